Background: an optimization exercise with open tools, aiming at small area, a short achievable clock period and few clock cycles per item. Do not read the settings as production practice. RTL that was checked went through simulation tests only; none was proved equivalent to the original. Order is by start time. A run may have started before the one above it ended, and the first run may already hold edits. The series may have gaps, and a smaller design here may also do less where the tests do not look. Only the layout flow was run in runs 2 to 5, 9, 10, 14, 15 and 17 to 20; the RTL was not checked for function there. Power and IR drop assume default switching activity.

**design/flow/run.sh**
```bash
#!/bin/bash
# synth_recipe.tcl (not shown) runs the flow's synth.tcl, then flattens the netlist and writes it again
# the make line also repeats each setting of config.mk as NAME=value (left out here)
make -C /OpenROAD-flow-scripts/flow DESIGN_CONFIG=/design/flow/config.mk WORK_HOME=/design/flow/orfs CLKGATE_MAP_FILE= SYNTH_SCRIPT=/design/flow/synth_recipe.tcl finish
```
**design/flow/config.mk**
```make
export PLATFORM = sky130hd
export DESIGN_NAME = scope_index_unit
export DESIGN_NICKNAME = scope_index_unit
export VERILOG_FILES = /design/flow/design.v
export SDC_FILE = /design/flow/constraint.sdc
export NUM_CORES = 4
export LEC_CHECK = 0
export CAP_MARGIN = 20
export CORE_MARGIN = 2
export CORE_UTILIZATION = 40
export SLEW_MARGIN = 20
```
**design/flow/constraint.sdc**
```tcl
create_clock -name core_clock -period 28.0 [get_ports {clk}]
set_input_delay 5.6000 -clock core_clock [delete_from_list [all_inputs] [get_ports {clk}]]
set_output_delay 5.6000 -clock core_clock [all_outputs]
set_load 0.01 [all_outputs]
```
**design/flow/design.v**
```verilog
module scope_index_unit (
    input  wire        clk,
    input  wire        rst,           
    input  wire        start,
    input  wire [2:0]  cfg_scope,
    input  wire [11:0] cfg_width_m1,  
    input  wire        s_valid,
    output wire        s_ready,
    input  wire [31:0] s_data,        
    output reg         m_valid,
    input  wire        m_ready,
    output reg  [2:0]  m_mask,        
    output reg  [21:0] m_addr0,
    output reg  [21:0] m_addr1,
    output reg  [21:0] m_addr2
);
    localparam [2:0] SC_HIST  = 3'd1;
    localparam [2:0] SC_WFL   = 3'd2;
    localparam [2:0] SC_WFP   = 3'd3;
    localparam [2:0] SC_VSA   = 3'd4;
    localparam [2:0] SC_VSB   = 3'd5;
    reg [2:0]  scope;
    reg [11:0] wm1;
    reg [11:0] col;
    wire accept = s_valid && s_ready;
    assign s_ready = !m_valid || m_ready;
    always @(posedge clk) begin
        if (rst) begin
            scope <= 3'd0;
            wm1   <= 12'd0;
            col   <= 12'd0;
        end else if (start) begin
            scope <= cfg_scope;
            wm1   <= cfg_width_m1;
            col   <= 12'd0;
        end else if (accept) begin
            if (col == wm1)
                col <= 12'd0;
            else
                col <= col + 12'd1;
        end
    end
    wire [7:0] r = s_data[7:0];
    wire [7:0] g = s_data[15:8];
    wire [7:0] b = s_data[23:16];
    wire [12:0] w = {1'b0, wm1} + 13'd1;
    wire [21:0] lnum  = 22'd2126 * r + 22'd7152 * g + 22'd722 * b;
    wire [21:0] luma  = (lnum + 22'd5000) / 22'd10000;
    wire        luma_ok = (luma <= 22'd255);
    wire [31:0] xa_num = 32'd6350000 * r + 32'd1285000000 - 32'd635 * lnum;
    wire [34:0] ya_num = 35'd12850000000 + 35'd5389 * lnum - 35'd53890000 * b;
    wire [31:0] xa     = xa_num / 32'd10000000;
    wire [34:0] ya     = ya_num / 35'd100000000;
    wire        va_ok  = (xa <= 32'd255) && (ya <= 35'd255);
    wire [19:0] ynum   = 20'd299 * r + 20'd587 * g + 20'd114 * b;
    wire [19:0] ub_num = 20'd1000 * b + 20'd256500 - ynum;
    wire [19:0] vb_num = 20'd1000 * r + 20'd256500 - ynum;
    wire [19:0] ub_q   = ub_num / 20'd1000;               
    wire [19:0] vb_q   = vb_num / 20'd1000;               
    wire [9:0]  ub_p   = ub_q[9:0] - 10'd1;               
    wire [9:0]  vb_p   = vb_q[9:0] - 10'd1;               
    wire [16:0] xb     = {ub_p, 7'd0} / 17'd255;
    wire [16:0] yb     = {vb_p, 7'd0} / 17'd255;
    wire        vb_ok  = (ub_q >= 20'd1) && (vb_q >= 20'd1) &&
                         (ub_q <= 20'd511) && (vb_q <= 20'd511) &&
                         (xb <= 17'd255) && (yb <= 17'd255);
    wire [7:0]  row_l = 8'd255 - luma[7:0];
    wire [7:0]  row_r = 8'd255 - r;
    wire [7:0]  row_g = 8'd255 - g;
    wire [7:0]  row_b = 8'd255 - b;
    wire [21:0] wfl_addr  = row_l * w + col;
    wire [21:0] wfp_addr0 = row_r * w + col;
    wire [21:0] wfp_addr1 = {w, 8'd0} + row_g * w + col;
    wire [21:0] wfp_addr2 = {w, 9'd0} + row_b * w + col;
    reg [2:0]  t_mask;
    reg [21:0] t_addr0, t_addr1, t_addr2;
    always @(*) begin
        t_mask  = 3'b000;
        t_addr0 = 22'd0;
        t_addr1 = 22'd0;
        t_addr2 = 22'd0;
        case (scope)
            SC_HIST: begin
                t_mask  = 3'b111;
                t_addr0 = {14'd0, r};
                t_addr1 = 22'd256 + g;
                t_addr2 = 22'd512 + b;
            end
            SC_WFL: begin
                if (luma_ok) begin
                    t_mask  = 3'b001;
                    t_addr0 = wfl_addr;
                end
            end
            SC_WFP: begin
                t_mask  = 3'b111;
                t_addr0 = wfp_addr0;
                t_addr1 = wfp_addr1;
                t_addr2 = wfp_addr2;
            end
            SC_VSA: begin
                if (va_ok) begin
                    t_mask  = 3'b001;
                    t_addr0 = {6'd0, ya[7:0], xa[7:0]};
                end
            end
            SC_VSB: begin
                if (vb_ok) begin
                    t_mask  = 3'b001;
                    t_addr0 = {6'd0, yb[7:0], xb[7:0]};
                end
            end
            default: ;
        endcase
    end
    always @(posedge clk) begin
        if (rst) begin
            m_valid <= 1'b0;
            m_mask  <= 3'd0;
            m_addr0 <= 22'd0;
            m_addr1 <= 22'd0;
            m_addr2 <= 22'd0;
        end else if (accept) begin
            m_valid <= 1'b1;
            m_mask  <= t_mask;
            m_addr0 <= t_addr0;
            m_addr1 <= t_addr1;
            m_addr2 <= t_addr2;
        end else if (m_ready) begin
            m_valid <= 1'b0;
        end
    end
endmodule
```
==> impl_metrics.yaml, run 1 <==
global_route:
  grt-busiest-layer: "met2"
  grt_max_degree: 86
  grt_overflow_total: 0
  grt_pass1_vias: 80012
  use_met2_pct: 46.1
  grt_pass1_wl_microns: 439000
  track_usage_pct: 27.5
  met3_usage_pct: 3.14
  grt_antenna_before_repair: 9
  grt_util_met1_pct: 36.9
worst_setup_path:
  required_ns: 28.28
  crit_end: "m_addr0[8]$_SDFFE_PP0P_"
  crit_buf_inv: 23
  reg2reg_from: "wm1[0]$_SDFFE_PP0P_"
  cpMaxStageDelayCell: "fa_1"
  reg2reg_depth: 33
  critPathArrivalTime_ns: 27.57
  rrSetupSlack_ns: 19.57
  start_kind: "input pin"
  r2r_end: "m_addr1[21]$_SDFFE_PP0P_"
  worstPathMaxFanout: 10
  criticalPathCategory: "in -> reg"
  cp.depth: 96
  slowest_delay_ns: 0.64
  critPathMostFrequentCell: "buf_4"
  path_delay_family: "compound AO/OA/AOI/OAI gates"
  critical_path.endpoint_type: "flip-flop"
  startpoint: "s_data[6]"
place:
  dp_hpwl_microns: 238000
  io_buffers: 114
  gp_congestion: 1.00
  placed_cell_area_sq_um: 93700
layout:
  postLayoutCoreUtil_pct: 50.1
  design_area_sq_um: 96400
  drive_gt1_share_pct: 20.5
  area_growth_pct: 24.5
  fin_nets: 13417
floorplan:
  initial_utilization_pct: 40.3
  die-width_microns: 444
  row_count: 161
  die_area_sq_um: 197000
  chipHeight_microns: 444
  coreArea_sq_um: 192000
  ios: 123
cts:
  clkLatencyLatePin_ns: 0.39
  numCtsBuffers: 9
  clockBufferDepth: 2
  cts_tree: "done"
  hold_buffers: 0
  cts_root_buf: "clkbuf_16"
  cts_sinks: 96
  h-tree-depth: 3
  path_clk_slew_ns: 0.08
route:
  vias: 80552
  firstDrtPassIters: 10
  postRouteAntennaNets: 0
  drcViolationCount: 0
  drt_iter0_markers: 5593
  viasPerCell: 5.70
  wl_per_cell_microns: 19.8
  totalWireLength_microns: 280000
logic_synthesis:
  synth_area_leaders: "fa_1 20%, ha_1 16%, xnor2_1 6.6%, inv_1 6.4%, nor2_1 4.0%"
  synth-seq-cells: 96
  syn_area_sq_um: 77400
  yosys_warnings: 1
  syn_area_per_cell_sq_um: 7.73
  syn_inst: 10015
  yosysMostFrequentCell: "inv_1"
  synth_largest_area_cell: "fa_1"
  ys_seq_area_share_pct: 2.48
  synth_edf_count: 0
  synthesis.nets: 11826
  synth_top_area_share_pct: 20.1
  async_flop_share_pct: 0
  ys.flop_type: "dfxtp_1"
  ys_types: 141
  synth_common_cells: "1,321 x inv_1, 980 x ha_1, 818 x nor2_1"
timing:
  whs_ns: 0.491
  tightest_slew_ns: 1.13
  worst_slew_margin_rel_pct: 24.7
  rsz0062_at_grt: "yes"
  fin_skew_ns: 0.0139
  hold_viol_final: 0
  slew_violations: 0
  fin_tns_setup_ns: 0
  fin_crit_ns: 27.29
  setup_viol_count_final: 0
  fin_crit_sh_pct: 97.5
  fmax_mhz: 36.6
run_status:
  status: "finished clean"
run:
  drv_cap: 0
min_path:
  hold_path_depth: 2
  min_path_type: "reg -> reg"
## kinds of logic (layout without fill, tap and decap cells)
kind of cell / after synthesis / after routing / share of synthesized area, %
AOI/OAI and AO/OA: 2509 / 2510 / 22.8
adders and majority gates: 1766 / 1766 / 36.1
muxes: 132 / 132 / 1.81
buffers and inverters: 1638 / 3233 / 8.08
DFF: 96 / 96 / 2.48
other: 0 / 2 / 0
xor gates and xnor gates: 839 / 839 / 9.66
and+or+nand+nor: 3035 / 3035 / 19.1
## worst min-delay path by stage
| stage | start | to | slack (ns) |
|---|---|---|---|
| 4_1_cts | m_mask[1]$_SDFFE_PP0P_ | m_mask[1]$_SDFFE_PP0P_ | 0.49 |
| 3_5_place_dp | m_mask[1]$_SDFFE_PP0P_ | m_mask[1]$_SDFFE_PP0P_ | 0.48 |
| 6_report | m_mask[1]$_SDFFE_PP0P_ | m_mask[1]$_SDFFE_PP0P_ | 0.49 |
| 3_3_place_gp | m_mask[1]$_SDFFE_PP0P_ | m_mask[1]$_SDFFE_PP0P_ | 0.47 |
| 2_1_floorplan | m_addr0[9]$_SDFFE_PP0P_ | m_addr0[9]$_SDFFE_PP0P_ | 0.48 |
| 5_1_grt | m_addr1[8]$_SDFFE_PP0P_ | m_addr1[8]$_SDFFE_PP0P_ | 0.51 |
## per-layer routing
| metal | part of all wire [%] | vias to the layer above |
|---|---|---|
| met1 | 44 | 39321 |
| met5 | 0.015 | - |
| met4 | 3.7 | 6 |
| met2 | 46 | 2399 |
| li1 | - | 38404 |
| met3 | 5.9 | 422 |
## flip-flops by register name, indices dropped and copies added (netlist names)
register	cells
m_addr2	22
wm1	12
m_valid	1
m_mask	2
m_addr0	22
m_addr1	22
col	12
scope	3
## worst register-to-register path, delay by kind of cell, from the launching register on
| kind | cells | cell delay (ns) |
|---|---|---|
| compound gates | 14 | 2.38 |
| xor+xnor | 2 | 0.27 |
| fa+ha+maj | 6 | 2.86 |
| buf+inv | 6 | 1.67 |
| flops | 1 | 0.34 |
| simple gates | 5 | 0.79 |
## final cells by class
class / count / area, sq um
inverters: 1329 / 4990
fillers: 18683 / 96000
multi-input cells: 8282 / 71400
diodes: 2 / 5.00
clock buffers: 9 / 225
flip-flops and latches: 96 / 1920
clock inverters: 7 / 65.1
well taps: 2526 / 3160
repair buffers: 1888 / 14700
## stage by stage
stage | setup WS [ns] | std cells
floorplan | 0.542 | 10015
global placement | -0.326 | 14072
detailed placement | -0.601 | 14073
CTS | 0.0000462 | 14089
global route | -0.201 | 14137
finish | 0.713 | 14139
## layout by cell type (no fill, tap or decap), drive strengths merged, types with 52 or more instances in the layout
cell type,n
xor2,246
inv,1326
ha,980
o211ai,122
xnor2,586
a21o,127
nor3,262
nor2,821
clkdlybuf4s50,109
and2,99
dfxtp,96
nand2,779
buf,1776
o22ai,52
a21oi,580
or3,88
nand4,91
o21ai,402
nor2b,52
nand3,281
a31oi,111
nand2b,113
mux2i,97
o21bai,139
o31ai,76
and3,108
nor4,75
a22oi,62
o21a,88
a211oi,131
fa,779
or2,85
## repair_timing
action                     CTS  global route
gates cloned                 0             2
pin swaps                    1            86
setup buffers                0            46
setup endpoints to repair    4            18
gates resized for setup     10           385
Testbench counts, summed over its fixed seeds: cycles 24,160, items 24,000.
Power of run 1 is not shown: default switching activity piles up to over one toggle a cycle in this logic, so the estimate is an artifact.
--- run 2: outline of the changes from run 1 ---
design/flow/design.v: 133 -> 1251 lines; modules unchanged: 0
  scope_index_unit: edited, 133 -> 1251 lines, shown in part
==> module scope_index_unit, changes in run 2, first 46 of 1322 lines <==
@@ -21,113 +21,1231 @@
     localparam [2:0] SC_VSB   = 3'd5;
     reg [2:0]  scope;
     reg [11:0] wm1;
-    reg [11:0] col;
-    wire accept = s_valid && s_ready;
-    assign s_ready = !m_valid || m_ready;
+    reg [12:0] we;        
+    wire is_hist = (scope == SC_HIST);
+    wire is_wfl  = (scope == SC_WFL);
+    wire is_wfp  = (scope == SC_WFP);
+    wire is_vsa  = (scope == SC_VSA);
+    wire is_vsb  = (scope == SC_VSB);
+    wire is_wf   = is_wfl | is_wfp;
+    wire is_vs   = is_vsa | is_vsb;
     always @(posedge clk) begin
         if (rst) begin
             scope <= 3'd0;
             wm1   <= 12'd0;
-            col   <= 12'd0;
         end else if (start) begin
             scope <= cfg_scope;
             wm1   <= cfg_width_m1;
-            col   <= 12'd0;
-        end else if (accept) begin
-            if (col == wm1)
-                col <= 12'd0;
-            else
-                col <= col + 12'd1;
         end
     end
-    wire [7:0] r = s_data[7:0];
-    wire [7:0] g = s_data[15:8];
-    wire [7:0] b = s_data[23:16];
-    wire [12:0] w = {1'b0, wm1} + 13'd1;
-    wire [21:0] lnum  = 22'd2126 * r + 22'd7152 * g + 22'd722 * b;
-    wire [21:0] luma  = (lnum + 22'd5000) / 22'd10000;
-    wire        luma_ok = (luma <= 22'd255);
-    wire [31:0] xa_num = 32'd6350000 * r + 32'd1285000000 - 32'd635 * lnum;
-    wire [34:0] ya_num = 35'd12850000000 + 35'd5389 * lnum - 35'd53890000 * b;
-    wire [31:0] xa     = xa_num / 32'd10000000;
-    wire [34:0] ya     = ya_num / 35'd100000000;
-    wire        va_ok  = (xa <= 32'd255) && (ya <= 35'd255);
-    wire [19:0] ynum   = 20'd299 * r + 20'd587 * g + 20'd114 * b;
-    wire [19:0] ub_num = 20'd1000 * b + 20'd256500 - ynum;
-    wire [19:0] vb_num = 20'd1000 * r + 20'd256500 - ynum;
==> run 2 against run 1 <==
Clock skew up 0.0035 ns. Non-clock buffer count down 1718. Core utilization down 5.3 points. Cell area down 68%.
==> impl_metrics.yaml, run 2 <==
run_status:
  status: "finished clean"
cts:
  clockBufferDepth: 2
  hold_buffers: 0
  clkLatencyLatePin_ns: 0.50
  cts_tree: "done"
  path_clk_slew_ns: 0.08
  cts_sinks: 183
  numCtsBuffers: 17
  post_cts_buffers: 0
  post_cts_resized: 0
  h-tree-depth: 4
  cts_root_buf: "clkbuf_16"
logic_synthesis:
  syn_inst: 3020
  ys.flop_type: "dfxtp_1"
  synth_edf_count: 48
  async_flop_share_pct: 0
  ys_types: 81
  synth_top_area_share_pct: 33.2
  yosysMostFrequentCell: "inv_1"
  synth_largest_area_cell: "fa_1"
  synthesis.nets: 3801
  syn_area_sq_um: 27800
  synth_area_leaders: "fa_1 33%, ha_1 12%, dfxtp_1 9.7%, inv_1 8.1%, edfxtp_1 5.2%"
  syn_area_per_cell_sq_um: 9.20
  synth-seq-cells: 183
  synth_common_cells: "596 x inv_1, 460 x fa_1, 303 x nand2_1"
  yosys_warnings: 1
  ys_seq_area_share_pct: 14.9
route:
  viasPerCell: 5.10
  totalWireLength_microns: 76400
  firstDrtPassIters: 6
  drt_iter0_markers: 1333
  vias: 20657
  wl_per_cell_microns: 18.8
  postRouteAntennaNets: 0
  drcViolationCount: 0
timing:
  rsz0062_at_grt: "no"
  worst_slew_margin_rel_pct: 19.6
  slew_violations: 0
  fin_crit_ns: 11.14
  whs_ns: 0.452
  hold_viol_final: 0
  fin_tns_setup_ns: 0
  fin_crit_sh_pct: 39.8
  fin_skew_ns: 0.0174
  tightest_slew_ns: 1.20
  fmax_mhz: 89.8
  setup_viol_count_final: 0
floorplan:
  row_count: 96
  die-width_microns: 268
  coreArea_sq_um: 68700
  ios: 123
  chipHeight_microns: 268
  die_area_sq_um: 71600
  initial_utilization_pct: 40.4
place:
  dp_hpwl_microns: 59200
  gp_congestion: 0.911
  io_buffers: 113
global_route:
  grt_pass1_wl_microns: 120000
  grt_overflow_total: 0
  grt_antenna_before_repair: 2
  track_usage_pct: 22.3
  grt_max_degree: 50
  grt_pass1_vias: 20966
worst_setup_path:
  critPathArrivalTime_ns: 11.41
  cpMaxStageDelayCell: "xor2_1"
  criticalPathCategory: "reg -> reg"
  slowest_delay_ns: 0.94
  start_kind: "flip-flop"
  crit_buf_inv: 5
  worstPathMaxFanout: 8
  required_ns: 28.27
  critical_path.endpoint_type: "flip-flop"
  path_delay_family: "compound AO/OA/AOI/OAI gates"
layout:
  diodes: 0
  layout.cells.most_common: "inv_1"
  most-common-layout-cells: "595 x inv_1, 460 x fa_1, 302 x nand2_1, 269 x ha_1, 149 x and2_1"
  area_growth_pct: 10.9
  top_regs: "i_d: 24 flops, k_d: 24 flops"
  drive_gt1_share_pct: 4.87
  fin_nets: 3891
run:
  drv_cap: 0
min_path:
  min_path_type: "reg -> reg"
run 2: final cells by class:
cell class                 count  area, sq um
timing repair buffer         170         1550
clock buffer                  19          454
clock inverter                13          146
sequential                   183         4140
fill                        6827        37900
multi-input combinational   2140        21100
inverter                     598         2250
tap                          931         1160
run 2: per-stage QoR:
| stage | setup slack [ns] | utilization, % | std cells | instance area [sq um] |
|---|---|---|---|---|
| 6_report | 16.86 | 44.8 | 4054 | 30800 |
| 5_1_grt | 16.38 | 44.8 | 4054 | 30800 |
| 4_1_cts | 17.01 | 44.8 | 4053 | 30800 |
| 3_5_place_dp | 17.08 | 43.9 | 4021 | 30200 |
| 3_3_place_gp | 17.14 | 43.9 | 4021 | 30200 |
| 2_1_floorplan | 16.93 | - | 3020 | 27800 |
run 2: worst paths after layout:
| check | start | endpoint | slack (ns) | depth (start not counted) |
|---|---|---|---|---|
| setup / recovery | i_d[9]$_DFFE_PN_ | p_m0[4]$_DFFE_PN_ | 16.86 | 40 |
| hold / removal | m_addr2[18]$_SDFFE_PP0N_ | m_addr2[18]$_SDFFE_PP0N_ | 0.45 | 2 |
| setup reg to reg | i_d[9]$_DFFE_PN_ | p_m0[4]$_DFFE_PN_ | 16.86 | 40 |
| hold reg to reg | m_addr2[18]$_SDFFE_PP0N_ | m_addr2[18]$_SDFFE_PP0N_ | 0.45 | 2 |
run 2: logic make-up after synthesis:
kind of cell    synth area share (%)
xor+xnor                        4.95
buf+inv                         9.54
mux                             2.03
compound gates                  10.3
simple gates                    13.0
flops                           14.9
other cells                   0.0135
fa+ha+maj                       45.3
run 2: layer usage:
layer	vias to the layer above	routed length (microns)	track usage, %
met5	-	13	0
met4	2	2330	7.34
met3	113	4790	3.34
met2	576	35600	36.9
met1	10216	33700	30.0
li1	9750	-	-
run 2: worst register-to-register path: cells and delay by family (launching register included):
kind	cells	cell delay, ns
AO/OA/AOI/OAI	15	2.99
XOR/XNOR	5	1.96
adder cells (fa/ha/maj)	8	2.60
buffers and inverters	5	0.93
flip-flops	1	0.48
AND/OR/NAND/NOR	7	1.97
Power of run 2 is left out for the same reason.
==> run 3: too many edits to list; what changed since run 2 <==
design/flow/design.v: 1251 -> 1232 lines; modules unchanged: 0
  scope_index_unit: edited, 1251 -> 1232 lines, shown in part
==> module scope_index_unit as of run 3, first 59 of 1232 lines <==
module scope_index_unit (
    input  wire        clk,
    input  wire        rst,           
    input  wire        start,
    input  wire [2:0]  cfg_scope,
    input  wire [11:0] cfg_width_m1,  
    input  wire        s_valid,
    output wire        s_ready,
    input  wire [31:0] s_data,        
    output reg         m_valid,
    input  wire        m_ready,
    output reg  [2:0]  m_mask,        
    output reg  [21:0] m_addr0,
    output reg  [21:0] m_addr1,
    output reg  [21:0] m_addr2
);
    localparam [2:0] SC_HIST  = 3'd1;
    localparam [2:0] SC_WFL   = 3'd2;
    localparam [2:0] SC_WFP   = 3'd3;
    localparam [2:0] SC_VSA   = 3'd4;
    localparam [2:0] SC_VSB   = 3'd5;
    reg [2:0]  scope;
    reg [11:0] wm1;
    reg [12:0] we;        
    wire is_hist = (scope == SC_HIST);
    wire is_wfl  = (scope == SC_WFL);
    wire is_wfp  = (scope == SC_WFP);
    wire is_vsa  = (scope == SC_VSA);
    wire is_vsb  = (scope == SC_VSB);
    wire is_wf   = is_wfl | is_wfp;
    wire is_vs   = is_vsa | is_vsb;
    always @(posedge clk) begin
        if (rst) begin
            scope <= 3'd0;
            wm1   <= 12'd0;
        end else if (start) begin
            scope <= cfg_scope;
            wm1   <= cfg_width_m1;
        end
    end
    always @(posedge clk) begin
        we <= is_wf   ? {1'b0, wm1} + 13'd1 :
              is_vs   ? 13'd256 :
              is_hist ? 13'd1 : 13'd0;
    end
    wire adv = !m_valid || m_ready;
    reg        k_v;           
    reg [23:0] k_d;
    reg        i_v;           
    reg [23:0] i_d;
    reg        p_v;           
    assign s_ready = !k_v;
    wire accept = s_valid && !k_v;
    always @(posedge clk) begin
        if (!k_v)
            k_d <= s_data[23:0];
        if (adv)
            i_d <= k_v ? k_d : s_data[23:0];
    end
--- a/design/flow/config.mk
+++ b/design/flow/config.mk
@@ -5,6 +5,7 @@
 export SDC_FILE = /design/flow/constraint.sdc
 export NUM_CORES = 4
 export LEC_CHECK = 0
+export ABC_CLOCK_PERIOD_IN_PS = 5000
 export CAP_MARGIN = 20
 export CORE_MARGIN = 2
 export CORE_UTILIZATION = 40
==> run 3 against run 2 <==
Flip-flop and latch count did not move. Still clean. Clock-buffer cell count shrank 1. Synthesized area fell by 2.9%. Highest routed layer is now met4. Fmax fell by 1.1%. Final cell count down 3.9%. Setup slack got worse by 0.13 ns. Clock skew shrank 0.0039 ns. Hold slack improved by 0.00052 ns. Register-to-register slack got worse by 0.13 ns.
==> impl_metrics.yaml, run 3 <==
logic_synthesis:
  synth-seq-cells: 183
  yosysMostFrequentCell: "inv_1"
  async_flop_share_pct: 0
  yosys_warnings: 1
  ys_types: 70
  synthesis.nets: 3683
  syn_area_sq_um: 27000
  synth_top_area_share_pct: 33.0
  syn_area_per_cell_sq_um: 9.21
  ys.flop_type: "dfxtp_1"
  synth_common_cells: "584 x inv_1, 444 x fa_1, 315 x nand2_1"
  ys_seq_area_share_pct: 15.4
  synth_largest_area_cell: "fa_1"
  synth_area_leaders: "fa_1 33%, ha_1 12%, dfxtp_1 10%, inv_1 8.1%, edfxtp_1 5.3%"
  synth_edf_count: 48
  syn_inst: 2928
timing:
  hold_viol_final: 0
  fmax_mhz: 88.8
  worst_slew_margin_rel_pct: 22.3
  slew_violations: 0
  fin_crit_ns: 11.27
  rsz0062_at_grt: "no"
  setup_viol_count_final: 0
  tightest_slew_ns: 1.17
  whs_ns: 0.452
  setup_ws_ns: 16.73
  fin_tns_setup_ns: 0
  fin_skew_ns: 0.0135
  fin_crit_sh_pct: 40.2
layout:
  most-common-layout-cells: "583 x inv_1, 444 x fa_1, 315 x nand2_1, 259 x ha_1, 144 x and2_1"
  fillers: 6547
  diodes: 0
  layout.cells.most_common: "inv_1"
  area_growth_pct: 10.7
  drive_gt1_share_pct: 4.43
  fin_nets: 3765
  regArea_sq_um: 4140
  postLayoutCoreUtil_pct: 44.6
  top_regs: "i_d: 24 flops, k_d: 24 flops"
  multi_input_area_sq_um: 20300
place:
  dpl_worst_slack_ns: 16.99
  dp_hpwl_microns: 56000
  io_buffers: 113
  gp_congestion: 0.921
global_route:
  grt_pass1_vias: 20292
  track_usage_pct: 21.8
  grt_pass1_wl_microns: 116000
  grt_overflow_total: 0
  grt_max_degree: 57
  grt_antenna_before_repair: 0
min_path:
  min_path_type: "reg -> reg"
  hold_path_depth: 2
floorplan:
  die_area_sq_um: 69500
  ios: 123
  row_count: 95
  die-width_microns: 264
  chipHeight_microns: 264
  coreArea_sq_um: 66900
  initial_utilization_pct: 40.3
worst_setup_path:
  worstPathMaxFanout: 11
  reg2reg_depth: 43
  start_kind: "flip-flop"
  cpMaxStageDelayCell: "xor2_2"
  required_ns: 28.28
  rrSetupSlack_ns: 16.73
  critical_path.endpoint_type: "flip-flop"
  criticalPathCategory: "reg -> reg"
  critPathArrivalTime_ns: 11.54
  critPathMostFrequentCell: "inv_1"
  slowest_delay_ns: 0.82
cts:
  cts_tree: "done"
  hold_buffers: 0
  cts_root_buf: "clkbuf_16"
  cts_sinks: 183
  h-tree-depth: 4
  path_clk_slew_ns: 0.07
  post_cts_buffers: 0
  post_cts_resized: 0
  clockBufferDepth: 2
  clkLatencyLatePin_ns: 0.48
  numCtsBuffers: 17
route:
  totalWireLength_microns: 72500
  viasPerCell: 5.10
  drt_iter0_markers: 1306
  vias: 19874
  drcViolationCount: 0
  postRouteAntennaNets: 0
  wl_per_cell_microns: 18.6
  firstDrtPassIters: 5
run:
  drv_cap: 0
run_status:
  status: "finished clean"
==> run 3: layer usage <==
| layer | track usage [%] | share of wire (%) | vias up | wire (microns) |
|---|---|---|---|---|
| met4 | 6.66 | 2.8 | 0 | 2010 |
| met1 | 30.1 | 46 | 9759 | 33000 |
| met3 | 4.12 | 6.4 | 116 | 4650 |
| met2 | 34.6 | 45 | 585 | 32800 |
| met5 | 0 | 0 | - | 0 |
| li1 | - | - | 9414 | - |
==> run 3: stage by stage <==
step           cell area, sq um  std cells
2_1_floorplan             27000       2928
3_3_place_gp              29200       3863
3_5_place_dp              29200       3863
4_1_cts                   29800       3895
5_1_grt                   29800       3896
6_report                  29800       3896
==> run 3: cell families after synthesis <==
family,after synthesis,share of synthesized area (%)
simple gates,731,12.9
fa+ha+maj,703,45.0
buf+inv,680,9.50
compound gates,420,10.1
flops,183,15.4
xor+xnor,165,5.36
mux,45,1.79
other cells,1,0.0139
==> run 3: cell type report <==
type	count	area share (%)
clock buffer	18	1.51
clock inverter	14	0.495
inverter	584	7.35
multi-input combinational	2065	68.2
sequential	183	13.9
tap	873	3.66
timing repair buffer	159	4.93
==> run 3: critical path, delay by kind of cell (launching register included) <==
| family | cells | cell delay, ns |
|---|---|---|
| AO/OA/AOI/OAI | 18 | 4.03 |
| buffers and inverters | 7 | 1.16 |
| AND/OR/NAND/NOR | 4 | 0.52 |
| flip-flops | 1 | 0.48 |
| adder cells (fa/ha/maj) | 9 | 3.30 |
| XOR/XNOR | 5 | 1.58 |
==> run 3: path summary, 6_finish.rpt <==
kind / endpoint / from
worst max-delay path: p_m0[4]$_DFFE_PN_ / i_d[9]$_DFFE_PN_
worst min-delay path: m_addr2[8]$_SDFFE_PP0N_ / m_addr2[8]$_SDFFE_PP0N_
worst max register to register: p_m0[4]$_DFFE_PN_ / i_d[9]$_DFFE_PN_
worst min register to register: m_addr2[8]$_SDFFE_PP0N_ / m_addr2[8]$_SDFFE_PP0N_
Power of run 3 is left out for the same reason.
==> inputs of run 4 (changes only) <==
--- a/design/flow/design.v
+++ b/design/flow/design.v
@@ -44,32 +44,32 @@
               is_hist ? 13'd1 : 13'd0;
     end
     wire adv = !m_valid || m_ready;
-    reg        k_v;           
+    reg        k_e;           
     reg [23:0] k_d;
     reg        i_v;           
     reg [23:0] i_d;
     reg        p_v;           
-    assign s_ready = !k_v;
-    wire accept = s_valid && !k_v;
+    assign s_ready = k_e;
+    wire accept = s_valid && k_e;
     always @(posedge clk) begin
-        if (!k_v)
+        if (k_e)
             k_d <= s_data[23:0];
         if (adv)
-            i_d <= k_v ? k_d : s_data[23:0];
+            i_d <= k_e ? s_data[23:0] : k_d;
     end
     always @(posedge clk) begin
         if (rst) begin
-            k_v <= 1'b0;
+            k_e <= 1'b1;
             i_v <= 1'b0;
             p_v <= 1'b0;
             m_valid <= 1'b0;
         end else if (adv) begin
-            k_v <= 1'b0;
-            i_v <= k_v || accept;
+            k_e <= 1'b1;
+            i_v <= !k_e || accept;
             p_v <= i_v;
             m_valid <= p_v;
         end else begin
-            k_v <= k_v || accept;
+            k_e <= k_e && !accept;
         end
     end
     wire [7:0] r = i_d[7:0];
@@ -631,201 +631,290 @@
     wire t255_s_180 = (t255_s_144 & ~du[7]) | (dv[8] & (t255_s_144 ^ ~du[7]));
     wire [20:0] t255_s_a = {1'b0, 1'b1, t255_s_180, t255_s_178, t255_s_176, t255_s_174, t255_s_172, t255_s_170, t255_s_168, t255_s_166, t255_s_164, t255_s_162, t255_s_160, t255_s_158, t255_s_156, t255_s_154, t255_s_152, t255_s_150, t255_s_148, t255_s_146, t255_s_145};
     wire [20:0] t255_s_b = {1'b0, 1'b0, du[8], t255_s_179, t255_s_177, t255_s_175, t255_s_173, t255_s_171, t255_s_169, t255_s_167, t255_s_165, t255_s_163, t255_s_161, t255_s_159, t255_s_157, t255_s_155, t255_s_153, t255_s_151, t255_s_149, t255_s_147, dv[0]};
-    wire [20:0] t255_s = t255_s_a + t255_s_b;
-    wire [8:0] t255 = t255_s[20:12];
-    wire [8:0] ub_p = dv + t255;
-    wire [8:0] vb_p = du + t255;
-    wire [7:0] xb = ub_p[8:1] + {7'd0, ub_p[0] & (ub_p[8] | (&ub_p[7:0]))};
-    wire [7:0] yb = vb_p[8:1] + {7'd0, vb_p[0] & (vb_p[8] | (&vb_p[7:0]))};
+    wire [12:0] t255_lo = {1'b0, t255_s_a[11:0]} + {1'b0, t255_s_b[11:0]};
+    wire ub_p_1 = t255_s_a[12] ^ t255_s_b[12];
+    wire ub_p_2 = t255_s_a[12] & t255_s_b[12];
+    wire ub_p_3 = t255_s_a[13] ^ t255_s_b[13];
+    wire ub_p_4 = t255_s_a[13] & t255_s_b[13];
+    wire ub_p_5 = t255_s_a[14] ^ t255_s_b[14];
+    wire ub_p_6 = t255_s_a[14] & t255_s_b[14];
+    wire ub_p_7 = t255_s_a[15] ^ t255_s_b[15];
+    wire ub_p_8 = t255_s_a[15] & t255_s_b[15];
+    wire ub_p_9 = t255_s_a[16] ^ t255_s_b[16];
+    wire ub_p_10 = t255_s_a[16] & t255_s_b[16];
+    wire ub_p_11 = t255_s_a[17] ^ t255_s_b[17];
+    wire ub_p_12 = t255_s_a[17] & t255_s_b[17];
+    wire ub_p_13 = t255_s_a[18] ^ t255_s_b[18];
+    wire ub_p_14 = t255_s_a[18] & t255_s_b[18];
+    wire ub_p_15 = t255_s_a[19] ^ t255_s_b[19];
+    wire ub_p_16 = t255_s_a[19] & t255_s_b[19];
+    wire ub_p_17 = t255_s_a[20] ^ t255_s_b[20];
+    wire ub_p_18 = t255_s_a[20] & t255_s_b[20];
+    wire ub_p_19 = ub_p_1 ^ dv[0];
+    wire ub_p_20 = ub_p_1 & dv[0];
+    wire ub_p_21 = ub_p_2 ^ ub_p_3 ^ dv[1];
+    wire ub_p_22 = (ub_p_2 & ub_p_3) | (dv[1] & (ub_p_2 ^ ub_p_3));
+    wire ub_p_23 = ub_p_4 ^ ub_p_5 ^ dv[2];
+    wire ub_p_24 = (ub_p_4 & ub_p_5) | (dv[2] & (ub_p_4 ^ ub_p_5));
+    wire ub_p_25 = ub_p_6 ^ ub_p_7 ^ dv[3];
+    wire ub_p_26 = (ub_p_6 & ub_p_7) | (dv[3] & (ub_p_6 ^ ub_p_7));
+    wire ub_p_27 = ub_p_8 ^ ub_p_9 ^ dv[4];
+    wire ub_p_28 = (ub_p_8 & ub_p_9) | (dv[4] & (ub_p_8 ^ ub_p_9));
+    wire ub_p_29 = ub_p_10 ^ ub_p_11 ^ dv[5];
+    wire ub_p_30 = (ub_p_10 & ub_p_11) | (dv[5] & (ub_p_10 ^ ub_p_11));
+    wire ub_p_31 = ub_p_12 ^ ub_p_13 ^ dv[6];
+    wire ub_p_32 = (ub_p_12 & ub_p_13) | (dv[6] & (ub_p_12 ^ ub_p_13));
+    wire ub_p_33 = ub_p_14 ^ ub_p_15 ^ dv[7];
+    wire ub_p_34 = (ub_p_14 & ub_p_15) | (dv[7] & (ub_p_14 ^ ub_p_15));
+    wire ub_p_35 = ub_p_16 ^ ub_p_17 ^ dv[8];
+    wire ub_p_36 = (ub_p_16 & ub_p_17) | (dv[8] & (ub_p_16 ^ ub_p_17));
+    wire [8:0] ub_p_a = {ub_p_34, ub_p_32, ub_p_30, ub_p_28, ub_p_26, ub_p_24, ub_p_22, ub_p_20, ub_p_19};
+    wire [8:0] ub_p_b = {ub_p_35, ub_p_33, ub_p_31, ub_p_29, ub_p_27, ub_p_25, ub_p_23, ub_p_21, t255_lo[12]};
+    wire [8:0] ub_p = ub_p_a + ub_p_b;
+    wire vb_p_1 = t255_s_a[12] ^ t255_s_b[12];
+    wire vb_p_2 = t255_s_a[12] & t255_s_b[12];
+    wire vb_p_3 = t255_s_a[13] ^ t255_s_b[13];
+    wire vb_p_4 = t255_s_a[13] & t255_s_b[13];
+    wire vb_p_5 = t255_s_a[14] ^ t255_s_b[14];
+    wire vb_p_6 = t255_s_a[14] & t255_s_b[14];
+    wire vb_p_7 = t255_s_a[15] ^ t255_s_b[15];
+    wire vb_p_8 = t255_s_a[15] & t255_s_b[15];
+    wire vb_p_9 = t255_s_a[16] ^ t255_s_b[16];
+    wire vb_p_10 = t255_s_a[16] & t255_s_b[16];
+    wire vb_p_11 = t255_s_a[17] ^ t255_s_b[17];
+    wire vb_p_12 = t255_s_a[17] & t255_s_b[17];
+    wire vb_p_13 = t255_s_a[18] ^ t255_s_b[18];
+    wire vb_p_14 = t255_s_a[18] & t255_s_b[18];
+    wire vb_p_15 = t255_s_a[19] ^ t255_s_b[19];
+    wire vb_p_16 = t255_s_a[19] & t255_s_b[19];
+    wire vb_p_17 = t255_s_a[20] ^ t255_s_b[20];
+    wire vb_p_18 = t255_s_a[20] & t255_s_b[20];
+    wire vb_p_19 = vb_p_1 ^ du[0];
+    wire vb_p_20 = vb_p_1 & du[0];
+    wire vb_p_21 = vb_p_2 ^ vb_p_3 ^ du[1];
+    wire vb_p_22 = (vb_p_2 & vb_p_3) | (du[1] & (vb_p_2 ^ vb_p_3));
+    wire vb_p_23 = vb_p_4 ^ vb_p_5 ^ du[2];
+    wire vb_p_24 = (vb_p_4 & vb_p_5) | (du[2] & (vb_p_4 ^ vb_p_5));
+    wire vb_p_25 = vb_p_6 ^ vb_p_7 ^ du[3];
+    wire vb_p_26 = (vb_p_6 & vb_p_7) | (du[3] & (vb_p_6 ^ vb_p_7));
+    wire vb_p_27 = vb_p_8 ^ vb_p_9 ^ du[4];
+    wire vb_p_28 = (vb_p_8 & vb_p_9) | (du[4] & (vb_p_8 ^ vb_p_9));
+    wire vb_p_29 = vb_p_10 ^ vb_p_11 ^ du[5];
+    wire vb_p_30 = (vb_p_10 & vb_p_11) | (du[5] & (vb_p_10 ^ vb_p_11));
+    wire vb_p_31 = vb_p_12 ^ vb_p_13 ^ du[6];
+    wire vb_p_32 = (vb_p_12 & vb_p_13) | (du[6] & (vb_p_12 ^ vb_p_13));
+    wire vb_p_33 = vb_p_14 ^ vb_p_15 ^ du[7];
+    wire vb_p_34 = (vb_p_14 & vb_p_15) | (du[7] & (vb_p_14 ^ vb_p_15));
+    wire vb_p_35 = vb_p_16 ^ vb_p_17 ^ du[8];
+    wire vb_p_36 = (vb_p_16 & vb_p_17) | (du[8] & (vb_p_16 ^ vb_p_17));
+    wire [8:0] vb_p_a = {vb_p_34, vb_p_32, vb_p_30, vb_p_28, vb_p_26, vb_p_24, vb_p_22, vb_p_20, vb_p_19};
+    wire [8:0] vb_p_b = {vb_p_35, vb_p_33, vb_p_31, vb_p_29, vb_p_27, vb_p_25, vb_p_23, vb_p_21, t255_lo[12]};
+    wire [8:0] vb_p = vb_p_a + vb_p_b;
     reg [7:0] p_m0, p_f1, p_f2;
+    reg       p_m0l, p_f1l;       
     always @(posedge clk) begin
         if (adv) begin
-            p_m0 <= is_wfl ? ~luma : is_wfp ? ~r : is_vsa ? ya : is_vsb ? yb : r;
-            p_f1 <= is_vsa ? xa : is_vsb ? xb : is_wfp ? ~g : g;
-            p_f2 <= is_wfp ? ~b : b;
+            p_m0  <= is_wfl ? ~luma : is_wfp ? ~r : is_vsa ? ya : is_vsb ? vb_p[8:1] : r;
+            p_f1  <= is_vsa ? xa : is_vsb ? ub_p[8:1] : is_wfp ? ~g : g;
+            p_f2  <= is_wfp ? ~b : b;
+            p_m0l <= is_vsb & vb_p[0];
+            p_f1l <= is_vsb & ub_p[0];
         end
     end
     reg  [11:0] col;
+    wire [11:0] col_nxt = (col == wm1) ? 12'd0 : col + 12'd1;
     always @(posedge clk) begin
         if (rst || start)
             col <= 12'd0;
         else if (adv && p_v)
-            col <= (col == wm1) ? 12'd0 : col + 12'd1;
+            col <= col_nxt;
     end
     wire [7:0]  m0 = p_m0;
     wire [7:0]  m1 = p_f1;
     wire [7:0]  m2 = p_f2;
     wire [11:0] xadd = is_wf ? col : is_vs ? {4'd0, p_f1} : 12'd0;
-    wire lane0_1 = (m0[0] & we[5]) ^ (m0[1] & we[4]);
-    wire lane0_2 = (m0[0] & we[5]) & (m0[1] & we[4]);
-    wire lane0_3 = (m0[0] & we[6]) ^ (m0[1] & we[5]) ^ (m0[2] & we[4]);
-    wire lane0_4 = ((m0[0] & we[6]) & (m0[1] & we[5])) | ((m0[2] & we[4]) & ((m0[0] & we[6]) ^ (m0[1] & we[5])));
-    wire lane0_5 = (m0[3] & we[3]) ^ (m0[4] & we[2]);
-    wire lane0_6 = (m0[3] & we[3]) & (m0[4] & we[2]);
-    wire lane0_7 = (m0[0] & we[7]) ^ (m0[1] & we[6]) ^ (m0[2] & we[5]);
-    wire lane0_8 = ((m0[0] & we[7]) & (m0[1] & we[6])) | ((m0[2] & we[5]) & ((m0[0] & we[7]) ^ (m0[1] & we[6])));
-    wire lane0_9 = (m0[3] & we[4]) ^ (m0[4] & we[3]) ^ (m0[5] & we[2]);
-    wire lane0_10 = ((m0[3] & we[4]) & (m0[4] & we[3])) | ((m0[5] & we[2]) & ((m0[3] & we[4]) ^ (m0[4] & we[3])));
-    wire lane0_11 = (m0[6] & we[1]) ^ (m0[7] & we[0]);
-    wire lane0_12 = (m0[6] & we[1]) & (m0[7] & we[0]);
-    wire lane0_13 = (m0[0] & we[8]) ^ (m0[1] & we[7]) ^ (m0[2] & we[6]);
-    wire lane0_14 = ((m0[0] & we[8]) & (m0[1] & we[7])) | ((m0[2] & we[6]) & ((m0[0] & we[8]) ^ (m0[1] & we[7])));
-    wire lane0_15 = (m0[3] & we[5]) ^ (m0[4] & we[4]) ^ (m0[5] & we[3]);
-    wire lane0_16 = ((m0[3] & we[5]) & (m0[4] & we[4])) | ((m0[5] & we[3]) & ((m0[3] & we[5]) ^ (m0[4] & we[4])));
-    wire lane0_17 = (m0[6] & we[2]) ^ (m0[7] & we[1]) ^ xadd[8];
-    wire lane0_18 = ((m0[6] & we[2]) & (m0[7] & we[1])) | (xadd[8] & ((m0[6] & we[2]) ^ (m0[7] & we[1])));
-    wire lane0_19 = (m0[0] & we[9]) ^ (m0[1] & we[8]) ^ (m0[2] & we[7]);
-    wire lane0_20 = ((m0[0] & we[9]) & (m0[1] & we[8])) | ((m0[2] & we[7]) & ((m0[0] & we[9]) ^ (m0[1] & we[8])));
-    wire lane0_21 = (m0[3] & we[6]) ^ (m0[4] & we[5]) ^ (m0[5] & we[4]);
-    wire lane0_22 = ((m0[3] & we[6]) & (m0[4] & we[5])) | ((m0[5] & we[4]) & ((m0[3] & we[6]) ^ (m0[4] & we[5])));
-    wire lane0_23 = (m0[6] & we[3]) ^ (m0[7] & we[2]) ^ xadd[9];
-    wire lane0_24 = ((m0[6] & we[3]) & (m0[7] & we[2])) | (xadd[9] & ((m0[6] & we[3]) ^ (m0[7] & we[2])));
-    wire lane0_25 = (m0[0] & we[10]) ^ (m0[1] & we[9]) ^ (m0[2] & we[8]);
-    wire lane0_26 = ((m0[0] & we[10]) & (m0[1] & we[9])) | ((m0[2] & we[8]) & ((m0[0] & we[10]) ^ (m0[1] & we[9])));
-    wire lane0_27 = (m0[3] & we[7]) ^ (m0[4] & we[6]) ^ (m0[5] & we[5]);
-    wire lane0_28 = ((m0[3] & we[7]) & (m0[4] & we[6])) | ((m0[5] & we[5]) & ((m0[3] & we[7]) ^ (m0[4] & we[6])));
-    wire lane0_29 = (m0[6] & we[4]) ^ (m0[7] & we[3]) ^ xadd[10];
-    wire lane0_30 = ((m0[6] & we[4]) & (m0[7] & we[3])) | (xadd[10] & ((m0[6] & we[4]) ^ (m0[7] & we[3])));
-    wire lane0_31 = (m0[0] & we[11]) ^ (m0[1] & we[10]) ^ (m0[2] & we[9]);
-    wire lane0_32 = ((m0[0] & we[11]) & (m0[1] & we[10])) | ((m0[2] & we[9]) & ((m0[0] & we[11]) ^ (m0[1] & we[10])));
-    wire lane0_33 = (m0[3] & we[8]) ^ (m0[4] & we[7]) ^ (m0[5] & we[6]);
-    wire lane0_34 = ((m0[3] & we[8]) & (m0[4] & we[7])) | ((m0[5] & we[6]) & ((m0[3] & we[8]) ^ (m0[4] & we[7])));
-    wire lane0_35 = (m0[6] & we[5]) ^ (m0[7] & we[4]) ^ xadd[11];
-    wire lane0_36 = ((m0[6] & we[5]) & (m0[7] & we[4])) | (xadd[11] & ((m0[6] & we[5]) ^ (m0[7] & we[4])));
-    wire lane0_37 = (m0[0] & we[12]) ^ (m0[1] & we[11]) ^ (m0[2] & we[10]);
-    wire lane0_38 = ((m0[0] & we[12]) & (m0[1] & we[11])) | ((m0[2] & we[10]) & ((m0[0] & we[12]) ^ (m0[1] & we[11])));
-    wire lane0_39 = (m0[3] & we[9]) ^ (m0[4] & we[8]) ^ (m0[5] & we[7]);
-    wire lane0_40 = ((m0[3] & we[9]) & (m0[4] & we[8])) | ((m0[5] & we[7]) & ((m0[3] & we[9]) ^ (m0[4] & we[8])));
-    wire lane0_41 = (m0[6] & we[6]) ^ (m0[7] & we[5]);
-    wire lane0_42 = (m0[6] & we[6]) & (m0[7] & we[5]);
-    wire lane0_43 = (m0[1] & we[12]) ^ (m0[2] & we[11]) ^ (m0[3] & we[10]);
-    wire lane0_44 = ((m0[1] & we[12]) & (m0[2] & we[11])) | ((m0[3] & we[10]) & ((m0[1] & we[12]) ^ (m0[2] & we[11])));
-    wire lane0_45 = (m0[4] & we[9]) ^ (m0[5] & we[8]) ^ (m0[6] & we[7]);
-    wire lane0_46 = ((m0[4] & we[9]) & (m0[5] & we[8])) | ((m0[6] & we[7]) & ((m0[4] & we[9]) ^ (m0[5] & we[8])));
-    wire lane0_47 = (m0[2] & we[12]) ^ (m0[3] & we[11]) ^ (m0[4] & we[10]);
-    wire lane0_48 = ((m0[2] & we[12]) & (m0[3] & we[11])) | ((m0[4] & we[10]) & ((m0[2] & we[12]) ^ (m0[3] & we[11])));
-    wire lane0_49 = (m0[0] & we[3]) ^ (m0[1] & we[2]);
-    wire lane0_50 = (m0[0] & we[3]) & (m0[1] & we[2]);
-    wire lane0_51 = (m0[0] & we[4]) ^ (m0[1] & we[3]) ^ (m0[2] & we[2]);
-    wire lane0_52 = ((m0[0] & we[4]) & (m0[1] & we[3])) | ((m0[2] & we[2]) & ((m0[0] & we[4]) ^ (m0[1] & we[3])));
-    wire lane0_53 = (m0[3] & we[1]) ^ (m0[4] & we[0]);
-    wire lane0_54 = (m0[3] & we[1]) & (m0[4] & we[0]);
-    wire lane0_55 = lane0_1 ^ (m0[2] & we[3]) ^ (m0[3] & we[2]);
-    wire lane0_56 = (lane0_1 & (m0[2] & we[3])) | ((m0[3] & we[2]) & (lane0_1 ^ (m0[2] & we[3])));
-    wire lane0_57 = (m0[4] & we[1]) ^ (m0[5] & we[0]) ^ xadd[5];
-    wire lane0_58 = ((m0[4] & we[1]) & (m0[5] & we[0])) | (xadd[5] & ((m0[4] & we[1]) ^ (m0[5] & we[0])));
-    wire lane0_59 = lane0_2 ^ lane0_3 ^ lane0_5;
-    wire lane0_60 = (lane0_2 & lane0_3) | (lane0_5 & (lane0_2 ^ lane0_3));
-    wire lane0_61 = (m0[5] & we[1]) ^ (m0[6] & we[0]) ^ xadd[6];
-    wire lane0_62 = ((m0[5] & we[1]) & (m0[6] & we[0])) | (xadd[6] & ((m0[5] & we[1]) ^ (m0[6] & we[0])));
-    wire lane0_63 = lane0_4 ^ lane0_6 ^ lane0_7;
-    wire lane0_64 = (lane0_4 & lane0_6) | (lane0_7 & (lane0_4 ^ lane0_6));
-    wire lane0_65 = lane0_9 ^ lane0_11 ^ xadd[7];
-    wire lane0_66 = (lane0_9 & lane0_11) | (xadd[7] & (lane0_9 ^ lane0_11));
-    wire lane0_67 = lane0_8 ^ lane0_10 ^ lane0_12;
-    wire lane0_68 = (lane0_8 & lane0_10) | (lane0_12 & (lane0_8 ^ lane0_10));
-    wire lane0_69 = lane0_13 ^ lane0_15 ^ lane0_17;
-    wire lane0_70 = (lane0_13 & lane0_15) | (lane0_17 & (lane0_13 ^ lane0_15));
-    wire lane0_71 = lane0_14 ^ lane0_16 ^ lane0_18;
-    wire lane0_72 = (lane0_14 & lane0_16) | (lane0_18 & (lane0_14 ^ lane0_16));
-    wire lane0_73 = lane0_19 ^ lane0_21 ^ lane0_23;
-    wire lane0_74 = (lane0_19 & lane0_21) | (lane0_23 & (lane0_19 ^ lane0_21));
-    wire lane0_75 = lane0_20 ^ lane0_22 ^ lane0_24;
-    wire lane0_76 = (lane0_20 & lane0_22) | (lane0_24 & (lane0_20 ^ lane0_22));
-    wire lane0_77 = lane0_25 ^ lane0_27 ^ lane0_29;
-    wire lane0_78 = (lane0_25 & lane0_27) | (lane0_29 & (lane0_25 ^ lane0_27));
-    wire lane0_79 = lane0_26 ^ lane0_28 ^ lane0_30;
-    wire lane0_80 = (lane0_26 & lane0_28) | (lane0_30 & (lane0_26 ^ lane0_28));
-    wire lane0_81 = lane0_31 ^ lane0_33 ^ lane0_35;
-    wire lane0_82 = (lane0_31 & lane0_33) | (lane0_35 & (lane0_31 ^ lane0_33));
-    wire lane0_83 = lane0_32 ^ lane0_34 ^ lane0_36;
-    wire lane0_84 = (lane0_32 & lane0_34) | (lane0_36 & (lane0_32 ^ lane0_34));
-    wire lane0_85 = lane0_37 ^ lane0_39 ^ lane0_41;
-    wire lane0_86 = (lane0_37 & lane0_39) | (lane0_41 & (lane0_37 ^ lane0_39));
-    wire lane0_87 = lane0_38 ^ lane0_40 ^ lane0_42;
-    wire lane0_88 = (lane0_38 & lane0_40) | (lane0_42 & (lane0_38 ^ lane0_40));
-    wire lane0_89 = lane0_43 ^ lane0_45 ^ (m0[7] & we[6]);
-    wire lane0_90 = (lane0_43 & lane0_45) | ((m0[7] & we[6]) & (lane0_43 ^ lane0_45));
-    wire lane0_91 = lane0_44 ^ lane0_46 ^ lane0_47;
-    wire lane0_92 = (lane0_44 & lane0_46) | (lane0_47 & (lane0_44 ^ lane0_46));
-    wire lane0_93 = (m0[5] & we[9]) ^ (m0[6] & we[8]) ^ (m0[7] & we[7]);
-    wire lane0_94 = ((m0[5] & we[9]) & (m0[6] & we[8])) | ((m0[7] & we[7]) & ((m0[5] & we[9]) ^ (m0[6] & we[8])));
-    wire lane0_95 = lane0_48 ^ (m0[3] & we[12]) ^ (m0[4] & we[11]);
-    wire lane0_96 = (lane0_48 & (m0[3] & we[12])) | ((m0[4] & we[11]) & (lane0_48 ^ (m0[3] & we[12])));
-    wire lane0_97 = (m0[5] & we[10]) ^ (m0[6] & we[9]) ^ (m0[7] & we[8]);
-    wire lane0_98 = ((m0[5] & we[10]) & (m0[6] & we[9])) | ((m0[7] & we[8]) & ((m0[5] & we[10]) ^ (m0[6] & we[9])));
-    wire lane0_99 = (m0[4] & we[12]) ^ (m0[5] & we[11]) ^ (m0[6] & we[10]);
-    wire lane0_100 = ((m0[4] & we[12]) & (m0[5] & we[11])) | ((m0[6] & we[10]) & ((m0[4] & we[12]) ^ (m0[5] & we[11])));
-    wire lane0_101 = (m0[0] & we[2]) ^ (m0[1] & we[1]);
-    wire lane0_102 = (m0[0] & we[2]) & (m0[1] & we[1]);
-    wire lane0_103 = lane0_49 ^ (m0[2] & we[1]) ^ (m0[3] & we[0]);
-    wire lane0_104 = (lane0_49 & (m0[2] & we[1])) | ((m0[3] & we[0]) & (lane0_49 ^ (m0[2] & we[1])));
-    wire lane0_105 = lane0_50 ^ lane0_51 ^ lane0_53;
-    wire lane0_106 = (lane0_50 & lane0_51) | (lane0_53 & (lane0_50 ^ lane0_51));
-    wire lane0_107 = lane0_52 ^ lane0_54 ^ lane0_55;
-    wire lane0_108 = (lane0_52 & lane0_54) | (lane0_55 & (lane0_52 ^ lane0_54));
-    wire lane0_109 = lane0_56 ^ lane0_58 ^ lane0_59;
-    wire lane0_110 = (lane0_56 & lane0_58) | (lane0_59 & (lane0_56 ^ lane0_58));
-    wire lane0_111 = lane0_60 ^ lane0_62 ^ lane0_63;
-    wire lane0_112 = (lane0_60 & lane0_62) | (lane0_63 & (lane0_60 ^ lane0_62));
-    wire lane0_113 = lane0_64 ^ lane0_66 ^ lane0_67;
-    wire lane0_114 = (lane0_64 & lane0_66) | (lane0_67 & (lane0_64 ^ lane0_66));
-    wire lane0_115 = lane0_68 ^ lane0_70 ^ lane0_71;
-    wire lane0_116 = (lane0_68 & lane0_70) | (lane0_71 & (lane0_68 ^ lane0_70));
-    wire lane0_117 = lane0_72 ^ lane0_74 ^ lane0_75;
-    wire lane0_118 = (lane0_72 & lane0_74) | (lane0_75 & (lane0_72 ^ lane0_74));
-    wire lane0_119 = lane0_76 ^ lane0_78 ^ lane0_79;
-    wire lane0_120 = (lane0_76 & lane0_78) | (lane0_79 & (lane0_76 ^ lane0_78));
-    wire lane0_121 = lane0_80 ^ lane0_82 ^ lane0_83;
-    wire lane0_122 = (lane0_80 & lane0_82) | (lane0_83 & (lane0_80 ^ lane0_82));
-    wire lane0_123 = lane0_84 ^ lane0_86 ^ lane0_87;
-    wire lane0_124 = (lane0_84 & lane0_86) | (lane0_87 & (lane0_84 ^ lane0_86));
-    wire lane0_125 = lane0_88 ^ lane0_90 ^ lane0_91;
-    wire lane0_126 = (lane0_88 & lane0_90) | (lane0_91 & (lane0_88 ^ lane0_90));
-    wire lane0_127 = lane0_92 ^ lane0_94 ^ lane0_95;
-    wire lane0_128 = (lane0_92 & lane0_94) | (lane0_95 & (lane0_92 ^ lane0_94));
-    wire lane0_129 = lane0_96 ^ lane0_98 ^ lane0_99;
-    wire lane0_130 = (lane0_96 & lane0_98) | (lane0_99 & (lane0_96 ^ lane0_98));
-    wire lane0_131 = lane0_100 ^ (m0[5] & we[12]) ^ (m0[6] & we[11]);
-    wire lane0_132 = (lane0_100 & (m0[5] & we[12])) | ((m0[6] & we[11]) & (lane0_100 ^ (m0[5] & we[12])));
-    wire lane0_133 = (m0[0] & we[1]) ^ (m0[1] & we[0]);
-    wire lane0_134 = (m0[0] & we[1]) & (m0[1] & we[0]);
-    wire lane0_135 = lane0_101 ^ (m0[2] & we[0]) ^ xadd[2];
-    wire lane0_136 = (lane0_101 & (m0[2] & we[0])) | (xadd[2] & (lane0_101 ^ (m0[2] & we[0])));
-    wire lane0_137 = lane0_102 ^ lane0_103 ^ xadd[3];
-    wire lane0_138 = (lane0_102 & lane0_103) | (xadd[3] & (lane0_102 ^ lane0_103));
-    wire lane0_139 = lane0_104 ^ lane0_105 ^ xadd[4];
-    wire lane0_140 = (lane0_104 & lane0_105) | (xadd[4] & (lane0_104 ^ lane0_105));
-    wire lane0_141 = lane0_106 ^ lane0_107 ^ lane0_57;
-    wire lane0_142 = (lane0_106 & lane0_107) | (lane0_57 & (lane0_106 ^ lane0_107));
-    wire lane0_143 = lane0_108 ^ lane0_109 ^ lane0_61;
-    wire lane0_144 = (lane0_108 & lane0_109) | (lane0_61 & (lane0_108 ^ lane0_109));
-    wire lane0_145 = lane0_110 ^ lane0_111 ^ lane0_65;
-    wire lane0_146 = (lane0_110 & lane0_111) | (lane0_65 & (lane0_110 ^ lane0_111));
-    wire lane0_147 = lane0_112 ^ lane0_113 ^ lane0_69;
-    wire lane0_148 = (lane0_112 & lane0_113) | (lane0_69 & (lane0_112 ^ lane0_113));
-    wire lane0_149 = lane0_114 ^ lane0_115 ^ lane0_73;
-    wire lane0_150 = (lane0_114 & lane0_115) | (lane0_73 & (lane0_114 ^ lane0_115));
-    wire lane0_151 = lane0_116 ^ lane0_117 ^ lane0_77;
-    wire lane0_152 = (lane0_116 & lane0_117) | (lane0_77 & (lane0_116 ^ lane0_117));
-    wire lane0_153 = lane0_118 ^ lane0_119 ^ lane0_81;
-    wire lane0_154 = (lane0_118 & lane0_119) | (lane0_81 & (lane0_118 ^ lane0_119));
-    wire lane0_155 = lane0_120 ^ lane0_121 ^ lane0_85;
-    wire lane0_156 = (lane0_120 & lane0_121) | (lane0_85 & (lane0_120 ^ lane0_121));
-    wire lane0_157 = lane0_122 ^ lane0_123 ^ lane0_89;
-    wire lane0_158 = (lane0_122 & lane0_123) | (lane0_89 & (lane0_122 ^ lane0_123));
-    wire lane0_159 = lane0_124 ^ lane0_125 ^ lane0_93;
-    wire lane0_160 = (lane0_124 & lane0_125) | (lane0_93 & (lane0_124 ^ lane0_125));
-    wire lane0_161 = lane0_126 ^ lane0_127 ^ lane0_97;
-    wire lane0_162 = (lane0_126 & lane0_127) | (lane0_97 & (lane0_126 ^ lane0_127));
-    wire lane0_163 = lane0_128 ^ lane0_129 ^ (m0[7] & we[9]);
-    wire lane0_164 = (lane0_128 & lane0_129) | ((m0[7] & we[9]) & (lane0_128 ^ lane0_129));
-    wire lane0_165 = lane0_130 ^ lane0_131 ^ (m0[7] & we[10]);
-    wire lane0_166 = (lane0_130 & lane0_131) | ((m0[7] & we[10]) & (lane0_130 ^ lane0_131));
-    wire lane0_167 = lane0_132 ^ (m0[6] & we[12]) ^ (m0[7] & we[11]);
-    wire lane0_168 = (lane0_132 & (m0[6] & we[12])) | ((m0[7] & we[11]) & (lane0_132 ^ (m0[6] & we[12])));
-    wire [21:0] lane0_a = {1'b0, 1'b0, lane0_168, lane0_166, lane0_164, lane0_162, lane0_160, lane0_158, lane0_156, lane0_154, lane0_152, lane0_150, lane0_148, lane0_146, lane0_144, lane0_142, lane0_140, lane0_138, lane0_136, lane0_134, lane0_133, (m0[0] & we[0])};
-    wire [21:0] lane0_b = {1'b0, 1'b0, (m0[7] & we[12]), lane0_167, lane0_165, lane0_163, lane0_161, lane0_159, lane0_157, lane0_155, lane0_153, lane0_151, lane0_149, lane0_147, lane0_145, lane0_143, lane0_141, lane0_139, lane0_137, lane0_135, xadd[1], xadd[0]};
+    wire        cx = p_f1l & (p_f1[7] | (&p_f1[6:0]));    
+    wire        cy = p_m0l & (p_m0[7] | (&p_m0[6:0]));    
+    wire lane0_1 = (m0[0] & we[8]) ^ (m0[1] & we[7]);
+    wire lane0_2 = (m0[0] & we[8]) & (m0[1] & we[7]);
+    wire lane0_3 = (m0[0] & we[9]) ^ (m0[1] & we[8]);
+    wire lane0_4 = (m0[0] & we[9]) & (m0[1] & we[8]);
+    wire lane0_5 = (m0[0] & we[10]) ^ (m0[1] & we[9]);
+    wire lane0_6 = (m0[0] & we[10]) & (m0[1] & we[9]);
+    wire lane0_7 = (m0[0] & we[11]) ^ (m0[1] & we[10]);
+    wire lane0_8 = (m0[0] & we[11]) & (m0[1] & we[10]);
+    wire lane0_9 = (m0[0] & we[5]) ^ (m0[1] & we[4]);
+    wire lane0_10 = (m0[0] & we[5]) & (m0[1] & we[4]);
+    wire lane0_11 = (m0[0] & we[6]) ^ (m0[1] & we[5]) ^ (m0[2] & we[4]);
+    wire lane0_12 = ((m0[0] & we[6]) & (m0[1] & we[5])) | ((m0[2] & we[4]) & ((m0[0] & we[6]) ^ (m0[1] & we[5])));
+    wire lane0_13 = (m0[3] & we[3]) ^ (m0[4] & we[2]);
+    wire lane0_14 = (m0[3] & we[3]) & (m0[4] & we[2]);
+    wire lane0_15 = (m0[0] & we[7]) ^ (m0[1] & we[6]) ^ (m0[2] & we[5]);
+    wire lane0_16 = ((m0[0] & we[7]) & (m0[1] & we[6])) | ((m0[2] & we[5]) & ((m0[0] & we[7]) ^ (m0[1] & we[6])));
+    wire lane0_17 = (m0[3] & we[4]) ^ (m0[4] & we[3]) ^ (m0[5] & we[2]);
+    wire lane0_18 = ((m0[3] & we[4]) & (m0[4] & we[3])) | ((m0[5] & we[2]) & ((m0[3] & we[4]) ^ (m0[4] & we[3])));
+    wire lane0_19 = (m0[6] & we[1]) ^ (m0[7] & we[0]);
+    wire lane0_20 = (m0[6] & we[1]) & (m0[7] & we[0]);
+    wire lane0_21 = lane0_1 ^ (m0[2] & we[6]) ^ (m0[3] & we[5]);
+    wire lane0_22 = (lane0_1 & (m0[2] & we[6])) | ((m0[3] & we[5]) & (lane0_1 ^ (m0[2] & we[6])));
+    wire lane0_23 = (m0[4] & we[4]) ^ (m0[5] & we[3]) ^ (m0[6] & we[2]);
+    wire lane0_24 = ((m0[4] & we[4]) & (m0[5] & we[3])) | ((m0[6] & we[2]) & ((m0[4] & we[4]) ^ (m0[5] & we[3])));
+    wire lane0_25 = (m0[7] & we[1]) ^ xadd[8] ^ cy;
+    wire lane0_26 = ((m0[7] & we[1]) & xadd[8]) | (cy & ((m0[7] & we[1]) ^ xadd[8]));
+    wire lane0_27 = lane0_2 ^ lane0_3 ^ (m0[2] & we[7]);
+    wire lane0_28 = (lane0_2 & lane0_3) | ((m0[2] & we[7]) & (lane0_2 ^ lane0_3));
+    wire lane0_29 = (m0[3] & we[6]) ^ (m0[4] & we[5]) ^ (m0[5] & we[4]);
+    wire lane0_30 = ((m0[3] & we[6]) & (m0[4] & we[5])) | ((m0[5] & we[4]) & ((m0[3] & we[6]) ^ (m0[4] & we[5])));
+    wire lane0_31 = (m0[6] & we[3]) ^ (m0[7] & we[2]) ^ xadd[9];
+    wire lane0_32 = ((m0[6] & we[3]) & (m0[7] & we[2])) | (xadd[9] & ((m0[6] & we[3]) ^ (m0[7] & we[2])));
+    wire lane0_33 = lane0_4 ^ lane0_5 ^ (m0[2] & we[8]);
+    wire lane0_34 = (lane0_4 & lane0_5) | ((m0[2] & we[8]) & (lane0_4 ^ lane0_5));
+    wire lane0_35 = (m0[3] & we[7]) ^ (m0[4] & we[6]) ^ (m0[5] & we[5]);
+    wire lane0_36 = ((m0[3] & we[7]) & (m0[4] & we[6])) | ((m0[5] & we[5]) & ((m0[3] & we[7]) ^ (m0[4] & we[6])));
+    wire lane0_37 = (m0[6] & we[4]) ^ (m0[7] & we[3]) ^ xadd[10];
+    wire lane0_38 = ((m0[6] & we[4]) & (m0[7] & we[3])) | (xadd[10] & ((m0[6] & we[4]) ^ (m0[7] & we[3])));
+    wire lane0_39 = lane0_6 ^ lane0_7 ^ (m0[2] & we[9]);
+    wire lane0_40 = (lane0_6 & lane0_7) | ((m0[2] & we[9]) & (lane0_6 ^ lane0_7));
+    wire lane0_41 = (m0[3] & we[8]) ^ (m0[4] & we[7]) ^ (m0[5] & we[6]);
+    wire lane0_42 = ((m0[3] & we[8]) & (m0[4] & we[7])) | ((m0[5] & we[6]) & ((m0[3] & we[8]) ^ (m0[4] & we[7])));
+    wire lane0_43 = (m0[6] & we[5]) ^ (m0[7] & we[4]) ^ xadd[11];
+    wire lane0_44 = ((m0[6] & we[5]) & (m0[7] & we[4])) | (xadd[11] & ((m0[6] & we[5]) ^ (m0[7] & we[4])));
+    wire lane0_45 = lane0_8 ^ (m0[0] & we[12]) ^ (m0[1] & we[11]);
+    wire lane0_46 = (lane0_8 & (m0[0] & we[12])) | ((m0[1] & we[11]) & (lane0_8 ^ (m0[0] & we[12])));
+    wire lane0_47 = (m0[2] & we[10]) ^ (m0[3] & we[9]) ^ (m0[4] & we[8]);
+    wire lane0_48 = ((m0[2] & we[10]) & (m0[3] & we[9])) | ((m0[4] & we[8]) & ((m0[2] & we[10]) ^ (m0[3] & we[9])));
+    wire lane0_49 = (m0[5] & we[7]) ^ (m0[6] & we[6]) ^ (m0[7] & we[5]);
+    wire lane0_50 = ((m0[5] & we[7]) & (m0[6] & we[6])) | ((m0[7] & we[5]) & ((m0[5] & we[7]) ^ (m0[6] & we[6])));
+    wire lane0_51 = (m0[1] & we[12]) ^ (m0[2] & we[11]) ^ (m0[3] & we[10]);
+    wire lane0_52 = ((m0[1] & we[12]) & (m0[2] & we[11])) | ((m0[3] & we[10]) & ((m0[1] & we[12]) ^ (m0[2] & we[11])));
+    wire lane0_53 = (m0[4] & we[9]) ^ (m0[5] & we[8]) ^ (m0[6] & we[7]);
+    wire lane0_54 = ((m0[4] & we[9]) & (m0[5] & we[8])) | ((m0[6] & we[7]) & ((m0[4] & we[9]) ^ (m0[5] & we[8])));
+    wire lane0_55 = (m0[2] & we[12]) ^ (m0[3] & we[11]) ^ (m0[4] & we[10]);
+    wire lane0_56 = ((m0[2] & we[12]) & (m0[3] & we[11])) | ((m0[4] & we[10]) & ((m0[2] & we[12]) ^ (m0[3] & we[11])));
+    wire lane0_57 = (m0[0] & we[3]) ^ (m0[1] & we[2]);
+    wire lane0_58 = (m0[0] & we[3]) & (m0[1] & we[2]);
+    wire lane0_59 = (m0[0] & we[4]) ^ (m0[1] & we[3]) ^ (m0[2] & we[2]);
+    wire lane0_60 = ((m0[0] & we[4]) & (m0[1] & we[3])) | ((m0[2] & we[2]) & ((m0[0] & we[4]) ^ (m0[1] & we[3])));
+    wire lane0_61 = (m0[3] & we[1]) ^ (m0[4] & we[0]);
+    wire lane0_62 = (m0[3] & we[1]) & (m0[4] & we[0]);
+    wire lane0_63 = lane0_9 ^ (m0[2] & we[3]) ^ (m0[3] & we[2]);
+    wire lane0_64 = (lane0_9 & (m0[2] & we[3])) | ((m0[3] & we[2]) & (lane0_9 ^ (m0[2] & we[3])));
+    wire lane0_65 = (m0[4] & we[1]) ^ (m0[5] & we[0]) ^ xadd[5];
+    wire lane0_66 = ((m0[4] & we[1]) & (m0[5] & we[0])) | (xadd[5] & ((m0[4] & we[1]) ^ (m0[5] & we[0])));
+    wire lane0_67 = lane0_10 ^ lane0_11 ^ lane0_13;
+    wire lane0_68 = (lane0_10 & lane0_11) | (lane0_13 & (lane0_10 ^ lane0_11));
+    wire lane0_69 = (m0[5] & we[1]) ^ (m0[6] & we[0]) ^ xadd[6];
+    wire lane0_70 = ((m0[5] & we[1]) & (m0[6] & we[0])) | (xadd[6] & ((m0[5] & we[1]) ^ (m0[6] & we[0])));
+    wire lane0_71 = lane0_12 ^ lane0_14 ^ lane0_15;
+    wire lane0_72 = (lane0_12 & lane0_14) | (lane0_15 & (lane0_12 ^ lane0_14));
+    wire lane0_73 = lane0_17 ^ lane0_19 ^ xadd[7];
+    wire lane0_74 = (lane0_17 & lane0_19) | (xadd[7] & (lane0_17 ^ lane0_19));
+    wire lane0_75 = lane0_16 ^ lane0_18 ^ lane0_20;
+    wire lane0_76 = (lane0_16 & lane0_18) | (lane0_20 & (lane0_16 ^ lane0_18));
+    wire lane0_77 = lane0_21 ^ lane0_23 ^ lane0_25;
+    wire lane0_78 = (lane0_21 & lane0_23) | (lane0_25 & (lane0_21 ^ lane0_23));
+    wire lane0_79 = lane0_22 ^ lane0_24 ^ lane0_26;
+    wire lane0_80 = (lane0_22 & lane0_24) | (lane0_26 & (lane0_22 ^ lane0_24));
+    wire lane0_81 = lane0_27 ^ lane0_29 ^ lane0_31;
+    wire lane0_82 = (lane0_27 & lane0_29) | (lane0_31 & (lane0_27 ^ lane0_29));
+    wire lane0_83 = lane0_28 ^ lane0_30 ^ lane0_32;
+    wire lane0_84 = (lane0_28 & lane0_30) | (lane0_32 & (lane0_28 ^ lane0_30));
+    wire lane0_85 = lane0_33 ^ lane0_35 ^ lane0_37;
+    wire lane0_86 = (lane0_33 & lane0_35) | (lane0_37 & (lane0_33 ^ lane0_35));
+    wire lane0_87 = lane0_34 ^ lane0_36 ^ lane0_38;
+    wire lane0_88 = (lane0_34 & lane0_36) | (lane0_38 & (lane0_34 ^ lane0_36));
+    wire lane0_89 = lane0_39 ^ lane0_41 ^ lane0_43;
+    wire lane0_90 = (lane0_39 & lane0_41) | (lane0_43 & (lane0_39 ^ lane0_41));
+    wire lane0_91 = lane0_40 ^ lane0_42 ^ lane0_44;
+    wire lane0_92 = (lane0_40 & lane0_42) | (lane0_44 & (lane0_40 ^ lane0_42));
+    wire lane0_93 = lane0_45 ^ lane0_47 ^ lane0_49;
+    wire lane0_94 = (lane0_45 & lane0_47) | (lane0_49 & (lane0_45 ^ lane0_47));
+    wire lane0_95 = lane0_46 ^ lane0_48 ^ lane0_50;
+    wire lane0_96 = (lane0_46 & lane0_48) | (lane0_50 & (lane0_46 ^ lane0_48));
+    wire lane0_97 = lane0_51 ^ lane0_53 ^ (m0[7] & we[6]);
+    wire lane0_98 = (lane0_51 & lane0_53) | ((m0[7] & we[6]) & (lane0_51 ^ lane0_53));
+    wire lane0_99 = lane0_52 ^ lane0_54 ^ lane0_55;
+    wire lane0_100 = (lane0_52 & lane0_54) | (lane0_55 & (lane0_52 ^ lane0_54));
+    wire lane0_101 = (m0[5] & we[9]) ^ (m0[6] & we[8]) ^ (m0[7] & we[7]);
+    wire lane0_102 = ((m0[5] & we[9]) & (m0[6] & we[8])) | ((m0[7] & we[7]) & ((m0[5] & we[9]) ^ (m0[6] & we[8])));
+    wire lane0_103 = lane0_56 ^ (m0[3] & we[12]) ^ (m0[4] & we[11]);
+    wire lane0_104 = (lane0_56 & (m0[3] & we[12])) | ((m0[4] & we[11]) & (lane0_56 ^ (m0[3] & we[12])));
+    wire lane0_105 = (m0[5] & we[10]) ^ (m0[6] & we[9]) ^ (m0[7] & we[8]);
+    wire lane0_106 = ((m0[5] & we[10]) & (m0[6] & we[9])) | ((m0[7] & we[8]) & ((m0[5] & we[10]) ^ (m0[6] & we[9])));
+    wire lane0_107 = (m0[4] & we[12]) ^ (m0[5] & we[11]) ^ (m0[6] & we[10]);
+    wire lane0_108 = ((m0[4] & we[12]) & (m0[5] & we[11])) | ((m0[6] & we[10]) & ((m0[4] & we[12]) ^ (m0[5] & we[11])));
+    wire lane0_109 = (m0[0] & we[2]) ^ (m0[1] & we[1]);
+    wire lane0_110 = (m0[0] & we[2]) & (m0[1] & we[1]);
+    wire lane0_111 = lane0_57 ^ (m0[2] & we[1]) ^ (m0[3] & we[0]);
+    wire lane0_112 = (lane0_57 & (m0[2] & we[1])) | ((m0[3] & we[0]) & (lane0_57 ^ (m0[2] & we[1])));
+    wire lane0_113 = lane0_58 ^ lane0_59 ^ lane0_61;
+    wire lane0_114 = (lane0_58 & lane0_59) | (lane0_61 & (lane0_58 ^ lane0_59));
+    wire lane0_115 = lane0_60 ^ lane0_62 ^ lane0_63;
+    wire lane0_116 = (lane0_60 & lane0_62) | (lane0_63 & (lane0_60 ^ lane0_62));
+    wire lane0_117 = lane0_64 ^ lane0_66 ^ lane0_67;
+    wire lane0_118 = (lane0_64 & lane0_66) | (lane0_67 & (lane0_64 ^ lane0_66));
+    wire lane0_119 = lane0_68 ^ lane0_70 ^ lane0_71;
+    wire lane0_120 = (lane0_68 & lane0_70) | (lane0_71 & (lane0_68 ^ lane0_70));
+    wire lane0_121 = lane0_72 ^ lane0_74 ^ lane0_75;
+    wire lane0_122 = (lane0_72 & lane0_74) | (lane0_75 & (lane0_72 ^ lane0_74));
+    wire lane0_123 = lane0_76 ^ lane0_78 ^ lane0_79;
+    wire lane0_124 = (lane0_76 & lane0_78) | (lane0_79 & (lane0_76 ^ lane0_78));
+    wire lane0_125 = lane0_80 ^ lane0_82 ^ lane0_83;
+    wire lane0_126 = (lane0_80 & lane0_82) | (lane0_83 & (lane0_80 ^ lane0_82));
+    wire lane0_127 = lane0_84 ^ lane0_86 ^ lane0_87;
+    wire lane0_128 = (lane0_84 & lane0_86) | (lane0_87 & (lane0_84 ^ lane0_86));
+    wire lane0_129 = lane0_88 ^ lane0_90 ^ lane0_91;
+    wire lane0_130 = (lane0_88 & lane0_90) | (lane0_91 & (lane0_88 ^ lane0_90));
+    wire lane0_131 = lane0_92 ^ lane0_94 ^ lane0_95;
+    wire lane0_132 = (lane0_92 & lane0_94) | (lane0_95 & (lane0_92 ^ lane0_94));
+    wire lane0_133 = lane0_96 ^ lane0_98 ^ lane0_99;
+    wire lane0_134 = (lane0_96 & lane0_98) | (lane0_99 & (lane0_96 ^ lane0_98));
+    wire lane0_135 = lane0_100 ^ lane0_102 ^ lane0_103;
+    wire lane0_136 = (lane0_100 & lane0_102) | (lane0_103 & (lane0_100 ^ lane0_102));
+    wire lane0_137 = lane0_104 ^ lane0_106 ^ lane0_107;
+    wire lane0_138 = (lane0_104 & lane0_106) | (lane0_107 & (lane0_104 ^ lane0_106));
+    wire lane0_139 = lane0_108 ^ (m0[5] & we[12]) ^ (m0[6] & we[11]);
+    wire lane0_140 = (lane0_108 & (m0[5] & we[12])) | ((m0[6] & we[11]) & (lane0_108 ^ (m0[5] & we[12])));
+    wire lane0_141 = (m0[0] & we[0]) ^ xadd[0];
+    wire lane0_142 = (m0[0] & we[0]) & xadd[0];
+    wire lane0_143 = (m0[0] & we[1]) ^ (m0[1] & we[0]) ^ xadd[1];
+    wire lane0_144 = ((m0[0] & we[1]) & (m0[1] & we[0])) | (xadd[1] & ((m0[0] & we[1]) ^ (m0[1] & we[0])));
+    wire lane0_145 = lane0_109 ^ (m0[2] & we[0]) ^ xadd[2];
+    wire lane0_146 = (lane0_109 & (m0[2] & we[0])) | (xadd[2] & (lane0_109 ^ (m0[2] & we[0])));
+    wire lane0_147 = lane0_110 ^ lane0_111 ^ xadd[3];
+    wire lane0_148 = (lane0_110 & lane0_111) | (xadd[3] & (lane0_110 ^ lane0_111));
+    wire lane0_149 = lane0_112 ^ lane0_113 ^ xadd[4];
+    wire lane0_150 = (lane0_112 & lane0_113) | (xadd[4] & (lane0_112 ^ lane0_113));
+    wire lane0_151 = lane0_114 ^ lane0_115 ^ lane0_65;
+    wire lane0_152 = (lane0_114 & lane0_115) | (lane0_65 & (lane0_114 ^ lane0_115));
+    wire lane0_153 = lane0_116 ^ lane0_117 ^ lane0_69;
+    wire lane0_154 = (lane0_116 & lane0_117) | (lane0_69 & (lane0_116 ^ lane0_117));
+    wire lane0_155 = lane0_118 ^ lane0_119 ^ lane0_73;
+    wire lane0_156 = (lane0_118 & lane0_119) | (lane0_73 & (lane0_118 ^ lane0_119));
+    wire lane0_157 = lane0_120 ^ lane0_121 ^ lane0_77;
+    wire lane0_158 = (lane0_120 & lane0_121) | (lane0_77 & (lane0_120 ^ lane0_121));
+    wire lane0_159 = lane0_122 ^ lane0_123 ^ lane0_81;
+    wire lane0_160 = (lane0_122 & lane0_123) | (lane0_81 & (lane0_122 ^ lane0_123));
+    wire lane0_161 = lane0_124 ^ lane0_125 ^ lane0_85;
+    wire lane0_162 = (lane0_124 & lane0_125) | (lane0_85 & (lane0_124 ^ lane0_125));
+    wire lane0_163 = lane0_126 ^ lane0_127 ^ lane0_89;
+    wire lane0_164 = (lane0_126 & lane0_127) | (lane0_89 & (lane0_126 ^ lane0_127));
+    wire lane0_165 = lane0_128 ^ lane0_129 ^ lane0_93;
+    wire lane0_166 = (lane0_128 & lane0_129) | (lane0_93 & (lane0_128 ^ lane0_129));
+    wire lane0_167 = lane0_130 ^ lane0_131 ^ lane0_97;
+    wire lane0_168 = (lane0_130 & lane0_131) | (lane0_97 & (lane0_130 ^ lane0_131));
+    wire lane0_169 = lane0_132 ^ lane0_133 ^ lane0_101;
+    wire lane0_170 = (lane0_132 & lane0_133) | (lane0_101 & (lane0_132 ^ lane0_133));
+    wire lane0_171 = lane0_134 ^ lane0_135 ^ lane0_105;
+    wire lane0_172 = (lane0_134 & lane0_135) | (lane0_105 & (lane0_134 ^ lane0_135));
+    wire lane0_173 = lane0_136 ^ lane0_137 ^ (m0[7] & we[9]);
+    wire lane0_174 = (lane0_136 & lane0_137) | ((m0[7] & we[9]) & (lane0_136 ^ lane0_137));
+    wire lane0_175 = lane0_138 ^ lane0_139 ^ (m0[7] & we[10]);
+    wire lane0_176 = (lane0_138 & lane0_139) | ((m0[7] & we[10]) & (lane0_138 ^ lane0_139));
+    wire lane0_177 = lane0_140 ^ (m0[6] & we[12]) ^ (m0[7] & we[11]);
+    wire lane0_178 = (lane0_140 & (m0[6] & we[12])) | ((m0[7] & we[11]) & (lane0_140 ^ (m0[6] & we[12])));
+    wire [21:0] lane0_a = {1'b0, 1'b0, lane0_178, lane0_176, lane0_174, lane0_172, lane0_170, lane0_168, lane0_166, lane0_164, lane0_162, lane0_160, lane0_158, lane0_156, lane0_154, lane0_152, lane0_150, lane0_148, lane0_146, lane0_144, lane0_142, lane0_141};
+    wire [21:0] lane0_b = {1'b0, 1'b0, (m0[7] & we[12]), lane0_177, lane0_175, lane0_173, lane0_171, lane0_169, lane0_167, lane0_165, lane0_163, lane0_161, lane0_159, lane0_157, lane0_155, lane0_153, lane0_151, lane0_149, lane0_147, lane0_145, lane0_143, cx};
     wire [21:0] lane0 = lane0_a + lane0_b;
     wire lane1_1 = (m1[0] & we[8]) ^ (m1[1] & we[7]);
     wire lane1_2 = (m1[0] & we[8]) & (m1[1] & we[7]);
==> design/flow/config.mk (replaced) <==
export PLATFORM = sky130hd
export DESIGN_NAME = scope_index_unit
export DESIGN_NICKNAME = scope_index_unit
export VERILOG_FILES = /design/flow/design.v
export SDC_FILE = /design/flow/constraint.sdc
export NUM_CORES = 4
export LEC_CHECK = 0
export CAP_MARGIN = 80
export CORE_MARGIN = 2
export CORE_UTILIZATION = 40
export SLEW_MARGIN = 80
==> run 4 against run 3 <==
Still clean. Wire length increased by 3.0%. Register-to-register slack improved by 2.6 ns. Hold slack lost 0.0058 ns. Critical endpoint is now p_m0[7]$_DFFE_PN_. Cell area rose by 5.6%. Largest cell class unchanged. Synthesized cell count decreased by 1.8%. Flip-flop and latch count rose by 2. Sequential share of layout area fell by 0.52 points. First-iteration DRC count shrank 14%. Global-route usage grew 0.48 points. Setup slack better by 2.6 ns.
==> impl_metrics.yaml, run 4 <==
cts:
  cts_sinks: 185
  post_cts_buffers: 0
  h-tree-depth: 4
  cts_root_buf: "clkbuf_16"
  clkLatencyLatePin_ns: 0.50
  cts_tree: "done"
  numCtsBuffers: 17
  clockBufferDepth: 2
  post_cts_resized: 0
  hold_buffers: 0
  path_clk_slew_ns: 0.08
floorplan:
  initial_utilization_pct: 40.4
  ios: 123
  die-width_microns: 264
  chipHeight_microns: 264
  coreArea_sq_um: 67000
  die_area_sq_um: 69700
  row_count: 95
route:
  postRouteAntennaNets: 0
  wl_per_cell_microns: 18.9
  drcViolationCount: 0
  firstDrtPassIters: 5
  viasPerCell: 5.16
  drt_iter0_markers: 1125
  vias: 20428
  totalWireLength_microns: 74600
timing:
  fin_crit_sh_pct: 31.0
  fin_crit_ns: 8.68
  setup_viol_count_final: 0
  hold_viol_final: 0
  rsz0062_at_grt: "no"
  fmax_mhz: 115
  fin_skew_ns: 0.0223
  slew_violations: 0
  fin_tns_setup_ns: 0
global_route:
  grt_antenna_before_repair: 2
  grt_pass1_wl_microns: 120000
  grt_max_degree: 42
  track_usage_pct: 22.2
  grt_overflow_total: 0
  grt_pass1_vias: 21825
logic_synthesis:
  ys.flop_type: "dfxtp_1"
  synth_comb_area_leader: "adder cells"
  synth_common_cells: "591 x inv_1, 472 x fa_1, 291 x nand2_1"
  synthAdderAreaFrac_pct: 46.6
  async_flop_share_pct: 0
  synth_simple_gate_area_share_pct: 12.5
  ys_seq_area_share_pct: 15.5
  synth-xor-area-share_pct: 4.56
  synthesis.nets: 3650
  synth_area_leaders: "fa_1 35%, ha_1 12%, dfxtp_1 10%, inv_1 8.2%, edfxtp_1 5.5%"
  synth-seq-cells: 185
  syn_area_per_cell_sq_um: 9.41
  yosysMostFrequentCell: "inv_1"
  yosys_warnings: 1
  syn_area_sq_um: 27100
  synth_compound_area_share_pct: 9.53
  synth_top_area_share_pct: 34.9
  syn_inst: 2874
  synth_edf_count: 50
  ys_types: 74
  synthMuxAreaShare_pct: 1.78
  synth_largest_area_cell: "fa_1"
worst_setup_path:
  critical_path.endpoint_type: "flip-flop"
  critPathArrivalTime_ns: 8.90
  reg2reg_from: "i_d[0]$_DFFE_PN_"
  startpoint: "i_d[0]$_DFFE_PN_"
  required_ns: 28.22
  worstPathMaxFanout: 13
  r2r_end: "p_m0[7]$_DFFE_PN_"
  crit_end: "p_m0[7]$_DFFE_PN_"
  rrSetupSlack_ns: 19.32
  criticalPathCategory: "reg -> reg"
  start_kind: "flip-flop"
  cpMaxStageDelayCell: "fa_1"
  reg2reg_depth: 43
  critPathMostFrequentCell: "inv_1"
  slowest_delay_ns: 0.57
layout:
  most-common-layout-cells: "568 x inv_1, 470 x fa_1, 287 x nand2_1, 250 x ha_1, 155 x and2_1"
  fillers: 6274
  design_area_sq_um: 31500
  drive_gt1_share_pct: 10.5
  area_growth_pct: 16.4
  fin_nets: 3845
  multi_input_area_sq_um: 20800
  top_regs: "i_d: 24 flops, k_d: 24 flops"
  regArea_sq_um: 4210
  layout.cells.most_common: "inv_1"
place:
  placed_cell_area_sq_um: 30700
  io_buffers: 113
  dp_hpwl_microns: 59700
  gp_congestion: 0.960
min_path:
  min_path_type: "reg -> reg"
  hold_path_depth: 2
run:
  drv_cap: 0
run_status:
  status: "finished clean"
## run 4: metrics by stage
step	instances	utilization [%]	hold WS (ns)	worst slack, ns
6_report	3956	47.0	0.447	19.32
3_5_place_dp	3918	45.7	0.439	19.41
2_1_floorplan	2874	-	0.432	19.14
5_1_grt	3955	47.0	0.475	18.92
3_3_place_gp	3811	43.7	0.434	18.89
4_1_cts	3950	46.7	0.449	19.36
## run 4: worst max-delay path, delay by kind of cell, from the launching register on
kind                       cells  cell delay [ns]
buffers and inverters         11             1.38
xor gates and xnor gates       3             0.41
and+or+nand+nor                5             0.49
adders and majority gates      9             3.01
DFF                            1             0.47
AOI/OAI and AO/OA             15             2.62
## run 4: logic make-up (layout without fill, tap and decap cells)
kind of cell	count (synthesis)	after routing
other cells	1	2
mux	45	45
fa+ha+maj	724	724
xor+xnor	141	141
buf+inv	685	893
flops	185	185
simple gates	709	709
compound gates	384	384
## run 4: layout make-up
cell class | count | share of cell area, %
flip-flops and latches | 185 | 13.4
well taps | 873 | 3.47
diodes | 1 | 0.00794
inverters | 592 | 7.20
multi-input cells | 2004 | 66.1
clock inverters | 12 | 0.449
repair buffers | 269 | 7.83
clock buffers | 20 | 1.55
## run 4: worst min path at each step
stage | from | end | slack [ns]
2_1_floorplan | i_v$_SDFFE_PP0N_ | i_v$_SDFFE_PP0N_ | 0.43
3_3_place_gp | m_addr2[14]$_SDFFE_PP0N_ | m_addr2[14]$_SDFFE_PP0N_ | 0.43
3_5_place_dp | m_addr1[20]$_SDFFE_PP0N_ | m_addr1[20]$_SDFFE_PP0N_ | 0.44
4_1_cts | m_addr1[9]$_SDFFE_PP0N_ | m_addr1[9]$_SDFFE_PP0N_ | 0.45
5_1_grt | m_addr2[10]$_SDFFE_PP0N_ | m_addr2[10]$_SDFFE_PP0N_ | 0.48
6_report | m_addr1[9]$_SDFFE_PP0N_ | m_addr1[9]$_SDFFE_PP0N_ | 0.45
## run 4: layer usage
layer	vias up	wire length [microns]	GRT usage [%]
met1	10342	31600	28.1
li1	9410	-	-
met3	142	3430	3.30
met5	-	13	0
met2	532	36800	38.2
met4	2	2780	8.88
Power of run 4 is not shown: the default activity estimate is doubtful for this run.
==> inputs of run 5 (changes only) <==
--- a/design/flow/config.mk
+++ b/design/flow/config.mk
@@ -5,7 +5,7 @@
 export SDC_FILE = /design/flow/constraint.sdc
 export NUM_CORES = 4
 export LEC_CHECK = 0
-export CAP_MARGIN = 80
+export CAP_MARGIN = 20
 export CORE_MARGIN = 2
 export CORE_UTILIZATION = 40
-export SLEW_MARGIN = 80
+export SLEW_MARGIN = 20
==> run 5 against run 4 <==
Core utilization shrank 2.3 points. Flip-flop and latch count is the same. Setup slack lost 0.53 ns. Global-route usage is essentially flat. Register-to-register slack lost 0.53 ns. Hold slack lost 0.017 ns. Critical path type unchanged.
==> impl_metrics.yaml, run 5 <==
run_status:
  status: "finished clean"
cts:
  clockBufferDepth: 2
  path_clk_slew_ns: 0.09
  hold_buffers: 0
  clkLatencyLatePin_ns: 0.49
  post_cts_resized: 0
  numCtsBuffers: 17
  cts_sinks: 185
  post_cts_buffers: 0
  cts_root_buf: "clkbuf_16"
  cts_tree: "done"
  h-tree-depth: 4
worst_setup_path:
  critical_path.endpoint_type: "flip-flop"
  path_delay_family: "compound AO/OA/AOI/OAI gates"
  critPathArrivalTime_ns: 9.35
  start_kind: "flip-flop"
  slowest_delay_ns: 0.50
  crit_buf_inv: 7
  cpMaxStageDelayCell: "fa_1"
  required_ns: 28.14
  worstPathMaxFanout: 17
  criticalPathCategory: "reg -> reg"
  critPathMostFrequentCell: "inv_1"
logic_synthesis:
  synthesis.nets: 3650
  syn_area_sq_um: 27100
  syn_inst: 2874
  ys_types: 74
  async_flop_share_pct: 0
  syn_area_per_cell_sq_um: 9.41
  synth_largest_area_cell: "fa_1"
  synth-seq-cells: 185
  yosys_warnings: 1
  synth_common_cells: "591 x inv_1, 472 x fa_1, 291 x nand2_1"
  yosysMostFrequentCell: "inv_1"
  synth_area_leaders: "fa_1 35%, ha_1 12%, dfxtp_1 10%, inv_1 8.2%, edfxtp_1 5.5%"
  ys_seq_area_share_pct: 15.5
  synth_top_area_share_pct: 34.9
  synth_edf_count: 50
  ys.flop_type: "dfxtp_1"
floorplan:
  coreArea_sq_um: 67000
  die_area_sq_um: 69700
  ios: 123
  row_count: 95
  die-width_microns: 264
  chipHeight_microns: 264
  initial_utilization_pct: 40.4
layout:
  layout.cells.most_common: "inv_1"
  design_area_sq_um: 29900
  drive_gt1_share_pct: 4.48
  diodes: 0
  area_growth_pct: 10.6
  fin_nets: 3733
  top_regs: "i_d: 24 flops, k_d: 24 flops"
  most-common-layout-cells: "590 x inv_1, 472 x fa_1, 291 x nand2_1, 252 x ha_1, 156 x and2_1"
  layout.cells.non_filler: 3843
timing:
  slew_violations: 0
  fmax_mhz: 109
  hold_viol_final: 0
  tightest_slew_ns: 1.06
  fin_crit_ns: 9.21
  fin_tns_setup_ns: 0
  setup_viol_count_final: 0
  fin_skew_ns: 0.0289
  rsz0062_at_grt: "no"
  fin_crit_sh_pct: 32.9
  worst_slew_margin_rel_pct: 29.3
place:
  dp.cells: 3811
  placed_cell_area_sq_um: 29300
  gp_congestion: 0.960
  dp_hpwl_microns: 57400
  io_buffers: 113
route:
  routed.top_layer: "met4"
  dr_wl_met2_microns: 36600
  drcViolationCount: 0
  firstDrtPassIters: 5
  postRouteAntennaNets: 0
  drt_iter0_markers: 1211
  vias: 20088
  dr_wl_met3_microns: 3680
  wl_per_cell_microns: 19.4
  viasPerCell: 5.23
  totalWireLength_microns: 74600
  wl_met1_microns: 31500
global_route:
  grt_max_degree: 60
  grt_pass1_wl_microns: 120000
  track_usage_pct: 22.2
  grt_antenna_before_repair: 0
  grt_overflow_total: 0
  grt_pass1_vias: 21536
min_path:
  min_path_type: "reg -> reg"
run:
  drv_cap: 0
run 5: cell count changes in the layout (fill, tap and decap cells not counted), moves of 8 or more:
cell             change
inv_1               +22
a21oi_2              -8
buf_4               +33
clkdlybuf4s18_2     -33
buf_6               -27
clkdlybuf4s15_2      -8
buf_2               -41
buf_1               -21
nor2_1              +10
inv_4                -9
a21oi_1             +11
run 5: final cells by class:
class                   instances  area, sq um
well taps                     873         1090
repair buffers                157         1460
clock inverters                12          165
inverters                     592         2220
clock buffers                  20          457
fillers                      6380        37100
multi-input cells            2004        20300
flip-flops and latches        185         4200
run 5: path summary, 6_finish.rpt:
| check | from | end | depth (start not counted) | slack [ns] |
|---|---|---|---|---|
| setup / recovery | i_d[9]$_DFFE_PN_ | p_m0[7]$_DFFE_PN_ | 42 | 18.79 |
| hold / removal | i_v$_SDFFE_PP0N_ | p_v$_SDFFE_PP0N_ | 2 | 0.43 |
| setup reg to reg | i_d[9]$_DFFE_PN_ | p_m0[7]$_DFFE_PN_ | 42 | 18.79 |
| hold reg to reg | i_v$_SDFFE_PP0N_ | p_v$_SDFFE_PP0N_ | 2 | 0.43 |
run 5: routing by layer:
layer	vias to the layer above	GRT usage (%)
li1	9176	-
met3	126	2.38
met2	634	38.4
met4	0	9.01
met1	10152	28.4
met5	-	0
run 5: logic make-up (layout without fill, tap and decap cells):
kind of cell               after synthesis  in the layout  share of synthesized area (%)
and+or+nand+nor                        709            709                           12.5
muxes                                   45             45                           1.78
DFF                                    185            185                           15.5
buffers and inverters                  685            781                           9.53
adders and majority gates              724            724                           46.6
AOI/OAI and AO/OA                      384            384                           9.53
xor gates and xnor gates               141            141                           4.56
other                                    1              1                         0.0139
run 5: stage by stage:
stage | utilization [%] | hold slack (ns) | setup WS [ns]
final | 44.7 | 0.430 | 18.79
after global routing | 44.7 | 0.462 | 18.24
after CTS | 44.7 | 0.437 | 18.80
after detailed placement | 43.7 | 0.438 | 18.85
after global placement | 43.7 | 0.434 | 18.89
after floorplan | - | 0.432 | 19.14
run 5: worst reg2reg max path, delay by kind of cell (launching register included):
kind,cells,cell delay [ns]
buffers and inverters,7,1.40
and+or+nand+nor,8,1.14
DFF,1,0.48
adders and majority gates,8,2.58
xor gates and xnor gates,3,0.47
AOI/OAI and AO/OA,16,2.82
Power of run 5 is not shown: the default activity estimate is doubtful for this run.
==> inputs of run 6 (changes only) <==
--- a/design/flow/design.v
+++ b/design/flow/design.v
@@ -48,6 +48,7 @@
     reg [23:0] k_d;
     reg        i_v;           
     reg [23:0] i_d;
+    reg        d_v;           
     reg        p_v;           
     assign s_ready = k_e;
     wire accept = s_valid && k_e;
@@ -61,22 +62,30 @@
         if (rst) begin
             k_e <= 1'b1;
             i_v <= 1'b0;
+            d_v <= 1'b0;
             p_v <= 1'b0;
             m_valid <= 1'b0;
         end else if (adv) begin
             k_e <= 1'b1;
             i_v <= !k_e || accept;
-            p_v <= i_v;
+            d_v <= i_v;
+            p_v <= d_v;
             m_valid <= p_v;
         end else begin
             k_e <= k_e && !accept;
         end
     end
-    wire [7:0] r = i_d[7:0];
-    wire [7:0] g = i_d[15:8];
-    wire [7:0] b = i_d[23:16];
-    wire [8:0] du = {1'b0, r} - {1'b0, g};
-    wire [8:0] dv = {1'b0, b} - {1'b0, g};
+    reg [8:0] du, dv;         
+    reg [7:0] g;
+    always @(posedge clk) begin
+        if (adv) begin
+            du <= {1'b0, i_d[7:0]} - {1'b0, i_d[15:8]};
+            dv <= {1'b0, i_d[23:16]} - {1'b0, i_d[15:8]};
+            g  <= i_d[15:8];
+        end
+    end
+    wire [7:0] r = du[7:0] + g;
+    wire [7:0] b = dv[7:0] + g;
     wire luma_s_1 = ~(~du[7]);
     wire luma_s_2 = ~(du[8] ^ du[3]);
     wire luma_s_3 = du[8] | du[3];
@@ -724,10 +733,8 @@
     reg  [11:0] col;
     wire [11:0] col_nxt = (col == wm1) ? 12'd0 : col + 12'd1;
     always @(posedge clk) begin
-        if (rst || start)
-            col <= 12'd0;
-        else if (adv && p_v)
-            col <= col_nxt;
+        if (rst || start || (adv && p_v))
+            col <= (rst || start) ? 12'd0 : col_nxt;
     end
     wire [7:0]  m0 = p_m0;
     wire [7:0]  m1 = p_f1;
@@ -1305,14 +1312,10 @@
     wire [21:0] lane2_b = {1'b0, we[11], lane2_189, lane2_187, lane2_185, lane2_183, lane2_181, lane2_179, lane2_177, lane2_175, lane2_173, lane2_171, lane2_169, lane2_167, lane2_165, lane2_163, lane2_161, lane2_159, lane2_157, lane2_155, xadd[1], xadd[0]};
     wire [21:0] lane2 = lane2_a + lane2_b;
     wire three = is_hist | is_wfp;
+    always @(posedge clk)
+        m_mask <= {three, three, three | is_wfl | is_vs};
     always @(posedge clk) begin
-        if (rst) begin
-            m_mask  <= 3'd0;
-            m_addr0 <= 22'd0;
-            m_addr1 <= 22'd0;
-            m_addr2 <= 22'd0;
-        end else if (adv) begin
-            m_mask  <= {three, three, three | is_wfl | is_vs};
+        if (adv) begin
             m_addr0 <= lane0;
             m_addr1 <= three ? lane1 : 22'd0;
             m_addr2 <= three ? lane2 : 22'd0;
==> run 6 against run 5 <==
Hold slack better by 0.023 ns. Synthesized cell count shrank 1.4%. First-iteration DRC count fell by 12%. Fmax increased by 19%. Highest routed layer unchanged. Clock-buffer cell count up 11. Register-to-register slack gained 1.4 ns. Non-clock buffer count is 1 lower. Synthesized area is 5.1% higher. Flip-flop and latch count is 27 higher. Cell area increased by 5.3%. Critical path depth shrank 14. Final cell count up 1.2%.
==> impl_metrics.yaml, run 6 <==
global_route:
  grt_max_degree: 59
  grt_overflow_total: 0
  track_usage_pct: 19.6
  grt_pass1_vias: 21663
  grt_pass1_wl_microns: 114000
  grt_antenna_before_repair: 0
floorplan:
  die_area_sq_um: 73200
  die-width_microns: 271
  coreArea_sq_um: 70100
  chipHeight_microns: 271
  ios: 123
  row_count: 97
  initial_utilization_pct: 40.5
worst_setup_path:
  reg2reg_from: "du[7]$_DFFE_PN_"
  criticalPathCategory: "reg -> reg"
  path_delay_family: "adder cells"
  critPathArrivalTime_ns: 8.03
  r2r_end: "p_m0[7]$_DFFE_PN_"
  reg2reg_depth: 28
  critical_path.endpoint_type: "flip-flop"
  rrSetupSlack_ns: 20.24
  cpMaxStageDelayCell: "o21ai_0"
  worstPathMaxFanout: 14
  slowest_delay_ns: 0.62
  crit_buf_inv: 5
  start_kind: "flip-flop"
  required_ns: 28.26
timing:
  setup_viol_count_final: 0
  fin_tns_setup_ns: 0
  slew_violations: 0
  fin_crit_sh_pct: 27.7
  worst_slew_margin_rel_pct: 25.0
  fmax_mhz: 129
  hold_viol_final: 0
  tightest_slew_ns: 1.12
  fin_skew_ns: 0.0265
  fin_crit_ns: 7.76
  rsz0062_at_grt: "no"
layout:
  fillers: 6664
  postLayoutCoreUtil_pct: 44.9
  drive_gt1_share_pct: 4.20
  regArea_sq_um: 5780
  diodes: 0
  most-common-layout-cells: "597 x inv_1, 476 x fa_1, 266 x ha_1, 217 x nand2_1, 158 x and2_1"
  area_growth_pct: 10.9
  fin_nets: 3727
  layout.cells.most_common: "inv_1"
  top_regs: "i_d: 24 flops, k_d: 24 flops"
  multi_input_area_sq_um: 20100
cts:
  post_cts_resized: 0
  cts_root_buf: "clkbuf_16"
  clkLatencyLatePin_ns: 0.57
  clockBufferDepth: 3
  cts_sinks: 212
  path_clk_slew_ns: 0.07
  post_cts_buffers: 0
  h-tree-depth: 1
  hold_buffers: 0
  numCtsBuffers: 24
  cts_tree: "done"
route:
  postRouteAntennaNets: 0
  totalWireLength_microns: 69600
  firstDrtPassIters: 5
  wl_per_cell_microns: 17.9
  viasPerCell: 5.10
  drt_iter0_markers: 1068
  drcViolationCount: 0
  vias: 19847
logic_synthesis:
  async_flop_share_pct: 0
  synth_largest_area_cell: "fa_1"
  synth_top_area_share_pct: 33.5
  synthesis.nets: 3628
  syn_area_sq_um: 28400
  synth_edf_count: 153
  synth_common_cells: "597 x inv_1, 476 x fa_1, 266 x ha_1"
  syn_inst: 2834
  synth-seq-cells: 212
  ys.flop_type: "edfxtp_1"
  yosys_warnings: 1
  yosysMostFrequentCell: "inv_1"
  ys_types: 81
  syn_area_per_cell_sq_um: 10.0
  synth_area_leaders: "fa_1 34%, edfxtp_1 16%, ha_1 12%, inv_1 7.9%, dfxtp_1 4.2%"
  ys_seq_area_share_pct: 20.3
place:
  io_buffers: 113
  gp_congestion: 0.894
  dp_hpwl_microns: 54300
min_path:
  min_to: "g[3]$_DFFE_PN_"
  min_path_type: "reg -> reg"
  hold_path_depth: 0
  min-delay-start: "i_d[11]$_DFFE_PN_"
run:
  drv_cap: 0
run_status:
  status: "finished clean"
==> run 6: cell count changes after synthesis, moves of 11 or more <==
cell / change
a22o_1: -11
nor2_1: +45
dfxtp_1: -76
a21o_1: -11
edfxtp_1: +103
clkbuf_1: -15
ha_1: +14
o21ai_1: -20
nand2_1: -74
==> run 6: cell families (layout without fill, tap and decap cells) <==
family          Yosys count  count (layout)  synth area share [%]
simple gates            683             683                  11.6
compound gates          328             328                  7.69
other cells               1               1                0.0132
flops                   212             212                  20.3
mux                      44              44                  1.65
xor+xnor                142             142                  4.37
fa+ha+maj               743             743                  45.3
buf+inv                 681             798                  9.05
==> run 6: routing by layer <==
| layer | GRT usage, % | part of all wire [%] | vias to the layer above | wire (microns) |
|---|---|---|---|---|
| met4 | 5.38 | 2.7 | 0 | 1870 |
| met5 | 0 | 0 | - | 0 |
| met3 | 3.13 | 6.1 | 97 | 4270 |
| met2 | 35.1 | 51 | 560 | 35200 |
| met1 | 24.5 | 41 | 10062 | 28200 |
| li1 | - | - | 9128 | - |
==> run 6: how the worst max path moves through the flow <==
stage / startpoint / end / slack, ns / cells after the start
final: du[7]$_DFFE_PN_ / p_m0[7]$_DFFE_PN_ / 20.24 / 28
after global routing: du[7]$_DFFE_PN_ / p_m0[7]$_DFFE_PN_ / 20.03 / 28
after CTS: du[7]$_DFFE_PN_ / p_m0[7]$_DFFE_PN_ / 20.33 / 28
after detailed placement: m_ready / col[2]$_SDFFCE_PP0P_ / 19.77 / 5
after global placement: m_ready / col[2]$_SDFFCE_PP0P_ / 19.78 / 5
after floorplan: m_ready / col[0]$_SDFFCE_PP0P_ / 17.32 / 4
==> run 6: cell type report <==
class / count / area share, %
multi-input cells: 1941 / 63.7
flip-flops and latches: 212 / 18.3
inverters: 598 / 7.12
repair buffers: 156 / 4.61
well taps: 940 / 3.73
clock buffers: 31 / 1.99
clock inverters: 13 / 0.492
==> run 6: metrics by stage <==
step / instances / hold WS [ns] / cell area [sq um] / setup slack [ns]
2_1_floorplan: 2834 / 0.426 / 28400 / 17.32
3_3_place_gp: 3847 / 0.444 / 30700 / 19.78
3_5_place_dp: 3847 / 0.442 / 30700 / 19.77
4_1_cts: 3891 / 0.456 / 31500 / 20.33
5_1_grt: 3891 / 0.468 / 31500 / 20.03
6_report: 3891 / 0.453 / 31500 / 20.24
Testbench counts for the RTL of run 6, summed over its fixed seeds: cycles 24,400, items 24,000.
Power of run 6 is not shown: the default activity estimate is doubtful for this run.
==> inputs of run 7 (changes only) <==
--- a/design/flow/config.mk
+++ b/design/flow/config.mk
@@ -5,7 +5,7 @@
 export SDC_FILE = /design/flow/constraint.sdc
 export NUM_CORES = 4
 export LEC_CHECK = 0
-export CAP_MARGIN = 20
+export CAP_MARGIN = 80
 export CORE_MARGIN = 2
 export CORE_UTILIZATION = 40
-export SLEW_MARGIN = 20
+export SLEW_MARGIN = 80
==> run 7 against run 6 <==
Critical path type is now reg -> out. Flip-flop and latch count unchanged. Largest cell class unchanged. Final cell count grew 3.3%. Synthesized cell count stayed put. Wire length increased by 1.4%. Highest routed layer unchanged. Still clean on timing, DRC and antenna. Critical endpoint is now m_addr0[9]. First-iteration DRC count down 14%.
==> impl_metrics.yaml, run 7 <==
place:
  placed_cell_area_sq_um: 32200
  dp_hpwl_microns: 56900
  gp_congestion: 0.894
  io_buffers: 113
  dpl_worst_slack_ns: 20.81
route:
  postRouteAntennaNets: 0
  drt_iter0_markers: 916
  totalWireLength_microns: 70600
  drcViolationCount: 0
  vias: 20231
  firstDrtPassIters: 5
  wl_per_cell_microns: 17.6
  viasPerCell: 5.03
cts:
  post_cts_buffers: 0
  post_cts_resized: 0
  numCtsBuffers: 25
  path_clk_slew_ns: 0.06
  cts_root_buf: "clkbuf_16"
  cts_sinks: 212
  clockBufferDepth: 3
  cts_tree: "done"
  h-tree-depth: 1
  clkLatencyLatePin_ns: 0.58
  hold_buffers: 0
worst_setup_path:
  required_ns: 22.40
  rrSetupSlack_ns: 21.04
  path_delay_family: "buffers and inverters"
  reg2reg_from: "du[8]$_DFFE_PN_"
  critical_path.endpoint_type: "output pin"
  reg2reg_depth: 30
  cpMaxStageDelayCell: "clkdlybuf4s50_1"
  critPathArrivalTime_ns: 1.49
  slowest_delay_ns: 0.55
  r2r_end: "p_m0[7]$_DFFE_PN_"
  worstPathMaxFanout: 1
  start_kind: "flip-flop"
  crit_buf_inv: 1
  cp_cell_sequence: "clkdlybuf4s50_1"
  criticalPathCategory: "reg -> out"
run:
  drv_cap: 0
logic_synthesis:
  synth_top_area_share_pct: 33.5
  synth_comb_area_leader: "adder cells"
  synth_largest_area_cell: "fa_1"
  async_flop_share_pct: 0
  syn_inst: 2834
  syn_area_per_cell_sq_um: 10.0
  synth-seq-cells: 212
  ys.flop_type: "edfxtp_1"
  ys_types: 81
  synth_common_cells: "597 x inv_1, 476 x fa_1, 266 x ha_1"
  synthAdderAreaFrac_pct: 45.3
  synth-xor-area-share_pct: 4.37
  synth_edf_count: 153
  synthesis.nets: 3628
  synth_compound_area_share_pct: 7.69
  ys_seq_area_share_pct: 20.3
  yosysMostFrequentCell: "inv_1"
  synth_area_leaders: "fa_1 34%, edfxtp_1 16%, ha_1 12%, inv_1 7.9%, dfxtp_1 4.2%"
  synth_simple_gate_area_share_pct: 11.6
  syn_area_sq_um: 28400
  yosys_warnings: 1
  synthMuxAreaShare_pct: 1.65
global_route:
  grt_antenna_before_repair: 0
  grt_pass1_vias: 21968
  grt_overflow_total: 0
  track_usage_pct: 19.9
  grt_max_degree: 39
  grt_pass1_wl_microns: 116000
timing:
  hold_viol_final: 0
  fin_crit_ns: 7.09
  slew_violations: 0
  fin_tns_setup_ns: 0
  rsz0062_at_grt: "no"
  setup_viol_count_final: 0
  fmax_mhz: 141
  fin_crit_sh_pct: 25.3
  setup_ws_ns: 20.91
  fin_skew_ns: 0.0406
floorplan:
  die_area_sq_um: 73200
  row_count: 97
  chipHeight_microns: 271
  coreArea_sq_um: 70100
  initial_utilization_pct: 40.5
  die-width_microns: 271
  ios: 123
layout:
  fin_nets: 3855
  area_growth_pct: 17.2
  drive_gt1_share_pct: 10.9
  postLayoutCoreUtil_pct: 47.5
  design_area_sq_um: 33300
  layout.cells.most_common: "inv_1"
  most-common-layout-cells: "581 x inv_1, 476 x fa_1, 260 x ha_1, 212 x nand2_1, 158 x and2_1"
  top_regs: "i_d: 24 flops, k_d: 24 flops"
  fillers: 6567
run_status:
  status: "finished clean"
min_path:
  min_to: "g[3]$_DFFE_PN_"
  hold_path_depth: 0
  min_path_type: "reg -> reg"
  min-delay-start: "i_d[11]$_DFFE_PN_"
-- run 7: cell counts after synthesis --
Identical to the previous run, type by type.
-- run 7: worst max-delay path by stage --
stage	start	to	slack, ns	depth (start not counted)
floorplan	m_ready	col[0]$_SDFFCE_PP0P_	17.32	4
global placement	m_ready	col[2]$_SDFFCE_PP0P_	19.78	5
detailed placement	m_ready	m_addr0[9]$_DFFE_PN_	20.81	5
CTS	m_addr0[9]$_DFFE_PN_	m_addr0[9]	20.82	1
global route	du[8]$_DFFE_PN_	p_m0[7]$_DFFE_PN_	20.75	30
finish	m_addr0[9]$_DFFE_PN_	m_addr0[9]	20.91	1
-- run 7: final cells by class --
type / instances / area (sq um) / share of cell area, %
repair buffers: 283 / 2650 / 7.96
clock inverters: 13 / 141 / 0.424
flip-flops and latches: 212 / 5790 / 17.4
multi-input cells: 1941 / 20600 / 61.9
clock buffers: 33 / 666 / 2.00
diodes: 1 / 2.50 / 0.00751
inverters: 598 / 2280 / 6.83
well taps: 940 / 1180 / 3.53
-- run 7: metrics by stage --
stage / std cells / hold WS [ns]
2_1_floorplan: 2834 / 0.426
3_3_place_gp: 3847 / 0.444
3_5_place_dp: 3963 / 0.440
4_1_cts: 4009 / 0.452
5_1_grt: 4020 / 0.464
6_report: 4021 / 0.447
-- run 7: logic make-up (layout without fill, tap and decap cells) --
group	after synthesis	count (layout)
AND/OR/NAND/NOR	683	683
AO/OA/AOI/OAI	328	328
XOR/XNOR	142	142
flip-flops	212	212
adder cells (fa/ha/maj)	743	743
multiplexers	44	44
other	1	2
buffers and inverters	681	927
-- run 7: per-layer routing --
metal  global-route usage (%)  wire [microns]  vias up
li1                         -               -     9395
met1                     24.8           28700    10239
met2                     35.7           35700      474
met3                     2.56            3740      123
met4                     6.08            2510        0
met5                        0               0        -
Power of run 7 is not shown: the default activity estimate is doubtful for this run.
==> inputs of run 8 (changes only) <==
==> design/flow/flow/run.sh (new file) <==
#!/bin/bash
# Own layout flow: the standard synthesis, then a netlist pass that re-assigns the
# polarity of the full-adder cells so that fewer inverters are needed (flow/polarity.py;
# registers and their names are untouched), then the standard layout with the port
# buffers made of buf_4 cells.  Each tool's output goes to a log file in this folder.
set -euo pipefail
R=$PWD/orfs/results/$FLOW_PLATFORM/scope_index_unit/base
LIB=$FLOW_HOME/platforms/$FLOW_PLATFORM/lib/sky130_fd_sc_hd__tt_025C_1v80.lib
bash standard.sh "$R/1_2_yosys.v" > synth.log 2>&1
cp "$R/1_2_yosys.v" "$R/1_2_yosys_standard.v"
python3 flow/polarity.py "$LIB" "$R/1_2_yosys_standard.v" "$R/1_2_yosys.v" > polarity.log 2>&1
bash standard.sh "BUFFER_PORTS_ARGS=-buffer_cell sky130_fd_sc_hd__buf_4" finish > layout.log 2>&1
==> design/flow/flow/polarity.py (new file) <==
#!/usr/bin/env python3
"""Re-assign the polarity of full-adder cells in a Yosys gate-level netlist so that
fewer inverters are needed.  A full adder is self-dual: FA(~a,~b,~c) = (~sum, ~cout),
so flipping a full adder inverts both its inputs and its outputs.  Inverter chains are
collapsed, a flip assignment that needs few inverters is searched for, and one
inverter is put back per net that still needs its complement.
usage: polarity.py LIB in.v out.v"""
import re, sys
from collections import defaultdict

lib, src, dst = sys.argv[1:4]

# pin directions from the liberty file
dirs = {}
cur = None
for line in open(lib):
    m = re.match(r'\s*cell\s*\(\s*"?([\w]+)"?\s*\)', line)
    if m: cur = m.group(1); dirs[cur] = {}; continue
    m = re.match(r'\s*pin\s*\(\s*"?(\w+)"?\s*\)', line)
    if m and cur: pin = m.group(1); continue
    m = re.match(r'\s*direction\s*:\s*"?(\w+)"?', line)
    if m and cur: dirs[cur][pin] = m.group(1)

text = re.sub(r"\(\*.*?\*\)", "", open(src).read(), flags=re.S)
mstart = text.index("module ")
hdr_end = text.index(");", mstart) + 2
header, body = text[:hdr_end], text[hdr_end:]
body = body[:body.rindex("endmodule")]
stmts = [s.strip() for s in body.split(";") if s.strip()]

decls, assigns, cells = [], [], []
inst_re = re.compile(r'^(\S+)\s+(\S+)\s*\((.*)\)$', re.S)
pin_re = re.compile(r'\.(\w+)\s*\((.*?)\)\s*(?:,|$)', re.S)
ports = set()
for s in stmts:
    if s.startswith(("wire", "input", "output", "inout", "reg")):
        decls.append(s)
        if s.startswith(("input", "output", "inout")):
            for n in re.findall(r'([\\\w$\[\]\.]+)\s*$', s): ports.add(n)
            m = re.match(r'(input|output|inout)\s*(\[[^\]]*\])?\s*(.*)$', s, re.S)
            nm = m.group(3).strip(); rng = m.group(2)
            if rng:
                hi, lo = [int(x) for x in rng[1:-1].split(":")]
                for i in range(min(hi, lo), max(hi, lo) + 1): ports.add(f"{nm}[{i}]")
            ports.add(nm)
        continue
    if s.startswith("assign"):
        assigns.append(s); continue
    m = inst_re.match(s)
    assert m, s[:200]
    typ, name, pins = m.group(1), m.group(2), m.group(3)
    conns = {p: n.strip() for p, n in pin_re.findall(pins)}
    cells.append([typ, name, conns])

def is_inv(t): return re.match(r'sky130_fd_sc_hd__(clk)?inv_\d+$', t) is not None
def is_fa(t): return re.match(r'sky130_fd_sc_hd__fa_\d+$', t) is not None
def outs(t): return [p for p, d in dirs[t].items() if d == "output"]

assign_nets = set()
for a in assigns:
    for n in re.findall(r"[\\\w$][\w$\[\]\.\\]*", a[6:]):
        assign_nets.add(n)

driver = {}
for ci, (typ, name, conns) in enumerate(cells):
    for p in outs(typ):
        if p in conns: driver[conns[p]] = (ci, p)

# inverters that can be removed: not touching ports or assigns
removable = set()
for ci, (typ, name, conns) in enumerate(cells):
    if is_inv(typ):
        a, y = conns["A"], conns["Y"]
        if a in ports or y in ports or a in assign_nets or y in assign_nets: continue
        if a.startswith("1'b") or a.startswith("1'h"): continue
        removable.add(ci)

def root(n):
    p = 0
    seen = 0
    while n in driver and driver[n][0] in removable:
        n = cells[driver[n][0]][2]["A"]; p ^= 1; seen += 1
        assert seen < 100
    return n, p

# loads: (cell index, pin) of non-removable cells
loads = defaultdict(list)   # root -> list of (ci, pin, parity)
for ci, (typ, name, conns) in enumerate(cells):
    if ci in removable: continue
    for p, n in conns.items():
        if dirs[typ].get(p) == "input":
            r, par = root(n)
            loads[r].append((ci, p, par))
# roots that feed ports/assigns through removable inverters cannot happen (excluded above)

fas = [ci for ci, c in enumerate(cells) if is_fa(c[0])]
flip = defaultdict(int)

def need(r, ci, par):
    d = driver.get(r)
    fd = flip[d[0]] if d else 0
    return par ^ fd ^ flip[ci]

def cost(r):
    if r.startswith("1'b") or r.startswith("1'h"): return 0
    return 1 if any(need(r, ci, par) for ci, p, par in loads[r]) else 0

def touched(ci):
    typ, name, conns = cells[ci]
    rs = set()
    for p in ("A", "B", "CIN"): rs.add(root(conns[p])[0])
    for p in ("SUM", "COUT"):
        if p in conns: rs.add(conns[p])
    return rs

base = sum(cost(r) for r in list(loads))
rootcache = {}
improved = True; it = 0
while improved and it < 50:
    improved = False; it += 1
    for ci in fas:
        rs = touched(ci)
        before = sum(cost(r) for r in rs)
        flip[ci] ^= 1
        after = sum(cost(r) for r in rs)
        if after < before: improved = True
        else: flip[ci] ^= 1
final = sum(cost(r) for r in list(loads))
ninv = len(removable)
sys.stderr.write(f"inverters: {ninv} removable, needed before {base}, after {final}, flipped {sum(flip[c] for c in fas)} of {len(fas)} full adders\n")

# rewrite
new_cells = []
extra_decl = []
k = 0
inv_of = {}
for r, ls in loads.items():
    for ci, p, par in ls:
        n = need(r, ci, par)
        if r.startswith("1'b"):
            cells[ci][2][p] = r if not n else ("1'b1" if r == "1'b0" else "1'b0")
            continue
        if n:
            if r not in inv_of:
                k += 1; w = f"_polinv_{k}_"
                inv_of[r] = w
                extra_decl.append(f"wire {w}")
                new_cells.append(["sky130_fd_sc_hd__inv_1", f"_polinv_cell_{k}_", {"A": r, "Y": w}])
            cells[ci][2][p] = inv_of[r]
        else:
            cells[ci][2][p] = r
out = [header, ""]
def esc(n): return n + " " if n.startswith("\\") else n
for d in decls: out.append("  " + d + " ;")
for d in extra_decl: out.append("  " + d + ";")
for ci, (typ, name, conns) in enumerate(cells):
    if ci in removable: continue
    out.append(f"  {typ} {name} (" + ", ".join(f".{p}({esc(n)})" for p, n in conns.items()) + ");")
for typ, name, conns in new_cells:
    out.append(f"  {typ} {name} (" + ", ".join(f".{p}({esc(n)})" for p, n in conns.items()) + ");")
for a in assigns: out.append("  " + a + " ;")
out.append("endmodule")
open(dst, "w").write("\n".join(out) + "\n")
==> design/flow/standard.sh (new file) <==
#!/bin/bash
# synth_recipe.tcl (not shown) runs the flow's synth.tcl, then flattens the netlist and writes it again
# the make line also repeats each setting of config.mk as NAME=value (left out here)
make -C /OpenROAD-flow-scripts/flow DESIGN_CONFIG=/design/flow/config.mk WORK_HOME=/design/flow/orfs CLKGATE_MAP_FILE= SYNTH_SCRIPT=/design/flow/synth_recipe.tcl "${@:-finish}"
--- a/design/flow/config.mk
+++ b/design/flow/config.mk
@@ -5,7 +5,7 @@
 export SDC_FILE = /design/flow/constraint.sdc
 export NUM_CORES = 4
 export LEC_CHECK = 0
-export CAP_MARGIN = 80
+export CAP_MARGIN = 20
 export CORE_MARGIN = 2
 export CORE_UTILIZATION = 40
-export SLEW_MARGIN = 80
+export SLEW_MARGIN = 20
removed: design/flow/run.sh
==> run 8 against run 7 <==
Clock-buffer cell count down 2. Non-clock buffer count fell by 126. Global-route usage increased by 0.47 points. Critical path depth rose by 27. Final cell count down 13%. Synthesized area is 4.4% lower. Largest cell class unchanged.
==> impl_metrics.yaml, run 8 <==
worst_setup_path:
  criticalPathCategory: "reg -> reg"
  required_ns: 28.31
  slowest_delay_ns: 0.54
  cpMaxStageDelayCell: "fa_1"
  critical_path.endpoint_type: "flip-flop"
  start_kind: "flip-flop"
  worstPathMaxFanout: 16
  critPathArrivalTime_ns: 8.29
global_route:
  grt_pass1_vias: 20385
  grt_antenna_before_repair: 1
  grt_overflow_total: 0
  track_usage_pct: 20.4
  grt_max_degree: 85
  grt_pass1_wl_microns: 111000
route:
  drcViolationCount: 0
  vias: 18711
  wl_per_cell_microns: 19.7
  viasPerCell: 5.36
  totalWireLength_microns: 68800
  firstDrtPassIters: 5
  drt_iter0_markers: 1084
  postRouteAntennaNets: 0
timing:
  worst_slew_margin_rel_pct: 29.5
  slew_violations: 0
  fin_crit_sh_pct: 28.5
  fin_tns_setup_ns: 0
  hold_viol_final: 0
  fin_skew_ns: 0.0271
  rsz0062_at_grt: "no"
  setup_viol_count_final: 0
  tightest_slew_ns: 1.06
  fin_crit_ns: 7.98
  fmax_mhz: 125
floorplan:
  ios: 123
  chipHeight_microns: 265
  die-width_microns: 265
  coreArea_sq_um: 67200
  die_area_sq_um: 70000
  row_count: 95
  initial_utilization_pct: 40.5
layout:
  fillers: 6160
  regArea_sq_um: 5780
  most-common-layout-cells: "476 x fa_1, 266 x ha_1, 261 x inv_1, 217 x nand2_1, 158 x and2_1"
  area_growth_pct: 10.2
  multi_input_area_sq_um: 20100
  top_regs: "i_d: 24 flops, k_d: 24 flops"
  fin_nets: 3392
  drive_gt1_share_pct: 9.06
  diodes: 0
  layout.cells.most_common: "fa_1"
cts:
  path_clk_slew_ns: 0.06
  cts_root_buf: "clkbuf_16"
  cts_tree: "done"
  clockBufferDepth: 3
  post_cts_buffers: 0
  post_cts_resized: 0
  clkLatencyLatePin_ns: 0.58
  numCtsBuffers: 25
  cts_sinks: 212
  hold_buffers: 0
  h-tree-depth: 1
logic_synthesis:
  syn_area_per_cell_sq_um: 10.9
  syn_inst: 2497
  syn_area_sq_um: 27200
  synthesis.nets: 3291
  yosys_warnings: 1
place:
  dp_hpwl_microns: 52700
  io_buffers: 113
  gp_congestion: 0.896
run:
  drv_cap: 0
run_status:
  status: "finished clean"
min_path:
  min_path_type: "reg -> reg"
==> run 8: changes by cell type in the layout (fill, tap and decap cells not counted), moves of 12 or more <==
cell             change
inv_1              -320
buf_4              +145
clkdlybuf4s50_1    -116
clkdlybuf4s18_2     -37
buf_6               -35
buf_2               -33
buf_1               -17
clkdlybuf4s15_2     -14
o21ai_0             +14
inv_4               -12
==> run 8: through the flow <==
stage | setup slack (ns) | hold slack [ns] | util (%) | instance area, sq um | instances
after global routing | 19.73 | 0.460 | 44.6 | 29900 | 3489
after CTS | 20.05 | 0.452 | 44.5 | 29900 | 3488
final | 20.02 | 0.449 | 44.6 | 29900 | 3489
after global placement | 20.16 | 0.438 | 43.3 | 29100 | 3443
after floorplan | 17.32 | 0.426 | - | 27200 | 2497
after detailed placement | 20.07 | 0.437 | 43.3 | 29100 | 3443
==> run 8: worst paths after layout <==
path	slack, ns	start	to	depth (start not counted)
max reg2reg	20.02	du[7]$_DFFE_PN_	p_m0[7]$_DFFE_PN_	28
min reg2reg	0.45	i_d[15]$_DFFE_PN_	g[7]$_DFFE_PN_	0
max	20.02	du[7]$_DFFE_PN_	p_m0[7]$_DFFE_PN_	28
min	0.45	i_d[15]$_DFFE_PN_	g[7]$_DFFE_PN_	0
==> run 8: area by class of cell <==
class,count,area share (%)
flip-flops and latches,212,19.3
clock buffers,31,2.17
repair buffers,157,4.00
multi-input cells,1941,67.1
clock inverters,14,0.485
inverters,261,3.27
well taps,873,3.65
==> run 8: critical path: cells and delay by family (launching register included) <==
kind	cells	cell delay, ns
fa+ha+maj	7	2.91
compound gates	14	2.89
buf+inv	5	1.21
flops	1	0.36
xor+xnor	1	0.25
simple gates	1	0.06
==> run 8: routing by layer <==
metal / GRT usage, % / wire, microns / vias up
met5: 0 / 0 / -
met4: 6.82 / 2740 / 0
met3: 2.99 / 4120 / 157
met2: 35.4 / 34200 / 579
met1: 26.0 / 27800 / 9507
li1: - / - / 8468
Power of run 8 is not shown: the default activity estimate is doubtful for this run.
==> run 9: too many edits to list; what changed since run 8 <==
design/flow/design.v: 1324 -> 1077 lines; modules unchanged: 0
  scope_index_unit: edited, 1324 -> 1077 lines, shown in part
==> module scope_index_unit as of run 9, first 58 of 1077 lines <==
module scope_index_unit (
    input  wire        clk,
    input  wire        rst,           
    input  wire        start,
    input  wire [2:0]  cfg_scope,
    input  wire [11:0] cfg_width_m1,  
    input  wire        s_valid,
    output wire        s_ready,
    input  wire [31:0] s_data,        
    output reg         m_valid,
    input  wire        m_ready,
    output reg  [2:0]  m_mask,        
    output reg  [21:0] m_addr0,
    output reg  [21:0] m_addr1,
    output reg  [21:0] m_addr2
);
    localparam [2:0] SC_HIST  = 3'd1;
    localparam [2:0] SC_WFL   = 3'd2;
    localparam [2:0] SC_WFP   = 3'd3;
    localparam [2:0] SC_VSA   = 3'd4;
    localparam [2:0] SC_VSB   = 3'd5;
    reg [2:0]  scope;
    reg [11:0] wm1;
    reg [12:0] we;        
    wire is_hist = (scope == SC_HIST);
    wire is_wfl  = (scope == SC_WFL);
    wire is_wfp  = (scope == SC_WFP);
    wire is_vsa  = (scope == SC_VSA);
    wire is_vsb  = (scope == SC_VSB);
    wire is_wf   = is_wfl | is_wfp;
    wire is_vs   = is_vsa | is_vsb;
    always @(posedge clk) begin
        if (rst) begin
            scope <= 3'd0;
            wm1   <= 12'd0;
        end else if (start) begin
            scope <= cfg_scope;
            wm1   <= cfg_width_m1;
        end
    end
    always @(posedge clk) begin
        we <= is_wf   ? {1'b0, wm1} + 13'd1 :
              is_vs   ? 13'd256 :
              is_hist ? 13'd1 : 13'd0;
    end
    wire adv = !m_valid || m_ready;
    reg        k_e;           
    reg [23:0] k_d;
    reg        i_v;           
    reg [23:0] i_d;
    reg        d_v;           
    reg        p_v;           
    assign s_ready = k_e;
    wire accept = s_valid && k_e;
    always @(posedge clk) begin
        if (k_e)
            k_d <= s_data[23:0];
        if (adv)
==> run 9 against run 8 <==
Global-route usage up 1.5 points. Clock skew down 0.0020 ns. Hold slack better by 0.0072 ns. First-iteration DRC count up 14%. Wire length up 3.6%. Die area down 4.6%. Synthesized area down 4.7%. Critical path type unchanged. Synthesized cell count up 4.4%. Non-clock buffer count down 14. Flip-flop and latch count unchanged. Via count up 2.5%.
==> impl_metrics.yaml, run 9 <==
timing:
  fmax_mhz: 115
  fin_skew_ns: 0.0250
  fin_tns_setup_ns: 0
  tightest_slew_ns: 1.15
  rsz0062_at_grt: "no"
  fin_crit_sh_pct: 31.1
  worst_slew_margin_rel_pct: 22.6
  hold_viol_final: 0
  fin_crit_ns: 8.71
  setup_viol_count_final: 0
  slew_violations: 0
place:
  dp.cells: 3483
  gp_congestion: 0.943
  dp_hpwl_microns: 54100
  io_buffers: 113
cts:
  hold_buffers: 0
  cts_root_buf: "clkbuf_16"
  clkLatencyLatePin_ns: 0.58
  h-tree-depth: 1
  numCtsBuffers: 25
  cts_tree: "done"
  path_clk_slew_ns: 0.06
  post_cts_buffers: 0
  post_cts_resized: 0
  cts_sinks: 212
  clockBufferDepth: 3
logic_synthesis:
  syn_area_sq_um: 25900
  syn_area_per_cell_sq_um: 9.93
  synthesis.nets: 3257
  syn_inst: 2607
  yosys_warnings: 1
min_path:
  min-delay-start: "i_d[14]$_DFFE_PN_"
  min_path_type: "reg -> reg"
worst_setup_path:
  reg2reg_from: "scope[0]$_SDFFE_PP0P_"
  worstPathMaxFanout: 55
  startpoint: "scope[0]$_SDFFE_PP0P_"
  start_kind: "flip-flop"
  required_ns: 28.29
  critPathArrivalTime_ns: 9.00
  critical_path.endpoint_type: "flip-flop"
  criticalPathCategory: "reg -> reg"
layout:
  top_regs: "i_d: 24 flops, k_d: 24 flops"
  diodes: 0
  area_growth_pct: 9.90
  layout.cells.most_common: "fa_1"
  most-common-layout-cells: "394 x fa_1, 291 x nand2_1, 276 x inv_1, 204 x ha_1, 166 x nor2_1"
  drive_gt1_share_pct: 8.90
  fillers: 6127
  postLayoutCoreUtil_pct: 44.3
  fin_nets: 3305
  layout.cells.non_filler: 3529
floorplan:
  row_count: 93
  die-width_microns: 258
  ios: 123
  initial_utilization_pct: 40.3
  chipHeight_microns: 258
  coreArea_sq_um: 64200
  die_area_sq_um: 66800
power:
  p_leak_nw: 13.6
  ir_drop_mv: 0.0459
  power_density_nw_per_um2: 57.1
global_route:
  grt_antenna_before_repair: 0
  grt_overflow_total: 0
  grt_max_degree: 61
  track_usage_pct: 21.9
  grt_pass1_vias: 20965
  grt_pass1_wl_microns: 115000
run:
  drv_cap: 0
route:
  wl_per_cell_microns: 20.2
  viasPerCell: 5.43
  drcViolationCount: 0
  drt_iter0_markers: 1235
  postRouteAntennaNets: 0
  vias: 19174
  totalWireLength_microns: 71300
  firstDrtPassIters: 6
run_status:
  status: "finished clean"
-- run 9: layout make-up --
cell class / instances / area (sq um) / area share (%)
clock buffer: 29 / 693 / 2.44
timing repair buffer: 143 / 1070 / 3.77
tap: 855 / 1070 / 3.76
sequential: 212 / 5780 / 20.3
multi-input combinational: 1997 / 18600 / 65.5
clock inverter: 17 / 180 / 0.633
inverter: 276 / 1040 / 3.64
-- run 9: through the flow --
step	area [sq um]	hold WS, ns	total power, mW	worst slack, ns
2_1_floorplan	25900	0.426	1.01	17.32
5_1_grt	28500	0.466	1.75	18.73
3_5_place_dp	27600	0.446	1.28	19.30
6_report	28500	0.457	1.62	19.29
4_1_cts	28500	0.458	1.64	19.28
3_3_place_gp	27600	0.439	1.26	19.42
-- run 9: worst paths after layout --
| path | slack (ns) | depth (start not counted) | to |
|---|---|---|---|
| min | 0.46 | 0 | g[6]$_DFFE_PN_ |
| max reg2reg | 19.29 | 27 | p_m0[6]$_DFFE_PN_ |
| min reg2reg | 0.46 | 0 | g[6]$_DFFE_PN_ |
| max | 19.29 | 27 | p_m0[6]$_DFFE_PN_ |
-- run 9: routing by layer --
metal | wire, microns | part of all wire [%] | GRT usage, % | vias to the layer above
met5 | 0 | 0 | 0 | -
met4 | 3630 | 5.1 | 9.91 | 0
met3 | 4190 | 5.9 | 3.41 | 178
met2 | 35300 | 49 | 38.5 | 632
met1 | 28200 | 40 | 26.4 | 9606
li1 | - | - | - | 8758
-- run 9: critical path, cell delays in order, from the launching register on --
cell and delay, ns:
dfxtp_2 0.32, buf_4 0.48, inv_1 0.09, buf_4 0.26, nand2_1 0.10, buf_4 0.47
inv_1 0.12, buf_4 0.30, nor2_1 0.53, inv_1 0.27, fa_1 0.51, fa_1 0.55
fa_1 0.43, ha_1 0.29, nand4_1 0.14, a2111oi_0 0.73, o221ai_1 0.23, a21oi_1 0.63
ha_1 0.30, fa_1 0.17, inv_1 0.06, nor2b_1 0.10, o21ai_0 0.10, a21boi_0 0.28
o31a_1 0.26, o32a_1 0.17, o311ai_0 0.11, a221o_1 0.34
-- run 9: report_power, final --
part           leakage, nW  internal, mW  switching [mW]
Combinational         11.0         0.333           0.442
Sequential            2.21         0.389           0.115
Clock                0.431         0.200           0.145
Total                 13.6         0.922           0.702
==> inputs of run 10 (changes only) <==
--- a/design/flow/design.v
+++ b/design/flow/design.v
@@ -43,36 +43,43 @@
               is_vs   ? 13'd256 :
               is_hist ? 13'd1 : 13'd0;
     end
-    wire adv = !m_valid || m_ready;
-    reg        k_e;           
+    reg        o_e;           
+    wire adv = o_e || m_ready;
+    reg        k_v;           
+    reg        s_rdy;
     reg [23:0] k_d;
     reg        i_v;           
     reg [23:0] i_d;
     reg        d_v;           
     reg        p_v;           
-    assign s_ready = k_e;
-    wire accept = s_valid && k_e;
+    assign s_ready = s_rdy;
+    wire accept = s_valid && !k_v;
     always @(posedge clk) begin
-        if (k_e)
+        if (!k_v)
             k_d <= s_data[23:0];
         if (adv)
-            i_d <= k_e ? s_data[23:0] : k_d;
+            i_d <= k_v ? k_d : s_data[23:0];
     end
     always @(posedge clk) begin
         if (rst) begin
-            k_e <= 1'b1;
+            k_v <= 1'b0;
+            s_rdy <= 1'b1;
             i_v <= 1'b0;
             d_v <= 1'b0;
             p_v <= 1'b0;
             m_valid <= 1'b0;
+            o_e <= 1'b1;
         end else if (adv) begin
-            k_e <= 1'b1;
-            i_v <= !k_e || accept;
+            k_v <= 1'b0;
+            s_rdy <= 1'b1;
+            i_v <= k_v || accept;
             d_v <= i_v;
             p_v <= d_v;
             m_valid <= p_v;
+            o_e <= !p_v;
         end else begin
-            k_e <= k_e && !accept;
+            k_v <= k_v || accept;
+            s_rdy <= !(k_v || accept);
         end
     end
     reg [8:0] du, dv;         
--- a/design/flow/flow/polarity.py
+++ b/design/flow/flow/polarity.py
@@ -12,10 +12,13 @@
 
 # pin directions from the liberty file
 dirs = {}
+area = {}
 cur = None
 for line in open(lib):
     m = re.match(r'\s*cell\s*\(\s*"?([\w]+)"?\s*\)', line)
-    if m: cur = m.group(1); dirs[cur] = {}; continue
+    if m: cur = m.group(1); dirs[cur] = {}; pin = None; continue
+    m = re.match(r'\s*area\s*:\s*([\d.]+)', line)
+    if m and cur and cur not in area: area[cur] = float(m.group(1)); continue
     m = re.match(r'\s*pin\s*\(\s*"?(\w+)"?\s*\)', line)
     if m and cur: pin = m.group(1); continue
     m = re.match(r'\s*direction\s*:\s*"?(\w+)"?', line)
@@ -56,6 +59,33 @@
 def is_fa(t): return re.match(r'sky130_fd_sc_hd__fa_\d+$', t) is not None
 def outs(t): return [p for p, d in dirs[t].items() if d == "output"]
 
+PAIRS = [("and2", "nand2"), ("or2", "nor2"), ("and3", "nand3"), ("or3", "nor3"),
+         ("and4", "nand4"), ("or4", "nor4"), ("xor2", "xnor2"), ("xor3", "xnor3"),
+         ("and2b", "nand2b"), ("or2b", "nor2b"), ("and3b", "nand3b"), ("or3b", "nor3b"),
+         ("and4b", "nand4b"), ("or4b", "nor4b"), ("mux2", "mux2i"),
+         ("a21o", "a21oi"), ("a21bo", "a21boi"), ("a211o", "a211oi"), ("a22o", "a22oi"),
+         ("a31o", "a31oi"), ("a32o", "a32oi"), ("a41o", "a41oi"), ("a221o", "a221oi"),
+         ("a2111o", "a2111oi"), ("a311o", "a311oi"), ("a2bb2o", "a2bb2oi"),
+         ("o21a", "o21ai"), ("o211a", "o211ai"), ("o22a", "o22ai"), ("o31a", "o31ai"),
+         ("o32a", "o32ai"), ("o41a", "o41ai"), ("o221a", "o221ai"), ("o2111a", "o2111ai"),
+         ("o311a", "o311ai"), ("o21ba", "o21bai"), ("o2bb2a", "o2bb2ai")]
+comp = {}
+for a_, b_ in PAIRS: comp[a_] = b_; comp[b_] = a_
+def complement(t):
+    m = re.match(r'sky130_fd_sc_hd__(\w+?)_(\d+)$', t)
+    if not m or m.group(1) not in comp: return None
+    base, sz = comp[m.group(1)], m.group(2)
+    for z in (sz, "1", "2", "0", "4"):
+        c = f"sky130_fd_sc_hd__{base}_{z}"
+        if c in dirs and c in area:
+            o1 = outs(t); o2 = outs(c)
+            if len(o1) != 1 or len(o2) != 1: return None
+            ins1 = sorted(p for p, d in dirs[t].items() if d == "input")
+            ins2 = sorted(p for p, d in dirs[c].items() if d == "input")
+            if ins1 != ins2: return None
+            return c
+    return None
+
 assign_nets = set()
 for a in assigns:
     for n in re.findall(r"[\\\w$][\w$\[\]\.\\]*", a[6:]):
@@ -94,12 +124,22 @@
 # roots that feed ports/assigns through removable inverters cannot happen (excluded above)
 
 fas = [ci for ci, c in enumerate(cells) if is_fa(c[0])]
+fa_set = set(fas)
+cmp_cells = {}
+for ci, (typ, name, conns) in enumerate(cells):
+    if ci in removable: continue
+    c = complement(typ)
+    if c is None: continue
+    o = conns.get(outs(typ)[0])
+    if o is None or o in ports or o in assign_nets: continue
+    cmp_cells[ci] = c
 flip = defaultdict(int)
+INV = area["sky130_fd_sc_hd__inv_1"]
 
 def need(r, ci, par):
     d = driver.get(r)
     fd = flip[d[0]] if d else 0
-    return par ^ fd ^ flip[ci]
+    return par ^ fd ^ (flip[ci] if ci in fa_set else 0)
 
 def cost(r):
     if r.startswith("1'b") or r.startswith("1'h"): return 0
@@ -115,6 +155,9 @@
 
 base = sum(cost(r) for r in list(loads))
 rootcache = {}
+def dcell(ci):
+    t = cells[ci][0]
+    return area[cmp_cells[ci]] - area[t] if flip[ci] == 0 else area[t] - area[cmp_cells[ci]]
 improved = True; it = 0
 while improved and it < 50:
     improved = False; it += 1
@@ -124,6 +167,15 @@
         flip[ci] ^= 1
         after = sum(cost(r) for r in rs)
         if after < before: improved = True
+        else: flip[ci] ^= 1
+    for ci in cmp_cells:
+        typ, name, conns = cells[ci]
+        r = conns[outs(typ)[0]]
+        before = cost(r) * INV
+        d = dcell(ci)
+        flip[ci] ^= 1
+        after = cost(r) * INV + d
+        if after < before - 1e-9: improved = True
         else: flip[ci] ^= 1
 final = sum(cost(r) for r in list(loads))
 ninv = len(removable)
@@ -145,10 +197,19 @@
                 k += 1; w = f"_polinv_{k}_"
                 inv_of[r] = w
                 extra_decl.append(f"wire {w}")
-                new_cells.append(["sky130_fd_sc_hd__inv_1", f"_polinv_cell_{k}_", {"A": r, "Y": w}])
+                nl = sum(1 for c2, p2, q2 in ls if need(r, c2, q2))
+                size = 1 if nl <= 3 else 2 if nl <= 8 else 4
+                new_cells.append([f"sky130_fd_sc_hd__inv_{size}", f"_polinv_cell_{k}_", {"A": r, "Y": w}])
             cells[ci][2][p] = inv_of[r]
         else:
             cells[ci][2][p] = r
+for ci, c in cmp_cells.items():
+    if flip[ci]:
+        typ, name, conns = cells[ci]
+        o1 = outs(typ)[0]; o2 = outs(c)[0]
+        net = conns.pop(o1); conns[o2] = net
+        cells[ci][0] = c
+sys.stderr.write(f"complemented {sum(1 for ci in cmp_cells if flip[ci])} of {len(cmp_cells)} gates\n")
 out = [header, ""]
 def esc(n): return n + " " if n.startswith("\\") else n
 for d in decls: out.append("  " + d + " ;")
==> run 10 against run 9 <==
Still clean. Core utilization is 0.23 points higher. Register-to-register slack got worse by 0.13 ns. Fmax is 1.5% lower. Clock power is 1% higher. Largest cell class unchanged. Clock-buffer cell count grew 2.
==> impl_metrics.yaml, run 10 <==
worst_setup_path:
  criticalPathCategory: "reg -> reg"
  rrSetupSlack_ns: 19.15
  required_ns: 28.30
  critPathArrivalTime_ns: 9.14
  worstPathMaxFanout: 48
  r2r_end: "p_m0[7]$_DFFE_PN_"
  start_kind: "flip-flop"
  reg2reg_from: "scope[2]$_SDFFE_PP0P_"
  reg2reg_depth: 27
  critical_path.endpoint_type: "flip-flop"
timing:
  fmax_mhz: 113
  fin_skew_ns: 0.0298
  setup_viol_count_final: 0
  fin_crit_sh_pct: 31.6
  slew_violations: 0
  rsz0062_at_grt: "no"
  worst_slew_margin_rel_pct: 39.6
  fin_tns_setup_ns: 0
  tightest_slew_ns: 0.906
  fin_crit_ns: 8.85
  hold_viol_final: 0
route:
  drt_iter0_markers: 1297
  totalWireLength_microns: 70000
  vias: 18539
  postRouteAntennaNets: 0
  viasPerCell: 5.40
  firstDrtPassIters: 5
  drcViolationCount: 0
  wl_per_cell_microns: 20.4
global_route:
  track_usage_pct: 21.7
  grt_antenna_before_repair: 2
  grt_overflow_total: 0
  grt_max_degree: 94
  grt_pass1_wl_microns: 112000
  grt_pass1_vias: 19995
cts:
  path_clk_slew_ns: 0.06
  post_cts_resized: 0
  numCtsBuffers: 27
  cts_tree: "done"
  cts_root_buf: "clkbuf_16"
  clkLatencyLatePin_ns: 0.59
  cts_sinks: 214
  clockBufferDepth: 3
  h-tree-depth: 1
  hold_buffers: 0
  post_cts_buffers: 0
layout:
  most-common-layout-cells: "394 x fa_1, 252 x nand2_1, 223 x inv_1, 204 x ha_1, 176 x nor2_1"
  postLayoutCoreUtil_pct: 44.5
  multi_input_area_sq_um: 18300
  layout.cells.non_filler: 3432
  area_growth_pct: 10.2
  top_regs: "i_d: 24 flops, k_d: 24 flops"
  fin_nets: 3214
  fillers: 6050
  regArea_sq_um: 5820
  design_area_sq_um: 28000
  layout.cells.most_common: "fa_1"
  drive_gt1_share_pct: 9.44
run:
  drv_cap: 0
power:
  p_leak_nw: 13.3
  power_density_nw_per_um2: 56.8
  ir_drop_mv: 0.0444
  p_comb_share_pct: 46.8
  power.total_mw: 1.59
  p_int_mw: 0.913
  p_seq_share_pct: 31.3
  switching_share_pct: 42.7
  p_sw_mw: 0.680
  p_clk_share_pct: 21.9
floorplan:
  initial_utilization_pct: 40.4
  die_area_sq_um: 65700
  die-width_microns: 256
  row_count: 92
  chipHeight_microns: 256
  coreArea_sq_um: 63000
  ios: 123
min_path:
  min-delay-start: "d_v$_SDFFE_PP0N_"
  hold_path_depth: 2
  min_to: "p_v$_SDFFE_PP0N_"
  min_path_type: "reg -> reg"
run_status:
  status: "finished clean"
place:
  io_buffers: 113
  gp_congestion: 0.915
  dp_hpwl_microns: 52700
  dp.cells: 3381
  placed_cell_area_sq_um: 27100
logic_synthesis:
  syn_area_sq_um: 25500
  synthesis.nets: 3162
  syn_area_per_cell_sq_um: 10.1
  yosys_warnings: 1
  syn_inst: 2512
[run 10: critical path, stage by stage, from the launching register on]
cell	delay [ns]
dfxtp_1	0.37
buf_4	0.32
nor2_1	0.08
buf_4	0.25
nand2_1	0.10
buf_4	0.49
inv_4	0.29
nand2_1	0.28
o21ai_0	0.19
fa_1	0.62
fa_1	0.44
fa_1	0.54
fa_1	0.42
ha_1	0.30
a21o_1	0.16
a21oi_1	0.21
o21ai_1	0.10
a2111oi_0	0.60
o211ai_1	0.35
ha_1	0.34
fa_1	0.39
a21oi_1	0.18
o21bai_1	0.14
a311oi_1	0.43
a21oi_1	0.16
mux2i_1	0.20
o32ai_1	0.10
or3_1	0.46
[run 10: final cells by class]
type / instances / share of cell area [%]
flip-flops and latches: 214 / 20.7
inverters: 240 / 3.25
clock inverters: 19 / 0.629
well taps: 846 / 3.77
diodes: 1 / 0.00892
clock buffers: 31 / 2.57
multi-input cells: 1937 / 65.2
repair buffers: 144 / 3.86
[run 10: how the worst max path moves through the flow]
stage	from	endpoint	slack, ns	cells after the start
floorplan	m_ready	col[0]$_SDFFCE_PP0P_	20.58	4
global placement	scope[2]$_SDFFE_PP0P_	p_m0[7]$_DFFE_PN_	19.29	27
detailed placement	scope[2]$_SDFFE_PP0P_	p_m0[7]$_DFFE_PN_	19.27	27
CTS	scope[2]$_SDFFE_PP0P_	p_m0[7]$_DFFE_PN_	19.25	27
global route	scope[2]$_SDFFE_PP0P_	p_m0[7]$_DFFE_PN_	18.83	27
finish	scope[2]$_SDFFE_PP0P_	p_m0[7]$_DFFE_PN_	19.15	27
[run 10: per-stage QoR]
stage	worst slack, ns	hold slack [ns]
6_report	19.15	0.459
2_1_floorplan	20.58	0.426
4_1_cts	19.25	0.462
3_5_place_dp	19.27	0.451
3_3_place_gp	19.29	0.442
5_1_grt	18.83	0.476
[run 10: metal layers]
layer  GRT usage [%]  vias to the layer above  share of wire (%)
met5               0                        -              0.017
met4            7.85                        2                3.9
met3            2.61                      151                5.5
met2            37.5                      619                 49
met1            27.9                     9354                 42
li1                -                     8413                  -
[run 10: power groups by stage]
stage                     Combinational [mW]  Sequential, mW  Clock, mW
final                                  0.746           0.498      0.349
after global routing                   0.839           0.506      0.372
after CTS                              0.747           0.498      0.360
after detailed placement               0.742           0.504          0
after global placement                 0.726           0.503          0
after floorplan                        0.560           0.430          0
## Run 11: large edit since run 10, in outline
design/flow/design.v: 1084 -> 1178 lines; modules unchanged: 0
  scope_index_unit: edited, 1084 -> 1178 lines, shown in part
==> module scope_index_unit, changes in run 11, first 52 of 1298 lines <==
@@ -19,30 +19,35 @@
     localparam [2:0] SC_WFP   = 3'd3;
     localparam [2:0] SC_VSA   = 3'd4;
     localparam [2:0] SC_VSB   = 3'd5;
-    reg [2:0]  scope;
-    reg [11:0] wm1;
+    reg        is_hist, is_wfl, is_wfp, is_vsa, is_vsb;    
     reg [12:0] we;        
-    wire is_hist = (scope == SC_HIST);
-    wire is_wfl  = (scope == SC_WFL);
-    wire is_wfp  = (scope == SC_WFP);
-    wire is_vsa  = (scope == SC_VSA);
-    wire is_vsb  = (scope == SC_VSB);
+    reg        we_cfg;    
     wire is_wf   = is_wfl | is_wfp;
     wire is_vs   = is_vsa | is_vsb;
     always @(posedge clk) begin
         if (rst) begin
-            scope <= 3'd0;
-            wm1   <= 12'd0;
+            is_hist <= 1'b0;
+            is_wfl  <= 1'b0;
+            is_wfp  <= 1'b0;
+            is_vsa  <= 1'b0;
+            is_vsb  <= 1'b0;
+            we     <= 13'd0;
+            we_cfg <= 1'b0;
         end else if (start) begin
-            scope <= cfg_scope;
-            wm1   <= cfg_width_m1;
+            is_hist <= (cfg_scope == SC_HIST);
+            is_wfl  <= (cfg_scope == SC_WFL);
+            is_wfp  <= (cfg_scope == SC_WFP);
+            is_vsa  <= (cfg_scope == SC_VSA);
+            is_vsb  <= (cfg_scope == SC_VSB);
+            we     <= {1'b0, cfg_width_m1};
+            we_cfg <= 1'b1;
+        end else if (we_cfg) begin
+            we     <= is_wf   ? we + 13'd1 :
+                      is_vs   ? 13'd256 :
+                      is_hist ? 13'd1 : 13'd0;
+            we_cfg <= 1'b0;
         end
     end
-    always @(posedge clk) begin
-        we <= is_wf   ? {1'b0, wm1} + 13'd1 :
-              is_vs   ? 13'd256 :
-              is_hist ? 13'd1 : 13'd0;
-    end
     reg        o_e;           
     wire adv = o_e || m_ready;
     reg        k_v;           
--- a/design/flow/config.mk
+++ b/design/flow/config.mk
@@ -5,7 +5,7 @@
 export SDC_FILE = /design/flow/constraint.sdc
 export NUM_CORES = 4
 export LEC_CHECK = 0
-export CAP_MARGIN = 20
+export CAP_MARGIN = 80
 export CORE_MARGIN = 2
 export CORE_UTILIZATION = 40
-export SLEW_MARGIN = 20
+export SLEW_MARGIN = 80
==> run 11 against run 10 <==
Sequential share of layout area decreased by 1.8 points. Cell area increased by 6.4%. First-iteration DRC count decreased by 6.1%. Core utilization increased by 3.7 points. Clock-buffer cell count increased by 4. Global-route usage increased by 0.63 points. Fmax increased by 16%. Combinational power increased by 45%. Critical endpoint unchanged. Still clean. Largest cell class unchanged. Synthesized cell count decreased by 1.2%. Clock skew increased by 0.018 ns. Non-clock buffer count increased by 153. Setup slack improved by 1.2 ns.
==> impl_metrics.yaml, run 11 <==
timing:
  fin_skew_ns: 0.0474
  fmax_mhz: 131
  fin_tns_setup_ns: 0
  whs_ns: 0.448
  rsz0062_at_grt: "no"
  fin_crit_ns: 7.63
  setup_viol_count_final: 0
  hold_viol_final: 0
  fin_crit_sh_pct: 27.3
  slew_violations: 0
min_path:
  min_path_type: "reg -> reg"
logic_synthesis:
  syn_area_sq_um: 25100
  synthesis.nets: 3119
  yosys_warnings: 1
  syn_inst: 2483
  syn_area_per_cell_sq_um: 10.1
route:
  drcViolationCount: 0
  wl_per_cell_microns: 19.9
  viasPerCell: 5.39
  vias: 19105
  postRouteAntennaNets: 0
  firstDrtPassIters: 5
  totalWireLength_microns: 70700
  drt_iter0_markers: 1218
worst_setup_path:
  critical_path.endpoint_type: "flip-flop"
  critPathMostFrequentCell: "fa_1"
  required_ns: 28.29
  start_kind: "flip-flop"
  crit_buf_inv: 9
  path_delay_family: "adder cells"
  critPathArrivalTime_ns: 7.93
  slowest_delay_ns: 0.56
  cpMaxStageDelayCell: "fa_1"
  worstPathMaxFanout: 20
  criticalPathCategory: "reg -> reg"
cts:
  cts_tree: "done"
  hold_buffers: 0
  numCtsBuffers: 27
  cts_sinks: 205
  clkLatencyLatePin_ns: 0.59
  h-tree-depth: 1
  post_cts_resized: 0
  path_clk_slew_ns: 0.06
  cts_root_buf: "clkbuf_16"
  post_cts_buffers: 0
  clockBufferDepth: 3
layout:
  drive_gt1_share_pct: 18.2
  fin_nets: 3324
  fillers: 5662
  diodes: 0
  area_growth_pct: 18.8
  most-common-layout-cells: "374 x fa_1, 267 x nand2_1, 209 x ha_1, 204 x inv_1, 178 x and2_1"
  layout.cells.most_common: "fa_1"
  top_regs: "i_d: 24 flops, k_d: 24 flops"
power:
  power_density_nw_per_um2: 62.4
  p_leak_nw: 14.1
  ir_drop_mv: 0.0574
global_route:
  grt_pass1_vias: 20321
  grt_max_degree: 50
  grt_overflow_total: 0
  grt_pass1_wl_microns: 112000
  grt_antenna_before_repair: 1
  track_usage_pct: 22.3
place:
  io_buffers: 113
  gp_congestion: 0.926
  dp_hpwl_microns: 57600
run:
  drv_cap: 0
run_status:
  status: "finished clean"
floorplan:
  chipHeight_microns: 255
  die-width_microns: 255
  die_area_sq_um: 64800
  initial_utilization_pct: 40.6
  row_count: 91
  ios: 123
  coreArea_sq_um: 61800
run 11: final timing paths:
| path | end | depth (start not counted) | slack (ns) | startpoint |
|---|---|---|---|---|
| max | p_m0[7]$_DFFE_PN_ | 29 | 20.37 | is_wfl$_SDFFE_PP0P_ |
| min | d_v$_SDFFE_PP0N_ | 2 | 0.45 | d_v$_SDFFE_PP0N_ |
| max reg2reg | p_m0[7]$_DFFE_PN_ | 29 | 20.37 | is_wfl$_SDFFE_PP0P_ |
| min reg2reg | d_v$_SDFFE_PP0N_ | 2 | 0.45 | d_v$_SDFFE_PP0N_ |
run 11: cell type report:
cell class,instances,area [sq um],area share [%]
repair buffers,297,2490,8.36
multi-input cells,1929,18800,62.9
clock buffers,35,737,2.47
well taps,837,1050,3.51
clock inverters,15,218,0.730
flip-flops and latches,205,5660,19.0
inverters,228,897,3.01
run 11: report_power, final:
| group | total (mW) | switching (mW) | internal [mW] | leakage [nW] |
|---|---|---|---|---|
| clock network | 0.371 | 0.139 | 0.232 | 0.465 |
| logic | 1.08 | 0.623 | 0.453 | 11.5 |
| registers | 0.415 | 0.0291 | 0.386 | 2.15 |
run 11: tightest hold or removal path: stages, from the launching register on:
cell	delay (ns)
dfxtp_1	0.31
nand2_1	0.05
a21oi_1	0.05
run 11: routing by layer:
| metal | GRT usage (%) | vias to the layer above | routed length (microns) |
|---|---|---|---|
| li1 | - | 8757 | - |
| met5 | 0 | - | 14 |
| met1 | 29.0 | 9617 | 29800 |
| met3 | 2.79 | 134 | 3780 |
| met4 | 7.97 | 2 | 2810 |
| met2 | 38.3 | 595 | 34300 |
run 11: through the flow:
stage / total power [mW] / std cells / instance area, sq um / worst slack (ns) / util (%)
after global routing: 2.01 / 3546 / 29800 / 20.05 / 48.2
after global placement: 1.36 / 3337 / 26700 / 20.39 / 43.2
after CTS: 1.85 / 3538 / 29500 / 20.38 / 47.7
after floorplan: 1.10 / 2483 / 25100 / 20.58 / -
final: 1.86 / 3546 / 29800 / 20.37 / 48.2
after detailed placement: 1.47 / 3488 / 28500 / 20.42 / 46.1
Testbench counts for the RTL of run 11, summed over its fixed seeds: cycles 24,400, items 24,000.
==> inputs of run 12 (changes only) <==
--- a/design/flow/config.mk
+++ b/design/flow/config.mk
@@ -5,7 +5,7 @@
 export SDC_FILE = /design/flow/constraint.sdc
 export NUM_CORES = 4
 export LEC_CHECK = 0
-export CAP_MARGIN = 80
+export CAP_MARGIN = 20
 export CORE_MARGIN = 2
 export CORE_UTILIZATION = 40
-export SLEW_MARGIN = 80
+export SLEW_MARGIN = 20
==> run 12 against run 11 <==
Still clean. Critical path depth is 5 lower. Setup slack worse by 0.037 ns. Wire length is 1.8% lower. Critical endpoint unchanged.
==> impl_metrics.yaml, run 12 <==
global_route:
  grt_overflow_total: 0
  grt_pass1_wl_microns: 110000
  grt_pass1_vias: 19501
  track_usage_pct: 21.9
  grt_max_degree: 78
  grt_antenna_before_repair: 2
floorplan:
  chipHeight_microns: 255
  ios: 123
  row_count: 91
  initial_utilization_pct: 40.6
  die_area_sq_um: 64800
  coreArea_sq_um: 61800
  die-width_microns: 255
timing:
  fin_crit_sh_pct: 27.4
  fin_skew_ns: 0.0284
  fin_tns_setup_ns: 0
  rsz0062_at_grt: "no"
  hold_viol_final: 0
  fin_crit_ns: 7.67
  setup_viol_count_final: 0
  setup_ws_ns: 20.33
  tightest_slew_ns: 1.03
  slew_violations: 0
  fmax_mhz: 130
  worst_slew_margin_rel_pct: 31.4
power:
  power_density_nw_per_um2: 62.5
  p_leak_nw: 13.1
  ir_drop_mv: 0.0486
worst_setup_path:
  criticalPathCategory: "reg -> reg"
  cp.depth: 24
  cpMaxStageDelayCell: "buf_4"
  rrSetupSlack_ns: 20.33
  crit_buf_inv: 4
  path_delay_family: "adder cells"
  cp_cell_sequence: "buf_4 -> inv_2 -> nand2_1 -> a21boi_0 -> fa_1 -> fa_1 -> fa_1 -> fa_1 -> inv_1 -> ha_1 -> a21o_1 -> a21o_1 -> a21oi_1 -> o211ai_1 -> ha_1 -> fa_1 -> inv_1 -> nor2b_1 -> o21a_1 -> o31a_1 -> o41ai_1 -> xnor2_1 -> a311oi_1 -> a21oi_1"
  worstPathMaxFanout: 64
  critPathArrivalTime_ns: 7.97
  required_ns: 28.30
  slowest_delay_ns: 0.58
  r2r_end: "p_m0[7]$_DFFE_PN_"
  reg2reg_depth: 24
  reg2reg_from: "is_vsb$_SDFFE_PP0P_"
  critPathMostFrequentCell: "fa_1"
  start_kind: "flip-flop"
  critical_path.endpoint_type: "flip-flop"
route:
  wl_per_cell_microns: 20.5
  viasPerCell: 5.46
  drcViolationCount: 0
  drt_iter0_markers: 1220
  postRouteAntennaNets: 0
  dr_wl_met3_microns: 4000
  totalWireLength_microns: 69400
  vias: 18480
  routed.top_layer: "met5"
  firstDrtPassIters: 5
  wl_met1_microns: 29500
  dr_wl_met2_microns: 33300
run:
  drv_cap: 0
run_status:
  status: "finished clean"
place:
  dp_hpwl_microns: 53800
  gp_congestion: 0.926
  placed_cell_area_sq_um: 26700
  io_buffers: 113
  dpl_worst_slack_ns: 20.33
min_path:
  min_path_type: "reg -> reg"
  min-delay-start: "d_v$_SDFFE_PP0N_"
  hold_path_depth: 2
  min_to: "d_v$_SDFFE_PP0N_"
layout:
  drive_gt1_share_pct: 9.85
  postLayoutCoreUtil_pct: 44.7
  layout.cells.most_common: "fa_1"
  top_regs: "i_d: 24 flops, k_d: 24 flops"
  area_growth_pct: 10.1
  fin_nets: 3165
  design_area_sq_um: 27600
  most-common-layout-cells: "374 x fa_1, 272 x nand2_1, 210 x ha_1, 205 x inv_1, 178 x and2_1"
cts:
  clkLatencyLatePin_ns: 0.58
  cts_root_buf: "clkbuf_16"
  h-tree-depth: 1
  hold_buffers: 0
  clockBufferDepth: 3
  cts_tree: "done"
  numCtsBuffers: 27
  cts_sinks: 205
  post_cts_resized: 0
  path_clk_slew_ns: 0.07
  post_cts_buffers: 0
logic_synthesis:
  yosys_warnings: 1
  syn_inst: 2483
  syn_area_per_cell_sq_um: 10.1
  synthesis.nets: 3119
  syn_area_sq_um: 25100
[run 12: routing by layer]
layer  up-vias  global-route usage, %
met5         -                      0
met4         2                   7.68
met3       131                   3.02
met2       553                   37.6
met1      9361                   28.5
li1       8433                      -
[run 12: how the worst max path moves through the flow]
stage                        startpoint                       end  slack, ns
CTS                 is_vsb$_SDFFE_PP0P_         p_m0[7]$_DFFE_PN_      20.32
detailed placement              m_ready  m_addr2[6]$_SDFFCE_PN0N_      20.33
finish              is_vsb$_SDFFE_PP0P_         p_m0[7]$_DFFE_PN_      20.33
floorplan                       m_ready      col[0]$_SDFFCE_PP0P_      20.58
global placement                m_ready  m_addr2[6]$_SDFFCE_PN0N_      20.39
global route        is_vsb$_SDFFE_PP0P_         p_m0[7]$_DFFE_PN_      20.06
[run 12: report_power, final]
part	leakage [nW]	switching (mW)	internal (mW)
sequential	2.15	0.100	0.387
clock	0.426	0.141	0.205
combinational	10.6	0.511	0.381
[run 12: stage by stage]
| stage | hold slack (ns) | instances | power, mW |
|---|---|---|---|
| floorplan | 0.426 | 2483 | 1.10 |
| global placement | 0.439 | 3337 | 1.36 |
| detailed placement | 0.443 | 3337 | 1.38 |
| CTS | 0.454 | 3385 | 1.74 |
| global route | 0.465 | 3385 | 1.87 |
| finish | 0.453 | 3387 | 1.73 |
[run 12: worst reg2reg max path, stage by stage, from the launching register on]
cell	delay [ns]
dfxtp_2	0.32
buf_4	0.58
inv_2	0.49
nand2_1	0.42
a21boi_0	0.21
fa_1	0.57
fa_1	0.48
fa_1	0.55
fa_1	0.53
inv_1	0.05
ha_1	0.30
a21o_1	0.19
a21o_1	0.17
a21oi_1	0.14
o211ai_1	0.25
ha_1	0.32
fa_1	0.36
inv_1	0.07
nor2b_1	0.06
o21a_1	0.19
o31a_1	0.27
o41ai_1	0.34
xnor2_1	0.14
a311oi_1	0.29
a21oi_1	0.11
[run 12: area by class of cell]
type	count	area [sq um]
Sequential cell	205	5640
Antenna cell	2	5.00
Timing Repair Buffer	138	1040
Fill cell	5851	34200
Inverter	228	866
Clock buffer	31	691
Clock inverter	17	188
Tap cell	837	1050
Multi-Input combinational cell	1929	18200
==> inputs of run 13 (changes only) <==
==> design/flow/flow/run.sh (replaced) <==
#!/bin/bash
# Own layout flow: the standard synthesis, then a netlist pass that re-assigns the
# polarity of the full-adder cells (and of gates that have a complemented twin) so that
# fewer inverters are needed (flow/polarity.py; registers and their names are untouched),
# then the standard layout, with the port buffers made of buf_4 cells and the delay
# cells (clkdlybuf4s*, dlygate*, dlymetal*) kept out of the layout's buffering.
# Each tool's output goes to a log file in this folder.
set -euo pipefail
R=$PWD/orfs/results/$FLOW_PLATFORM/scope_index_unit/base
LIB=$FLOW_HOME/platforms/$FLOW_PLATFORM/lib/sky130_fd_sc_hd__tt_025C_1v80.lib
bash standard.sh "$R/1_2_yosys.v" > synth.log 2>&1
cp "$R/1_2_yosys.v" "$R/1_2_yosys_standard.v"
python3 flow/polarity.py "$LIB" "$R/1_2_yosys_standard.v" "$R/1_2_yosys.v" > polarity.log 2>&1
DONT_USE="sky130_fd_sc_hd__probe_p_8 sky130_fd_sc_hd__probec_p_8 sky130_fd_sc_hd__lpflow_bleeder_1 sky130_fd_sc_hd__lpflow_clkbufkapwr_1 sky130_fd_sc_hd__lpflow_clkbufkapwr_16 sky130_fd_sc_hd__lpflow_clkbufkapwr_2 sky130_fd_sc_hd__lpflow_clkbufkapwr_4 sky130_fd_sc_hd__lpflow_clkbufkapwr_8 sky130_fd_sc_hd__lpflow_clkinvkapwr_1 sky130_fd_sc_hd__lpflow_clkinvkapwr_16 sky130_fd_sc_hd__lpflow_clkinvkapwr_2 sky130_fd_sc_hd__lpflow_clkinvkapwr_4 sky130_fd_sc_hd__lpflow_clkinvkapwr_8 sky130_fd_sc_hd__lpflow_decapkapwr_12 sky130_fd_sc_hd__lpflow_decapkapwr_3 sky130_fd_sc_hd__lpflow_decapkapwr_4 sky130_fd_sc_hd__lpflow_decapkapwr_6 sky130_fd_sc_hd__lpflow_decapkapwr_8 sky130_fd_sc_hd__lpflow_inputiso0n_1 sky130_fd_sc_hd__lpflow_inputiso0p_1 sky130_fd_sc_hd__lpflow_inputiso1n_1 sky130_fd_sc_hd__lpflow_inputiso1p_1 sky130_fd_sc_hd__lpflow_inputisolatch_1 sky130_fd_sc_hd__lpflow_isobufsrc_1 sky130_fd_sc_hd__lpflow_isobufsrc_16 sky130_fd_sc_hd__lpflow_isobufsrc_2 sky130_fd_sc_hd__lpflow_isobufsrc_4 sky130_fd_sc_hd__lpflow_isobufsrc_8 sky130_fd_sc_hd__lpflow_isobufsrckapwr_16 sky130_fd_sc_hd__lpflow_lsbuf_lh_hl_isowell_tap_1 sky130_fd_sc_hd__lpflow_lsbuf_lh_hl_isowell_tap_2 sky130_fd_sc_hd__lpflow_lsbuf_lh_hl_isowell_tap_4 sky130_fd_sc_hd__lpflow_lsbuf_lh_isowell_4 sky130_fd_sc_hd__lpflow_lsbuf_lh_isowell_tap_1 sky130_fd_sc_hd__lpflow_lsbuf_lh_isowell_tap_2 sky130_fd_sc_hd__lpflow_lsbuf_lh_isowell_tap_4  sky130_fd_sc_hd__clkdlybuf4s15_1 sky130_fd_sc_hd__clkdlybuf4s15_2 sky130_fd_sc_hd__clkdlybuf4s18_1 sky130_fd_sc_hd__clkdlybuf4s18_2 sky130_fd_sc_hd__clkdlybuf4s25_1 sky130_fd_sc_hd__clkdlybuf4s25_2 sky130_fd_sc_hd__clkdlybuf4s50_1 sky130_fd_sc_hd__clkdlybuf4s50_2 sky130_fd_sc_hd__dlygate4sd1_1 sky130_fd_sc_hd__dlygate4sd2_1 sky130_fd_sc_hd__dlygate4sd3_1 sky130_fd_sc_hd__dlymetal6s2s_1 sky130_fd_sc_hd__dlymetal6s4s_1 sky130_fd_sc_hd__dlymetal6s6s_1"
bash standard.sh "BUFFER_PORTS_ARGS=-buffer_cell sky130_fd_sc_hd__buf_4" "DONT_USE_CELLS=$DONT_USE" finish > layout.log 2>&1
==> run 13 against run 12 <==
First-iteration DRC count is 15% higher. Fmax fell by 1.5%. Clock power down 3%. Cell area fell by 0.36%. Final cell count about the same. Sequential share of layout area increased by 0.073 points. Register-to-register slack lost 0.12 ns. Clock-buffer cell count rose by 2. Still clean on timing, DRC and antenna. Non-clock buffer count is 2 higher.
==> impl_metrics.yaml, run 13 <==
run_status:
  status: "finished clean"
global_route:
  grt_antenna_before_repair: 1
  grt-busiest-layer: "met2"
  grt_util_met1_pct: 29.3
  grt_pass1_wl_microns: 112000
  grt_overflow_total: 0
  grt_max_degree: 79
  grt_pass1_vias: 19862
  use_met2_pct: 37.9
  met3_usage_pct: 3.33
  track_usage_pct: 22.3
worst_setup_path:
  criticalPathCategory: "reg -> reg"
  rrSetupSlack_ns: 20.21
  worstPathMaxFanout: 37
  required_ns: 28.31
  critPathArrivalTime_ns: 8.09
  critical_path.endpoint_type: "flip-flop"
  start_kind: "flip-flop"
place:
  dp_hpwl_microns: 54600
  io_buffers: 113
  placed_cell_area_sq_um: 26700
  gp_congestion: 0.940
timing:
  tightest_slew_ns: 1.17
  worst_slew_margin_rel_pct: 22.3
  fin_crit_sh_pct: 27.8
  slew_violations: 0
  rsz0062_at_grt: "no"
  fin_skew_ns: 0.0264
  hold_viol_final: 0
  fmax_mhz: 128
  fin_tns_setup_ns: 0
  setup_viol_count_final: 0
  fin_crit_ns: 7.79
floorplan:
  coreArea_sq_um: 61800
  ios: 123
  die-width_microns: 255
  initial_utilization_pct: 40.6
  row_count: 91
  chipHeight_microns: 255
  die_area_sq_um: 64800
power:
  p_leak_nw: 13.1
  power_density_nw_per_um2: 61.7
  ir_drop_mv: 0.0488
cts:
  clockBufferDepth: 3
  post_cts_resized: 0
  cts_root_buf: "clkbuf_16"
  post_cts_buffers: 0
  path_clk_slew_ns: 0.06
  h-tree-depth: 1
  numCtsBuffers: 27
  clkLatencyLatePin_ns: 0.58
  cts_tree: "done"
  hold_buffers: 0
  cts_sinks: 205
logic_synthesis:
  yosys_warnings: 1
  syn_inst: 2483
  syn_area_per_cell_sq_um: 10.1
  syn_area_sq_um: 25100
  synthesis.nets: 3119
route:
  postRouteAntennaNets: 0
  drcViolationCount: 0
  firstDrtPassIters: 5
  vias: 18578
  viasPerCell: 5.48
  drt_iter0_markers: 1408
  wl_per_cell_microns: 20.7
  totalWireLength_microns: 70100
layout:
  drive_gt1_share_pct: 9.52
  design_area_sq_um: 27500
  fin_nets: 3167
  fillers: 5901
  area_growth_pct: 9.66
  diodes: 0
  most-common-layout-cells: "374 x fa_1, 272 x nand2_1, 210 x ha_1, 205 x inv_1, 178 x and2_1"
  layout.cells.most_common: "fa_1"
  top_regs: "i_d: 24 flops, k_d: 24 flops"
  postLayoutCoreUtil_pct: 44.5
min_path:
  min_path_type: "reg -> reg"
run:
  drv_cap: 0
[run 13: layout make-up]
type / instances / area [sq um] / share of cell area [%]
tap: 837 / 1050 / 3.80
clock inverter: 17 / 134 / 0.486
inverter: 228 / 866 / 3.15
sequential: 205 / 5640 / 20.5
timing repair buffer: 140 / 966 / 3.51
clock buffer: 33 / 718 / 2.61
multi-input combinational: 1929 / 18200 / 66.0
[run 13: layer usage]
metal | part of all wire (%) | wire length, microns
met4 | 3.3 | 2320
met3 | 6.4 | 4460
met2 | 48 | 33700
met5 | 0.020 | 14
met1 | 42 | 29600
[run 13: worst paths after layout]
| check | startpoint | to | depth (start not counted) |
|---|---|---|---|
| min | i_d[14]$_DFFE_PN_ | g[6]$_DFFE_PN_ | 0 |
| min reg2reg | i_d[14]$_DFFE_PN_ | g[6]$_DFFE_PN_ | 0 |
| max reg2reg | is_vsa$_SDFFE_PP0P_ | p_m0[7]$_DFFE_PN_ | 24 |
| max | is_vsa$_SDFFE_PP0P_ | p_m0[7]$_DFFE_PN_ | 24 |
[run 13: report_power, final]
part           internal [mW]  leakage [nW]  switching [mW]
Combinational          0.379          10.5           0.487
Clock                  0.192         0.420           0.145
Sequential             0.387          2.15           0.107
[run 13: worst max-delay path, cell delays in order, from the launching register on]
cell and delay, ns:
dfxtp_2 0.79, buf_2 0.64, inv_4 0.37, nor2_1 0.29
nor3b_1 0.14, fa_1 0.53, fa_1 0.45, fa_1 0.50
fa_1 0.52, inv_1 0.05, ha_1 0.29, a21o_1 0.18
a21o_1 0.17, a21oi_1 0.19, o211ai_1 0.24, ha_1 0.30
fa_1 0.36, inv_1 0.07, nor2b_1 0.05, o21a_1 0.19
o31a_1 0.27, o41ai_1 0.34, xnor2_1 0.14, a311oi_1 0.28
a21oi_1 0.11
[run 13: stage by stage]
| stage | total power, mW | std cells | setup slack [ns] | hold WS [ns] |
|---|---|---|---|---|
| after detailed placement | 1.36 | 3339 | 20.22 | 0.448 |
| after global routing | 1.85 | 3389 | 19.84 | 0.480 |
| final | 1.70 | 3389 | 20.21 | 0.456 |
| after global placement | 1.34 | 3339 | 20.23 | 0.438 |
| after CTS | 1.71 | 3389 | 20.19 | 0.454 |
| after floorplan | 1.10 | 2483 | 20.58 | 0.426 |
==> inputs of run 14 (changes only) <==
--- a/design/flow/design.v
+++ b/design/flow/design.v
@@ -48,6 +48,23 @@
             we_cfg <= 1'b0;
         end
     end
+    reg is_wfl_c0, is_wfl_c1, is_wfl_c2, is_wfl_c3;
+    reg is_vsa_c0, is_vsa_c1, is_vsa_c2, is_vsa_c3;
+    reg is_vsb_c0, is_vsb_c1, is_vsb_c2, is_vsb_c3;
+    always @(posedge clk) begin
+        if (rst) begin
+            is_wfl_c0 <= 1'b0; is_wfl_c1 <= 1'b1;
+            is_vsa_c0 <= 1'b0; is_vsa_c1 <= 1'b1;
+            is_vsb_c0 <= 1'b0; is_vsb_c1 <= 1'b1;
+        end else if (start) begin
+            is_wfl_c0 <= (cfg_scope == SC_WFL); is_wfl_c1 <= (cfg_scope != SC_WFL);
+            is_vsa_c0 <= (cfg_scope == SC_VSA); is_vsa_c1 <= (cfg_scope != SC_VSA);
+            is_vsb_c0 <= (cfg_scope == SC_VSB); is_vsb_c1 <= (cfg_scope != SC_VSB);
+        end
+        is_wfl_c2 <= is_wfl_c0; is_wfl_c3 <= is_wfl_c1;
+        is_vsa_c2 <= is_vsa_c0; is_vsa_c3 <= is_vsa_c1;
+        is_vsb_c2 <= is_vsb_c0; is_vsb_c3 <= is_vsb_c1;
+    end
     reg        o_e;           
     wire adv = o_e || m_ready;
     reg        k_v;           
@@ -157,122 +174,122 @@
     wire [16:0] xa_s_b = {xa_s_55, xa_s_54, xa_s_53, xa_s_51, xa_s_49, xa_s_47, xa_s_45, xa_s_43, xa_s_41, xa_s_39, xa_s_37, xa_s_35, xa_s_33, xa_s_31, xa_s_29, xa_s_27, dv[1]};
     wire [16:0] xa_s = xa_s_a + xa_s_b;
     wire [7:0] xa = xa_s[16:9];
-    wire is_vsa_g0 = is_vsa & ~du[2];
-    wire is_vsa_g1 = is_vsa & dv[5];
-    wire is_vsa_g2 = is_vsa & dv[0];
-    wire is_vsa_g3 = is_vsa & ~du[3];
-    wire is_vsa_g4 = is_vsa & dv[6];
-    wire is_vsa_g5 = is_vsa & dv[1];
-    wire is_wfl_g6 = is_wfl & ~du[7];
-    wire is_vsa_g7 = is_vsa & ~du[4];
-    wire is_wfl_g8 = is_wfl & du[2];
-    wire is_vsa_g9 = is_vsa & du[0];
-    wire is_wfl_g10 = is_wfl & ~du[0];
-    wire is_vsa_g11 = is_vsa & dv[7];
-    wire is_wfl_g12 = is_wfl & ~dv[6];
-    wire is_vsa_g13 = is_vsa & dv[2];
-    wire is_wfl_g14 = is_wfl & ~dv[4];
-    wire is_wfl_g15 = is_wfl & ~dv[0];
-    wire is_wfl_g16 = is_wfl & du[8];
-    wire is_vsa_g17 = is_vsa & ~du[5];
-    wire is_wfl_g18 = is_wfl & du[3];
-    wire is_vsa_g19 = is_vsa & du[1];
-    wire is_wfl_g20 = is_wfl & ~du[1];
-    wire is_vsa_g21 = is_vsa & ~dv[8];
-    wire is_wfl_g22 = is_wfl & ~dv[7];
-    wire is_vsa_g23 = is_vsa & dv[3];
-    wire is_wfl_g24 = is_wfl & ~dv[5];
-    wire is_wfl_g25 = is_wfl & ~dv[1];
-    wire is_wfl_g26 = is_wfl & du[4];
-    wire is_vsa_g27 = is_vsa & ~du[6];
-    wire is_vsb_g28 = is_vsb & ~du[6];
-    wire is_wfl_g29 = is_wfl & ~du[2];
-    wire is_vsa_g30 = is_vsa & du[2];
-    wire is_vsb_g31 = is_vsb & du[4];
-    wire is_vsb_g32 = is_vsb & du[2];
-    wire is_wfl_g33 = is_wfl & dv[8];
-    wire is_vsa_g34 = is_vsa & dv[4];
-    wire is_vsb_g35 = is_vsb & ~du[0];
-    wire is_vsb_g36 = is_vsb & dv[8];
-    wire is_wfl_g37 = is_wfl & ~dv[2];
-    wire is_vsb_g38 = is_vsb & dv[4];
-    wire is_vsb_g39 = is_vsb & dv[0];
-    wire is_wfl_g40 = is_wfl & du[5];
-    wire is_vsa_g41 = is_vsa & ~du[7];
-    wire is_vsb_g42 = is_vsb & ~du[7];
-    wire is_wfl_g43 = is_wfl & ~du[3];
-    wire is_vsa_g44 = is_vsa & du[3];
-    wire is_vsb_g45 = is_vsb & du[5];
-    wire is_vsb_g46 = is_vsb & du[3];
-    wire is_vsb_g47 = is_vsb & ~du[1];
-    wire is_wfl_g48 = is_wfl & ~dv[3];
-    wire is_vsb_g49 = is_vsb & dv[5];
-    wire is_vsb_g50 = is_vsb & dv[1];
-    wire is_wfl_g51 = is_wfl & du[6];
-    wire is_vsa_g52 = is_vsa & du[8];
-    wire is_vsb_g53 = is_vsb & du[8];
-    wire is_wfl_g54 = is_wfl & ~du[4];
-    wire is_vsa_g55 = is_vsa & du[4];
-    wire is_vsb_g56 = is_vsb & du[6];
-    wire is_vsb_g57 = is_vsb & ~du[2];
-    wire is_vsb_g58 = is_vsb & dv[6];
-    wire is_vsb_g59 = is_vsb & dv[2];
-    wire is_vsb_g60 = is_vsb & ~dv[0];
-    wire is_wfl_g61 = is_wfl & du[7];
-    wire is_vsa_g62 = is_vsa & du[5];
-    wire is_vsb_g63 = is_vsb & du[7];
-    wire is_wfl_g64 = is_wfl & ~du[5];
-    wire is_vsb_g65 = is_vsb & ~du[3];
-    wire is_wfl_g66 = is_wfl & du[0];
-    wire is_vsb_g67 = is_vsb & dv[7];
-    wire is_wfl_g68 = is_wfl & dv[0];
-    wire is_vsb_g69 = is_vsb & dv[3];
-    wire is_vsb_g70 = is_vsb & ~dv[1];
-    wire is_wfl_g71 = is_wfl & ~du[8];
-    wire is_vsa_g72 = is_vsa & du[6];
-    wire is_vsb_g73 = is_vsb & ~du[8];
-    wire is_wfl_g74 = is_wfl & ~du[6];
-    wire is_vsb_g75 = is_vsb & ~du[4];
-    wire is_wfl_g76 = is_wfl & du[1];
-    wire is_vsb_g77 = is_vsb & ~dv[8];
-    wire is_wfl_g78 = is_wfl & dv[1];
-    wire is_vsb_g79 = is_vsb & ~dv[2];
-    wire is_vsa_g80 = is_vsa & du[7];
-    wire is_vsb_g81 = is_vsb & ~du[5];
-    wire is_vsb_g82 = is_vsb & ~dv[3];
-    wire is_wfl_g83 = is_wfl & dv[2];
-    wire is_vsa_g84 = is_vsa & ~du[8];
-    wire is_vsb_g85 = is_vsb & du[0];
-    wire is_vsa_g86 = is_vsa & ~du[0];
-    wire is_wfl_g87 = is_wfl & dv[3];
-    wire is_vsb_g88 = is_vsb & ~dv[4];
-    wire is_vsb_g89 = is_vsb & du[1];
-    wire is_vsa_g90 = is_vsa & ~du[1];
-    wire is_wfl_g91 = is_wfl & dv[4];
-    wire is_vsb_g92 = is_vsb & ~dv[5];
-    wire is_wfl_g93 = is_wfl & dv[5];
-    wire is_vsb_g94 = is_vsb & ~dv[6];
-    wire is_wfl_g95 = is_wfl & dv[6];
-    wire is_vsb_g96 = is_vsb & ~dv[7];
-    wire is_wfl_g97 = is_wfl & dv[7];
-    wire is_vsa_g98 = is_vsa & ~dv[0];
-    wire is_wfl_g99 = is_wfl & ~dv[8];
-    wire is_vsa_g100 = is_vsa & ~dv[1];
-    wire is_wfl_g101 = is_wfl & g[0];
-    wire is_vsa_g102 = is_vsa & ~dv[2];
-    wire is_wfl_g103 = is_wfl & g[1];
-    wire is_vsa_g104 = is_vsa & ~dv[3];
-    wire is_wfl_g105 = is_wfl & g[2];
-    wire is_vsa_g106 = is_vsa & ~dv[4];
-    wire is_wfl_g107 = is_wfl & g[3];
-    wire is_vsa_g108 = is_vsa & ~dv[5];
-    wire is_wfl_g109 = is_wfl & g[4];
-    wire is_wfl_g110 = is_wfl & g[5];
-    wire is_vsa_g111 = is_vsa & ~dv[6];
-    wire is_vsa_g112 = is_vsa & ~dv[7];
-    wire is_wfl_g113 = is_wfl & g[6];
-    wire is_wfl_g114 = is_wfl & g[7];
-    wire is_vsa_g115 = is_vsa & dv[8];
+    wire is_vsa_g0 = is_vsa_c0 & ~du[2];
+    wire is_vsa_g1 = ~is_vsa_c1 & dv[5];
+    wire is_vsa_g2 = is_vsa_c2 & dv[0];
+    wire is_vsa_g3 = ~is_vsa_c3 & ~du[3];
+    wire is_vsa_g4 = is_vsa_c0 & dv[6];
+    wire is_vsa_g5 = ~is_vsa_c1 & dv[1];
+    wire is_wfl_g6 = is_wfl_c0 & ~du[7];
+    wire is_vsa_g7 = is_vsa_c2 & ~du[4];
+    wire is_wfl_g8 = ~is_wfl_c1 & du[2];
+    wire is_vsa_g9 = ~is_vsa_c3 & du[0];
+    wire is_wfl_g10 = is_wfl_c2 & ~du[0];
+    wire is_vsa_g11 = is_vsa_c0 & dv[7];
+    wire is_wfl_g12 = ~is_wfl_c3 & ~dv[6];
+    wire is_vsa_g13 = ~is_vsa_c1 & dv[2];
+    wire is_wfl_g14 = is_wfl_c0 & ~dv[4];
+    wire is_wfl_g15 = ~is_wfl_c1 & ~dv[0];
+    wire is_wfl_g16 = is_wfl_c2 & du[8];
+    wire is_vsa_g17 = is_vsa_c2 & ~du[5];
+    wire is_wfl_g18 = ~is_wfl_c3 & du[3];
+    wire is_vsa_g19 = ~is_vsa_c3 & du[1];
+    wire is_wfl_g20 = is_wfl_c0 & ~du[1];
+    wire is_vsa_g21 = is_vsa_c0 & ~dv[8];
+    wire is_wfl_g22 = ~is_wfl_c1 & ~dv[7];
+    wire is_vsa_g23 = ~is_vsa_c1 & dv[3];
+    wire is_wfl_g24 = is_wfl_c2 & ~dv[5];
+    wire is_wfl_g25 = ~is_wfl_c3 & ~dv[1];
+    wire is_wfl_g26 = is_wfl_c0 & du[4];
+    wire is_vsa_g27 = is_vsa_c2 & ~du[6];
+    wire is_vsb_g28 = is_vsb_c0 & ~du[6];
+    wire is_wfl_g29 = ~is_wfl_c1 & ~du[2];
+    wire is_vsa_g30 = ~is_vsa_c3 & du[2];
+    wire is_vsb_g31 = ~is_vsb_c1 & du[4];
+    wire is_vsb_g32 = is_vsb_c2 & du[2];
+    wire is_wfl_g33 = is_wfl_c2 & dv[8];
+    wire is_vsa_g34 = is_vsa_c0 & dv[4];
+    wire is_vsb_g35 = ~is_vsb_c3 & ~du[0];
+    wire is_vsb_g36 = is_vsb_c0 & dv[8];
+    wire is_wfl_g37 = ~is_wfl_c3 & ~dv[2];
+    wire is_vsb_g38 = ~is_vsb_c1 & dv[4];
+    wire is_vsb_g39 = is_vsb_c2 & dv[0];
+    wire is_wfl_g40 = is_wfl_c0 & du[5];
+    wire is_vsa_g41 = ~is_vsa_c1 & ~du[7];
+    wire is_vsb_g42 = ~is_vsb_c3 & ~du[7];
+    wire is_wfl_g43 = ~is_wfl_c1 & ~du[3];
+    wire is_vsa_g44 = is_vsa_c2 & du[3];
+    wire is_vsb_g45 = is_vsb_c0 & du[5];
+    wire is_vsb_g46 = ~is_vsb_c1 & du[3];
+    wire is_vsb_g47 = is_vsb_c2 & ~du[1];
+    wire is_wfl_g48 = is_wfl_c2 & ~dv[3];
+    wire is_vsb_g49 = ~is_vsb_c3 & dv[5];
+    wire is_vsb_g50 = is_vsb_c0 & dv[1];
+    wire is_wfl_g51 = ~is_wfl_c3 & du[6];
+    wire is_vsa_g52 = ~is_vsa_c3 & du[8];
+    wire is_vsb_g53 = ~is_vsb_c1 & du[8];
+    wire is_wfl_g54 = is_wfl_c0 & ~du[4];
+    wire is_vsa_g55 = is_vsa_c0 & du[4];
+    wire is_vsb_g56 = is_vsb_c2 & du[6];
+    wire is_vsb_g57 = ~is_vsb_c3 & ~du[2];
+    wire is_vsb_g58 = is_vsb_c0 & dv[6];
+    wire is_vsb_g59 = ~is_vsb_c1 & dv[2];
+    wire is_vsb_g60 = is_vsb_c2 & ~dv[0];
+    wire is_wfl_g61 = ~is_wfl_c1 & du[7];
+    wire is_vsa_g62 = ~is_vsa_c1 & du[5];
+    wire is_vsb_g63 = ~is_vsb_c3 & du[7];
+    wire is_wfl_g64 = is_wfl_c2 & ~du[5];
+    wire is_vsb_g65 = is_vsb_c0 & ~du[3];
+    wire is_wfl_g66 = ~is_wfl_c3 & du[0];
+    wire is_vsb_g67 = ~is_vsb_c1 & dv[7];
+    wire is_wfl_g68 = is_wfl_c0 & dv[0];
+    wire is_vsb_g69 = is_vsb_c2 & dv[3];
+    wire is_vsb_g70 = ~is_vsb_c3 & ~dv[1];
+    wire is_wfl_g71 = ~is_wfl_c1 & ~du[8];
+    wire is_vsa_g72 = is_vsa_c2 & du[6];
+    wire is_vsb_g73 = is_vsb_c0 & ~du[8];
+    wire is_wfl_g74 = is_wfl_c2 & ~du[6];
+    wire is_vsb_g75 = ~is_vsb_c1 & ~du[4];
+    wire is_wfl_g76 = ~is_wfl_c3 & du[1];
+    wire is_vsb_g77 = is_vsb_c2 & ~dv[8];
+    wire is_wfl_g78 = is_wfl_c0 & dv[1];
+    wire is_vsb_g79 = ~is_vsb_c3 & ~dv[2];
+    wire is_vsa_g80 = ~is_vsa_c3 & du[7];
+    wire is_vsb_g81 = is_vsb_c0 & ~du[5];
+    wire is_vsb_g82 = ~is_vsb_c1 & ~dv[3];
+    wire is_wfl_g83 = ~is_wfl_c1 & dv[2];
+    wire is_vsa_g84 = is_vsa_c0 & ~du[8];
+    wire is_vsb_g85 = is_vsb_c2 & du[0];
+    wire is_vsa_g86 = ~is_vsa_c1 & ~du[0];
+    wire is_wfl_g87 = is_wfl_c2 & dv[3];
+    wire is_vsb_g88 = ~is_vsb_c3 & ~dv[4];
+    wire is_vsb_g89 = is_vsb_c0 & du[1];
+    wire is_vsa_g90 = is_vsa_c2 & ~du[1];
+    wire is_wfl_g91 = ~is_wfl_c3 & dv[4];
+    wire is_vsb_g92 = ~is_vsb_c1 & ~dv[5];
+    wire is_wfl_g93 = is_wfl_c0 & dv[5];
+    wire is_vsb_g94 = is_vsb_c2 & ~dv[6];
+    wire is_wfl_g95 = ~is_wfl_c1 & dv[6];
+    wire is_vsb_g96 = ~is_vsb_c3 & ~dv[7];
+    wire is_wfl_g97 = is_wfl_c2 & dv[7];
+    wire is_vsa_g98 = ~is_vsa_c3 & ~dv[0];
+    wire is_wfl_g99 = ~is_wfl_c3 & ~dv[8];
+    wire is_vsa_g100 = is_vsa_c0 & ~dv[1];
+    wire is_wfl_g101 = is_wfl_c0 & g[0];
+    wire is_vsa_g102 = ~is_vsa_c1 & ~dv[2];
+    wire is_wfl_g103 = ~is_wfl_c1 & g[1];
+    wire is_vsa_g104 = is_vsa_c2 & ~dv[3];
+    wire is_wfl_g105 = is_wfl_c2 & g[2];
+    wire is_vsa_g106 = ~is_vsa_c3 & ~dv[4];
+    wire is_wfl_g107 = ~is_wfl_c3 & g[3];
+    wire is_vsa_g108 = is_vsa_c0 & ~dv[5];
+    wire is_wfl_g109 = is_wfl_c0 & g[4];
+    wire is_wfl_g110 = ~is_wfl_c1 & g[5];
+    wire is_vsa_g111 = ~is_vsa_c1 & ~dv[6];
+    wire is_vsa_g112 = is_vsa_c2 & ~dv[7];
+    wire is_wfl_g113 = is_wfl_c2 & g[6];
+    wire is_wfl_g114 = ~is_wfl_c3 & g[7];
+    wire is_vsa_g115 = ~is_vsa_c3 & dv[8];
     wire [24:0] sh_c = ({25{is_wfl}} & 25'd27488460) | ({25{is_vsa}} & 25'd31174329) | ({25{is_vsb}} & 25'd8784832);
     wire sh_s_1 = (is_wfl_g6 | is_vsa_g7) ^ (is_wfl_g8 | is_vsa_g9);
     wire sh_s_2 = (is_wfl_g6 | is_vsa_g7) & (is_wfl_g8 | is_vsa_g9);
==> run 14 against run 13 <==
Still clean on timing, DRC and antenna. First-iteration DRC count rose by 4.1%. Synthesized cell count rose by 2.3%. Synthesized area rose by 2.1%. Combinational power rose by 36%.
==> impl_metrics.yaml, run 14 <==
run_status:
  status: "finished clean"
layout:
  area_growth_pct: 9.41
  layout.cells.most_common: "fa_1"
  fin_nets: 3225
  diodes: 0
  drive_gt1_share_pct: 9.54
  fillers: 6036
  layout.cells.non_filler: 3455
  most-common-layout-cells: "374 x fa_1, 242 x nand2_1, 214 x inv_1, 210 x ha_1, 183 x and2_1"
  postLayoutCoreUtil_pct: 44.4
  design_area_sq_um: 28000
  top_regs: "i_d: 24 flops, k_d: 24 flops"
floorplan:
  initial_utilization_pct: 40.6
  die_area_sq_um: 66100
  die-width_microns: 257
  chipHeight_microns: 257
  ios: 123
  row_count: 92
  coreArea_sq_um: 63200
min_path:
  min_path_type: "reg -> reg"
global_route:
  grt_pass1_vias: 20213
  grt_overflow_total: 0
  grt_antenna_before_repair: 1
  track_usage_pct: 22.4
  grt_max_degree: 86
  grt_pass1_wl_microns: 116000
timing:
  fin_crit_sh_pct: 27.2
  setup_viol_count_final: 0
  fmax_mhz: 131
  fin_crit_ns: 7.63
  worst_slew_margin_rel_pct: 35.7
  slew_violations: 0
  whs_ns: 0.455
  tightest_slew_ns: 0.964
  fin_tns_setup_ns: 0
  hold_viol_final: 0
  rsz0062_at_grt: "no"
  setup_ws_ns: 20.37
  fin_skew_ns: 0.0175
power:
  ir_drop_mv: 0.0472
  power_density_nw_per_um2: 72.7
  power.total_mw: 2.04
  p_leak_nw: 12.9
place:
  dpl_worst_slack_ns: 20.47
  io_buffers: 113
  gp_congestion: 0.948
  dp.cells: 3407
  dp_hpwl_microns: 57900
  placed_cell_area_sq_um: 27200
route:
  postRouteAntennaNets: 0
  drcViolationCount: 0
  viasPerCell: 5.54
  firstDrtPassIters: 7
  drt_iter0_markers: 1466
  vias: 19134
  totalWireLength_microns: 74100
  wl_per_cell_microns: 21.4
cts:
  path_clk_slew_ns: 0.06
  cts_sinks: 214
  cts_root_buf: "clkbuf_16"
  numCtsBuffers: 26
  clkLatencyLatePin_ns: 0.57
  post_cts_buffers: 0
  post_cts_resized: 0
  hold_buffers: 0
  cts_tree: "done"
  clockBufferDepth: 3
  h-tree-depth: 1
worst_setup_path:
  worstPathMaxFanout: 31
  critPathArrivalTime_ns: 7.92
  rrSetupSlack_ns: 20.37
  critical_path.endpoint_type: "flip-flop"
  start_kind: "flip-flop"
  required_ns: 28.30
  criticalPathCategory: "reg -> reg"
logic_synthesis:
  syn_inst: 2540
  syn_area_per_cell_sq_um: 10.1
  synthesis.nets: 3176
  syn_area_sq_um: 25600
  yosys_warnings: 1
run:
  drv_cap: 0
-- run 14: where the power goes --
part / leakage [nW] / switching, mW / internal [mW]
logic: 10.3 / 0.673 / 0.504
registers: 2.22 / 0.114 / 0.409
clock network: 0.404 / 0.142 / 0.196
-- run 14: area by class of cell --
class                           count  area, sq um  area share [%]
Multi-Input combinational cell   1961        18400            65.7
Tap cell                          846         1060            3.77
Inverter                          240          908            3.24
Sequential cell                   214         5820            20.7
Clock inverter                     12          136           0.486
Clock buffer                       36          708            2.53
Timing Repair Buffer              146          992            3.54
-- run 14: worst max-delay path, cell delays in order (launching register included) --
cell and delay [ns]:
dfxtp_1 0.30, buf_2 0.64, inv_2 0.50, nor2_1 0.43
nor3_1 0.15, fa_1 0.46, fa_1 0.43, fa_1 0.56
inv_1 0.06, fa_1 0.46, ha_1 0.33, o21a_1 0.19
o211ai_1 0.27, nor3_1 0.10, o31ai_1 0.12, o211ai_1 0.29
ha_1 0.31, fa_1 0.36, inv_1 0.08, nor2b_1 0.07
o2111ai_1 0.25, nand3_1 0.14, a31oi_1 0.23, xnor2_1 0.16
mux2i_1 0.10, o311a_1 0.35
-- run 14: metal layers --
| metal | global-route usage [%] | wire length (microns) | up-vias |
|---|---|---|---|
| li1 | - | - | 8638 |
| met1 | 30.2 | 32000 | 9631 |
| met2 | 37.1 | 34800 | 707 |
| met3 | 3.24 | 4590 | 156 |
| met4 | 7.57 | 2740 | 2 |
| met5 | 0 | 13 | - |
-- run 14: worst paths after layout --
path              cells past startpoint           endpoint              startpoint
hold / removal                        2   p_v$_SDFFE_PP0N_        d_v$_SDFFE_PP0N_
setup / recovery                     25  p_m0[7]$_DFFE_PN_  is_vsa_c0$_SDFFE_PP0P_
setup reg to reg                     25  p_m0[7]$_DFFE_PN_  is_vsa_c0$_SDFFE_PP0P_
hold reg to reg                       2   p_v$_SDFFE_PP0N_        d_v$_SDFFE_PP0N_
==> inputs of run 15 (changes only) <==
--- a/design/flow/design.v
+++ b/design/flow/design.v
@@ -105,12 +105,17 @@
         end
     end
     reg [8:0] du, dv;         
+    reg [8:0] dun, dvn;       
     reg [7:0] g;
+    wire [8:0] du_d = {1'b0, i_d[7:0]} - {1'b0, i_d[15:8]};
+    wire [8:0] dv_d = {1'b0, i_d[23:16]} - {1'b0, i_d[15:8]};
     always @(posedge clk) begin
         if (adv) begin
-            du <= {1'b0, i_d[7:0]} - {1'b0, i_d[15:8]};
-            dv <= {1'b0, i_d[23:16]} - {1'b0, i_d[15:8]};
-            g  <= i_d[15:8];
+            du  <= du_d;
+            dv  <= dv_d;
+            dun <= ~du_d;
+            dvn <= ~dv_d;
+            g   <= i_d[15:8];
         end
     end
     wire [7:0] r = du[7:0] + g;
@@ -121,23 +126,23 @@
     wire xa_s_4 = ~(du[8] ^ dv[6]);
     wire xa_s_5 = du[8] | dv[6];
     wire xa_s_6 = ~(dv[7]);
-    wire xa_s_7 = ~dv[8] ^ dv[4];
-    wire xa_s_8 = ~dv[8] & dv[4];
+    wire xa_s_7 = dvn[8] ^ dv[4];
+    wire xa_s_8 = dvn[8] & dv[4];
     wire xa_s_9 = ~(dv[5]);
     wire xa_s_10 = dv[6] ^ dv[2];
     wire xa_s_11 = dv[6] & dv[2];
     wire xa_s_12 = dv[7] ^ dv[3];
     wire xa_s_13 = dv[7] & dv[3];
-    wire xa_s_14 = ~(~dv[8] ^ dv[4]);
-    wire xa_s_15 = ~dv[8] | dv[4];
+    wire xa_s_14 = ~(dvn[8] ^ dv[4]);
+    wire xa_s_15 = dvn[8] | dv[4];
     wire xa_s_16 = du[0] ^ dv[5];
     wire xa_s_17 = du[0] & dv[5];
     wire xa_s_18 = du[1] ^ dv[6];
     wire xa_s_19 = du[1] & dv[6];
     wire xa_s_20 = du[2] ^ dv[7];
     wire xa_s_21 = du[2] & dv[7];
-    wire xa_s_22 = ~(du[3] ^ ~dv[8]);
-    wire xa_s_23 = du[3] | ~dv[8];
+    wire xa_s_22 = ~(du[3] ^ dvn[8]);
+    wire xa_s_23 = du[3] | dvn[8];
     wire xa_s_24 = ~(du[4]);
     wire xa_s_25 = xa_s_2 ^ dv[5];
     wire xa_s_26 = xa_s_2 & dv[5];
@@ -149,144 +154,144 @@
     wire xa_s_32 = (dv[7] & xa_s_7) | (dv[0] & (dv[7] ^ xa_s_7));
     wire xa_s_33 = xa_s_8 ^ xa_s_9 ^ dv[1];
     wire xa_s_34 = (xa_s_8 & xa_s_9) | (dv[1] & (xa_s_8 ^ xa_s_9));
-    wire xa_s_35 = dv[5] ^ xa_s_10 ^ ~dv[0];
-    wire xa_s_36 = (dv[5] & xa_s_10) | (~dv[0] & (dv[5] ^ xa_s_10));
-    wire xa_s_37 = xa_s_11 ^ xa_s_12 ^ ~dv[1];
-    wire xa_s_38 = (xa_s_11 & xa_s_12) | (~dv[1] & (xa_s_11 ^ xa_s_12));
-    wire xa_s_39 = xa_s_13 ^ xa_s_14 ^ ~dv[2];
-    wire xa_s_40 = (xa_s_13 & xa_s_14) | (~dv[2] & (xa_s_13 ^ xa_s_14));
-    wire xa_s_41 = xa_s_15 ^ xa_s_16 ^ ~dv[3];
-    wire xa_s_42 = (xa_s_15 & xa_s_16) | (~dv[3] & (xa_s_15 ^ xa_s_16));
-    wire xa_s_43 = xa_s_17 ^ xa_s_18 ^ ~dv[4];
-    wire xa_s_44 = (xa_s_17 & xa_s_18) | (~dv[4] & (xa_s_17 ^ xa_s_18));
-    wire xa_s_45 = xa_s_19 ^ xa_s_20 ^ ~dv[5];
-    wire xa_s_46 = (xa_s_19 & xa_s_20) | (~dv[5] & (xa_s_19 ^ xa_s_20));
-    wire xa_s_47 = xa_s_21 ^ xa_s_22 ^ ~dv[6];
-    wire xa_s_48 = (xa_s_21 & xa_s_22) | (~dv[6] & (xa_s_21 ^ xa_s_22));
-    wire xa_s_49 = xa_s_23 ^ xa_s_24 ^ ~dv[7];
-    wire xa_s_50 = (xa_s_23 & xa_s_24) | (~dv[7] & (xa_s_23 ^ xa_s_24));
+    wire xa_s_35 = dv[5] ^ xa_s_10 ^ dvn[0];
+    wire xa_s_36 = (dv[5] & xa_s_10) | (dvn[0] & (dv[5] ^ xa_s_10));
+    wire xa_s_37 = xa_s_11 ^ xa_s_12 ^ dvn[1];
+    wire xa_s_38 = (xa_s_11 & xa_s_12) | (dvn[1] & (xa_s_11 ^ xa_s_12));
+    wire xa_s_39 = xa_s_13 ^ xa_s_14 ^ dvn[2];
+    wire xa_s_40 = (xa_s_13 & xa_s_14) | (dvn[2] & (xa_s_13 ^ xa_s_14));
+    wire xa_s_41 = xa_s_15 ^ xa_s_16 ^ dvn[3];
+    wire xa_s_42 = (xa_s_15 & xa_s_16) | (dvn[3] & (xa_s_15 ^ xa_s_16));
+    wire xa_s_43 = xa_s_17 ^ xa_s_18 ^ dvn[4];
+    wire xa_s_44 = (xa_s_17 & xa_s_18) | (dvn[4] & (xa_s_17 ^ xa_s_18));
+    wire xa_s_45 = xa_s_19 ^ xa_s_20 ^ dvn[5];
+    wire xa_s_46 = (xa_s_19 & xa_s_20) | (dvn[5] & (xa_s_19 ^ xa_s_20));
+    wire xa_s_47 = xa_s_21 ^ xa_s_22 ^ dvn[6];
+    wire xa_s_48 = (xa_s_21 & xa_s_22) | (dvn[6] & (xa_s_21 ^ xa_s_22));
+    wire xa_s_49 = xa_s_23 ^ xa_s_24 ^ dvn[7];
+    wire xa_s_50 = (xa_s_23 & xa_s_24) | (dvn[7] & (xa_s_23 ^ xa_s_24));
     wire xa_s_51 = du[4] ^ du[5] ^ dv[8];
     wire xa_s_52 = (du[4] & du[5]) | (dv[8] & (du[4] ^ du[5]));
     wire xa_s_53 = ~(du[6]);
     wire xa_s_54 = ~(du[7]);
-    wire xa_s_55 = ~(~du[8]);
+    wire xa_s_55 = ~(dun[8]);
     wire [16:0] xa_s_a = {du[7], du[6], xa_s_52, xa_s_50, xa_s_48, xa_s_46, xa_s_44, xa_s_42, xa_s_40, xa_s_38, xa_s_36, xa_s_34, xa_s_32, xa_s_30, xa_s_28, xa_s_26, xa_s_25};
     wire [16:0] xa_s_b = {xa_s_55, xa_s_54, xa_s_53, xa_s_51, xa_s_49, xa_s_47, xa_s_45, xa_s_43, xa_s_41, xa_s_39, xa_s_37, xa_s_35, xa_s_33, xa_s_31, xa_s_29, xa_s_27, dv[1]};
     wire [16:0] xa_s = xa_s_a + xa_s_b;
     wire [7:0] xa = xa_s[16:9];
-    wire is_vsa_g0 = is_vsa_c0 & ~du[2];
+    wire is_vsa_g0 = is_vsa_c0 & dun[2];
     wire is_vsa_g1 = ~is_vsa_c1 & dv[5];
     wire is_vsa_g2 = is_vsa_c2 & dv[0];
-    wire is_vsa_g3 = ~is_vsa_c3 & ~du[3];
+    wire is_vsa_g3 = ~is_vsa_c3 & dun[3];
     wire is_vsa_g4 = is_vsa_c0 & dv[6];
     wire is_vsa_g5 = ~is_vsa_c1 & dv[1];
-    wire is_wfl_g6 = is_wfl_c0 & ~du[7];
-    wire is_vsa_g7 = is_vsa_c2 & ~du[4];
+    wire is_wfl_g6 = is_wfl_c0 & dun[7];
+    wire is_vsa_g7 = is_vsa_c2 & dun[4];
     wire is_wfl_g8 = ~is_wfl_c1 & du[2];
     wire is_vsa_g9 = ~is_vsa_c3 & du[0];
-    wire is_wfl_g10 = is_wfl_c2 & ~du[0];
+    wire is_wfl_g10 = is_wfl_c2 & dun[0];
     wire is_vsa_g11 = is_vsa_c0 & dv[7];
-    wire is_wfl_g12 = ~is_wfl_c3 & ~dv[6];
+    wire is_wfl_g12 = ~is_wfl_c3 & dvn[6];
     wire is_vsa_g13 = ~is_vsa_c1 & dv[2];
-    wire is_wfl_g14 = is_wfl_c0 & ~dv[4];
-    wire is_wfl_g15 = ~is_wfl_c1 & ~dv[0];
+    wire is_wfl_g14 = is_wfl_c0 & dvn[4];
+    wire is_wfl_g15 = ~is_wfl_c1 & dvn[0];
     wire is_wfl_g16 = is_wfl_c2 & du[8];
-    wire is_vsa_g17 = is_vsa_c2 & ~du[5];
+    wire is_vsa_g17 = is_vsa_c2 & dun[5];
     wire is_wfl_g18 = ~is_wfl_c3 & du[3];
     wire is_vsa_g19 = ~is_vsa_c3 & du[1];
-    wire is_wfl_g20 = is_wfl_c0 & ~du[1];
-    wire is_vsa_g21 = is_vsa_c0 & ~dv[8];
-    wire is_wfl_g22 = ~is_wfl_c1 & ~dv[7];
+    wire is_wfl_g20 = is_wfl_c0 & dun[1];
+    wire is_vsa_g21 = is_vsa_c0 & dvn[8];
+    wire is_wfl_g22 = ~is_wfl_c1 & dvn[7];
     wire is_vsa_g23 = ~is_vsa_c1 & dv[3];
-    wire is_wfl_g24 = is_wfl_c2 & ~dv[5];
-    wire is_wfl_g25 = ~is_wfl_c3 & ~dv[1];
+    wire is_wfl_g24 = is_wfl_c2 & dvn[5];
+    wire is_wfl_g25 = ~is_wfl_c3 & dvn[1];
     wire is_wfl_g26 = is_wfl_c0 & du[4];
-    wire is_vsa_g27 = is_vsa_c2 & ~du[6];
-    wire is_vsb_g28 = is_vsb_c0 & ~du[6];
-    wire is_wfl_g29 = ~is_wfl_c1 & ~du[2];
+    wire is_vsa_g27 = is_vsa_c2 & dun[6];
+    wire is_vsb_g28 = is_vsb_c0 & dun[6];
+    wire is_wfl_g29 = ~is_wfl_c1 & dun[2];
     wire is_vsa_g30 = ~is_vsa_c3 & du[2];
     wire is_vsb_g31 = ~is_vsb_c1 & du[4];
     wire is_vsb_g32 = is_vsb_c2 & du[2];
     wire is_wfl_g33 = is_wfl_c2 & dv[8];
     wire is_vsa_g34 = is_vsa_c0 & dv[4];
-    wire is_vsb_g35 = ~is_vsb_c3 & ~du[0];
+    wire is_vsb_g35 = ~is_vsb_c3 & dun[0];
     wire is_vsb_g36 = is_vsb_c0 & dv[8];
-    wire is_wfl_g37 = ~is_wfl_c3 & ~dv[2];
+    wire is_wfl_g37 = ~is_wfl_c3 & dvn[2];
     wire is_vsb_g38 = ~is_vsb_c1 & dv[4];
     wire is_vsb_g39 = is_vsb_c2 & dv[0];
     wire is_wfl_g40 = is_wfl_c0 & du[5];
-    wire is_vsa_g41 = ~is_vsa_c1 & ~du[7];
-    wire is_vsb_g42 = ~is_vsb_c3 & ~du[7];
-    wire is_wfl_g43 = ~is_wfl_c1 & ~du[3];
+    wire is_vsa_g41 = ~is_vsa_c1 & dun[7];
+    wire is_vsb_g42 = ~is_vsb_c3 & dun[7];
+    wire is_wfl_g43 = ~is_wfl_c1 & dun[3];
     wire is_vsa_g44 = is_vsa_c2 & du[3];
     wire is_vsb_g45 = is_vsb_c0 & du[5];
     wire is_vsb_g46 = ~is_vsb_c1 & du[3];
-    wire is_vsb_g47 = is_vsb_c2 & ~du[1];
-    wire is_wfl_g48 = is_wfl_c2 & ~dv[3];
+    wire is_vsb_g47 = is_vsb_c2 & dun[1];
+    wire is_wfl_g48 = is_wfl_c2 & dvn[3];
     wire is_vsb_g49 = ~is_vsb_c3 & dv[5];
     wire is_vsb_g50 = is_vsb_c0 & dv[1];
     wire is_wfl_g51 = ~is_wfl_c3 & du[6];
     wire is_vsa_g52 = ~is_vsa_c3 & du[8];
     wire is_vsb_g53 = ~is_vsb_c1 & du[8];
-    wire is_wfl_g54 = is_wfl_c0 & ~du[4];
+    wire is_wfl_g54 = is_wfl_c0 & dun[4];
     wire is_vsa_g55 = is_vsa_c0 & du[4];
     wire is_vsb_g56 = is_vsb_c2 & du[6];
-    wire is_vsb_g57 = ~is_vsb_c3 & ~du[2];
+    wire is_vsb_g57 = ~is_vsb_c3 & dun[2];
     wire is_vsb_g58 = is_vsb_c0 & dv[6];
     wire is_vsb_g59 = ~is_vsb_c1 & dv[2];
-    wire is_vsb_g60 = is_vsb_c2 & ~dv[0];
+    wire is_vsb_g60 = is_vsb_c2 & dvn[0];
     wire is_wfl_g61 = ~is_wfl_c1 & du[7];
     wire is_vsa_g62 = ~is_vsa_c1 & du[5];
     wire is_vsb_g63 = ~is_vsb_c3 & du[7];
-    wire is_wfl_g64 = is_wfl_c2 & ~du[5];
-    wire is_vsb_g65 = is_vsb_c0 & ~du[3];
+    wire is_wfl_g64 = is_wfl_c2 & dun[5];
+    wire is_vsb_g65 = is_vsb_c0 & dun[3];
     wire is_wfl_g66 = ~is_wfl_c3 & du[0];
     wire is_vsb_g67 = ~is_vsb_c1 & dv[7];
     wire is_wfl_g68 = is_wfl_c0 & dv[0];
     wire is_vsb_g69 = is_vsb_c2 & dv[3];
-    wire is_vsb_g70 = ~is_vsb_c3 & ~dv[1];
-    wire is_wfl_g71 = ~is_wfl_c1 & ~du[8];
+    wire is_vsb_g70 = ~is_vsb_c3 & dvn[1];
+    wire is_wfl_g71 = ~is_wfl_c1 & dun[8];
     wire is_vsa_g72 = is_vsa_c2 & du[6];
-    wire is_vsb_g73 = is_vsb_c0 & ~du[8];
-    wire is_wfl_g74 = is_wfl_c2 & ~du[6];
-    wire is_vsb_g75 = ~is_vsb_c1 & ~du[4];
+    wire is_vsb_g73 = is_vsb_c0 & dun[8];
+    wire is_wfl_g74 = is_wfl_c2 & dun[6];
+    wire is_vsb_g75 = ~is_vsb_c1 & dun[4];
     wire is_wfl_g76 = ~is_wfl_c3 & du[1];
-    wire is_vsb_g77 = is_vsb_c2 & ~dv[8];
+    wire is_vsb_g77 = is_vsb_c2 & dvn[8];
     wire is_wfl_g78 = is_wfl_c0 & dv[1];
-    wire is_vsb_g79 = ~is_vsb_c3 & ~dv[2];
+    wire is_vsb_g79 = ~is_vsb_c3 & dvn[2];
     wire is_vsa_g80 = ~is_vsa_c3 & du[7];
-    wire is_vsb_g81 = is_vsb_c0 & ~du[5];
-    wire is_vsb_g82 = ~is_vsb_c1 & ~dv[3];
+    wire is_vsb_g81 = is_vsb_c0 & dun[5];
+    wire is_vsb_g82 = ~is_vsb_c1 & dvn[3];
     wire is_wfl_g83 = ~is_wfl_c1 & dv[2];
-    wire is_vsa_g84 = is_vsa_c0 & ~du[8];
+    wire is_vsa_g84 = is_vsa_c0 & dun[8];
     wire is_vsb_g85 = is_vsb_c2 & du[0];
-    wire is_vsa_g86 = ~is_vsa_c1 & ~du[0];
+    wire is_vsa_g86 = ~is_vsa_c1 & dun[0];
     wire is_wfl_g87 = is_wfl_c2 & dv[3];
-    wire is_vsb_g88 = ~is_vsb_c3 & ~dv[4];
+    wire is_vsb_g88 = ~is_vsb_c3 & dvn[4];
     wire is_vsb_g89 = is_vsb_c0 & du[1];
-    wire is_vsa_g90 = is_vsa_c2 & ~du[1];
+    wire is_vsa_g90 = is_vsa_c2 & dun[1];
     wire is_wfl_g91 = ~is_wfl_c3 & dv[4];
-    wire is_vsb_g92 = ~is_vsb_c1 & ~dv[5];
+    wire is_vsb_g92 = ~is_vsb_c1 & dvn[5];
     wire is_wfl_g93 = is_wfl_c0 & dv[5];
-    wire is_vsb_g94 = is_vsb_c2 & ~dv[6];
+    wire is_vsb_g94 = is_vsb_c2 & dvn[6];
     wire is_wfl_g95 = ~is_wfl_c1 & dv[6];
-    wire is_vsb_g96 = ~is_vsb_c3 & ~dv[7];
+    wire is_vsb_g96 = ~is_vsb_c3 & dvn[7];
     wire is_wfl_g97 = is_wfl_c2 & dv[7];
-    wire is_vsa_g98 = ~is_vsa_c3 & ~dv[0];
-    wire is_wfl_g99 = ~is_wfl_c3 & ~dv[8];
-    wire is_vsa_g100 = is_vsa_c0 & ~dv[1];
+    wire is_vsa_g98 = ~is_vsa_c3 & dvn[0];
+    wire is_wfl_g99 = ~is_wfl_c3 & dvn[8];
+    wire is_vsa_g100 = is_vsa_c0 & dvn[1];
     wire is_wfl_g101 = is_wfl_c0 & g[0];
-    wire is_vsa_g102 = ~is_vsa_c1 & ~dv[2];
+    wire is_vsa_g102 = ~is_vsa_c1 & dvn[2];
     wire is_wfl_g103 = ~is_wfl_c1 & g[1];
-    wire is_vsa_g104 = is_vsa_c2 & ~dv[3];
+    wire is_vsa_g104 = is_vsa_c2 & dvn[3];
     wire is_wfl_g105 = is_wfl_c2 & g[2];
-    wire is_vsa_g106 = ~is_vsa_c3 & ~dv[4];
+    wire is_vsa_g106 = ~is_vsa_c3 & dvn[4];
     wire is_wfl_g107 = ~is_wfl_c3 & g[3];
-    wire is_vsa_g108 = is_vsa_c0 & ~dv[5];
+    wire is_vsa_g108 = is_vsa_c0 & dvn[5];
     wire is_wfl_g109 = is_wfl_c0 & g[4];
     wire is_wfl_g110 = ~is_wfl_c1 & g[5];
-    wire is_vsa_g111 = ~is_vsa_c1 & ~dv[6];
-    wire is_vsa_g112 = is_vsa_c2 & ~dv[7];
+    wire is_vsa_g111 = ~is_vsa_c1 & dvn[6];
+    wire is_vsa_g112 = is_vsa_c2 & dvn[7];
     wire is_wfl_g113 = is_wfl_c2 & g[6];
     wire is_wfl_g114 = ~is_wfl_c3 & g[7];
     wire is_vsa_g115 = ~is_vsa_c3 & dv[8];
--- a/design/flow/config.mk
+++ b/design/flow/config.mk
@@ -5,7 +5,7 @@
 export SDC_FILE = /design/flow/constraint.sdc
 export NUM_CORES = 4
 export LEC_CHECK = 0
-export CAP_MARGIN = 20
+export CAP_MARGIN = 80
 export CORE_MARGIN = 2
 export CORE_UTILIZATION = 40
-export SLEW_MARGIN = 20
+export SLEW_MARGIN = 80
==> run 15 against run 14 <==
Non-clock buffer count is 173 higher. Setup slack gained 0.85 ns. Still clean. Die area increased by 1.6%. Clock-buffer cell count unchanged. Global-route usage is 0.46 points higher. Largest power group unchanged. Power fell by 5.8%. Final cell count increased by 5.9%. Flip-flop and latch count rose by 18. Combinational power fell by about 10%. First-iteration DRC count decreased by 16%. Sequential share of layout area increased by 0.23 points. Fmax increased by 12%.
==> impl_metrics.yaml, run 15 <==
run_status:
  status: "finished clean"
floorplan:
  row_count: 93
  die_area_sq_um: 67200
  chipHeight_microns: 259
  coreArea_sq_um: 64500
  die-width_microns: 259
  initial_utilization_pct: 40.4
  ios: 123
timing:
  fin_tns_setup_ns: 0
  whs_ns: 0.468
  fmax_mhz: 147
  rsz0062_at_grt: "no"
  fin_crit_sh_pct: 24.2
  hold_viol_final: 0
  setup_ws_ns: 21.22
  setup_viol_count_final: 0
  slew_violations: 0
  fin_crit_ns: 6.78
  fin_skew_ns: 0.0207
route:
  drcViolationCount: 0
  drt_iter0_markers: 1232
  viasPerCell: 5.36
  totalWireLength_microns: 75700
  firstDrtPassIters: 5
  vias: 19619
  wl_per_cell_microns: 20.7
  postRouteAntennaNets: 0
place:
  dp.cells: 3597
  dp_hpwl_microns: 63000
  dpl_worst_slack_ns: 20.85
  gp_congestion: 0.977
  placed_cell_area_sq_um: 29300
  io_buffers: 113
worst_setup_path:
  reg2reg_from: "du[0]$_DFFE_PN_"
  critical_path.endpoint_type: "output pin"
  cp_cell_sequence: "buf_4"
  crit_buf_inv: 1
  cpMaxStageDelayCell: "edfxtp_1"
  path_delay_family: "flip-flops"
  start_kind: "flip-flop"
  critPathArrivalTime_ns: 1.18
  slowest_delay_ns: 0.43
  criticalPathCategory: "reg -> out"
  r2r_end: "p_f1[7]$_DFFE_PN_"
  worstPathMaxFanout: 1
  required_ns: 22.40
  rrSetupSlack_ns: 21.35
  reg2reg_depth: 27
logic_synthesis:
  synthesis.nets: 3185
  syn_inst: 2549
  yosys_warnings: 1
  syn_area_per_cell_sq_um: 10.2
  syn_area_sq_um: 26000
cts:
  path_clk_slew_ns: 0.06
  cts_tree: "done"
  cts_root_buf: "clkbuf_16"
  hold_buffers: 0
  post_cts_resized: 0
  clockBufferDepth: 3
  numCtsBuffers: 27
  post_cts_buffers: 0
  cts_sinks: 232
  clkLatencyLatePin_ns: 0.59
  h-tree-depth: 1
layout:
  top_regs: "i_d: 24 flops, k_d: 24 flops"
  postLayoutCoreUtil_pct: 47.5
  layout.cells.non_filler: 3660
  fin_nets: 3420
  area_growth_pct: 17.6
  most-common-layout-cells: "374 x fa_1, 256 x nand2_1, 233 x inv_1, 209 x ha_1, 180 x and2_1"
  design_area_sq_um: 30600
  drive_gt1_share_pct: 20.3
  layout.cells.most_common: "fa_1"
  diodes: 0
  fillers: 6084
global_route:
  grt_util_met1_pct: 29.8
  grt-busiest-layer: "met2"
  grt_pass1_wl_microns: 119000
  use_met2_pct: 38.2
  grt_antenna_before_repair: 1
  track_usage_pct: 22.9
  grt_overflow_total: 0
  grt_pass1_vias: 20926
  grt_max_degree: 45
  met3_usage_pct: 3.21
power:
  power.total_mw: 1.92
  ir_drop_mv: 0.0539
  power_density_nw_per_um2: 62.7
  p_leak_nw: 14.4
min_path:
  min_path_type: "reg -> reg"
  min-delay-start: "d_v$_SDFFE_PP0N_"
  hold_path_depth: 2
  min_to: "d_v$_SDFFE_PP0N_"
run:
  drv_cap: 0
[run 15: metal layers]
layer,part of all wire (%),wire length [microns]
met3,5.7,4320
met4,5.3,4000
met1,42,31800
met2,47,35600
met5,0.017,13
[run 15: worst max path at each step]
stage	startpoint	end	slack, ns	depth (start not counted)
2_1_floorplan	m_ready	col[0]$_SDFFCE_PP0P_	20.46	4
3_3_place_gp	m_ready	m_addr0[5]$_DFFE_PN_	20.25	4
3_5_place_dp	m_ready	m_addr0[6]$_DFFE_PN_	20.85	7
4_1_cts	m_addr2[20]$_SDFFCE_PN0N_	m_addr2[20]	21.18	1
5_1_grt	du[0]$_DFFE_PN_	p_f1[7]$_DFFE_PN_	20.92	27
6_report	m_addr2[20]$_SDFFCE_PN0N_	m_addr2[20]	21.22	1
[run 15: power breakdown]
group	leakage (nW)	internal [mW]	switching (mW)
logic	11.5	0.447	0.611
registers	2.42	0.437	0.0468
clock network	0.467	0.227	0.153
[run 15: final cells by class]
cell class	count	area, sq um	area share, %
clock inverters	14	201	0.658
well taps	855	1070	3.49
clock buffers	36	749	2.45
repair buffers	319	2200	7.18
inverters	252	975	3.18
multi-input cells	1952	19000	62.1
flip-flops and latches	232	6420	21.0
==> inputs of run 16 (changes only) <==
==> design/flow/design.v: back to that of run 11 <==
==> run 16 against run 15 <==
Still clean on timing, DRC and antenna. Combinational power down 5%. Non-clock buffer count down 9. Die area down 3.6%. Sequential power down 12%. Power down 7.6%. Clock power down about 10%. Critical endpoint is now p_m0[7]$_DFFE_PN_.
==> impl_metrics.yaml, run 16 <==
logic_synthesis:
  syn_inst: 2483
  syn_area_per_cell_sq_um: 10.1
  synthesis.nets: 3119
  syn_area_sq_um: 25100
  yosys_warnings: 1
worst_setup_path:
  reg2reg_depth: 27
  start_kind: "flip-flop"
  required_ns: 28.30
  reg2reg_from: "du[4]$_DFFE_PN_"
  r2r_end: "p_m0[7]$_DFFE_PN_"
  critPathArrivalTime_ns: 7.21
  criticalPathCategory: "reg -> reg"
  rrSetupSlack_ns: 21.09
  critical_path.endpoint_type: "flip-flop"
  worstPathMaxFanout: 4
  startpoint: "du[4]$_DFFE_PN_"
timing:
  fmax_mhz: 145
  fin_tns_setup_ns: 0
  fin_skew_ns: 0.0220
  fin_crit_sh_pct: 24.7
  fin_crit_ns: 6.91
  setup_viol_count_final: 0
  rsz0062_at_grt: "no"
  slew_violations: 0
  hold_viol_final: 0
floorplan:
  initial_utilization_pct: 40.6
  coreArea_sq_um: 61800
  row_count: 91
  chipHeight_microns: 255
  die_area_sq_um: 64800
  ios: 123
  die-width_microns: 255
layout:
  diodes: 0
  top_regs: "i_d: 24 flops, k_d: 24 flops"
  postLayoutCoreUtil_pct: 47.4
  layout.cells.most_common: "fa_1"
  drive_gt1_share_pct: 19.0
  area_growth_pct: 16.8
  fin_nets: 3336
  most-common-layout-cells: "374 x fa_1, 268 x nand2_1, 209 x ha_1, 204 x inv_1, 178 x and2_1"
route:
  drcViolationCount: 0
  viasPerCell: 5.42
  totalWireLength_microns: 71800
  wl_per_cell_microns: 20.2
  firstDrtPassIters: 6
  postRouteAntennaNets: 0
  vias: 19272
  drt_iter0_markers: 1352
cts:
  path_clk_slew_ns: 0.06
  cts_sinks: 205
  clockBufferDepth: 3
  post_cts_resized: 0
  h-tree-depth: 1
  numCtsBuffers: 26
  cts_tree: "done"
  cts_root_buf: "clkbuf_16"
  clkLatencyLatePin_ns: 0.57
  post_cts_buffers: 0
  hold_buffers: 0
place:
  gp_congestion: 0.940
  dp_hpwl_microns: 58900
  io_buffers: 113
power:
  p_leak_nw: 14.0
  ir_drop_mv: 0.0436
  power_density_nw_per_um2: 60.5
min_path:
  hold_path_depth: 2
  min_path_type: "reg -> reg"
  min-delay-start: "d_v$_SDFFE_PP0N_"
  min_to: "p_v$_SDFFE_PP0N_"
global_route:
  grt_pass1_vias: 20629
  track_usage_pct: 22.7
  grt_pass1_wl_microns: 114000
  grt_overflow_total: 0
  grt_max_degree: 46
  grt_antenna_before_repair: 4
run_status:
  status: "finished clean"
run:
  drv_cap: 0
run 16: power breakdown:
group | total [mW] | internal (mW) | switching [mW] | leakage, nW
logic | 1.01 | 0.425 | 0.585 | 11.4
clock network | 0.341 | 0.202 | 0.138 | 0.430
registers | 0.424 | 0.386 | 0.0383 | 2.15
total | 1.78 | 1.01 | 0.762 | 14.0
run 16: final cells by class:
type	instances	area [sq um]
clock buffer	35	736
clock inverter	13	126
fill	5744	32500
inverter	228	897
multi-input combinational	1929	18700
sequential	205	5690
tap	837	1050
timing repair buffer	310	2110
run 16: per-stage QoR:
| step | power (mW) | setup WS (ns) | hold slack, ns | std cells | area [sq um] |
|---|---|---|---|---|---|
| after global placement | 1.34 | 20.23 | 0.438 | 3339 | 26700 |
| after global routing | 1.92 | 20.82 | 0.478 | 3557 | 29300 |
| after detailed placement | 1.42 | 20.96 | 0.448 | 3500 | 28200 |
| after CTS | 1.77 | 21.09 | 0.461 | 3548 | 29000 |
| after floorplan | 1.10 | 20.58 | 0.426 | 2483 | 25100 |
| final | 1.78 | 21.09 | 0.455 | 3557 | 29300 |
run 16: worst max-delay path: stages, from the launching register on:
cell	delay [ns]
edfxtp_1	0.36
buf_2	0.17
buf_2	0.18
buf_2	0.16
buf_2	0.15
buf_2	0.15
a21oi_1	0.14
nand2_1	0.13
fa_1	0.52
fa_1	0.44
fa_1	0.58
fa_1	0.43
ha_1	0.33
a2111oi_1	0.39
o21ai_0	0.17
nand2_1	0.10
o211ai_1	0.12
buf_2	0.18
ha_1	0.23
fa_1	0.37
inv_1	0.07
nor2b_1	0.05
o21a_1	0.19
o31a_1	0.28
o41ai_2	0.24
xnor2_1	0.12
a311oi_1	0.27
a21oi_1	0.10
run 16: routing by layer:
| layer | global-route usage (%) | wire length (microns) | up-vias |
|---|---|---|---|
| li1 | - | - | 8793 |
| met2 | 38.9 | 34600 | 683 |
| met5 | 0 | 41 | - |
| met4 | 8.72 | 3200 | 6 |
| met1 | 28.4 | 29100 | 9618 |
| met3 | 4.07 | 4830 | 172 |
run 16: worst max-delay path by stage:
stage / endpoint / slack [ns] / depth (start not counted)
2_1_floorplan: col[0]$_SDFFCE_PP0P_ / 20.58 / 4
3_3_place_gp: p_m0[7]$_DFFE_PN_ / 20.23 / 24
3_5_place_dp: m_addr2[1]$_SDFFCE_PN0N_ / 20.96 / 6
4_1_cts: p_m0[7]$_DFFE_PN_ / 21.09 / 27
5_1_grt: p_m0[7]$_DFFE_PN_ / 20.82 / 26
6_report: p_m0[7]$_DFFE_PN_ / 21.09 / 27
Testbench counts for the RTL of run 16, summed over its fixed seeds: cycles 24,400, items 24,000.
==> inputs of run 17 (changes only) <==
==> design/flow/design.v: back to that of run 15 <==
--- a/design/flow/config.mk
+++ b/design/flow/config.mk
@@ -5,7 +5,7 @@
 export SDC_FILE = /design/flow/constraint.sdc
 export NUM_CORES = 4
 export LEC_CHECK = 0
-export CAP_MARGIN = 80
+export CAP_MARGIN = 50
 export CORE_MARGIN = 2
 export CORE_UTILIZATION = 40
-export SLEW_MARGIN = 80
+export SLEW_MARGIN = 50
==> run 17 against run 16 <==
Clock-buffer cell count grew 4. Fmax shrank 6.9%. Synthesized cell count grew 2.7%. Hold slack gained 0.0025 ns. Register-to-register slack lost 0.52 ns. Wire length grew 3.6%. Sequential power grew 31%. Power grew 2.3%. Global-route usage is essentially flat. Non-clock buffer count shrank 164. Via count shrank 1.3%.
==> impl_metrics.yaml, run 17 <==
run_status:
  status: "finished clean"
floorplan:
  chipHeight_microns: 259
  die-width_microns: 259
  ios: 123
  row_count: 93
  die_area_sq_um: 67200
  initial_utilization_pct: 40.4
  coreArea_sq_um: 64500
place:
  dp_hpwl_microns: 58400
  gp_congestion: 0.977
  dp.cells: 3435
  io_buffers: 113
worst_setup_path:
  worstPathMaxFanout: 9
  required_ns: 28.36
  critPathArrivalTime_ns: 7.79
  critical_path.endpoint_type: "flip-flop"
  start_kind: "flip-flop"
  criticalPathCategory: "reg -> reg"
timing:
  tightest_slew_ns: 0.704
  fmax_mhz: 135
  setup_viol_count_final: 0
  fin_crit_sh_pct: 26.5
  worst_slew_margin_rel_pct: 53.1
  slew_violations: 0
  whs_ns: 0.457
  fin_skew_ns: 0.0479
  fin_crit_ns: 7.43
  fin_tns_setup_ns: 0
  rsz0062_at_grt: "no"
  hold_viol_final: 0
global_route:
  grt_pass1_vias: 20253
  grt_pass1_wl_microns: 117000
  grt_antenna_before_repair: 2
  grt_max_degree: 82
  track_usage_pct: 22.6
  grt_overflow_total: 0
cts:
  post_cts_buffers: 0
  h-tree-depth: 1
  clkLatencyLatePin_ns: 0.62
  cts_root_buf: "clkbuf_16"
  numCtsBuffers: 28
  cts_sinks: 232
  path_clk_slew_ns: 0.07
  clockBufferDepth: 3
  post_cts_resized: 0
  hold_buffers: 0
  cts_tree: "done"
power:
  ir_drop_mv: 0.0560
  p_int_mw: 1.04
  switching_share_pct: 42.8
  p_comb_share_pct: 49.4
  p_clk_share_pct: 20.0
  p_leak_nw: 13.4
  p_seq_share_pct: 30.6
  power.total_mw: 1.82
  power_density_nw_per_um2: 63.3
  p_sw_mw: 0.778
route:
  drt_iter0_markers: 1504
  vias: 19030
  viasPerCell: 5.45
  wl_per_cell_microns: 21.3
  postRouteAntennaNets: 0
  drcViolationCount: 0
  totalWireLength_microns: 74300
  firstDrtPassIters: 6
logic_synthesis:
  synthesis.nets: 3185
  yosys_warnings: 1
  syn_area_per_cell_sq_um: 10.2
  syn_inst: 2549
  syn_area_sq_um: 26000
layout:
  diodes: 0
  fin_nets: 3248
  drive_gt1_share_pct: 10.4
  area_growth_pct: 10.2
  top_regs: "i_d: 24 flops, k_d: 24 flops"
  most-common-layout-cells: "374 x fa_1, 260 x nand2_1, 235 x inv_1, 210 x ha_1, 184 x and2_1"
  layout.cells.most_common: "fa_1"
  layout.cells.non_filler: 3489
  postLayoutCoreUtil_pct: 44.5
min_path:
  min_path_type: "reg -> reg"
run:
  drv_cap: 0
## run 17: cell type report
class                           count  area (sq um)
Inverter                          252           956
Clock inverter                     13           139
Clock buffer                       39           782
Tap cell                          855          1070
Sequential cell                   232          6370
Fill cell                        6132         35800
Multi-Input combinational cell   1952         18300
Timing Repair Buffer              146          1060
## run 17: worst max-delay path, cell delays in order, from the launching register on
cell	delay (ns)
edfxtp_1	0.80
inv_1	0.26
nor2_1	0.35
nor3_1	0.16
fa_1	0.58
inv_1	0.06
fa_1	0.52
fa_1	0.44
fa_1	0.47
ha_1	0.30
a21o_1	0.16
a21o_1	0.18
a211oi_1	0.29
o31a_1	0.19
o21ai_1	0.18
ha_1	0.31
fa_1	0.38
inv_1	0.10
nor2b_1	0.05
o21ai_1	0.19
a21oi_1	0.11
o21ai_0	0.19
nand2b_1	0.12
xor2_1	0.29
o221ai_1	0.15
o21ai_0	0.33
## run 17: path summary, 6_finish.rpt
| kind | startpoint | end | cells after the start | slack [ns] |
|---|---|---|---|---|
| setup / recovery | du[4]$_DFFE_PN_ | p_m0[6]$_DFFE_PN_ | 25 | 20.57 |
| hold / removal | d_v$_SDFFE_PP0N_ | d_v$_SDFFE_PP0N_ | 2 | 0.46 |
| setup reg to reg | du[4]$_DFFE_PN_ | p_m0[6]$_DFFE_PN_ | 25 | 20.57 |
| hold reg to reg | d_v$_SDFFE_PP0N_ | d_v$_SDFFE_PP0N_ | 2 | 0.46 |
## run 17: metrics by stage
stage	worst slack (ns)	instance area (sq um)
after floorplan	20.46	26000
after global placement	20.25	27700
after detailed placement	20.53	27800
after CTS	20.65	28700
after global routing	20.31	28700
final	20.57	28700
## run 17: power by group through the flow
stage	Combinational [mW]	Clock (mW)	Sequential [mW]
finish	0.897	0.364	0.555
global route	1.02	0.385	0.562
detailed placement	0.891	0	0.562
global placement	0.867	0	0.563
CTS	0.898	0.373	0.555
floorplan	0.689	0	0.490
## run 17: per-layer routing
metal	GRT usage [%]	vias up	wire length, microns
li1	-	8637	-
met1	29.9	9596	31500
met4	8.16	2	3060
met5	0	-	13
met3	2.67	140	4370
met2	38.3	655	35400
==> inputs of run 18 (changes only) <==
==> design/flow/design.v: back to that of run 14 <==
--- a/design/flow/config.mk
+++ b/design/flow/config.mk
@@ -5,7 +5,7 @@
 export SDC_FILE = /design/flow/constraint.sdc
 export NUM_CORES = 4
 export LEC_CHECK = 0
-export CAP_MARGIN = 50
+export CAP_MARGIN = 80
 export CORE_MARGIN = 2
 export CORE_UTILIZATION = 40
-export SLEW_MARGIN = 50
+export SLEW_MARGIN = 80
==> run 18 against run 17 <==
Sequential share of layout area shrank 2.5 points. Hold slack lost 0.0013 ns. Cell area grew 4.0%. Final cell count grew 3.9%. Setup slack gained 0.31 ns. Critical path type unchanged.
==> impl_metrics.yaml, run 18 <==
run:
  drv_cap: 0
route:
  wl_per_cell_microns: 20.8
  totalWireLength_microns: 75500
  vias: 19720
  viasPerCell: 5.44
  drt_iter0_markers: 1216
  drcViolationCount: 0
  firstDrtPassIters: 5
  postRouteAntennaNets: 0
layout:
  fillers: 5871
  area_growth_pct: 16.4
  design_area_sq_um: 29800
  top_regs: "i_d: 24 flops, k_d: 24 flops"
  layout.cells.non_filler: 3626
  drive_gt1_share_pct: 19.4
  layout.cells.most_common: "fa_1"
  postLayoutCoreUtil_pct: 47.2
  most-common-layout-cells: "374 x fa_1, 238 x nand2_1, 212 x inv_1, 206 x ha_1, 179 x and2_1"
  regArea_sq_um: 5890
  multi_input_area_sq_um: 18900
  diodes: 0
  fin_nets: 3395
floorplan:
  coreArea_sq_um: 63200
  initial_utilization_pct: 40.6
  chipHeight_microns: 257
  die-width_microns: 257
  row_count: 92
  die_area_sq_um: 66100
  ios: 123
power:
  p_leak_nw: 13.9
  ir_drop_mv: 0.0600
  power_density_nw_per_um2: 72.8
cts:
  path_clk_slew_ns: 0.06
  post_cts_resized: 0
  cts_root_buf: "clkbuf_16"
  clkLatencyLatePin_ns: 0.59
  cts_sinks: 214
  clockBufferDepth: 3
  cts_tree: "done"
  hold_buffers: 0
  h-tree-depth: 1
  numCtsBuffers: 27
  post_cts_buffers: 0
global_route:
  grt_pass1_wl_microns: 120000
  grt_max_degree: 43
  grt_overflow_total: 0
  track_usage_pct: 23.1
  grt_antenna_before_repair: 2
  grt_pass1_vias: 20900
worst_setup_path:
  criticalPathCategory: "reg -> reg"
  critPathArrivalTime_ns: 7.49
  cpMaxStageDelayCell: "fa_1"
  critical_path.endpoint_type: "flip-flop"
  start_kind: "flip-flop"
  critPathMostFrequentCell: "fa_1"
  slowest_delay_ns: 0.55
  required_ns: 28.37
  worstPathMaxFanout: 14
place:
  dp.cells: 3565
  gp_congestion: 0.948
  placed_cell_area_sq_um: 28600
  io_buffers: 113
  dp_hpwl_microns: 61800
timing:
  fin_crit_sh_pct: 25.4
  hold_viol_final: 0
  fin_tns_setup_ns: 0
  fmax_mhz: 140
  setup_viol_count_final: 0
  fin_skew_ns: 0.0227
  fin_crit_ns: 7.12
  rsz0062_at_grt: "no"
  slew_violations: 0
logic_synthesis:
  synthesis.nets: 3176
  syn_area_sq_um: 25600
  syn_inst: 2540
  syn_area_per_cell_sq_um: 10.1
  yosys_warnings: 1
run_status:
  status: "finished clean"
min_path:
  min_path_type: "reg -> reg"
[run 18: worst paths after layout]
check	startpoint	endpoint	slack (ns)	cells past startpoint
worst max register to register	is_wfl_c0$_SDFFE_PP0P_	p_m0[6]$_DFFE_PN_	20.88	30
worst min register to register	i_d[14]$_DFFE_PN_	g[6]$_DFFE_PN_	0.46	0
worst max-delay path	is_wfl_c0$_SDFFE_PP0P_	p_m0[6]$_DFFE_PN_	20.88	30
worst min-delay path	i_d[14]$_DFFE_PN_	g[6]$_DFFE_PN_	0.46	0
[run 18: per-layer routing]
layer  track usage [%]  part of all wire (%)
met4              6.57                   3.2
met1              30.9                    42
met2              38.8                    48
met3              3.52                   6.7
met5                 0                 0.034
[run 18: critical path: cells and delay by family (launching register included)]
family	cells	cell delay, ns
fa+ha+maj	7	2.85
compound gates	7	1.37
flops	1	0.45
simple gates	6	0.75
buf+inv	9	1.36
xor+xnor	1	0.12
[run 18: final cells by class]
class                   instances  area share (%)
inverters                     240            3.12
repair buffers                315            7.14
well taps                     846            3.55
clock buffers                  38            2.50
clock inverters                12           0.541
flip-flops and latches        214            19.7
multi-input cells            1961            63.4
[run 18: power breakdown]
part	switching [mW]	internal (mW)	total [mW]
sequential	0.0407	0.407	0.448
combinational	0.792	0.572	1.36
clock	0.148	0.214	0.362
[run 18: through the flow]
step,power [mW],hold slack (ns),worst slack [ns]
floorplan,1.35,0.363,20.58
global placement,1.67,0.445,20.45
detailed placement,1.78,0.447,20.93
CTS,2.15,0.456,20.90
global route,2.36,0.463,20.52
finish,2.17,0.456,20.88
==> inputs of run 19 (changes only) <==
==> design/flow/design.v: back to that of run 15 <==
--- a/design/flow/config.mk
+++ b/design/flow/config.mk
@@ -5,7 +5,7 @@
 export SDC_FILE = /design/flow/constraint.sdc
 export NUM_CORES = 4
 export LEC_CHECK = 0
-export CAP_MARGIN = 80
+export CAP_MARGIN = 20
 export CORE_MARGIN = 2
 export CORE_UTILIZATION = 40
 export SLEW_MARGIN = 80
==> run 19 against run 18 <==
Combinational power down 22%. Final cell count up 0.99%. Wire length up 0.41%. Setup slack better by 0.32 ns. Fmax up 4.7%. Sequential share of layout area up 1.3 points. Core utilization up 0.22 points. Critical endpoint is now m_addr2[20].
==> impl_metrics.yaml, run 19 <==
cts:
  clkLatencyLatePin_ns: 0.60
  clockBufferDepth: 3
  cts_sinks: 232
  post_cts_buffers: 0
  hold_buffers: 0
  cts_root_buf: "clkbuf_16"
  numCtsBuffers: 29
  path_clk_slew_ns: 0.06
  h-tree-depth: 1
  cts_tree: "done"
  post_cts_resized: 0
layout:
  top_regs: "i_d: 24 flops, k_d: 24 flops"
  drive_gt1_share_pct: 20.1
  layout.cells.non_filler: 3662
  fin_nets: 3420
  fillers: 6016
  layout.cells.most_common: "fa_1"
  most-common-layout-cells: "374 x fa_1, 256 x nand2_1, 232 x inv_1, 209 x ha_1, 180 x and2_1"
  area_growth_pct: 17.4
  diodes: 0
place:
  gp_congestion: 0.977
  dp_hpwl_microns: 62900
  dp.cells: 3600
  io_buffers: 113
route:
  dr_wl_met2_microns: 36300
  routed.top_layer: "met4"
  dr_wl_met3_microns: 4020
  vias: 19793
  wl_met1_microns: 32100
  postRouteAntennaNets: 0
  drt_iter0_markers: 1365
  firstDrtPassIters: 5
  drcViolationCount: 0
  wl_per_cell_microns: 20.7
  totalWireLength_microns: 75800
  viasPerCell: 5.40
timing:
  fin_tns_setup_ns: 0
  fin_crit_sh_pct: 24.3
  fin_crit_ns: 6.80
  fin_skew_ns: 0.0270
  slew_violations: 0
  setup_viol_count_final: 0
  fmax_mhz: 147
  hold_viol_final: 0
  rsz0062_at_grt: "no"
floorplan:
  die_area_sq_um: 67200
  chipHeight_microns: 259
  initial_utilization_pct: 40.4
  die-width_microns: 259
  coreArea_sq_um: 64500
  ios: 123
  row_count: 93
worst_setup_path:
  required_ns: 22.40
  cp_cell_sequence: "buf_4"
  critical_path.endpoint_type: "output pin"
  start_kind: "flip-flop"
  slowest_delay_ns: 0.43
  criticalPathCategory: "reg -> out"
  worstPathMaxFanout: 1
  rrSetupSlack_ns: 21.29
  startpoint: "m_addr2[20]$_SDFFCE_PN0N_"
  cpMaxStageDelayCell: "edfxtp_1"
  reg2reg_from: "du[4]$_DFFE_PN_"
  crit_buf_inv: 1
  critPathArrivalTime_ns: 1.20
  path_delay_family: "flip-flops"
run_status:
  status: "finished clean"
logic_synthesis:
  syn_inst: 2549
  yosys_warnings: 1
  syn_area_per_cell_sq_um: 10.2
  synthesis.nets: 3185
  syn_area_sq_um: 26000
power:
  ir_drop_mv: 0.0618
  p_leak_nw: 14.3
  power.total_mw: 1.91
  power_density_nw_per_um2: 62.5
global_route:
  grt_antenna_before_repair: 1
  grt_max_degree: 45
  grt_overflow_total: 0
  grt_pass1_wl_microns: 120000
  grt_pass1_vias: 20988
  track_usage_pct: 23.0
min_path:
  min_path_type: "reg -> reg"
  min-delay-start: "d_v$_SDFFE_PP0N_"
run:
  drv_cap: 0
==> run 19: final timing paths <==
kind,to,cells after the start
max reg2reg,p_f1[7]$_DFFE_PN_,26
max,m_addr2[20],1
min reg2reg,p_v$_SDFFE_PP0N_,2
min,p_v$_SDFFE_PP0N_,2
==> run 19: metrics by stage <==
stage	utilization (%)	worst slack [ns]	instance area, sq um	hold slack (ns)
2_1_floorplan	-	20.46	26000	0.329
3_3_place_gp	42.9	20.25	27700	0.441
3_5_place_dp	45.5	20.85	29300	0.457
4_1_cts	46.9	21.16	30300	0.466
5_1_grt	47.4	20.96	30600	0.478
6_report	47.4	21.20	30600	0.456
==> run 19: area by class of cell <==
cell class	instances	area, sq um	area share, %
Inverter	252	975	3.19
Timing Repair Buffer	317	2180	7.13
Clock inverter	12	96.3	0.315
Tap cell	855	1070	3.50
Multi-Input combinational cell	1952	19000	62.1
Sequential cell	232	6420	21.0
Clock buffer	42	847	2.77
==> run 19: worst min-delay path: stages (launching register included) <==
cell and delay [ns]:
dfxtp_1 0.31, nand2_1 0.06, a21oi_1 0.05
==> run 19: metal layers <==
metal,track usage (%),vias up
met5,0,-
met4,8.73,0
met3,2.99,159
met2,38.9,637
met1,30.1,9989
li1,-,9008
==> run 19: where the power goes <==
part	internal (mW)	total, mW	switching (mW)
clock	0.212	0.368	0.156
combinational	0.447	1.06	0.613
sequential	0.437	0.485	0.0480
==> inputs of run 20 (changes only) <==
--- a/design/flow/flow/polarity.py
+++ b/design/flow/flow/polarity.py
@@ -177,6 +177,39 @@
         after = cost(r) * INV + d
         if after < before - 1e-9: improved = True
         else: flip[ci] ^= 1
+# simulated annealing on top of the greedy result (fixed seed: reproducible)
+import random, math
+rng = random.Random(12345)
+movable = fas + list(cmp_cells)
+def move_delta(ci):
+    if ci in fa_set:
+        rs = touched(ci)
+        before = sum(cost(r) for r in rs) * INV
+        flip[ci] ^= 1
+        after = sum(cost(r) for r in rs) * INV
+        flip[ci] ^= 1
+        return after - before
+    typ, name, conns = cells[ci]
+    r = conns[outs(typ)[0]]
+    before = cost(r) * INV
+    d = dcell(ci)
+    flip[ci] ^= 1
+    after = cost(r) * INV + d
+    flip[ci] ^= 1
+    return after - before
+touched_cache = {}
+def total_area():
+    return sum(cost(r) for r in list(loads)) * INV + sum((area[cmp_cells[c]] - area[cells[c][0]]) for c in cmp_cells if flip[c])
+best = total_area(); best_flip = dict(flip); cur = best
+NIT = 300000
+for i in range(NIT):
+    T = 2.0 * (1 - i / NIT) + 0.01
+    ci = movable[rng.randrange(len(movable))]
+    d = move_delta(ci)
+    if d <= 0 or rng.random() < math.exp(-d / T):
+        flip[ci] ^= 1; cur += d
+        if cur < best - 1e-9: best = cur; best_flip = dict(flip)
+flip.clear(); flip.update(best_flip)
 final = sum(cost(r) for r in list(loads))
 ninv = len(removable)
 sys.stderr.write(f"inverters: {ninv} removable, needed before {base}, after {final}, flipped {sum(flip[c] for c in fas)} of {len(fas)} full adders\n")
--- a/design/flow/config.mk
+++ b/design/flow/config.mk
@@ -5,7 +5,7 @@
 export SDC_FILE = /design/flow/constraint.sdc
 export NUM_CORES = 4
 export LEC_CHECK = 0
-export CAP_MARGIN = 20
+export CAP_MARGIN = 80
 export CORE_MARGIN = 2
 export CORE_UTILIZATION = 40
 export SLEW_MARGIN = 80
==> run 20 against run 19 <==
Clock power increased by 6.8%. Fmax increased by 0.39%. Clock-buffer cell count decreased by 4. Highest routed layer is now met5. Largest cell class unchanged.
==> impl_metrics.yaml, run 20 <==
floorplan:
  die_area_sq_um: 66600
  row_count: 93
  chipHeight_microns: 258
  coreArea_sq_um: 64100
  ios: 123
  initial_utilization_pct: 40.3
  die-width_microns: 258
worst_setup_path:
  slowest_delay_ns: 0.40
  rrSetupSlack_ns: 21.24
  cpMaxStageDelayCell: "edfxtp_1"
  critical_path.endpoint_type: "output pin"
  r2r_end: "p_m0[6]$_DFFE_PN_"
  required_ns: 22.40
  criticalPathCategory: "reg -> out"
  critPathArrivalTime_ns: 1.17
  start_kind: "flip-flop"
  crit_buf_inv: 1
  reg2reg_depth: 26
  path_delay_family: "flip-flops"
  cp_cell_sequence: "buf_4"
  worstPathMaxFanout: 1
  reg2reg_from: "du[2]$_DFFE_PN_"
timing:
  fmax_mhz: 148
  fin_skew_ns: 0.0291
  rsz0062_at_grt: "no"
  fin_tns_setup_ns: 0
  hold_viol_final: 0
  fin_crit_sh_pct: 24.2
  fin_crit_ns: 6.77
  setup_viol_count_final: 0
  slew_violations: 0
logic_synthesis:
  syn_inst: 2489
  syn_area_sq_um: 25800
  yosys_warnings: 1
  synthesis.nets: 3125
  syn_area_per_cell_sq_um: 10.4
min_path:
  min_to: "is_wfl_c2$_DFF_P_"
  hold_path_depth: 0
  min-delay-start: "is_wfl_c0$_SDFFE_PP0P_"
  min_path_type: "reg -> reg"
layout:
  drive_gt1_share_pct: 20.5
  layout.cells.non_filler: 3588
  most-common-layout-cells: "374 x fa_1, 264 x nand2_1, 207 x ha_1, 175 x and2_1, 173 x inv_1"
  diodes: 0
  design_area_sq_um: 30300
  area_growth_pct: 17.3
  top_regs: "i_d: 24 flops, k_d: 24 flops"
  postLayoutCoreUtil_pct: 47.2
  fin_nets: 3346
  layout.cells.most_common: "fa_1"
cts:
  post_cts_resized: 0
  cts_root_buf: "clkbuf_16"
  numCtsBuffers: 29
  hold_buffers: 0
  h-tree-depth: 1
  cts_tree: "done"
  cts_sinks: 232
  clockBufferDepth: 3
  clkLatencyLatePin_ns: 0.60
  post_cts_buffers: 0
  path_clk_slew_ns: 0.06
global_route:
  grt_pass1_wl_microns: 116000
  grt_max_degree: 41
  grt_antenna_before_repair: 1
  grt_pass1_vias: 20614
  track_usage_pct: 22.4
  grt_overflow_total: 0
place:
  placed_cell_area_sq_um: 28900
  dp_hpwl_microns: 61100
  gp_congestion: 0.969
  dp.cells: 3526
  io_buffers: 113
power:
  ir_drop_mv: 0.0519
  power_density_nw_per_um2: 64.4
  p_leak_nw: 14.3
run:
  drv_cap: 0
route:
  drcViolationCount: 0
  firstDrtPassIters: 5
  viasPerCell: 5.44
  vias: 19519
  totalWireLength_microns: 74000
  drt_iter0_markers: 1335
  wl_per_cell_microns: 20.6
  postRouteAntennaNets: 0
run_status:
  status: "finished clean"
==> run 20: routing by layer <==
layer	vias up	share of wire [%]	wire length [microns]	global-route usage [%]
li1	8851	-	-	-
met1	9868	42	30900	29.4
met2	662	49	36000	38.3
met3	136	5.8	4260	3.05
met4	2	3.8	2790	7.27
met5	-	0.0027	2	0
==> run 20: final cells by class <==
class,count,area (sq um)
Clock buffer,38,810
Clock inverter,16,191
Fill cell,5817,33800
Inverter,192,747
Multi-Input combinational cell,1952,19000
Sequential cell,232,6450
Tap cell,855,1070
Timing Repair Buffer,303,2040
==> run 20: worst max-delay path by stage <==
stage                              start              endpoint  slack [ns]  depth (start not counted)
2_1_floorplan                    m_ready  col[0]$_SDFFCE_PP0P_       20.46                          4
5_1_grt                  du[2]$_DFFE_PN_     p_m0[6]$_DFFE_PN_       20.87                         26
3_5_place_dp                     m_ready  col[0]$_SDFFCE_PP0P_       20.73                          8
4_1_cts            m_addr0[10]$_DFFE_PN_           m_addr0[10]       21.18                          1
6_report       m_addr1[13]$_SDFFCE_PN0N_           m_addr1[13]       21.23                          1
3_3_place_gp                     m_ready  col[0]$_SDFFCE_PP0P_       19.72                          6
==> run 20: stage by stage <==
stage / setup WS (ns) / hold slack, ns / total power [mW]
2_1_floorplan: 20.46 / 0.329 / 1.18
3_3_place_gp: 19.72 / 0.434 / 1.43
3_5_place_dp: 20.73 / 0.433 / 1.53
4_1_cts: 21.18 / 0.439 / 1.93
5_1_grt: 20.87 / 0.442 / 2.10
6_report: 21.23 / 0.441 / 1.95
==> run 20: report_power, final <==
part | switching [mW] | internal, mW | total (mW)
logic | 0.622 | 0.453 | 1.08
clock network | 0.160 | 0.233 | 0.393
registers | 0.0468 | 0.437 | 0.484
total | 0.829 | 1.12 | 1.95
==> inputs of run 21 (changes only) <==
==> design/flow/design.v: back to that of run 11 <==
==> run 21 against run 20 <==
Still clean on timing, DRC and antenna. Critical path depth up 25. Core utilization is 0.13 points lower. Combinational power barely moved. Highest routed layer is now met4.
==> impl_metrics.yaml, run 21 <==
global_route:
  track_usage_pct: 22.3
  grt_pass1_wl_microns: 112000
  grt_max_degree: 44
  grt_antenna_before_repair: 1
  grt_overflow_total: 0
  grt_pass1_vias: 20123
power:
  switching_share_pct: 43.8
  p_int_mw: 1.02
  ir_drop_mv: 0.0541
  p_sw_mw: 0.794
  p_leak_nw: 14.0
  p_clk_share_pct: 17.9
  p_seq_share_pct: 23.1
  p_comb_share_pct: 59.0
  power_density_nw_per_um2: 62.3
timing:
  fin_skew_ns: 0.0255
  rsz0062_at_grt: "no"
  fin_crit_ns: 6.91
  setup_viol_count_final: 0
  fmax_mhz: 145
  fin_crit_sh_pct: 24.7
  slew_violations: 0
  hold_viol_final: 0
  fin_tns_setup_ns: 0
worst_setup_path:
  critical_path.endpoint_type: "flip-flop"
  reg2reg_from: "is_vsa$_SDFFE_PP0P_"
  criticalPathCategory: "reg -> reg"
  crit_buf_inv: 6
  path_delay_family: "adder cells"
  slowest_delay_ns: 0.58
  critPathArrivalTime_ns: 7.20
  r2r_end: "p_m0[7]$_DFFE_PN_"
  cpMaxStageDelayCell: "fa_1"
  required_ns: 28.29
  worstPathMaxFanout: 9
  start_kind: "flip-flop"
  reg2reg_depth: 26
  critPathMostFrequentCell: "fa_1"
  rrSetupSlack_ns: 21.09
route:
  vias: 19038
  firstDrtPassIters: 7
  drcViolationCount: 0
  postRouteAntennaNets: 0
  drt_iter0_markers: 1370
  wl_per_cell_microns: 20.2
  viasPerCell: 5.46
  totalWireLength_microns: 70600
layout:
  fin_nets: 3267
  design_area_sq_um: 29100
  diodes: 0
  most-common-layout-cells: "374 x fa_1, 247 x nand2_1, 208 x ha_1, 198 x and2_1, 153 x edfxtp_1"
  top_regs: "i_d: 24 flops, k_d: 24 flops"
  layout.cells.most_common: "fa_1"
  area_growth_pct: 16.6
  drive_gt1_share_pct: 19.2
cts:
  clkLatencyLatePin_ns: 0.57
  cts_root_buf: "clkbuf_16"
  h-tree-depth: 1
  post_cts_buffers: 0
  clockBufferDepth: 3
  hold_buffers: 0
  cts_sinks: 205
  post_cts_resized: 0
  path_clk_slew_ns: 0.06
  cts_tree: "done"
  numCtsBuffers: 24
floorplan:
  initial_utilization_pct: 40.4
  die_area_sq_um: 64400
  chipHeight_microns: 254
  coreArea_sq_um: 61700
  ios: 123
  die-width_microns: 254
  row_count: 91
place:
  gp_congestion: 0.921
  placed_cell_area_sq_um: 28000
  dp_hpwl_microns: 58200
  io_buffers: 113
min_path:
  hold_path_depth: 0
  min_path_type: "reg -> reg"
  min-delay-start: "i_d[15]$_DFFE_PN_"
  min_to: "g[7]$_DFFE_PN_"
logic_synthesis:
  synthesis.nets: 3060
  syn_area_per_cell_sq_um: 10.3
  syn_inst: 2424
  syn_area_sq_um: 24900
  yosys_warnings: 1
run_status:
  status: "finished clean"
run:
  drv_cap: 0
[run 21: metal layers]
layer	global-route usage, %	vias up	wire (microns)
li1	-	8640	-
met1	29.9	9606	29800
met2	37.8	678	33700
met3	3.18	114	4830
met4	6.29	0	2220
met5	0	-	0
[run 21: layout make-up]
type	count	area, sq um
inverters	169	676
clock inverters	15	185
multi-input cells	1929	18800
fillers	5780	32600
flip-flops and latches	205	5680
repair buffers	302	2090
clock buffers	29	639
well taps	837	1050
[run 21: power by group through the flow]
stage | clock [mW] | combinational (mW) | sequential, mW
4_1_cts | 0.334 | 1.05 | 0.419
2_1_floorplan | 0 | 0.674 | 0.428
5_1_grt | 0.345 | 1.19 | 0.423
3_3_place_gp | 0 | 0.858 | 0.501
6_report | 0.325 | 1.07 | 0.418
3_5_place_dp | 0 | 1.05 | 0.425
[run 21: how the worst max path moves through the flow]
stage	start	end	depth (start not counted)
CTS	is_vsa$_SDFFE_PP0P_	p_m0[7]$_DFFE_PN_	26
detailed placement	start	we[5]$_SDFFE_PP0P_	6
global route	is_vsa$_SDFFE_PP0P_	p_m0[7]$_DFFE_PN_	26
floorplan	m_ready	col[0]$_SDFFCE_PP0P_	4
global placement	m_ready	dv[8]$_DFFE_PN_	4
finish	is_vsa$_SDFFE_PP0P_	p_m0[7]$_DFFE_PN_	26
[run 21: stage by stage]
stage	instances	worst slack, ns	hold slack [ns]	util, %	power (mW)
finish	3486	21.09	0.450	47.1	1.81
detailed placement	3433	21.05	0.440	45.4	1.47
global route	3486	20.75	0.462	47.1	1.95
floorplan	2424	20.58	0.426	-	1.10
CTS	3477	21.06	0.454	46.7	1.81
global placement	3275	20.14	0.438	42.9	1.36
Testbench counts for the RTL of run 21, summed over its fixed seeds: cycles 24,400, items 24,000.
==> inputs of run 22 (changes only) <==
==> design/flow/flow/run.sh (replaced) <==
#!/bin/bash
# Own layout flow: the standard synthesis, then a netlist pass that re-assigns the
# polarity of the full-adder cells (and of gates that have a complemented twin) so that
# fewer inverters are needed (flow/polarity.py; registers and their names are untouched),
# then the standard layout, with the port buffers made of buf_2 cells and the delay
# cells (clkdlybuf4s*, dlygate*, dlymetal*) kept out of the layout's buffering.
# Each tool's output goes to a log file in this folder.
set -euo pipefail
R=$PWD/orfs/results/$FLOW_PLATFORM/scope_index_unit/base
LIB=$FLOW_HOME/platforms/$FLOW_PLATFORM/lib/sky130_fd_sc_hd__tt_025C_1v80.lib
bash standard.sh "$R/1_2_yosys.v" > synth.log 2>&1
cp "$R/1_2_yosys.v" "$R/1_2_yosys_standard.v"
python3 flow/polarity.py "$LIB" "$R/1_2_yosys_standard.v" "$R/1_2_yosys.v" > polarity.log 2>&1
DONT_USE="sky130_fd_sc_hd__probe_p_8 sky130_fd_sc_hd__probec_p_8 sky130_fd_sc_hd__lpflow_bleeder_1 sky130_fd_sc_hd__lpflow_clkbufkapwr_1 sky130_fd_sc_hd__lpflow_clkbufkapwr_16 sky130_fd_sc_hd__lpflow_clkbufkapwr_2 sky130_fd_sc_hd__lpflow_clkbufkapwr_4 sky130_fd_sc_hd__lpflow_clkbufkapwr_8 sky130_fd_sc_hd__lpflow_clkinvkapwr_1 sky130_fd_sc_hd__lpflow_clkinvkapwr_16 sky130_fd_sc_hd__lpflow_clkinvkapwr_2 sky130_fd_sc_hd__lpflow_clkinvkapwr_4 sky130_fd_sc_hd__lpflow_clkinvkapwr_8 sky130_fd_sc_hd__lpflow_decapkapwr_12 sky130_fd_sc_hd__lpflow_decapkapwr_3 sky130_fd_sc_hd__lpflow_decapkapwr_4 sky130_fd_sc_hd__lpflow_decapkapwr_6 sky130_fd_sc_hd__lpflow_decapkapwr_8 sky130_fd_sc_hd__lpflow_inputiso0n_1 sky130_fd_sc_hd__lpflow_inputiso0p_1 sky130_fd_sc_hd__lpflow_inputiso1n_1 sky130_fd_sc_hd__lpflow_inputiso1p_1 sky130_fd_sc_hd__lpflow_inputisolatch_1 sky130_fd_sc_hd__lpflow_isobufsrc_1 sky130_fd_sc_hd__lpflow_isobufsrc_16 sky130_fd_sc_hd__lpflow_isobufsrc_2 sky130_fd_sc_hd__lpflow_isobufsrc_4 sky130_fd_sc_hd__lpflow_isobufsrc_8 sky130_fd_sc_hd__lpflow_isobufsrckapwr_16 sky130_fd_sc_hd__lpflow_lsbuf_lh_hl_isowell_tap_1 sky130_fd_sc_hd__lpflow_lsbuf_lh_hl_isowell_tap_2 sky130_fd_sc_hd__lpflow_lsbuf_lh_hl_isowell_tap_4 sky130_fd_sc_hd__lpflow_lsbuf_lh_isowell_4 sky130_fd_sc_hd__lpflow_lsbuf_lh_isowell_tap_1 sky130_fd_sc_hd__lpflow_lsbuf_lh_isowell_tap_2 sky130_fd_sc_hd__lpflow_lsbuf_lh_isowell_tap_4  sky130_fd_sc_hd__clkdlybuf4s15_1 sky130_fd_sc_hd__clkdlybuf4s15_2 sky130_fd_sc_hd__clkdlybuf4s18_1 sky130_fd_sc_hd__clkdlybuf4s18_2 sky130_fd_sc_hd__clkdlybuf4s25_1 sky130_fd_sc_hd__clkdlybuf4s25_2 sky130_fd_sc_hd__clkdlybuf4s50_1 sky130_fd_sc_hd__clkdlybuf4s50_2 sky130_fd_sc_hd__dlygate4sd1_1 sky130_fd_sc_hd__dlygate4sd2_1 sky130_fd_sc_hd__dlygate4sd3_1 sky130_fd_sc_hd__dlymetal6s2s_1 sky130_fd_sc_hd__dlymetal6s4s_1 sky130_fd_sc_hd__dlymetal6s6s_1"
bash standard.sh "BUFFER_PORTS_ARGS=-buffer_cell sky130_fd_sc_hd__buf_2" "DONT_USE_CELLS=$DONT_USE" finish > layout.log 2>&1
==> run 22 against run 21 <==
Critical path depth down 2. Sequential power about the same. Die area is the same. Wire length fell by 1.8%. Core utilization fell by 0.66 points. Synthesized area is the same. Clock skew is 0.013 ns lower. Largest power group unchanged. Highest routed layer is now met5.
==> impl_metrics.yaml, run 22 <==
min_path:
  min_path_type: "reg -> reg"
cts:
  post_cts_resized: 0
  path_clk_slew_ns: 0.06
  clockBufferDepth: 3
  clkLatencyLatePin_ns: 0.56
  post_cts_buffers: 0
  cts_root_buf: "clkbuf_16"
  cts_tree: "done"
  cts_sinks: 205
  hold_buffers: 0
  numCtsBuffers: 25
  h-tree-depth: 1
route:
  vias: 18919
  wl_per_cell_microns: 19.9
  totalWireLength_microns: 69300
  viasPerCell: 5.43
  firstDrtPassIters: 6
  drt_iter0_markers: 1255
  drcViolationCount: 0
  postRouteAntennaNets: 0
timing:
  setup_viol_count_final: 0
  fin_skew_ns: 0.0122
  rsz0062_at_grt: "no"
  hold_viol_final: 0
  slew_violations: 0
  fmax_mhz: 146
  whs_ns: 0.450
  fin_crit_ns: 6.83
  fin_tns_setup_ns: 0
  fin_crit_sh_pct: 24.4
power:
  p_seq_share_pct: 23.7
  power.total_mw: 1.78
  p_int_mw: 1.01
  power_density_nw_per_um2: 62.1
  p_comb_share_pct: 57.7
  p_sw_mw: 0.775
  ir_drop_mv: 0.0492
  p_clk_share_pct: 18.7
  p_leak_nw: 13.9
  switching_share_pct: 43.5
floorplan:
  chipHeight_microns: 254
  initial_utilization_pct: 40.4
  die_area_sq_um: 64400
  ios: 123
  row_count: 91
  coreArea_sq_um: 61700
  die-width_microns: 254
worst_setup_path:
  critical_path.endpoint_type: "flip-flop"
  start_kind: "flip-flop"
  critPathArrivalTime_ns: 7.12
  required_ns: 28.29
  worstPathMaxFanout: 25
  criticalPathCategory: "reg -> reg"
logic_synthesis:
  synthesis.nets: 3060
  syn_area_per_cell_sq_um: 10.3
  yosys_warnings: 1
  syn_inst: 2424
  syn_area_sq_um: 24900
layout:
  most-common-layout-cells: "374 x fa_1, 251 x buf_2, 247 x nand2_1, 209 x ha_1, 198 x and2_1"
  fillers: 5803
  regArea_sq_um: 5690
  drive_gt1_share_pct: 18.9
  area_growth_pct: 15.0
  layout.cells.most_common: "fa_1"
  multi_input_area_sq_um: 18700
  fin_nets: 3263
  top_regs: "i_d: 24 flops, k_d: 24 flops"
place:
  dp_hpwl_microns: 57400
  io_buffers: 113
  gp_congestion: 0.929
global_route:
  grt_max_degree: 39
  track_usage_pct: 22.0
  grt_overflow_total: 0
  grt_antenna_before_repair: 4
  grt_pass1_wl_microns: 110000
  grt_pass1_vias: 20195
run_status:
  status: "finished clean"
run:
  drv_cap: 0
run 22: cell type report:
cell class / count / share of cell area, %
Timing Repair Buffer: 297 / 5.91
Tap cell: 837 / 3.65
Antenna cell: 3 / 0.0262
Clock inverter: 14 / 0.559
Sequential cell: 205 / 19.9
Clock buffer: 32 / 2.34
Multi-Input combinational cell: 1929 / 65.3
Inverter: 169 / 2.35
run 22: final timing paths:
| kind | start | endpoint | slack, ns | cells past startpoint |
|---|---|---|---|---|
| worst max-delay path | is_vsb$_SDFFE_PP0P_ | p_m0[7]$_DFFE_PN_ | 21.17 | 24 |
| worst min-delay path | i_d[14]$_DFFE_PN_ | g[6]$_DFFE_PN_ | 0.45 | 0 |
| worst min register to register | i_d[14]$_DFFE_PN_ | g[6]$_DFFE_PN_ | 0.45 | 0 |
| worst max register to register | is_vsb$_SDFFE_PP0P_ | p_m0[7]$_DFFE_PN_ | 21.17 | 24 |
run 22: per-stage QoR:
stage	setup WS [ns]	cells	area [sq um]	util [%]
2_1_floorplan	20.58	2424	24900	-
3_3_place_gp	20.12	3277	26200	42.4
3_5_place_dp	20.76	3432	27600	44.8
4_1_cts	21.17	3478	28500	46.1
5_1_grt	20.88	3484	28700	46.4
6_report	21.17	3486	28700	46.5
run 22: worst max-delay path, stage by stage, from the launching register on:
cell	delay, ns
dfxtp_4	0.40
buf_8	0.17
inv_6	0.21
nand2_2	0.21
mux2_1	0.39
fa_1	0.49
fa_1	0.48
fa_1	0.58
fa_1	0.43
ha_1	0.33
a21o_1	0.18
a21o_1	0.17
a21oi_1	0.19
o211ai_1	0.15
buf_2	0.17
ha_1	0.23
fa_1	0.37
inv_1	0.07
nor2b_1	0.05
o21a_1	0.19
o31a_1	0.28
o41ai_4	0.24
xnor2_1	0.16
a311oi_2	0.28
a21oi_1	0.11
run 22: power groups by stage:
| stage | Clock, mW | Combinational (mW) | Sequential (mW) |
|---|---|---|---|
| 6_report | 0.333 | 1.03 | 0.421 |
| 5_1_grt | 0.353 | 1.15 | 0.426 |
| 4_1_cts | 0.342 | 1.02 | 0.421 |
| 3_5_place_dp | 0 | 1.02 | 0.428 |
| 3_3_place_gp | 0 | 0.839 | 0.501 |
| 2_1_floorplan | 0 | 0.674 | 0.428 |
run 22: metal layers:
metal  up-vias  GRT usage [%]  wire length (microns)
met5         -              0                     16
met4         2           8.62                   2910
met3       165           4.09                   4710
met2       706           37.4                  33400
met1      9407           27.7                  28200
li1       8639              -                      -
==> inputs of run 23 (changes only) <==
--- a/design/flow/config.mk
+++ b/design/flow/config.mk
@@ -7,5 +7,5 @@
 export LEC_CHECK = 0
 export CAP_MARGIN = 80
 export CORE_MARGIN = 2
-export CORE_UTILIZATION = 40
+export CORE_UTILIZATION = 60
 export SLEW_MARGIN = 80
==> run 23 against run 22 <==
Register-to-register slack worse by 0.04 ns. First-iteration DRC count increased by 17%. Via count increased by 2.0%. Sequential share of layout area is 0.24 points higher. Global-route usage is 10 points higher. Die area shrank 33%. Largest cell class unchanged. Largest power group unchanged.
==> impl_metrics.yaml, run 23 <==
run_status:
  status: "finished clean"
place:
  io_buffers: 113
  gp_congestion: 0.950
  dp_hpwl_microns: 55300
run:
  drv_cap: 0
power:
  p_leak_nw: 13.9
  p_seq_share_pct: 23.6
  p_comb_share_pct: 57.4
  p_clk_share_pct: 19.0
  p_int_mw: 0.997
  power.total_mw: 1.77
  p_sw_mw: 0.769
  switching_share_pct: 43.5
  ir_drop_mv: 0.0524
  power_density_nw_per_um2: 62.3
layout:
  diodes: 0
  layout.cells.most_common: "fa_1"
  fin_nets: 3264
  fillers: 3175
  most-common-layout-cells: "374 x fa_1, 249 x nand2_1, 245 x buf_2, 208 x ha_1, 197 x and2_1"
  top_regs: "i_d: 24 flops, k_d: 24 flops"
  area_growth_pct: 13.7
  drive_gt1_share_pct: 18.8
global_route:
  grt_antenna_before_repair: 0
  met3_usage_pct: 3.84
  track_usage_pct: 32.3
  grt_pass1_wl_microns: 110000
  use_met2_pct: 56.8
  grt_overflow_total: 0
  grt_max_degree: 42
  grt_util_met1_pct: 40.2
  grt-busiest-layer: "met2"
  grt_pass1_vias: 20624
timing:
  fin_crit_ns: 6.87
  rsz0062_at_grt: "no"
  fmax_mhz: 146
  slew_violations: 0
  hold_viol_final: 0
  fin_tns_setup_ns: 0
  setup_viol_count_final: 0
  fin_skew_ns: 0.0446
  fin_crit_sh_pct: 24.5
route:
  wl_per_cell_microns: 21.5
  firstDrtPassIters: 8
  vias: 19288
  viasPerCell: 6.07
  drt_iter0_markers: 1471
  totalWireLength_microns: 68400
  drcViolationCount: 0
  postRouteAntennaNets: 0
floorplan:
  coreArea_sq_um: 40900
  initial_utilization_pct: 60.9
  chipHeight_microns: 208
  die-width_microns: 208
  row_count: 74
  die_area_sq_um: 43200
  ios: 123
cts:
  cts_tree: "done"
  numCtsBuffers: 26
  path_clk_slew_ns: 0.07
  clockBufferDepth: 3
  h-tree-depth: 1
  cts_sinks: 205
  hold_buffers: 0
  post_cts_resized: 0
  cts_root_buf: "clkbuf_16"
  post_cts_buffers: 0
  clkLatencyLatePin_ns: 0.58
worst_setup_path:
  criticalPathCategory: "reg -> reg"
  critPathArrivalTime_ns: 7.18
  start_kind: "flip-flop"
  worstPathMaxFanout: 5
  critical_path.endpoint_type: "flip-flop"
  required_ns: 28.31
min_path:
  min_path_type: "reg -> reg"
logic_synthesis:
  syn_area_sq_um: 24900
  yosys_warnings: 1
  synthesis.nets: 3060
  syn_inst: 2424
  syn_area_per_cell_sq_um: 10.3
[run 23: final timing paths]
check | from | endpoint | slack [ns] | cells after the start
max | du[0]$_DFFE_PN_ | p_m0[7]$_DFFE_PN_ | 21.13 | 27
min | i_d[14]$_DFFE_PN_ | g[6]$_DFFE_PN_ | 0.45 | 0
max reg2reg | du[0]$_DFFE_PN_ | p_m0[7]$_DFFE_PN_ | 21.13 | 27
min reg2reg | i_d[14]$_DFFE_PN_ | g[6]$_DFFE_PN_ | 0.45 | 0
[run 23: layout make-up]
| class | count | area (sq um) | area share [%] |
|---|---|---|---|
| Multi-Input combinational cell | 1929 | 18700 | 66.1 |
| Tap cell | 532 | 666 | 2.35 |
| Clock buffer | 35 | 768 | 2.71 |
| Clock inverter | 13 | 93.8 | 0.331 |
| Inverter | 169 | 671 | 2.37 |
| Timing Repair Buffer | 297 | 1730 | 6.08 |
| Sequential cell | 205 | 5700 | 20.1 |
[run 23: worst max-delay path, cell delays in order, from the launching register on]
cell and delay [ns]:
edfxtp_1 0.32, buf_2 0.19, buf_2 0.21, buf_2 0.19, nand2b_1 0.24, nand2_1 0.08
a21o_1 0.17, fa_1 0.48, fa_1 0.43, fa_1 0.57, fa_1 0.43, ha_1 0.33
a2111oi_2 0.36, o21ai_0 0.17, nand2_1 0.09, o211ai_1 0.10, buf_2 0.17, buf_2 0.15
ha_1 0.22, fa_1 0.37, inv_1 0.07, nor2b_1 0.05, o21a_1 0.18, o31a_1 0.28
o41ai_4 0.23, xnor2_1 0.12, a311oi_1 0.27, a21oi_1 0.12
[run 23: power groups by stage]
stage                     Clock, mW  Sequential, mW  Combinational, mW
final                         0.335           0.417               1.01
after global routing          0.351           0.422               1.13
after CTS                     0.339           0.418              0.996
after detailed placement          0           0.423              0.988
after global placement            0           0.496              0.822
after floorplan                   0           0.428              0.674
[run 23: through the flow]
step                      cell area (sq um)  hold WS (ns)  worst slack (ns)  cells  util, %
after floorplan                       24900         0.426             20.58   2424        -
after global placement                25800         0.441             20.26   2971     63.1
after detailed placement              27200         0.443             21.05   3120     66.5
after CTS                             28100         0.457             21.12   3168     68.6
after global routing                  28400         0.469             20.74   3180     69.3
final                                 28400         0.451             21.13   3180     69.3
[run 23: metal layers]
metal	wire length, microns	up-vias
li1	-	8637
met4	3400	0
met5	0	-
met1	26200	9766
met3	4020	182
met2	34800	703

[what the ideal ports hide]
How much do the figures lean on ideal ports? The routed layouts below were timed once more, with nothing changed but the port constraints.
Step 1 sets driving cells, clkbuf_16 on the clock port and buf_2 on the other inputs (assumed; they add their load-dependent delay and slew).
Step 2 moves the port delays by t, midway between the first and last clock arrival at a register: inputs arrive t later, outputs are due t later. That takes back most of the time a late clock gives input paths.
a / b / c = ideal ports / drivers / drivers and shift; a / b = the first two.
| run | t (ns) | setup slack, ns | worst setup path at the end | clock arrival spread, ns |
|---|---|---|---|---|
| run 1 | 0.433 | 0.713 / 0.741 / 0.308 | input to register | 0.014 / 0.014 |
| run 2 | 0.551 | 16.860 / 16.860 / 16.860 | register to register | 0.017 / 0.018 |
| run 3 | 0.534 | 16.733 / 16.733 / 16.733 | register to register | 0.014 / 0.014 |
| run 4 | 0.548 | 19.318 / 19.318 / 19.318 | register to register | 0.022 / 0.023 |
| run 5 | 0.544 | 18.789 / 18.789 / 18.789 | register to register | 0.029 / 0.029 |
| run 6 | 0.611 | 20.238 / 20.238 / 19.823 | input to register | 0.026 / 0.026 |
| run 7 | 0.615 | 20.909 / 20.852 / 20.783 | input to register | 0.043 / 0.043 |
| run 8 | 0.624 | 20.019 / 20.019 / 20.019 | register to register | 0.028 / 0.028 |
| run 9 | 0.619 | 19.287 / 19.287 / 19.287 | register to register | 0.025 / 0.025 |
| run 10 | 0.631 | 19.155 / 19.155 / 19.155 | register to register | 0.030 / 0.030 |
| run 11 | 0.627 | 20.365 / 20.365 / 20.365 | register to register | 0.050 / 0.049 |
| run 12 | 0.619 | 20.329 / 20.329 / 20.327 | input to register | 0.031 / 0.030 |
| run 13 | 0.631 | 20.213 / 20.213 / 20.213 | register to register | 0.027 / 0.027 |
| run 14 | 0.623 | 20.374 / 20.374 / 20.374 | register to register | 0.017 / 0.017 |
| run 15 | 0.639 | 21.219 / 21.156 / 20.708 | input to register | 0.021 / 0.021 |
| run 16 | 0.619 | 21.086 / 21.086 / 20.763 | input to register | 0.023 / 0.023 |
| run 17 | 0.653 | 20.570 / 20.570 / 20.477 | input to register | 0.049 / 0.049 |
| run 18 | 0.639 | 20.881 / 20.881 / 20.881 | register to register | 0.025 / 0.025 |
| run 19 | 0.647 | 21.202 / 21.141 / 20.704 | input to register | 0.029 / 0.028 |
| run 20 | 0.652 | 21.229 / 21.166 / 20.602 | input to register | 0.029 / 0.030 |
| run 21 | 0.610 | 21.086 / 21.086 / 21.086 | register to register | 0.027 / 0.026 |
| run 22 | 0.607 | 21.168 / 21.168 / 20.615 | input to register | 0.014 / 0.014 |
| run 23 | 0.615 | 21.127 / 21.127 / 20.938 | input to register | 0.044 / 0.045 |
After both steps every run listed still meets setup and hold. The setup slack of run 20, which loses most, moves by -0.063 ns with the drivers and by -0.627 ns with both steps.
